Context: an optimization exercise on an open-source flow, tuned for small area, a short achievable clock period and few clock cycles. The choices shown serve that exercise and are no tape-out recipe. RTL that was checked went through simulation tests only; none was proved equivalent to the original. Order is by start time. A run may have started before the one above it ended, and the first run may already hold edits. The series may have gaps, and a smaller design here may also do less where the tests do not look. No functional check of the RTL was part of runs 2 to 5. Power figures rest on the tool's default switching activity, not on a simulated workload.

==> flow/run.sh <==
#!/bin/bash
# synth_recipe.tcl (not shown) runs the flow's synth.tcl, then flattens the netlist and writes it again
# the make line also repeats each setting of config.mk as NAME=value (left out here)
make -C /OpenROAD-flow-scripts/flow DESIGN_CONFIG=/design/flow/config.mk WORK_HOME=/design/flow/orfs CLKGATE_MAP_FILE= SYNTH_SCRIPT=/design/flow/synth_recipe.tcl finish
==> flow/config.mk <==
export PLATFORM = sky130hd
export DESIGN_NAME = nasa_fa
export DESIGN_NICKNAME = nasa_fa
export VERILOG_FILES = /design/flow/design.v
export SDC_FILE = /design/flow/constraint.sdc
export NUM_CORES = 4
export LEC_CHECK = 0
export CAP_MARGIN = 20
export CORE_MARGIN = 2
export CORE_UTILIZATION = 40
export SLEW_MARGIN = 20
==> flow/constraint.sdc <==
create_clock -name core_clock -period 10.0 [get_ports {clk}]
set_input_delay 2.0000 -clock core_clock [delete_from_list [all_inputs] [get_ports {clk}]]
set_output_delay 2.0000 -clock core_clock [all_outputs]
set_load 0.01 [all_outputs]
==> flow/design.v <==
module nasa_fa (
    input  wire       clk,
    input  wire       rst,
    input  wire       in_valid,
    input  wire [7:0] in_data,
    output wire       in_ready,
    output reg        pl_valid,
    output reg  [7:0] pl_data,
    output reg        pl_last,
    output reg        pl_empty
);
    localparam [7:0] STX     = 8'h32;
    localparam [7:0] ETX     = 8'h34;
    localparam       DEPTH   = 128;    
    localparam       LEN_CAP = 128;    
    localparam [3:0] S_IDLE   = 4'd0,
                     S_STEP1  = 4'd1,
                     S_SCAN   = 4'd2,
                     S_STEP3  = 4'd3,
                     S_LENHI  = 4'd4,
                     S_LENLO  = 4'd5,
                     S_STEP5  = 4'd6,
                     S_ETX    = 4'd7,
                     S_CRC    = 4'd8,
                     S_CRCFHI = 4'd9,
                     S_CRCFLO = 4'd10,
                     S_EMIT   = 4'd11;
    reg [7:0] buf_mem [0:DEPTH-1];
    reg [6:0] head;
    reg [7:0] cnt;           
    reg [3:0]  state;
    reg [7:0]  k;            
    reg [7:0]  len_hi;       
    reg [7:0]  tlen;         
    reg [15:0] crc;
    reg [7:0]  crcf_hi;
    reg  [7:0] rd_off;
    wire [6:0] rd_idx  = head + rd_off[6:0];
    wire [7:0] rd_byte = buf_mem[rd_idx];
    always @* begin
        case (state)
            S_LENHI:  rd_off = 8'd1;
            S_LENLO:  rd_off = 8'd2;
            S_ETX:    rd_off = tlen - 8'd1;
            S_CRCFHI: rd_off = tlen - 8'd3;
            S_CRCFLO: rd_off = tlen - 8'd2;
            default:  rd_off = k;
        endcase
    end
    function [15:0] crc_step(input [15:0] c_in, input [7:0] b);
        integer i;
        reg [15:0] c;
        begin
            c = c_in ^ {b, 8'h00};
            for (i = 0; i < 8; i = i + 1)
                c = c[15] ? ({c[14:0], 1'b0} ^ 16'h1021) : {c[14:0], 1'b0};
            crc_step = c;
        end
    endfunction
    wire [15:0] len_field = {len_hi, rd_byte};
    wire [6:0]  wr_idx    = head + cnt[6:0];
    assign in_ready = (state == S_IDLE);
    always @(posedge clk) begin
        if (in_valid && in_ready)
            buf_mem[wr_idx] <= in_data;
    end
    always @(posedge clk) begin
        if (rst) begin
            state    <= S_IDLE;
            head     <= 7'd0;
            cnt      <= 8'd0;
            k        <= 8'd0;
            len_hi   <= 8'd0;
            tlen     <= 8'd0;
            crc      <= 16'd0;
            crcf_hi  <= 8'd0;
            pl_valid <= 1'b0;
            pl_data  <= 8'd0;
            pl_last  <= 1'b0;
            pl_empty <= 1'b0;
        end else begin
            pl_valid <= 1'b0;
            pl_last  <= 1'b0;
            pl_empty <= 1'b0;
            case (state)
                S_IDLE: begin
                    if (in_valid) begin
                        cnt   <= cnt + 8'd1;
                        state <= S_STEP1;
                    end
                end
                S_STEP1: begin
                    k <= 8'd0;
                    if (cnt == 8'd0) state <= S_IDLE;
                    else             state <= S_SCAN;
                end
                S_SCAN: begin
                    if (rd_byte == STX) begin
                        head  <= head + k[6:0];
                        cnt   <= cnt - k;
                        state <= S_STEP3;
                    end else if (k == cnt - 8'd1) begin
                        cnt   <= 8'd0;
                        state <= S_IDLE;
                    end else begin
                        k <= k + 8'd1;
                    end
                end
                S_STEP3: begin
                    if (cnt < 8'd3) state <= S_IDLE;
                    else            state <= S_LENHI;
                end
                S_LENHI: begin
                    len_hi <= rd_byte;
                    state  <= S_LENLO;
                end
                S_LENLO: begin
                    if (len_field > LEN_CAP - 2 || len_field < 16'd4) begin
                        head  <= head + 7'd1;
                        cnt   <= cnt - 8'd1;
                        state <= S_STEP1;
                    end else begin
                        tlen  <= len_field[7:0] + 8'd2;
                        state <= S_STEP5;
                    end
                end
                S_STEP5: begin
                    if (cnt < tlen) state <= S_IDLE;
                    else            state <= S_ETX;
                end
                S_ETX: begin
                    k   <= 8'd3;
                    crc <= 16'd0;
                    if (rd_byte != ETX) begin
                        head  <= head + 7'd1;
                        cnt   <= cnt - 8'd1;
                        state <= S_STEP1;
                    end else begin
                        state <= S_CRC;
                    end
                end
                S_CRC: begin
                    if (k == tlen - 8'd3) begin
                        state <= S_CRCFHI;
                    end else begin
                        crc <= crc_step(crc, rd_byte);
                        k   <= k + 8'd1;
                    end
                end
                S_CRCFHI: begin
                    crcf_hi <= rd_byte;
                    state   <= S_CRCFLO;
                end
                S_CRCFLO: begin
                    k <= 8'd3;
                    if ({crcf_hi, rd_byte} != crc) begin
                        head  <= head + 7'd1;
                        cnt   <= cnt - 8'd1;
                        state <= S_STEP1;
                    end else begin
                        state <= S_EMIT;
                    end
                end
                S_EMIT: begin
                    pl_valid <= 1'b1;
                    if (tlen == 8'd6) begin
                        pl_empty <= 1'b1;
                        pl_last  <= 1'b1;
                    end else begin
                        pl_data <= rd_byte;
                        pl_last <= (k == tlen - 8'd4);
                        k       <= k + 8'd1;
                    end
                    if (tlen == 8'd6 || k == tlen - 8'd4) begin
                        head  <= head + tlen[6:0];
                        cnt   <= cnt - tlen;
                        state <= S_STEP1;
                    end
                end
                default: state <= S_IDLE;
            endcase
        end
    end
endmodule
==> results.tsv, run 1 <==
metric	value	unit
p_int	0.00914	W
layout.nets	3597	
antenna_violating_nets_post_route	0	
final-hold-violation-count	0	
drt_first_pass_iters	6	
post_synth_instance_area	48900	µm²
pwr-share-clk	0.277	
tritoncts_clock_tree	built	
fraction_of_final_layout_cells_with_drive_strength_greater_than_1	0.0704	
placement.cell_area	50400	µm²
worst_ir_drop_vdd	0.221	mV
multi_input_gate_area	15100	µm²
avgRoutedWirePerCell	24.4	µm
endpoint_required_time_on_the_critical_path	10.67	ns
synth-warning-count	1	
start_util	0.403	
share_of_the_synthesized_area_in_compound_gates_ao_oa_aoi_oai	0.0413	
cts-hold-fix-buffers	0	
outcome	complete, no violations	
hold-path-cell-count	2	
seq_area_frac_synth	0.660	
die_width	354	µm
finalCriticalPeriod	8.12	ns
syn-num-nets	3658	
wire_length_of_the_first_global_routing_pass	190000	µm
stdcell_area	53900	µm²
count_of_different_cell_masters_after_synthesis	84	
reg2reg_to	cnt[7]	
die-height	354	µm
cap_viol_max_count	0	
seq_area	32300	µm²
synth_comb_area_leader	simple AND/OR/NAND/NOR gates	
grt_usage	0.201	
cts_num_sinks	1102	
cts.repair.resized	0	
hpwlAfterDp	77300	µm
share_of_synthesized_registers_carrying_an_async_set_or_reset	0	
critPathLaunchType	flip-flop	
synthesis.area_per_instance	13.6	µm²
hp-class	reg2reg	
max_slew.worst_pin.slew	1.13	ns
path_clk_slew	0.06	ns
routabilityCongestion	0.890	
syn_inst	3594	
cts-root-to-sink-buffers	3	
cts-root-buf	sky130_fd_sc_hd__clkbuf_16	
drv_slew	0	
core_area	122000	µm²
remaining_drc_errors	0	
routed_wl	128000	µm
power.switching_fraction	0.375	
worst_ep_arrival_time	8.79	ns
synthSimpleGateAreaFrac	0.122	
pwr-share-seq	0.353	
n_fill_cell	10800	
setup_violations	0	
grt_antenna_before_repair	0	
r2r.worst_path.cells	20	
avgViaCountPerCell	5.70	
number_of_synthesized_flops_with_an_enable_pin	1024	
worstReg2RegStart	state[0]	
hold_path_end	pl_data[0]	
grt_start_max_net_pins	168	
drt_iter0_drc	3079	
slew-limit-headroom	0.245	
floorplan.rows	128	
synth.ff_latch_count	1102	
cts_htree_levels	3	
areaGrowthSynthToFinish	10.2	%
skew	0.0618	ns
combinationalPowerShare	0.370	
cts_made_buffers	113	
p_leak	16.8	nW
critPathMaxFanout	29	
final.setup.tns	0	ns
max_freq	123	MHz
min_period_over_period	0.812	
unrepaired_setup_endpoints_after_global_routing	no	
hold_path.startpoint	pl_data[0]	
antenna-diode-count	0	
postSynth.topFlopCell	sky130_fd_sc_hd__edfxtp_1	
synth_xor_xnor_area_share	0.0200	
grt_pass1_vias	28600	
io-pin-count	23	
rrSetupSlack	1.88	ns
worstSetupEndpointType	flip-flop	
post_synth_fa_ha_maj_area_fraction	0.0143	
clock_insertion_delay_worst_skew	0.74	ns
global_route_total_overflow	0	
totalPowerFinal	0.0146	W
power.net_switching	0.00549	W
cts_setup_buffers	0	
synth.mux.area_fraction	0.110	
pwr_density_cell	271	nW/µm²
setup.worst_path.class	reg2reg	
design.die.area	125000	µm²
num_vias	29900	
placement.io_buffers	22	
critical path, stage by stage (launching register included):
cell and delay (ns):
sky130_fd_sc_hd__dfxtp_1 0.74, sky130_fd_sc_hd__nor2b_2 0.35, sky130_fd_sc_hd__nand3_1 0.67, sky130_fd_sc_hd__o21ai_0 0.39, sky130_fd_sc_hd__a21oi_1 0.10, sky130_fd_sc_hd__o21ai_0 0.32
sky130_fd_sc_hd__ha_1 0.36, sky130_fd_sc_hd__a21oi_1 0.18, sky130_fd_sc_hd__nand2_2 0.17, sky130_fd_sc_hd__xnor2_4 0.59, sky130_fd_sc_hd__buf_4 0.49, sky130_fd_sc_hd__buf_4 0.34
sky130_fd_sc_hd__mux2i_1 0.24, sky130_fd_sc_hd__o32ai_1 0.19, sky130_fd_sc_hd__o21ai_1 0.39, sky130_fd_sc_hd__nand2_1 0.25, sky130_fd_sc_hd__or3_4 0.43, sky130_fd_sc_hd__o311ai_4 0.70
sky130_fd_sc_hd__nand3_2 0.45, sky130_fd_sc_hd__or4_1 0.58, sky130_fd_sc_hd__nand2_1 0.07
Yosys cell counts (6+ instances only):
master,n,area (µm²)
sky130_fd_sc_hd__a211oi_1,27,203
sky130_fd_sc_hd__a21o_1,12,90.1
sky130_fd_sc_hd__a21oi_1,72,360
sky130_fd_sc_hd__a31oi_1,14,87.6
sky130_fd_sc_hd__a41oi_1,6,52.6
sky130_fd_sc_hd__and2_1,12,75.1
sky130_fd_sc_hd__and3_1,10,62.6
sky130_fd_sc_hd__buf_1,15,56.3
sky130_fd_sc_hd__buf_2,73,365
sky130_fd_sc_hd__buf_4,51,383
sky130_fd_sc_hd__buf_6,23,259
sky130_fd_sc_hd__clkbuf_1,87,327
sky130_fd_sc_hd__dfxtp_1,78,1560
sky130_fd_sc_hd__edfxtp_1,1024,30700
sky130_fd_sc_hd__ha_1,48,601
sky130_fd_sc_hd__inv_1,41,154
sky130_fd_sc_hd__mux2i_1,538,5390
sky130_fd_sc_hd__nand2_1,68,255
sky130_fd_sc_hd__nand2b_1,11,68.8
sky130_fd_sc_hd__nand3_1,552,2760
sky130_fd_sc_hd__nand4_1,140,876
sky130_fd_sc_hd__nor2_1,319,1200
sky130_fd_sc_hd__nor2b_1,7,43.8
sky130_fd_sc_hd__nor3_1,49,245
sky130_fd_sc_hd__nor4_1,10,62.6
sky130_fd_sc_hd__o211ai_1,9,67.6
sky130_fd_sc_hd__o21ai_0,35,175
sky130_fd_sc_hd__o21ai_1,10,50.1
sky130_fd_sc_hd__o21bai_1,6,45.0
sky130_fd_sc_hd__o22ai_1,6,37.5
sky130_fd_sc_hd__o32a_1,6,60.1
sky130_fd_sc_hd__o32ai_1,15,131
sky130_fd_sc_hd__or4_1,11,82.6
sky130_fd_sc_hd__xnor2_1,75,657
sky130_fd_sc_hd__xor2_1,30,263
layer usage:
metal / share of wire / vias to the layer above / track usage / wire, µm
li1: - / 13600 / - / -
met1: 0.44 / 15000 / 0.285 / 56100
met2: 0.46 / 1129 / 0.312 / 58700
met3: 0.074 / 202 / 0.0365 / 9540
met4: 0.030 / 0 / 0.0675 / 3820
met5: 0 / - / 0 / 0
power by group through the flow:
stage	clock (W)	sequential [W]	combinational [W]
floorplan	0	0.00521	0.00378
global placement	0	0.00526	0.00539
detailed placement	0	0.00526	0.00537
CTS	0.00412	0.00516	0.00539
global route	0.00430	0.00517	0.00577
finish	0.00406	0.00516	0.00541
final cells by class:
type	count	area share
well taps	1625	0.0377
repair buffers	75	0.0136
clock inverters	61	0.00959
flip-flops and latches	1102	0.599
multi-input cells	2199	0.281
clock buffers	144	0.0558
inverters	42	0.00306
state kept, by name (all words and copies together), names as in the netlist, 4 cells and up:
signal / cells
len_hi: 8
head: 7
state: 4
crc: 16
pl_data: 8
cnt: 8
crcf_hi: 8
buf_mem: 1024
tlen: 8
k: 8
worst max-delay path by stage:
| stage | cells past startpoint | end | start | slack [ns] |
|---|---|---|---|---|
| 2_1_floorplan | 23 | head[6] | state[1] | 4.45 |
| 6_report | 20 | cnt[7] | state[0] | 1.88 |
| 4_1_cts | 20 | cnt[7] | state[0] | 2.00 |
| 5_1_grt | 20 | cnt[7] | state[0] | 1.28 |
| 3_3_place_gp | 20 | cnt[7] | state[0] | 2.13 |
| 3_5_place_dp | 20 | cnt[7] | state[0] | 2.00 |
cells in the final DEF, fill, tap and decap left out, drive strengths merged, types with 12 or more instances in the layout:
cell type	n
xor2	31
mux2i	538
a21o	12
inv	47
clkdlybuf4s50	13
nand4	140
edfxtp	1024
o32ai	15
clkinv	48
ha	48
xnor2	77
clkbuf	144
buf	62
nor2	319
nand3	554
o21ai	45
dfxtp	78
a21oi	74
a31oi	14
a211oi	27
nor3	49
nand2	72
and2	12
per-stage QoR:
step | std cells | utilization | hold slack [ns] | worst slack [ns]
after floorplan | 3594 | - | 0.464 | 4.45
after global placement | 5043 | 0.414 | 0.492 | 2.13
final | 5248 | 0.443 | 0.501 | 1.88
after global routing | 5248 | 0.443 | 0.526 | 1.28
after CTS | 5248 | 0.443 | 0.504 | 2.00
after detailed placement | 5043 | 0.414 | 0.495 | 2.00
kinds of logic after synthesis:
logic type	Yosys count
XOR/XNOR	108
adder cells (fa/ha/maj)	53
buffers and inverters	293
AO/OA/AOI/OAI	281
AND/OR/NAND/NOR	1219
multiplexers	538
flip-flops	1102
Testbench counts, summed over its fixed seeds: cycles 153,438.
==> run 2: changes to the inputs <==
==> flow/design.v (replaced) <==
module nasa_fa (
    input  wire       clk,
    input  wire       rst,
    input  wire       in_valid,
    input  wire [7:0] in_data,
    output wire       in_ready,
    output reg        pl_valid,
    output reg  [7:0] pl_data,
    output reg        pl_last,
    output reg        pl_empty
);
    localparam [7:0] STX = 8'h32;
    localparam [7:0] ETX = 8'h34;
    localparam       FD  = 4;           
    localparam       FW  = 2;           
    localparam [1:0] S_SRCH = 2'd0, S_L1 = 2'd1, S_L2 = 2'd2, S_BODY = 2'd3;
    localparam [1:0] E_IDLE = 2'd0, E_H1 = 2'd1, E_H2 = 2'd2, E_PAY = 2'd3;
    reg  [1023:0] ring;
    reg  [6:0]    ph;
    wire [7:0]    r0   = ring[7:0];
    wire [7:0]    r31  = ring[255:248];
    wire [7:0]    r63  = ring[511:504];
    wire [7:0]    r95  = ring[767:760];
    wire [7:0]    r127 = ring[1023:1016];
    wire          ins;
    always @(posedge clk)
        ring <= {ring[1015:0], ins ? in_data : r127};
    reg  [6:0]  tail;       
    reg  [6:0]  sp;         
    reg  [7:0]  ucnt;       
    reg  [1:0]  st;
    reg  [6:0]  cs;         
    reg         hi_ok;      
    reg  [6:0]  rem;        
    reg  [15:0] crc;
    reg         nv_v;       
    reg  [6:0]  nv;         
    reg         b1_stx, b1_zero, b2_stx;    
    reg  [6:0]  fq [0:FD-1];
    reg  [FW-1:0] fwp, frp;
    reg  [FW:0] fcnt;
    reg  [1:0]  es;
    reg  [1:0]  etap;
    reg  [6:0]  ecnt;
    function [15:0] crc_step(input [15:0] c_in, input [7:0] b);
        integer i;
        reg [15:0] c;
        begin
            c = c_in ^ {b, 8'h00};
            for (i = 0; i < 8; i = i + 1)
                c = c[15] ? ({c[14:0], 1'b0} ^ 16'h1021) : {c[14:0], 1'b0};
            crc_step = c;
        end
    endfunction
    wire        cand   = (st != S_SRCH);
    wire        fne    = (fcnt != 0);
    wire        ffull  = (fcnt == FD);
    wire        empty  = !cand && (ucnt == 0) && !fne;
    wire [6:0]  front  = fq[frp];
    wire [6:0]  base   = fne ? front : cand ? cs : sp;
    wire        full   = !empty && (base == tail + 7'd1);
    wire        is_last = (rem == 7'd1);
    wire        sc_r0  = (ucnt != 0) && (sp == ph - 7'd1);
    wire        sc_tap = (ucnt != 0) && (sp == ph);
    wire        sc_go  = (sc_r0 || sc_tap) && !(ffull && st == S_BODY && is_last);
    wire [7:0]  x      = sc_r0 ? r0 : r127;
    wire        x_stx  = (x == STX);
    wire        x_len  = (x >= 8'd4) && (x <= 8'd126);
    wire        base_rel = fne || (!cand && sc_tap && !x_stx);
    wire        ins_ok   = (empty || ph == tail + 7'd1) && !(full && !base_rel);
    assign in_ready = ins_ok;
    assign ins      = in_valid && ins_ok && !rst;
    wire        nv_now  = b2_stx && b1_zero && x_len;
    wire        ok_frame = (x == ETX) && (crc == 16'd0);
    wire        len_ok  = hi_ok && x_len;
    wire        do_push = sc_go && (st == S_BODY) && is_last && ok_frame;
    wire        jump    = sc_go && (st == S_BODY) && is_last && !ok_frame && (nv_v || nv_now);
    wire [6:0]  jtgt    = nv_v ? nv : sp - 7'd2;
    wire [6:0]  tail_n  = ins ? ph : tail;
    reg  [7:0]  etb;
    always @* begin
        case (etap)
            2'd0:    etb = r31;
            2'd1:    etb = r63;
            2'd2:    etb = r95;
            default: etb = r127;
        endcase
    end
    wire        e_pop = (es == E_H2 && etb == 8'd4) || (es == E_PAY && ecnt == 7'd1);
    always @(posedge clk) begin
        if (rst) begin
            ph       <= 7'd0;
            ucnt     <= 8'd0;
            st       <= S_SRCH;
            fwp      <= 0;
            frp      <= 0;
            fcnt     <= 0;
            es       <= E_IDLE;
            pl_valid <= 1'b0;
            pl_last  <= 1'b0;
            pl_empty <= 1'b0;
        end else begin
            ph <= ph + 7'd1;
            if (ins) tail <= ph;
            if (jump) begin
                sp   <= jtgt;
                ucnt <= {1'b0, tail_n - jtgt} + 8'd1;
            end else begin
                if (sc_go) sp <= sp + 7'd1;
                else if (ins && ucnt == 0) sp <= ph;
                ucnt <= ucnt + {7'd0, ins} - {7'd0, sc_go};
            end
            if (sc_go) begin
                b2_stx  <= b1_stx;
                b1_stx  <= x_stx;
                b1_zero <= (x == 8'd0);
                case (st)
                    S_SRCH: begin
                        if (x_stx) begin
                            cs <= sp;
                            st <= S_L1;
                        end
                    end
                    S_L1: begin
                        hi_ok <= (x == 8'd0);
                        st    <= S_L2;
                    end
                    S_L2: begin
                        if (len_ok) begin
                            rem  <= x[6:0] - 7'd1;
                            crc  <= 16'd0;
                            nv_v <= 1'b0;
                            st   <= S_BODY;
                        end else if (b1_stx) begin
                            cs    <= sp - 7'd1;
                            hi_ok <= (x == 8'd0);
                            st    <= S_L2;
                        end else if (x_stx) begin
                            cs <= sp;
                            st <= S_L1;
                        end else begin
                            st <= S_SRCH;
                        end
                    end
                    S_BODY: begin
                        if (nv_now && !nv_v) begin
                            nv_v <= 1'b1;
                            nv   <= sp - 7'd2;
                        end
                        if (!is_last) begin
                            crc <= crc_step(crc, x);
                            rem <= rem - 7'd1;
                        end else if (ok_frame || nv_v || nv_now) begin
                            st <= S_SRCH;
                        end else if (b1_stx) begin
                            cs    <= sp - 7'd1;
                            hi_ok <= (x == 8'd0);
                            st    <= S_L2;
                        end else if (x_stx) begin
                            cs <= sp;
                            st <= S_L1;
                        end else begin
                            st <= S_SRCH;
                        end
                    end
                endcase
            end
            if (do_push) begin
                fq[fwp] <= cs;
                fwp     <= fwp + 1'b1;
            end
            if (e_pop) frp <= frp + 1'b1;
            fcnt <= fcnt + {{FW{1'b0}}, do_push} - {{FW{1'b0}}, e_pop};
            pl_valid <= 1'b0;
            pl_last  <= 1'b0;
            pl_empty <= 1'b0;
            case (es)
                E_IDLE: begin
                    if (fne) begin
                        if (front == ph + 7'd96) begin
                            etap <= 2'd0; es <= E_H1;
                        end else if (front == ph + 7'd64) begin
                            etap <= 2'd1; es <= E_H1;
                        end else if (front == ph + 7'd32) begin
                            etap <= 2'd2; es <= E_H1;
                        end else if (front == ph) begin
                            etap <= 2'd3; es <= E_H1;
                        end
                    end
                end
                E_H1: es <= E_H2;
                E_H2: begin
                    ecnt <= etb[6:0] - 7'd4;
                    if (etb == 8'd4) begin
                        pl_valid <= 1'b1;
                        pl_last  <= 1'b1;
                        pl_empty <= 1'b1;
                        es       <= E_IDLE;
                    end else begin
                        es <= E_PAY;
                    end
                end
                E_PAY: begin
                    pl_valid <= 1'b1;
                    pl_data  <= etb;
                    pl_last  <= (ecnt == 7'd1);
                    ecnt     <= ecnt - 7'd1;
                    if (ecnt == 7'd1) es <= E_IDLE;
                end
            endcase
        end
    end
endmodule
==> results.tsv, run 2 <==
metric	value	unit
layout.nets	2052	
synth.ff_latch_count	1156	
avgRoutedWirePerCell	14.7	µm
worst_ep_arrival_time	4.79	ns
regMostFlops	ring	
final_util	0.473	
skew	0.0445	ns
outcome	complete, no violations	
cts-root-to-sink-buffers	3	
post-place-cells	2842	
cts_made_buffers	103	
final_common_cell	sky130_fd_sc_hd__dfxtp_1	
antenna_violating_nets_post_route	0	
crit_chain	inv_1, ha_1, xor2_1, and2_1, o2111ai_1, nor3_2, buf_4, mux2i_1, ha_1, nand4_1, inv_1, o31ai_1, a2111oi_4, nor2_1, clkdlybuf4s50_1	
critPathLaunchType	flip-flop	
p_leak	13.3	nW
globalRoute.busiestLayer	met2	
placement.io_buffers	22	
grt_usage	0.122	
cpPeakStageDelay	0.58	ns
synthMostInstantiatedCell	sky130_fd_sc_hd__dfxtp_1	
category_of_cells_accounting_for_the_largest_share_of_critical_path_delay	buffers and inverters	
cts-hold-fix-buffers	0	
slew-limit-headroom	0.302	
stdcell_count	3032	
routing_usage_on_met1	0.172	
power.switching_fraction	0.209	
grt_pass1_vias	13300	
n_fill_cell	6119	
count_of_different_cell_masters_after_synthesis	63	
crit_buf_inv	4	
drt_iter0_drc	720	
cap_viol_max_count	0	
setup_violations	0	
global_route.usage.met2	0.182	
synthesis.area_per_instance	15.3	µm²
pwr-share-clk	0.425	
drv_slew	0	
tritoncts_clock_tree	built	
finalCriticalPeriod	6.79	ns
post_synth_instance_area	29100	µm²
fraction_of_final_layout_cells_with_drive_strength_greater_than_1	0.0956	
synth_top_cells_by_area	sky130_fd_sc_hd__dfxtp_1 73%, sky130_fd_sc_hd__edfxtp_1 10%, sky130_fd_sc_hd__ha_1 1.8%	
drt_first_pass_iters	5	
grt_antenna_before_repair	1	
netlist_top_cells_count	1055 x sky130_fd_sc_hd__dfxtp_1, 108 x sky130_fd_sc_hd__nand2_1, 102 x sky130_fd_sc_hd__nor2_1	
seq_area	24200	µm²
library_cell_contributing_the_largest_single_delay_on_the_critical_path	sky130_fd_sc_hd__dfxtp_1	
cts_htree_levels	3	
p_int	0.00731	W
global_route_total_overflow	0	
max_freq	147	MHz
synth-warning-count	1	
cts_num_sinks	1156	
worst_ir_drop_vdd	0.174	mV
met3_usage	0.0304	
commonest_cells_after_routing_fill_and_taps_aside	1055 x sky130_fd_sc_hd__dfxtp_1, 107 x sky130_fd_sc_hd__nand2_1, 105 x sky130_fd_sc_hd__clkbuf_16	
pwr-share-seq	0.533	
wire_length_of_the_first_global_routing_pass	72200	µm
reg.largest.list	ring x1024, fq x28, crc x16	
hp-class	reg2reg	
start_util	0.406	
worstSetupEndpointType	output pin	
postSynth.topFlopCell	sky130_fd_sc_hd__dfxtp_1	
avgViaCountPerCell	4.27	
syn_inst	1906	
clock_insertion_delay_worst_skew	0.66	ns
seq_area_frac_synth	0.830	
remaining_drc_errors	0	
multi_input_gate_area	4630	µm²
largest_register_ffs	1024	
final-hold-violation-count	0	
final.setup.tns	0	ns
path_clk_slew	0.06	ns
cts_setup_buffers	0	
routed_wl	44400	µm
min_period_over_period	0.679	
num_vias	13000	
synth_top_area_share	0.726	
number_of_synthesized_flops_with_an_enable_pin	101	
max_slew.worst_pin.slew	1.03	ns
hpwlAfterDp	27700	µm
share_of_synthesized_registers_carrying_an_async_set_or_reset	0	
combinationalPowerShare	0.042	
areaGrowthSynthToFinish	16.5	%
pwr_density_cell	273	nW/µm²
core_area	71700	µm²
syn-num-nets	1961	
io-pin-count	23	
routabilityCongestion	0.823	
die_width	274	µm
critPathMaxFanout	20	
floorplan.rows	98	
die-height	274	µm
rrSetupSlack	3.63	ns
power.net_switching	0.00193	W
cts-root-buf	sky130_fd_sc_hd__clkbuf_16	
cts.repair.resized	0	
grt_start_max_net_pins	33	
synthDominantAreaCellType	sky130_fd_sc_hd__dfxtp_1	
totalPowerFinal	0.00924	W
design.die.area	74900	µm²
unrepaired_setup_endpoints_after_global_routing	no	
setup.worst_path.class	reg2out	
endpoint_required_time_on_the_critical_path	8.00	ns
-- run 2: changes by cell type after synthesis, moves of 20 or more --
cell,previous run,this run
sky130_fd_sc_hd__a211oi_1,27,7
sky130_fd_sc_hd__a21oi_1,72,38
sky130_fd_sc_hd__buf_2,73,2
sky130_fd_sc_hd__buf_4,51,0
sky130_fd_sc_hd__buf_6,23,1
sky130_fd_sc_hd__clkbuf_1,87,33
sky130_fd_sc_hd__dfxtp_1,78,1055
sky130_fd_sc_hd__edfxtp_1,1024,101
sky130_fd_sc_hd__mux2i_1,538,23
sky130_fd_sc_hd__nand2_1,68,108
sky130_fd_sc_hd__nand3_1,552,22
sky130_fd_sc_hd__nand4_1,140,9
sky130_fd_sc_hd__nor2_1,319,102
sky130_fd_sc_hd__nor3_1,49,24
-- run 2: power by group through the flow --
stage               combinational, W  sequential [W]  clock (W)
floorplan                   0.000304         0.00499          0
global placement            0.000377         0.00502          0
detailed placement          0.000382         0.00503          0
CTS                         0.000384         0.00493    0.00404
global route                0.000432         0.00495    0.00423
finish                      0.000384         0.00493    0.00393
-- run 2: final timing paths --
check / start / end / cells after the start
max: ph[0] / in_ready / 15
min: ring[792] / ring[800] / 0
max reg2reg: ph[0] / ucnt[7] / 26
min reg2reg: ring[792] / ring[800] / 0
-- run 2: logic make-up after synthesis --
| logic type | synth area share |
|---|---|
| flops | 0.830 |
| fa+ha+maj | 0.0197 |
| buf+inv | 0.0117 |
| xor+xnor | 0.0330 |
| mux | 0.0224 |
| compound gates | 0.0297 |
| simple gates | 0.0535 |
-- run 2: area by class of cell --
type	count	area share
clock buffer	146	0.0859
antenna	1	0.0000738
sequential	1156	0.712
tap	950	0.0351
clock inverter	43	0.0171
inverter	47	0.00520
timing repair buffer	27	0.00760
multi-input combinational	662	0.137
-- run 2: stage by stage --
| stage | cell area (µm²) | hold WS (ns) | worst slack (ns) |
|---|---|---|---|
| after detailed placement | 30400 | 0.312 | 3.37 |
| after CTS | 33900 | 0.293 | 3.16 |
| after floorplan | 29100 | 0.310 | 3.91 |
| after global placement | 30400 | 0.310 | 3.53 |
| after global routing | 33900 | 0.310 | 2.81 |
| final | 33900 | 0.300 | 3.21 |
-- run 2: routing by layer --
layer | part of all wire | vias to the layer above
met5 | 0 | -
met4 | 0.031 | 0
met3 | 0.041 | 98
met2 | 0.43 | 217
met1 | 0.50 | 6179
li1 | - | 6467
==> run 3: changes to the inputs <==
==> flow/design.v (replaced) <==
module nasa_fa (
    input  wire       clk,
    input  wire       rst,
    input  wire       in_valid,
    input  wire [7:0] in_data,
    output wire       in_ready,
    output reg        pl_valid,
    output reg  [7:0] pl_data,
    output reg        pl_last,
    output reg        pl_empty
);
    localparam [7:0] STX = 8'h32;
    localparam [7:0] ETX = 8'h34;
    localparam       FD  = 4;           
    localparam       FW  = 2;           
    localparam [1:0] S_SRCH = 2'd0, S_L1 = 2'd1, S_L2 = 2'd2, S_BODY = 2'd3;
    localparam [1:0] E_IDLE = 2'd0, E_H1 = 2'd1, E_H2 = 2'd2, E_PAY = 2'd3;
    function [3:0] bcls(input [7:0] b);
        bcls = {(b >= 8'd4) && (b <= 8'd126), b == ETX, b == 8'd0, b == STX};
    endfunction
    function [15:0] crc_step(input [15:0] c_in, input [7:0] b);
        integer i;
        reg [15:0] c;
        begin
            c = c_in ^ {b, 8'h00};
            for (i = 0; i < 8; i = i + 1)
                c = c[15] ? ({c[14:0], 1'b0} ^ 16'h1021) : {c[14:0], 1'b0};
            crc_step = c;
        end
    endfunction
    reg  [1023:0] ring;
    reg  [3:0]    f0, f127;             
    wire [7:0]    r0   = ring[7:0];
    wire [7:0]    r31  = ring[255:248];
    wire [7:0]    r63  = ring[511:504];
    wire [7:0]    r95  = ring[767:760];
    wire [7:0]    r126 = ring[1015:1008];
    wire [7:0]    r127 = ring[1023:1016];
    reg           in_ready_q;
    wire          ins = in_valid && in_ready_q && !rst;
    always @(posedge clk) begin
        ring <= {ring[1015:0], ins ? in_data : r127};
        f127 <= bcls(r126);
        f0   <= ins ? bcls(in_data) : f127;
    end
    assign in_ready = in_ready_q;
    reg  [6:0]  ph;         
    reg  [6:0]  tail;       
    reg  [6:0]  sp;         
    reg  [6:0]  d;          
    reg  [7:0]  ucnt;       
    reg  [1:0]  st;
    reg  [6:0]  cs;         
    reg         hi_ok;      
    reg  [6:0]  rem;        
    reg         last_q;     
    reg  [15:0] crc;
    reg         nv_v;       
    reg  [6:0]  nv;         
    reg         b1_stx, b1_zero, b2_stx;    
    reg  [6:0]  fq [0:FD-1];
    reg  [FW-1:0] fwp, frp;
    reg  [FW:0] fcnt;
    reg  [1:0]  es;
    reg  [1:0]  etap;
    reg  [6:0]  ecnt;
    wire        uany   = (ucnt != 8'd0);
    wire        d0     = (d == 7'd0);
    wire        d127   = (d == 7'd127);
    wire        ffull  = (fcnt == FD);
    wire        stall  = ffull && (st == S_BODY) && last_q;
    wire        sc_go  = uany && (d0 || d127) && !stall;
    wire [7:0]  x      = d127 ? r0 : r127;
    wire [3:0]  xf     = d127 ? f0 : f127;
    wire        x_stx  = xf[0];
    wire        x_zero = xf[1];
    wire        x_etx  = xf[2];
    wire        x_len  = xf[3];
    wire        nv_now   = b2_stx && b1_zero && x_len;
    wire        ok_frame = x_etx && (crc == 16'd0);
    wire        body_end = (st == S_BODY) && last_q;
    wire        do_push  = sc_go && body_end && ok_frame;
    wire        jump     = sc_go && body_end && !ok_frame && (nv_v || nv_now);
    wire [6:0]  jtgt     = nv_v ? nv : sp - 7'd2;
    reg  [1:0]  st_n;
    reg  [6:0]  cs_n;
    reg  [1:0]  cs_sel;     
    always @* begin
        st_n   = st;
        cs_sel = 2'd0;
        if (sc_go) begin
            case (st)
                S_SRCH: if (x_stx) begin cs_sel = 2'd1; st_n = S_L1; end
                S_L1:   st_n = S_L2;
                S_L2: begin
                    if (hi_ok && x_len)  st_n = S_BODY;
                    else if (b1_stx)     begin cs_sel = 2'd2; st_n = S_L2; end
                    else if (x_stx)      begin cs_sel = 2'd1; st_n = S_L1; end
                    else                 st_n = S_SRCH;
                end
                S_BODY: begin
                    if (!last_q)                         st_n = S_BODY;
                    else if (ok_frame || nv_v || nv_now) st_n = S_SRCH;
                    else if (b1_stx)     begin cs_sel = 2'd2; st_n = S_L2; end
                    else if (x_stx)      begin cs_sel = 2'd1; st_n = S_L1; end
                    else                 st_n = S_SRCH;
                end
            endcase
        end
        case (cs_sel)
            2'd1:    cs_n = sp;
            2'd2:    cs_n = sp - 7'd1;
            default: cs_n = cs;
        endcase
    end
    wire [6:0]  tail_n = ins ? ph : tail;
    wire        rebase = ins && !uany;
    wire [6:0]  ph_n   = ph + 7'd1;
    reg  [6:0]  sp_n, d_n;
    reg  [7:0]  ucnt_n;
    always @* begin
        if (jump) begin
            sp_n   = jtgt;
            d_n    = jtgt - ph_n;
            ucnt_n = {1'b0, tail_n - jtgt} + 8'd1;
        end else if (sc_go) begin
            sp_n   = sp + 7'd1;
            d_n    = d;
            ucnt_n = ucnt + {7'd0, ins} - 8'd1;
        end else if (rebase) begin
            sp_n   = ph;
            d_n    = 7'd127;
            ucnt_n = 8'd1;
        end else begin
            sp_n   = sp;
            d_n    = d - 7'd1;
            ucnt_n = ucnt + {7'd0, ins};
        end
    end
    reg  [7:0]  etb;
    always @* begin
        case (etap)
            2'd0:    etb = r31;
            2'd1:    etb = r63;
            2'd2:    etb = r95;
            default: etb = r127;
        endcase
    end
    wire        fne   = (fcnt != 0);
    wire [6:0]  front = fq[frp];
    wire [6:0]  fdist = front - ph;
    wire        e_start = (es == E_IDLE) && fne && (fdist[4:0] == 5'd0);
    wire        e_pop = (es == E_H2 && etb == 8'd4) || (es == E_PAY && ecnt == 7'd1);
    wire [FW:0] fcnt_n = fcnt + {{FW{1'b0}}, do_push} - {{FW{1'b0}}, e_pop};
    wire        cand_n  = (st_n != S_SRCH);
    wire        fne_n   = (fcnt_n != 0);
    wire        uany_n  = (ucnt_n != 8'd0);
    wire        empty_n = !cand_n && !uany_n && !fne_n;
    wire        tnext_n = ins || (ph == tail);
    wire        blk_n   = !fne_n && ((cand_n && cs_n == ph_n) ||
                                     (!cand_n && uany_n && d_n == 7'd0 && r126 == STX));
    wire        in_ready_n = (empty_n || tnext_n) && !blk_n;
    always @(posedge clk) begin
        if (rst) begin
            ph         <= 7'd0;
            ucnt       <= 8'd0;
            st         <= S_SRCH;
            fwp        <= 0;
            frp        <= 0;
            fcnt       <= 0;
            es         <= E_IDLE;
            in_ready_q <= 1'b1;
            pl_valid   <= 1'b0;
            pl_last    <= 1'b0;
            pl_empty   <= 1'b0;
        end else begin
            ph         <= ph_n;
            tail       <= tail_n;
            sp         <= sp_n;
            d          <= d_n;
            ucnt       <= ucnt_n;
            st         <= st_n;
            cs         <= cs_n;
            in_ready_q <= in_ready_n;
            if (sc_go) begin
                b2_stx  <= b1_stx;
                b1_stx  <= x_stx;
                b1_zero <= x_zero;
                if (st == S_L1 || (cs_sel == 2'd2)) hi_ok <= x_zero;
                if (st == S_L2) begin
                    rem    <= x[6:0] - 7'd1;
                    last_q <= 1'b0;
                    crc    <= 16'd0;
                    nv_v   <= 1'b0;
                end
                if (st == S_BODY) begin
                    if (nv_now && !nv_v) begin
                        nv_v <= 1'b1;
                        nv   <= sp - 7'd2;
                    end
                    crc    <= crc_step(crc, x);
                    rem    <= rem - 7'd1;
                    last_q <= (rem == 7'd2);
                end
            end
            if (do_push) begin
                fq[fwp] <= cs;
                fwp     <= fwp + 1'b1;
            end
            if (e_pop) frp <= frp + 1'b1;
            fcnt <= fcnt_n;
            pl_valid <= 1'b0;
            pl_last  <= 1'b0;
            pl_empty <= 1'b0;
            case (es)
                E_IDLE: begin
                    if (e_start) begin
                        etap <= ~fdist[6:5];
                        es   <= E_H1;
                    end
                end
                E_H1: es <= E_H2;
                E_H2: begin
                    ecnt <= etb[6:0] - 7'd4;
                    if (etb == 8'd4) begin
                        pl_valid <= 1'b1;
                        pl_last  <= 1'b1;
                        pl_empty <= 1'b1;
                        es       <= E_IDLE;
                    end else begin
                        es <= E_PAY;
                    end
                end
                E_PAY: begin
                    pl_valid <= 1'b1;
                    pl_data  <= etb;
                    pl_last  <= (ecnt == 7'd1);
                    ecnt     <= ecnt - 7'd1;
                    if (ecnt == 7'd1) es <= E_IDLE;
                end
            endcase
        end
    end
endmodule
--- a/flow/config.mk
+++ b/flow/config.mk
@@ -5,7 +5,9 @@
 export SDC_FILE = /design/flow/constraint.sdc
 export NUM_CORES = 4
 export LEC_CHECK = 0
+export ABC_CLOCK_PERIOD_IN_PS = 3000
 export CAP_MARGIN = 20
 export CORE_MARGIN = 2
 export CORE_UTILIZATION = 40
+export SETUP_SLACK_MARGIN = 5
 export SLEW_MARGIN = 20
==> results.tsv, run 3 <==
metric	value	unit
cpPeakStageDelay	0.54	ns
hold-path-cell-count	0	
synth_top_cells_by_area	sky130_fd_sc_hd__dfxtp_1 72%, sky130_fd_sc_hd__edfxtp_1 11%, sky130_fd_sc_hd__ha_1 1.9%	
drv_slew	0	
netlist_top_cells_count	1064 x sky130_fd_sc_hd__dfxtp_1, 109 x sky130_fd_sc_hd__edfxtp_1, 88 x sky130_fd_sc_hd__nor2_1	
avgRoutedWirePerCell	15.1	µm
preCtsSetupSlack	3.77	ns
power.switching_fraction	0.203	
placement.io_buffers	22	
grt_start_max_net_pins	36	
crit_chain	buf_12, buf_4, mux4_2, nor4_2, nand3_1, mux2i_1, and2_4, ha_1, inv_1, ha_1, inv_1, fa_2, xor2_1, xnor2_1, and3b_2, nand2_1, or4b_4, nor4_4, a211oi_2, a311o_1	
final.setup.tns	0	ns
postSynth.topFlopCell	sky130_fd_sc_hd__dfxtp_1	
min_period_over_period	0.479	
drt_first_pass_iters	5	
r2r.worst_path.cells	20	
clock_insertion_delay_worst_skew	0.66	ns
antenna_violating_nets_post_route	0	
cap_viol_max_count	0	
hpwlAfterDp	28800	µm
combinationalPowerShare	0.021	
post_synth_instance_area	29600	µm²
num_vias	13300	
cts_num_sinks	1173	
outcome	complete, no violations	
power.net_switching	0.00185	W
final-hold-violation-count	0	
antenna-diode-count	0	
drt_iter0_drc	651	
max_slew.worst_pin.slew	1.06	ns
routabilityCongestion	0.800	
die_width	276	µm
synthesis.area_per_instance	15.5	µm²
reg2reg_to	in_ready_q	
wire_length_of_the_first_global_routing_pass	73600	µm
skew	0.0262	ns
synth-warning-count	1	
finalCriticalPeriod	4.79	ns
design.die.area	76300	µm²
syn_inst	1916	
p_int	0.00726	W
library_cell_contributing_the_largest_single_delay_on_the_critical_path	sky130_fd_sc_hd__or4b_4	
synthMostInstantiatedCell	sky130_fd_sc_hd__dfxtp_1	
layout.nets	2089	
synthDominantAreaCellType	sky130_fd_sc_hd__dfxtp_1	
hp-class	reg2reg	
count_of_different_cell_masters_after_synthesis	75	
pwr_density_cell	261	nW/µm²
number_of_synthesized_flops_with_an_enable_pin	109	
die-height	276	µm
max_freq	209	MHz
slew-limit-headroom	0.293	
io-pin-count	23	
hold_path.startpoint	ring[970]	
cts_made_buffers	104	
share_of_synthesized_registers_carrying_an_async_set_or_reset	0	
worst_ir_drop_vdd	0.143	mV
worstReg2RegStart	etap[0]	
largest_register_ffs	1024	
avgViaCountPerCell	4.32	
synth.ff_latch_count	1173	
crit_buf_inv	4	
grt_usage	0.122	
category_of_cells_accounting_for_the_largest_share_of_critical_path_delay	simple AND/OR/NAND/NOR gates	
final_common_cell	sky130_fd_sc_hd__dfxtp_1	
commonest_cells_after_routing_fill_and_taps_aside	1064 x sky130_fd_sc_hd__dfxtp_1, 111 x sky130_fd_sc_hd__clkbuf_16, 109 x sky130_fd_sc_hd__edfxtp_1	
worstSetupEndpointType	flip-flop	
synth_top_area_share	0.719	
rrSetupSlack	5.21	ns
hold_path_end	ring[978]	
seq_area_frac_synth	0.829	
pwr-share-seq	0.536	
routed_wl	46400	µm
grt_pass1_vias	13400	
p_leak	13.7	nW
fraction_of_final_layout_cells_with_drive_strength_greater_than_1	0.118	
worst_ep_arrival_time	5.33	ns
cts-root-buf	sky130_fd_sc_hd__clkbuf_16	
endpoint_required_time_on_the_critical_path	10.54	ns
path_clk_slew	0.06	ns
grt_antenna_before_repair	1	
start_util	0.405	
cts_htree_levels	3	
syn-num-nets	1975	
reg.largest.list	ring x1024, fq x28, crc x16	
areaGrowthSynthToFinish	17.5	%
core_area	73200	µm²
fin_ws	5.21	ns
global_route_total_overflow	0	
cts-root-to-sink-buffers	3	
setup.worst_path.class	reg2reg	
tritoncts_clock_tree	built	
unrepaired_setup_endpoints_after_global_routing	no	
floorplan.rows	99	
critPathLaunchType	flip-flop	
setup_violations	0	
regMostFlops	ring	
pwr-share-clk	0.443	
remaining_drc_errors	0	
critPathMaxFanout	7	
[run 3: changes by cell type in the layout (fill, tap and decap cells not counted), moves of 6 or more]
cell	delta
sky130_fd_sc_hd__nand2_1	-22
sky130_fd_sc_hd__buf_4	+18
sky130_fd_sc_hd__and2_1	-7
sky130_fd_sc_hd__dfxtp_1	+9
sky130_fd_sc_hd__o21ai_0	-7
sky130_fd_sc_hd__nor2_1	-14
sky130_fd_sc_hd__clkinv_2	-7
sky130_fd_sc_hd__nor4_1	-7
sky130_fd_sc_hd__clkbuf_1	-10
sky130_fd_sc_hd__edfxtp_1	+8
sky130_fd_sc_hd__clkbuf_8	+10
sky130_fd_sc_hd__nor3_1	+8
sky130_fd_sc_hd__clkbuf_16	+6
sky130_fd_sc_hd__inv_1	+7
[run 3: stage by stage]
step	hold WS, ns	cells	area [µm²]	util	power [W]
global placement	0.310	2861	30900	0.423	0.00516
global route	0.312	3072	34800	0.476	0.00943
detailed placement	0.312	2861	30900	0.423	0.00517
floorplan	0.310	1916	29600	-	0.00510
CTS	0.306	3054	34600	0.473	0.00920
finish	0.311	3072	34800	0.476	0.00910
[run 3: worst max-delay path by stage]
stage          startpoint    endpoint  cells past startpoint
6_report          etap[0]  in_ready_q                     20
5_1_grt           etap[0]  in_ready_q                     20
4_1_cts               rst  in_ready_q                     17
3_5_place_dp          rst  in_ready_q                     17
3_3_place_gp          rst  in_ready_q                     17
2_1_floorplan         rst  in_ready_q                     17
[run 3: power groups by stage]
stage	Clock (W)	Sequential (W)	Combinational [W]
floorplan	0	0.00496	0.000138
finish	0.00403	0.00488	0.000190
detailed placement	0	0.00498	0.000181
global route	0.00433	0.00489	0.000212
CTS	0.00414	0.00488	0.000185
global placement	0	0.00498	0.000181
[run 3: area by class of cell]
type | count | area [µm²]
Fill cell | 6164 | 38400
Sequential cell | 1173 | 24600
Multi-Input combinational cell | 648 | 4780
Clock buffer | 151 | 3140
Tap cell | 959 | 1200
Clock inverter | 38 | 463
Timing Repair Buffer | 48 | 463
Inverter | 55 | 226
[run 3: cell families (layout without fill, tap and decap cells)]
group                      Yosys count  count (layout)  share of synthesized area
buffers and inverters               96             292                     0.0126
adders and majority gates           49              49                     0.0216
AOI/OAI and AO/OA                  133             133                     0.0291
DFF                               1173            1173                      0.829
and+or+nand+nor                    317             318                     0.0543
xor gates and xnor gates           101             101                     0.0308
muxes                               47              47                     0.0225
[run 3: layer usage]
layer / up-vias / track usage / routed length (µm)
met5: - / 0 / 0
met4: 0 / 0.0482 / 1210
met3: 96 / 0.0259 / 1930
met2: 226 / 0.177 / 19300
met1: 6353 / 0.177 / 23900
li1: 6604 / - / -
[run 3: timing repair]
item,4_1_cts,5_1_grt
setup endpoints to repair,4,3
hold buffers,0,0
gates cloned,1,1
setup buffers,3,17
pin swaps,2,8
gates resized for setup,16,16
==> run 4: changes to the inputs <==
==> flow/config.mk (replaced) <==
export PLATFORM = sky130hd
export DESIGN_NAME = nasa_fa
export DESIGN_NICKNAME = nasa_fa
export VERILOG_FILES = /design/flow/design.v
export SDC_FILE = /design/flow/constraint.sdc
export NUM_CORES = 4
export LEC_CHECK = 0
export CAP_MARGIN = 20
export CORE_MARGIN = 2
export CORE_UTILIZATION = 40
export SLEW_MARGIN = 20
==> results.tsv, run 4 <==
metric	value	unit
min_period_over_period	0.579	
cts_made_buffers	106	
cts_setup_buffers	0	
die_width	276	µm
cts.repair.resized	0	
largest_register_ffs	1024	
share_of_the_synthesized_area_in_compound_gates_ao_oa_aoi_oai	0.0291	
synth_xor_xnor_area_share	0.0308	
synth.ff_latch_count	1173	
synthMostInstantiatedCell	sky130_fd_sc_hd__dfxtp_1	
wire_length_of_the_first_global_routing_pass	73000	µm
avgRoutedWirePerCell	15.0	µm
routabilityCongestion	0.794	
worstSetupEndpointType	flip-flop	
n_fill_cell	6198	
skew	0.0266	ns
hold_path.startpoint	ring[89]	
antenna_violating_nets_post_route	0	
timing.hold.ws	0.301	ns
syn_inst	1916	
cts-hold-fix-buffers	0	
finalCriticalPeriod	5.79	ns
synthSimpleGateAreaFrac	0.0543	
floorplan.rows	99	
drt_first_pass_iters	5	
remaining_drc_errors	0	
drt_iter0_drc	865	
worst_ep_arrival_time	6.33	ns
seq_area_frac_synth	0.829	
final.setup.tns	0	ns
synth_top_area_share	0.719	
max_slew.worst_pin.slew	1.00	ns
syn-num-nets	1975	
clock_insertion_delay_worst_skew	0.66	ns
rrSetupSlack	4.66	ns
r2r.worst_path.cells	18	
synthDominantAreaCellType	sky130_fd_sc_hd__dfxtp_1	
io-pin-count	23	
synth-warning-count	1	
grt_start_max_net_pins	36	
hpwlAfterDp	28800	µm
grt_pass1_vias	13400	
fraction_of_final_layout_cells_with_drive_strength_greater_than_1	0.104	
synth.mux.area_fraction	0.0225	
p_leak	13.6	nW
setup.worst_path.class	in2reg	
routed_wl	45600	µm
share_of_synthesized_registers_carrying_an_async_set_or_reset	0	
synthesis.area_per_instance	15.5	µm²
outcome	complete, no violations	
start_util	0.405	
global_route_total_overflow	0	
cts_num_sinks	1173	
reg2reg_to	in_ready_q	
final_common_cell	sky130_fd_sc_hd__dfxtp_1	
cts-root-to-sink-buffers	3	
postSynth.topFlopCell	sky130_fd_sc_hd__dfxtp_1	
layout.nets	2070	
critPathMaxFanout	35	
final-hold-violation-count	0	
core_area	73200	µm²
critPathLaunchType	input pin	
grt_usage	0.121	
max_freq	173	MHz
synth_top_cells_by_area	sky130_fd_sc_hd__dfxtp_1 72%, sky130_fd_sc_hd__edfxtp_1 11%, sky130_fd_sc_hd__ha_1 1.9%	
path_clk_slew	0.07	ns
synth_comb_area_leader	simple AND/OR/NAND/NOR gates	
grt_antenna_before_repair	0	
areaGrowthSynthToFinish	16.6	%
placement.io_buffers	22	
design.die.area	76300	µm²
post_synth_instance_area	29600	µm²
cap_viol_max_count	0	
slew-limit-headroom	0.328	
netlist_top_cells_count	1064 x sky130_fd_sc_hd__dfxtp_1, 109 x sky130_fd_sc_hd__edfxtp_1, 88 x sky130_fd_sc_hd__nor2_1	
worst_ir_drop_vdd	0.149	mV
unrepaired_setup_endpoints_after_global_routing	no	
tritoncts_clock_tree	built	
hold-path-cell-count	0	
hp-class	reg2reg	
hold_path_end	ring[97]	
number_of_synthesized_flops_with_an_enable_pin	109	
regMostFlops	ring	
cts-root-buf	sky130_fd_sc_hd__clkbuf_16	
reg.largest.list	ring x1024, fq x28, crc x16	
count_of_different_cell_masters_after_synthesis	75	
pwr_density_cell	264	nW/µm²
drv_slew	0	
cts_htree_levels	3	
setup_violations	0	
avgViaCountPerCell	4.34	
die-height	276	µm
commonest_cells_after_routing_fill_and_taps_aside	1064 x sky130_fd_sc_hd__dfxtp_1, 113 x sky130_fd_sc_hd__clkbuf_16, 109 x sky130_fd_sc_hd__edfxtp_1	
num_vias	13200	
endpoint_required_time_on_the_critical_path	10.54	ns
worstReg2RegStart	etap[0]	
post_synth_fa_ha_maj_area_fraction	0.0216	
run 4: critical path, cell delays in order:
cell and delay (ns):
sky130_fd_sc_hd__clkdlybuf4s50_1 0.40, sky130_fd_sc_hd__buf_4 0.26, sky130_fd_sc_hd__inv_2 0.48, sky130_fd_sc_hd__nand3_4 0.37, sky130_fd_sc_hd__inv_2 0.34, sky130_fd_sc_hd__a21boi_0 0.21
sky130_fd_sc_hd__ha_1 0.29, sky130_fd_sc_hd__fa_1 0.41, sky130_fd_sc_hd__nor2b_1 0.13, sky130_fd_sc_hd__o21ai_0 0.08, sky130_fd_sc_hd__nand2b_1 0.11, sky130_fd_sc_hd__xnor3_1 0.28
sky130_fd_sc_hd__nand3_1 0.14, sky130_fd_sc_hd__xor2_1 0.16, sky130_fd_sc_hd__mux2i_1 0.10, sky130_fd_sc_hd__and4_1 0.20, sky130_fd_sc_hd__a311o_1 0.34
run 4: final cells by class:
cell class | instances | area (µm²) | area share
antenna | 1 | 2.50 | 0.0000724
clock buffer | 144 | 3110 | 0.0901
clock inverter | 42 | 503 | 0.0145
inverter | 55 | 206 | 0.00597
multi-input combinational | 647 | 4700 | 0.136
sequential | 1173 | 24600 | 0.711
tap | 959 | 1200 | 0.0347
timing repair buffer | 28 | 273 | 0.00789
run 4: power breakdown:
| part | total, W | switching, W | leakage (nW) | internal [W] |
|---|---|---|---|---|
| sequential | 0.00488 | 0.0000405 | 9.63 | 0.00484 |
| combinational | 0.000182 | 0.000105 | 2.16 | 0.0000771 |
| clock | 0.00405 | 0.00167 | 1.80 | 0.00237 |
| total | 0.00911 | 0.00182 | 13.6 | 0.00729 |
run 4: how the worst max path moves through the flow:
stage | start | end | slack [ns] | cells past startpoint
2_1_floorplan | rst | in_ready_q | 4.76 | 17
3_3_place_gp | rst | in_ready_q | 3.46 | 17
3_5_place_dp | rst | in_ready_q | 3.47 | 17
4_1_cts | rst | in_ready_q | 4.18 | 17
5_1_grt | rst | in_ready_q | 3.89 | 17
6_report | rst | in_ready_q | 4.21 | 17
run 4: cell families after synthesis:
kind of cell,count (synthesis)
DFF,1173
and+or+nand+nor,317
muxes,47
AOI/OAI and AO/OA,133
adders and majority gates,49
xor gates and xnor gates,101
buffers and inverters,96
run 4: metrics by stage:
step	std cells	util	worst slack, ns	cell area [µm²]	total power (W)
after floorplan	1916	-	4.76	29600	0.00510
after global placement	2861	0.423	3.46	30900	0.00516
after detailed placement	2861	0.423	3.47	30900	0.00517
after CTS	3047	0.472	4.18	34600	0.00923
after global routing	3048	0.472	3.89	34600	0.00944
final	3049	0.472	4.21	34600	0.00911
run 4: layer usage:
layer / wire length [µm] / global-route usage / vias up
met3: 1960 / 0.0308 / 99
met1: 23300 / 0.173 / 6330
met4: 1240 / 0.0458 / 0
met5: 0 / 0 / -
li1: - / - / 6547
met2: 19200 / 0.177 / 248
==> run 5: changes to the inputs <==
--- a/flow/design.v
+++ b/flow/design.v
@@ -48,7 +48,7 @@
     reg  [6:0]  tail;       
     reg  [6:0]  sp;         
     reg  [6:0]  d;          
-    reg  [7:0]  ucnt;       
+    reg         uany;       
     reg  [1:0]  st;
     reg  [6:0]  cs;         
     reg         hi_ok;      
@@ -64,7 +64,7 @@
     reg  [1:0]  es;
     reg  [1:0]  etap;
     reg  [6:0]  ecnt;
-    wire        uany   = (ucnt != 8'd0);
+    reg         ezero, eone;    
     wire        d0     = (d == 7'd0);
     wire        d127   = (d == 7'd127);
     wire        ffull  = (fcnt == FD);
@@ -117,26 +117,22 @@
     wire        rebase = ins && !uany;
     wire [6:0]  ph_n   = ph + 7'd1;
     reg  [6:0]  sp_n, d_n;
-    reg  [7:0]  ucnt_n;
     always @* begin
         if (jump) begin
-            sp_n   = jtgt;
-            d_n    = jtgt - ph_n;
-            ucnt_n = {1'b0, tail_n - jtgt} + 8'd1;
+            sp_n = jtgt;
+            d_n  = jtgt - ph_n;
         end else if (sc_go) begin
-            sp_n   = sp + 7'd1;
-            d_n    = d;
-            ucnt_n = ucnt + {7'd0, ins} - 8'd1;
+            sp_n = sp + 7'd1;
+            d_n  = d;
         end else if (rebase) begin
-            sp_n   = ph;
-            d_n    = 7'd127;
-            ucnt_n = 8'd1;
+            sp_n = ph;
+            d_n  = 7'd127;
         end else begin
-            sp_n   = sp;
-            d_n    = d - 7'd1;
-            ucnt_n = ucnt + {7'd0, ins};
-        end
-    end
+            sp_n = sp;
+            d_n  = d - 7'd1;
+        end
+    end
+    wire        uany_n = jump || ins || (uany && !(sc_go && sp == tail));
     reg  [7:0]  etb;
     always @* begin
         case (etap)
@@ -150,20 +146,19 @@
     wire [6:0]  front = fq[frp];
     wire [6:0]  fdist = front - ph;
     wire        e_start = (es == E_IDLE) && fne && (fdist[4:0] == 5'd0);
-    wire        e_pop = (es == E_H2 && etb == 8'd4) || (es == E_PAY && ecnt == 7'd1);
+    wire        e_pop = (es == E_PAY) && (ezero || eone);
     wire [FW:0] fcnt_n = fcnt + {{FW{1'b0}}, do_push} - {{FW{1'b0}}, e_pop};
-    wire        cand_n  = (st_n != S_SRCH);
-    wire        fne_n   = (fcnt_n != 0);
-    wire        uany_n  = (ucnt_n != 8'd0);
-    wire        empty_n = !cand_n && !uany_n && !fne_n;
-    wire        tnext_n = ins || (ph == tail);
-    wire        blk_n   = !fne_n && ((cand_n && cs_n == ph_n) ||
-                                     (!cand_n && uany_n && d_n == 7'd0 && r126 == STX));
-    wire        in_ready_n = (empty_n || tnext_n) && !blk_n;
+    wire        cand    = (st != S_SRCH);
+    wire        empty   = !cand && !uany && !fne;
+    wire        jump_mb = (st == S_BODY) && last_q && (nv_v || b2_stx);
+    wire        nfne_n  = (fcnt == 0) || (fcnt == 1 && e_pop);
+    wire        blk_n   = nfne_n && ((cand && cs == ph_n) ||
+                                     ((uany || ins) && (d0 || d == 7'd1 || jump_mb) && r126 == STX));
+    wire        in_ready_n = (empty || ins || ph == tail) && !blk_n;
     always @(posedge clk) begin
         if (rst) begin
             ph         <= 7'd0;
-            ucnt       <= 8'd0;
+            uany       <= 1'b0;
             st         <= S_SRCH;
             fwp        <= 0;
             frp        <= 0;
@@ -178,7 +173,7 @@
             tail       <= tail_n;
             sp         <= sp_n;
             d          <= d_n;
-            ucnt       <= ucnt_n;
+            uany       <= uany_n;
             st         <= st_n;
             cs         <= cs_n;
             in_ready_q <= in_ready_n;
@@ -221,22 +216,19 @@
                 end
                 E_H1: es <= E_H2;
                 E_H2: begin
-                    ecnt <= etb[6:0] - 7'd4;
-                    if (etb == 8'd4) begin
-                        pl_valid <= 1'b1;
-                        pl_last  <= 1'b1;
-                        pl_empty <= 1'b1;
-                        es       <= E_IDLE;
-                    end else begin
-                        es <= E_PAY;
-                    end
+                    ecnt  <= etb[6:0] - 7'd4;
+                    ezero <= (etb == 8'd4);
+                    eone  <= (etb == 8'd5);
+                    es    <= E_PAY;
                 end
                 E_PAY: begin
                     pl_valid <= 1'b1;
                     pl_data  <= etb;
-                    pl_last  <= (ecnt == 7'd1);
+                    pl_last  <= ezero || eone;
+                    pl_empty <= ezero;
                     ecnt     <= ecnt - 7'd1;
-                    if (ecnt == 7'd1) es <= E_IDLE;
+                    eone     <= (ecnt == 7'd2);
+                    if (ezero || eone) es <= E_IDLE;
                 end
             endcase
         end
--- a/flow/config.mk
+++ b/flow/config.mk
@@ -5,7 +5,9 @@
 export SDC_FILE = /design/flow/constraint.sdc
 export NUM_CORES = 4
 export LEC_CHECK = 0
+export ABC_CLOCK_PERIOD_IN_PS = 3000
 export CAP_MARGIN = 20
 export CORE_MARGIN = 2
 export CORE_UTILIZATION = 40
+export SETUP_SLACK_MARGIN = 5
 export SLEW_MARGIN = 20
==> results.tsv, run 5 <==
metric	value	unit
outcome	complete, no violations	
n_fill_cell	6012	
synthesis.area_per_instance	16.1	µm²
slew-limit-headroom	0.391	
setup_violations	0	
largest_register_ffs	1024	
cts-root-to-sink-buffers	3	
num_vias	12200	
remaining_drc_errors	0	
critPathLaunchType	input pin	
cpPeakStageDelay	0.50	ns
crit_buf_inv	3	
tritoncts_clock_tree	built	
regMostFlops	ring	
pwr_density_cell	265	nW/µm²
final_util	0.470	
commonest_cells_after_routing_fill_and_taps_aside	1057 x sky130_fd_sc_hd__dfxtp_1, 111 x sky130_fd_sc_hd__edfxtp_1, 106 x sky130_fd_sc_hd__clkbuf_16	
cts_made_buffers	101	
synth_top_cells_by_area	sky130_fd_sc_hd__dfxtp_1 74%, sky130_fd_sc_hd__edfxtp_1 12%, sky130_fd_sc_hd__ha_1 1.6%	
post_synth_instance_area	28600	µm²
library_cell_contributing_the_largest_single_delay_on_the_critical_path	sky130_fd_sc_hd__inv_1	
critPathMaxFanout	33	
hpwlAfterDp	25000	µm
crit_chain	clkdlybuf4s50_1, buf_4, or2_2, inv_1, nand2_1, nand2_1	
cts-root-buf	sky130_fd_sc_hd__clkbuf_16	
routabilityCongestion	0.826	
cts_num_sinks	1168	
placement.io_buffers	22	
routed_wl	40600	µm
worst_ir_drop_vdd	0.153	mV
cts_htree_levels	3	
fin_ws	6.12	ns
cap_viol_max_count	0	
start_util	0.402	
die_width	272	µm
cts-hold-fix-buffers	0	
share_of_synthesized_registers_carrying_an_async_set_or_reset	0	
worst_ep_arrival_time	4.18	ns
floorplan.rows	98	
preCtsSetupSlack	5.47	ns
finalCriticalPeriod	3.88	ns
cts_setup_buffers	0	
core_area	71200	µm²
syn_inst	1776	
antenna_violating_nets_post_route	0	
avgViaCountPerCell	4.21	
drt_first_pass_iters	4	
io-pin-count	23	
hp-class	reg2reg	
final.setup.tns	0	ns
final_common_cell	sky130_fd_sc_hd__dfxtp_1	
worst_path_most_repeated_cell	sky130_fd_sc_hd__nand2_1	
count_of_different_cell_masters_after_synthesis	64	
cts.repair.resized	0	
grt_pass1_vias	12300	
synthMostInstantiatedCell	sky130_fd_sc_hd__dfxtp_1	
grt_usage	0.112	
max_freq	257	MHz
synthDominantAreaCellType	sky130_fd_sc_hd__dfxtp_1	
max_slew.worst_pin.slew	0.911	ns
unrepaired_setup_endpoints_after_global_routing	no	
die-height	272	µm
postSynth.topFlopCell	sky130_fd_sc_hd__dfxtp_1	
grt_antenna_before_repair	1	
path_clk_slew	0.06	ns
areaGrowthSynthToFinish	16.9	%
syn-num-nets	1826	
synth-warning-count	1	
synth.ff_latch_count	1168	
category_of_cells_accounting_for_the_largest_share_of_critical_path_delay	buffers and inverters	
reg.largest.list	ring x1024, fq x28, crc x16	
drt_iter0_drc	773	
wire_length_of_the_first_global_routing_pass	66000	µm
skew	0.0318	ns
final-hold-violation-count	0	
drv_slew	0	
endpoint_required_time_on_the_critical_path	10.30	ns
seq_area_frac_synth	0.855	
layout.nets	1923	
p_leak	13.1	nW
min_period_over_period	0.388	
design.die.area	73800	µm²
clock_insertion_delay_worst_skew	0.65	ns
netlist_top_cells_count	1057 x sky130_fd_sc_hd__dfxtp_1, 111 x sky130_fd_sc_hd__edfxtp_1, 85 x sky130_fd_sc_hd__nand2_1	
worstSetupEndpointType	flip-flop	
setup.worst_path.class	in2reg	
global_route_total_overflow	0	
grt_start_max_net_pins	34	
synth_top_area_share	0.739	
fraction_of_final_layout_cells_with_drive_strength_greater_than_1	0.107	
number_of_synthesized_flops_with_an_enable_pin	111	
avgRoutedWirePerCell	14.0	µm
run 5: cell count changes after synthesis, moves of 5 or more:
| cell | change |
|---|---|
| sky130_fd_sc_hd__a21oi_1 | -16 |
| sky130_fd_sc_hd__nor4_1 | +5 |
| sky130_fd_sc_hd__ha_1 | -8 |
| sky130_fd_sc_hd__xnor2_1 | -9 |
| sky130_fd_sc_hd__and3_1 | -5 |
| sky130_fd_sc_hd__dfxtp_1 | -7 |
| sky130_fd_sc_hd__nor2_1 | -21 |
| sky130_fd_sc_hd__mux2i_1 | -9 |
| sky130_fd_sc_hd__nand2b_1 | +5 |
| sky130_fd_sc_hd__clkbuf_1 | -12 |
| sky130_fd_sc_hd__xor2_1 | -8 |
| sky130_fd_sc_hd__nor3_1 | -13 |
| sky130_fd_sc_hd__inv_1 | -11 |
run 5: cells by family after synthesis:
logic type / synth area share
buffers and inverters: 0.0103
adders and majority gates: 0.0178
and+or+nand+nor: 0.0443
muxes: 0.0212
DFF: 0.855
AOI/OAI and AO/OA: 0.0247
xor gates and xnor gates: 0.0265
run 5: layer usage:
metal | global-route usage | up-vias | wire [µm]
met4 | 0.0431 | 0 | 1180
met5 | 0 | - | 0
met3 | 0.0264 | 88 | 1680
li1 | - | 6044 | -
met2 | 0.161 | 221 | 16900
met1 | 0.163 | 5893 | 20900
run 5: final timing paths:
check	from	to	slack [ns]	cells past startpoint
setup / recovery	rst	sp[0]	6.12	6
hold / removal	ring[905]	ring[913]	0.31	0
setup reg to reg	d[4]	fcnt[2]	6.44	10
hold reg to reg	ring[905]	ring[913]	0.31	0
run 5: final cells by class:
| class | count | area, µm² | share of cell area |
|---|---|---|---|
| clock buffers | 137 | 2950 | 0.0880 |
| multi-input cells | 534 | 3850 | 0.115 |
| inverters | 43 | 161 | 0.00482 |
| clock inverters | 48 | 601 | 0.0179 |
| flip-flops and latches | 1168 | 24500 | 0.731 |
| diodes | 1 | 2.50 | 0.0000747 |
| well taps | 950 | 1190 | 0.0355 |
| repair buffers | 25 | 246 | 0.00736 |
run 5: power by group:
group	total, W	switching (W)	internal, W
clock network	0.00397	0.00165	0.00232
logic	0.0000806	0.0000459	0.0000348
registers	0.00482	0.0000297	0.00479
run 5: metrics by stage:
| step | cell area (µm²) | total power, W | hold slack [ns] | cells |
|---|---|---|---|---|
| final | 33500 | 0.00888 | 0.311 | 2906 |
| after global routing | 33500 | 0.00920 | 0.308 | 2905 |
| after CTS | 33500 | 0.00899 | 0.314 | 2904 |
| after detailed placement | 29900 | 0.00501 | 0.312 | 2719 |
| after global placement | 29900 | 0.00500 | 0.310 | 2719 |
| after floorplan | 28600 | 0.00498 | 0.310 | 1776 |
==> run 6: changes to the inputs <==
==> flow/design.v (replaced) <==
module nasa_fa (
    input  wire       clk,
    input  wire       rst,
    input  wire       in_valid,
    input  wire [7:0] in_data,
    output wire       in_ready,
    output reg        pl_valid,
    output reg  [7:0] pl_data,
    output reg        pl_last,
    output reg        pl_empty
);
    localparam [7:0] STX = 8'h32;
    localparam [7:0] ETX = 8'h34;
    localparam [1:0] S_SRCH = 2'd0, S_L1 = 2'd1, S_L2 = 2'd2, S_BODY = 2'd3;
    localparam [1:0] E_IDLE = 2'd0, E_H1 = 2'd1, E_H2 = 2'd2, E_PAY = 2'd3;
    function [3:0] bcls(input [7:0] b);
        bcls = {(b >= 8'd4) && (b <= 8'd126), b == ETX, b == 8'd0, b == STX};
    endfunction
    function [15:0] crc_step(input [15:0] c_in, input [7:0] b);
        integer i;
        reg [15:0] c;
        begin
            c = c_in ^ {b, 8'h00};
            for (i = 0; i < 8; i = i + 1)
                c = c[15] ? ({c[14:0], 1'b0} ^ 16'h1021) : {c[14:0], 1'b0};
            crc_step = c;
        end
    endfunction
    reg  [1023:0] ring;
    reg  [3:0]    f0, f127;             
    wire [7:0]    r0   = ring[7:0];
    wire [7:0]    r31  = ring[255:248];
    wire [7:0]    r63  = ring[511:504];
    wire [7:0]    r95  = ring[767:760];
    wire [7:0]    r126 = ring[1015:1008];
    wire [7:0]    r127 = ring[1023:1016];
    reg           in_ready_q;
    wire          ins = in_valid && in_ready_q;
    always @(posedge clk) begin
        ring <= {ring[1015:0], ins ? in_data : r127};
        f127 <= bcls(r126);
        f0   <= ins ? bcls(in_data) : f127;
    end
    assign in_ready = in_ready_q;
    reg  [6:0]  ph;         
    reg  [6:0]  tail;       
    reg         uany;       
    reg  [6:0]  sp;         
    reg  [6:0]  d;          
    reg         d0, d127;   
    reg  [1:0]  st;
    reg  [6:0]  cs;         
    reg         hi_ok;      
    reg  [6:0]  rem;        
    reg         last_q;     
    reg  [15:0] crc;
    reg         crcz;       
    reg         nv_v;       
    reg  [6:0]  nv;         
    reg         b1_stx, b1_zero, b2_stx;    
    reg  [6:0]  fq0, fq1, fq2, fq3;
    reg  [1:0]  fwp, frp;
    reg  [3:0]  focc;       
    reg  [1:0]  es;
    reg  [1:0]  etap;
    reg  [6:0]  ecnt;
    reg         ezero, eone;    
    wire        fne    = focc[0];
    wire        ffull  = focc[3];
    wire [7:0]  x      = d127 ? r0 : r127;
    wire [3:0]  xf     = d127 ? f0 : f127;
    wire        x_stx  = xf[0];
    wire        x_zero = xf[1];
    wire        x_etx  = xf[2];
    wire        x_len  = xf[3];
    wire        ok_frame = x_etx && crcz;
    wire        body_end = (st == S_BODY) && last_q;
    wire        stall  = ffull && body_end && ok_frame;
    wire        sc_go  = uany && (d0 || d127) && !stall;
    wire        nv_now   = b2_stx && b1_zero && x_len;
    wire        do_push  = sc_go && body_end && ok_frame;
    wire        jump     = sc_go && body_end && !ok_frame && (nv_v || nv_now);
    wire [6:0]  jtgt     = nv_v ? nv : sp - 7'd2;
    reg  [1:0]  st_n;
    reg  [1:0]  cs_sel;     
    always @* begin
        st_n   = st;
        cs_sel = 2'd0;
        if (sc_go) begin
            case (st)
                S_SRCH: if (x_stx) begin cs_sel = 2'd1; st_n = S_L1; end
                S_L1:   st_n = S_L2;
                S_L2: begin
                    if (hi_ok && x_len)  st_n = S_BODY;
                    else if (b1_stx)     begin cs_sel = 2'd2; st_n = S_L2; end
                    else if (x_stx)      begin cs_sel = 2'd1; st_n = S_L1; end
                    else                 st_n = S_SRCH;
                end
                S_BODY: begin
                    if (!last_q)                         st_n = S_BODY;
                    else if (ok_frame || nv_v || nv_now) st_n = S_SRCH;
                    else if (b1_stx)     begin cs_sel = 2'd2; st_n = S_L2; end
                    else if (x_stx)      begin cs_sel = 2'd1; st_n = S_L1; end
                    else                 st_n = S_SRCH;
                end
            endcase
        end
    end
    wire        rebase = ins && !uany;
    wire [6:0]  ph_n   = ph + 7'd1;
    wire        uany_n = jump || ins || (uany && !(sc_go && sp == tail));
    reg  [7:0]  etb;
    always @* begin
        case (etap)
            2'd0:    etb = r31;
            2'd1:    etb = r63;
            2'd2:    etb = r95;
            default: etb = r127;
        endcase
    end
    reg  [6:0]  front;
    always @* begin
        case (frp)
            2'd0:    front = fq0;
            2'd1:    front = fq1;
            2'd2:    front = fq2;
            default: front = fq3;
        endcase
    end
    wire        e_start = (es == E_IDLE) && fne && (front[4:0] == ph[4:0]);
    wire        e_pop   = (es == E_PAY) && (ezero || eone);
    wire        cand    = (st != S_SRCH);
    wire        empty   = !cand && !uany && !fne;
    wire        jump_mb = (st == S_BODY) && last_q && (nv_v || b2_stx);
    wire        nfne_n  = !focc[0] || (!focc[1] && e_pop);
    wire        blk_n   = nfne_n && ((cand && cs == ph_n) ||
                                     (uany && (d0 || d == 7'd1 || jump_mb) && r126 == STX));
    wire        in_ready_n = (empty || ins || ph == tail) && !blk_n;
    always @(posedge clk) begin
        if (rst) begin
            ph         <= 7'd0;
            uany       <= 1'b0;
            st         <= S_SRCH;
            focc       <= 4'd0;
            fwp        <= 2'd0;
            frp        <= 2'd0;
            es         <= E_IDLE;
            in_ready_q <= 1'b1;
            pl_valid   <= 1'b0;
            pl_last    <= 1'b0;
            pl_empty   <= 1'b0;
        end else begin
            ph         <= ph_n;
            uany       <= uany_n;
            st         <= st_n;
            in_ready_q <= in_ready_n;
            if (do_push && !e_pop)      focc <= {focc[2:0], 1'b1};
            else if (e_pop && !do_push) focc <= {1'b0, focc[3:1]};
            if (do_push) fwp <= fwp + 2'd1;
            if (e_pop)   frp <= frp + 2'd1;
            pl_valid <= (es == E_PAY);
            pl_last  <= (es == E_PAY) && (ezero || eone);
            pl_empty <= (es == E_PAY) && ezero;
            case (es)
                E_IDLE:  if (e_start) es <= E_H1;
                E_H1:    es <= E_H2;
                E_H2:    es <= E_PAY;
                default: if (ezero || eone) es <= E_IDLE;
            endcase
        end
    end
    always @(posedge clk) begin
        if (ins) tail <= ph;
        if (jump) begin
            sp   <= jtgt;
            d    <= jtgt - ph_n;
            d0   <= nv_v ? (nv == ph_n) : (d == 7'd3);
            d127 <= nv_v ? (nv == ph)   : (d == 7'd2);
        end else if (sc_go) begin
            sp   <= sp + 7'd1;
        end else if (rebase) begin
            sp   <= ph;
            d    <= 7'd127;
            d0   <= 1'b0;
            d127 <= 1'b1;
        end else begin
            d    <= d - 7'd1;
            d0   <= (d == 7'd1);
            d127 <= d0;
        end
        case (cs_sel)
            2'd1: cs <= sp;
            2'd2: cs <= sp - 7'd1;
            default: ;
        endcase
        if (sc_go) begin
            b2_stx  <= b1_stx;
            b1_stx  <= x_stx;
            b1_zero <= x_zero;
            if (st == S_L1 || (cs_sel == 2'd2)) hi_ok <= x_zero;
            if (st == S_L2) begin
                rem    <= x[6:0] - 7'd1;
                last_q <= 1'b0;
                crc    <= 16'd0;
                crcz   <= 1'b1;
                nv_v   <= 1'b0;
            end
            if (st == S_BODY) begin
                if (nv_now && !nv_v) begin
                    nv_v <= 1'b1;
                    nv   <= sp - 7'd2;
                end
                crc    <= crc_step(crc, x);
                crcz   <= (crc_step(crc, x) == 16'd0);
                rem    <= rem - 7'd1;
                last_q <= (rem == 7'd2);
            end
        end
        if (do_push) begin
            case (fwp)
                2'd0:    fq0 <= cs;
                2'd1:    fq1 <= cs;
                2'd2:    fq2 <= cs;
                default: fq3 <= cs;
            endcase
        end
        case (es)
            E_IDLE: etap <= ~(front[6:5] - ph[6:5]);
            E_H2: begin
                ecnt  <= etb[6:0] - 7'd4;
                ezero <= (etb == 8'd4);
                eone  <= (etb == 8'd5);
            end
            E_PAY: begin
                ecnt  <= ecnt - 7'd1;
                eone  <= (ecnt == 7'd2);
            end
            default: ;
        endcase
        if (es == E_PAY) pl_data <= etb;
    end
endmodule
==> results.tsv, run 6 <==
metric	value	unit
outcome	complete, no violations	
remaining_drc_errors	0	
cpPeakStageDelay	0.62	ns
commonest_cells_after_routing_fill_and_taps_aside	1056 x sky130_fd_sc_hd__dfxtp_1, 114 x sky130_fd_sc_hd__edfxtp_1, 106 x sky130_fd_sc_hd__clkbuf_16	
placement.io_buffers	22	
path_clk_slew	0.06	ns
tritoncts_clock_tree	built	
seq_area	24600	µm²
worstReg2RegStart	d127	
routabilityCongestion	0.765	
setup.worst_path.class	in2reg	
slew-limit-headroom	0.335	
max_freq	276	MHz
hold-path-cell-count	0	
critPathMaxFanout	19	
rrSetupSlack	6.71	ns
grt_usage	0.113	
clock_insertion_delay_worst_skew	0.64	ns
synthMostInstantiatedCell	sky130_fd_sc_hd__dfxtp_1	
hold_path.startpoint	ring[129]	
netlist_top_cells_count	1056 x sky130_fd_sc_hd__dfxtp_1, 114 x sky130_fd_sc_hd__edfxtp_1, 69 x sky130_fd_sc_hd__nor2_1	
worst_ep_arrival_time	4.15	ns
skew	0.0202	ns
cts_num_sinks	1170	
routed_wl	40900	µm
reg2reg_to	focc[1]	
design.die.area	73900	µm²
worst_ir_drop_vdd	0.170	mV
synth-warning-count	1	
drt_iter0_drc	670	
critPathLaunchType	input pin	
unrepaired_setup_endpoints_after_global_routing	no	
pwr_density_cell	272	nW/µm²
endpoint_required_time_on_the_critical_path	10.52	ns
core_area	71200	µm²
wire_length_of_the_first_global_routing_pass	66100	µm
worstSetupEndpointType	flip-flop	
cts-root-buf	sky130_fd_sc_hd__clkbuf_16	
avgViaCountPerCell	4.19	
cts_made_buffers	103	
cap_viol_max_count	0	
regMostFlops	ring	
grt_pass1_vias	12100	
cts-root-to-sink-buffers	3	
syn-num-nets	1799	
fraction_of_final_layout_cells_with_drive_strength_greater_than_1	0.116	
synthesis.area_per_instance	16.4	µm²
p_leak	13.1	nW
n_fill_cell	5972	
cts.repair.resized	0	
hpwlAfterDp	24300	µm
hold_path_end	ring[137]	
areaGrowthSynthToFinish	16.9	%
antenna_violating_nets_post_route	0	
count_of_different_cell_masters_after_synthesis	72	
max_slew.worst_pin.slew	0.995	ns
reg.largest.list	ring x1024, crc x16, pl_data x8	
drv_slew	0	
cts-hold-fix-buffers	0	
library_cell_contributing_the_largest_single_delay_on_the_critical_path	sky130_fd_sc_hd__nand2_1	
post_synth_instance_area	28700	µm²
crit_chain	clkdlybuf4s50_1, nand2_1, inv_1, nor3_1, a31oi_1, a211o_1	
floorplan.rows	98	
antenna-diode-count	0	
cts_htree_levels	3	
finalCriticalPeriod	3.63	ns
share_of_synthesized_registers_carrying_an_async_set_or_reset	0	
grt_start_max_net_pins	29	
setup_violations	0	
synthDominantAreaCellType	sky130_fd_sc_hd__dfxtp_1	
start_util	0.403	
syn_inst	1750	
io-pin-count	23	
final-hold-violation-count	0	
die_width	272	µm
num_vias	12100	
final_common_cell	sky130_fd_sc_hd__dfxtp_1	
cts_setup_buffers	0	
die-height	272	µm
r2r.worst_path.cells	11	
grt_antenna_before_repair	1	
synth_top_area_share	0.737	
synth.ff_latch_count	1170	
drt_first_pass_iters	5	
global_route_total_overflow	0	
number_of_synthesized_flops_with_an_enable_pin	114	
largest_register_ffs	1024	
final.setup.tns	0	ns
synth_top_cells_by_area	sky130_fd_sc_hd__dfxtp_1 74%, sky130_fd_sc_hd__edfxtp_1 12%, sky130_fd_sc_hd__xnor2_1 1.6%	
hp-class	reg2reg	
layout.nets	1895	
min_period_over_period	0.363	
seq_area_frac_synth	0.856	
postSynth.topFlopCell	sky130_fd_sc_hd__dfxtp_1	
avgRoutedWirePerCell	14.2	µm
multi_input_gate_area	3840	µm²
totalPowerFinal	0.00914	W
[run 6: cell type report]
class	instances	area share
inverters	34	0.00380
well taps	950	0.0354
multi-input cells	513	0.114
flip-flops and latches	1170	0.732
repair buffers	24	0.00701
clock buffers	137	0.0888
clock inverters	55	0.0184
[run 6: power breakdown]
| group | internal, W | switching, W | leakage [nW] |
|---|---|---|---|
| Clock | 0.00237 | 0.00167 | 1.80 |
| Sequential | 0.00485 | 0.0000615 | 9.65 |
| Combinational | 0.0000808 | 0.000100 | 1.65 |
[run 6: cell families (layout without fill, tap and decap cells)]
logic type      count (synthesis)  in the layout  share of synthesized area
mux                            42             42                     0.0199
flops                        1170           1170                      0.856
fa+ha+maj                      38             38                     0.0168
xor+xnor                      106            106                     0.0339
simple gates                  221            221                     0.0384
compound gates                106            106                     0.0243
buf+inv                        67            250                     0.0104
[run 6: critical path, delay by kind of cell]
family          cells  cell delay (ns)
compound gates      2             0.36
simple gates        2             0.97
buf+inv             2             0.81
[run 6: per-stage QoR]
step	worst slack (ns)	area [µm²]	cells	util	hold WS, ns
5_1_grt	6.23	33500	2883	0.471	0.316
6_report	6.37	33500	2883	0.471	0.317
2_1_floorplan	6.40	28700	1750	-	0.310
4_1_cts	6.34	33500	2883	0.471	0.310
3_3_place_gp	5.75	30000	2691	0.420	0.310
3_5_place_dp	5.73	30000	2691	0.420	0.312
[run 6: worst max path at each step]
stage	from	slack [ns]	to	cells after the start
after floorplan	d127	6.40	cs[6]	13
after global placement	in_valid	5.75	in_ready_q	6
after detailed placement	in_valid	5.73	in_ready_q	6
after CTS	pl_data[4]	6.34	pl_data[4]	1
after global routing	in_valid	6.23	in_ready_q	6
final	in_valid	6.37	in_ready_q	6
[run 6: metal layers]
metal  global-route usage  part of all wire  vias to the layer above
li1                     -                 -                     5988
met1                0.167              0.53                     5805
met3               0.0282             0.038                       86
met4               0.0432             0.025                        0
met5                    0                 0                        -
met2                0.159              0.41                      189
Testbench counts for the RTL of run 6, summed over its fixed seeds: cycles 18,671.
==> run 7: changes to the inputs <==
--- a/flow/config.mk
+++ b/flow/config.mk
@@ -9,5 +9,8 @@
 export CAP_MARGIN = 20
 export CORE_MARGIN = 2
 export CORE_UTILIZATION = 40
+export CTS_BUF_LIST = sky130_fd_sc_hd__clkbuf_8
+export CTS_CLUSTER_DIAMETER = 60
+export CTS_CLUSTER_SIZE = 18
 export SETUP_SLACK_MARGIN = 5
 export SLEW_MARGIN = 20
==> results.tsv, run 7 <==
metric	value	unit
start_util	0.403	
worst_ir_drop_vdd	0.119	mV
netlist_top_cells_count	1056 x sky130_fd_sc_hd__dfxtp_1, 114 x sky130_fd_sc_hd__edfxtp_1, 69 x sky130_fd_sc_hd__nor2_1	
finalCriticalPeriod	3.61	ns
p_int	0.00571	W
largest_register_ffs	1024	
min_period_over_period	0.361	
critPathLaunchType	flip-flop	
design.die.area	73900	µm²
synthMostInstantiatedCell	sky130_fd_sc_hd__dfxtp_1	
final_common_cell	sky130_fd_sc_hd__dfxtp_1	
synthDominantAreaCellType	sky130_fd_sc_hd__dfxtp_1	
grt_pass1_vias	11600	
unrepaired_setup_endpoints_after_global_routing	no	
cts.repair.resized	0	
preCtsSetupSlack	5.73	ns
share_of_synthesized_registers_carrying_an_async_set_or_reset	0	
io-pin-count	23	
synth-warning-count	1	
seq_area_frac_synth	0.856	
synth_top_cells_by_area	sky130_fd_sc_hd__dfxtp_1 74%, sky130_fd_sc_hd__edfxtp_1 12%, sky130_fd_sc_hd__xnor2_1 1.6%	
n_fill_cell	6190	
commonest_cells_after_routing_fill_and_taps_aside	1056 x sky130_fd_sc_hd__dfxtp_1, 114 x sky130_fd_sc_hd__edfxtp_1, 80 x sky130_fd_sc_hd__clkbuf_8	
cap_viol_max_count	0	
power.net_switching	0.00151	W
category_of_cells_accounting_for_the_largest_share_of_critical_path_delay	buffers and inverters	
cpPeakStageDelay	0.56	ns
worst_ep_arrival_time	1.61	ns
library_cell_contributing_the_largest_single_delay_on_the_critical_path	sky130_fd_sc_hd__clkdlybuf4s50_1	
pwr-share-clk	0.295	
endpoint_required_time_on_the_critical_path	8.00	ns
pwr-share-seq	0.680	
skew	0.0453	ns
max_slew.worst_pin.slew	0.994	ns
die-height	272	µm
antenna_violating_nets_post_route	0	
drt_first_pass_iters	5	
crit_chain	clkdlybuf4s50_1	
stdcell_count	2805	
post_synth_instance_area	28700	µm²
routed_wl	39400	µm
max_freq	277	MHz
clock_insertion_delay_worst_skew	0.69	ns
cts_htree_levels	3	
avgViaCountPerCell	4.19	
core_area	71200	µm²
drv_slew	0	
areaGrowthSynthToFinish	9.00	%
cts_num_sinks	1170	
setup_violations	0	
tritoncts_clock_tree	built	
p_leak	12.0	nW
routabilityCongestion	0.765	
syn-num-nets	1799	
number_of_synthesized_flops_with_an_enable_pin	114	
wire_length_of_the_first_global_routing_pass	63800	µm
combinationalPowerShare	0.025	
pwr_density_cell	231	nW/µm²
global_route_total_overflow	0	
grt_antenna_before_repair	2	
outcome	complete, no violations	
hpwlAfterDp	24300	µm
cts-root-buf	sky130_fd_sc_hd__clkbuf_8	
hp-class	reg2reg	
final_util	0.439	
postSynth.topFlopCell	sky130_fd_sc_hd__dfxtp_1	
slew-limit-headroom	0.335	
synth.ff_latch_count	1170	
crit_buf_inv	1	
cts_setup_buffers	0	
final.setup.tns	0	ns
num_vias	11700	
count_of_different_cell_masters_after_synthesis	72	
power.switching_fraction	0.209	
floorplan.rows	98	
syn_inst	1750	
fin_ws	6.39	ns
grt_usage	0.109	
setup.worst_path.class	reg2out	
post-place-cells	2691	
layout.nets	1870	
cts_made_buffers	78	
placement.io_buffers	22	
reg.largest.list	ring x1024, crc x16, pl_data x8	
worstSetupEndpointType	output pin	
die_width	272	µm
avgRoutedWirePerCell	14.0	µm
synth_top_area_share	0.737	
path_clk_slew	0.10	ns
remaining_drc_errors	0	
synthesis.area_per_instance	16.4	µm²
cts-hold-fix-buffers	0	
grt_start_max_net_pins	29	
fraction_of_final_layout_cells_with_drive_strength_greater_than_1	0.0761	
drt_iter0_drc	612	
critPathMaxFanout	2	
final-hold-violation-count	0	
regMostFlops	ring	
cts-root-to-sink-buffers	3	
-- run 7: cell types whose count changed in the layout (fill, tap and decap cells not counted), sizes merged --
cell,delta
diode,+2
clkinv,-25
clkinvlp,+2
bufinv,-9
clkbuf,-57
inv,+9
-- run 7: metrics by stage --
stage	instance area, µm²	power, W	hold slack (ns)
5_1_grt	31300	0.00753	0.317
2_1_floorplan	28700	0.00514	0.310
6_report	31300	0.00722	0.299
3_3_place_gp	30000	0.00519	0.310
3_5_place_dp	30000	0.00520	0.312
4_1_cts	31300	0.00732	0.308
-- run 7: cells by family (layout without fill, tap and decap cells) --
group / Yosys count / after routing / share of synthesized area
compound gates: 106 / 106 / 0.0243
other cells: 0 / 2 / 0
flops: 1170 / 1170 / 0.856
simple gates: 221 / 221 / 0.0384
fa+ha+maj: 38 / 38 / 0.0168
mux: 42 / 42 / 0.0199
xor+xnor: 106 / 106 / 0.0339
buf+inv: 67 / 170 / 0.0104
-- run 7: final timing paths --
check | from | to | slack [ns] | cells past startpoint
max | in_ready_q | in_ready | 6.39 | 1
min | ring[30] | ring[38] | 0.30 | 0
max reg2reg | d127 | focc[1] | 6.69 | 11
min reg2reg | ring[30] | ring[38] | 0.30 | 0
-- run 7: area by class of cell --
class,count,area [µm²],area share
flip-flops and latches,1170,24600,0.786
multi-input cells,513,3840,0.123
well taps,950,1190,0.0380
clock buffers,80,1100,0.0352
repair buffers,24,235,0.00752
clock inverters,32,214,0.00684
inverters,34,128,0.00408
diodes,2,5.00,0.000160
-- run 7: power by group through the flow --
stage          Clock, W  Sequential (W)  Combinational, W
2_1_floorplan         0         0.00498          0.000158
3_3_place_gp          0         0.00501          0.000177
3_5_place_dp          0         0.00502          0.000180
4_1_cts         0.00222         0.00491          0.000182
5_1_grt         0.00240         0.00492          0.000201
6_report        0.00213         0.00491          0.000181
-- run 7: per-layer routing --
metal / vias up / part of all wire / global-route usage
li1: 5855 / - / -
met1: 5632 / 0.54 / 0.166
met2: 189 / 0.40 / 0.150
met3: 72 / 0.040 / 0.0256
met4: 0 / 0.024 / 0.0398
met5: - / 0 / 0
==> run 8: changes to the inputs <==
==> flow/flow/run.sh (new file) <==
#!/bin/bash
# Own flow: the standard layout (standard.sh), unchanged synthesis, with
# two changes for the later steps: the port buffers are buf_4 cells instead
# of the smallest buffer, and timing repair aims at a larger setup margin.
set -euo pipefail
bash standard.sh synth > synth.log 2>&1
export SETUP_SLACK_MARGIN=7
export BUFFER_PORTS_ARGS="-buffer_cell sky130_fd_sc_hd__buf_4"
bash standard.sh > layout.log 2>&1
==> flow/standard.sh (new file) <==
#!/bin/bash
# synth_recipe.tcl (not shown) runs the flow's synth.tcl, then flattens the netlist and writes it again
# the make line also repeats each setting of config.mk as NAME=value (left out here)
make -C /OpenROAD-flow-scripts/flow DESIGN_CONFIG=/design/flow/config.mk WORK_HOME=/design/flow/orfs CLKGATE_MAP_FILE= SYNTH_SCRIPT=/design/flow/synth_recipe.tcl "${@:-finish}"
--- a/flow/config.mk
+++ b/flow/config.mk
@@ -12,5 +12,4 @@
 export CTS_BUF_LIST = sky130_fd_sc_hd__clkbuf_8
 export CTS_CLUSTER_DIAMETER = 60
 export CTS_CLUSTER_SIZE = 18
-export SETUP_SLACK_MARGIN = 5
 export SLEW_MARGIN = 20
removed: flow/run.sh
==> results.tsv, run 8 <==
metric	value	unit
min_period_over_period	0.331	
cts-hold-fix-buffers	0	
cts_num_sinks	1170	
unrepaired_setup_endpoints_after_global_routing	yes	
worst_ir_drop_vdd	0.113	mV
synthMostInstantiatedCell	sky130_fd_sc_hd__dfxtp_1	
cts_made_buffers	79	
synthesis.area_per_instance	16.4	µm²
final-hold-violation-count	0	
seq_area_frac_synth	0.856	
synthSimpleGateAreaFrac	0.0384	
critPathMaxFanout	1	
path_clk_slew	0.10	ns
endpoint_required_time_on_the_critical_path	8.00	ns
layout.nets	1887	
final.setup.tns	0	ns
syn-num-nets	1799	
floorplan.rows	98	
design.die.area	73900	µm²
hpwlAfterDp	24500	µm
power.net_switching	0.00153	W
setup_violations	0	
routabilityCongestion	0.798	
max_freq	302	MHz
tritoncts_clock_tree	built	
crit_chain	buf_6	
avgRoutedWirePerCell	14.3	µm
regMostFlops	ring	
wire_length_of_the_first_global_routing_pass	64900	µm
share_of_the_synthesized_area_in_compound_gates_ao_oa_aoi_oai	0.0243	
skew	0.0317	ns
share_of_synthesized_registers_carrying_an_async_set_or_reset	0	
count_of_different_cell_masters_after_synthesis	72	
max_slew.worst_pin.slew	0.995	ns
power.switching_fraction	0.211	
synth.mux.area_fraction	0.0199	
final_util	0.441	
cap_viol_max_count	0	
synthDominantAreaCellType	sky130_fd_sc_hd__dfxtp_1	
post_synth_fa_ha_maj_area_fraction	0.0168	
final_common_cell	sky130_fd_sc_hd__dfxtp_1	
r2r.worst_path.cells	9	
grt_start_max_net_pins	29	
crit_buf_inv	1	
reg2reg_to	d[6]	
synth-warning-count	1	
areaGrowthSynthToFinish	9.53	%
worst_ep_arrival_time	1.31	ns
antenna_violating_nets_post_route	0	
synth_xor_xnor_area_share	0.0339	
reg.largest.list	ring x1024, crc x16, pl_data x8	
die_width	272	µm
remaining_drc_errors	0	
syn_inst	1750	
netlist_top_cells_count	1056 x sky130_fd_sc_hd__dfxtp_1, 114 x sky130_fd_sc_hd__edfxtp_1, 69 x sky130_fd_sc_hd__nor2_1	
drt_first_pass_iters	6	
slew-limit-headroom	0.335	
number_of_synthesized_flops_with_an_enable_pin	114	
grt_usage	0.111	
outcome	complete, no violations	
largest_register_ffs	1024	
worstReg2RegStart	sp[2]	
postSynth.topFlopCell	sky130_fd_sc_hd__dfxtp_1	
avgViaCountPerCell	4.22	
category_of_cells_accounting_for_the_largest_share_of_critical_path_delay	flip-flops	
drv_slew	0	
core_area	71200	µm²
setup.worst_path.class	reg2out	
drt_iter0_drc	642	
cts-root-to-sink-buffers	3	
cts-root-buf	sky130_fd_sc_hd__clkbuf_8	
io-pin-count	23	
pwr-share-clk	0.293	
pwr_density_cell	230	nW/µm²
hold_path_end	ring[969]	
p_leak	12.1	nW
grt_antenna_before_repair	1	
cpPeakStageDelay	0.46	ns
p_int	0.00570	W
hp-class	reg2reg	
library_cell_contributing_the_largest_single_delay_on_the_critical_path	sky130_fd_sc_hd__edfxtp_1	
num_vias	11900	
grt_pass1_vias	12000	
fraction_of_final_layout_cells_with_drive_strength_greater_than_1	0.105	
commonest_cells_after_routing_fill_and_taps_aside	1051 x sky130_fd_sc_hd__dfxtp_1, 114 x sky130_fd_sc_hd__edfxtp_1, 79 x sky130_fd_sc_hd__clkbuf_8	
hold-path-cell-count	0	
global_route_total_overflow	0	
combinationalPowerShare	0.028	
synth.ff_latch_count	1170	
worstSetupEndpointType	output pin	
critPathLaunchType	flip-flop	
synth_top_cells_by_area	sky130_fd_sc_hd__dfxtp_1 74%, sky130_fd_sc_hd__edfxtp_1 12%, sky130_fd_sc_hd__xnor2_1 1.6%	
routed_wl	40300	µm
cts_htree_levels	3	
post_synth_instance_area	28700	µm²
start_util	0.403	
rrSetupSlack	7.24	ns
clock_insertion_delay_worst_skew	0.71	ns
synth_top_area_share	0.737	
synth_comb_area_leader	simple AND/OR/NAND/NOR gates	
hold_path.startpoint	ring[961]	
die-height	272	µm
pwr-share-seq	0.678	
placement.io_buffers	22	
finalCriticalPeriod	3.31	ns
[run 8: final cells by class]
| type | count | area [µm²] |
|---|---|---|
| fill | 6227 | 39800 |
| timing repair buffer | 39 | 338 |
| multi-input combinational | 514 | 3890 |
| clock inverter | 30 | 218 |
| sequential | 1170 | 24600 |
| clock buffer | 79 | 1090 |
| tap | 950 | 1190 |
| antenna | 2 | 5.00 |
| inverter | 34 | 128 |
[run 8: logic make-up after synthesis]
kind of cell,count (synthesis)
flip-flops,1170
AND/OR/NAND/NOR,221
multiplexers,42
AO/OA/AOI/OAI,106
buffers and inverters,67
XOR/XNOR,106
adder cells (fa/ha/maj),38
[run 8: power by group through the flow]
stage | combinational, W | sequential [W] | clock (W)
floorplan | 0.000158 | 0.00498 | 0
global placement | 0.000176 | 0.00501 | 0
detailed placement | 0.000179 | 0.00502 | 0
CTS | 0.000194 | 0.00490 | 0.00221
global route | 0.000227 | 0.00491 | 0.00238
finish | 0.000204 | 0.00490 | 0.00212
[run 8: metal layers]
metal	vias to the layer above	wire, µm	GRT usage
li1	5895	-	-
met5	-	0	0
met2	221	16300	0.155
met4	0	1040	0.0424
met1	5678	21300	0.165
met3	91	1770	0.0267
[run 8: worst max-delay path by stage]
stage	cells past startpoint	startpoint	end
6_report	1	pl_data[1]	pl_data[1]
5_1_grt	1	pl_data[6]	pl_data[6]
4_1_cts	1	pl_data[6]	pl_data[6]
3_5_place_dp	11	d127	cs[6]
3_3_place_gp	11	d127	cs[6]
2_1_floorplan	3	in_data[3]	f0[1]
[run 8: repair_timing]
action | CTS | global route
endpoints found under the setup margin | 71 | 32
gates resized for setup | 16 | 11
setup buffers | 6 | 11
cloned | 1 | 0
pin swaps | 1 | 2
[run 8: stage by stage]
stage          setup WS (ns)  instance area (µm²)  hold slack [ns]  cells  total power (W)
3_3_place_gp            6.40                29900            0.310   2689          0.00519
2_1_floorplan           6.92                28700            0.310   1750          0.00514
3_5_place_dp            6.34                29900            0.312   2689          0.00520
4_1_cts                 6.59                31300            0.314   2805          0.00731
6_report                6.69                31400            0.311   2818          0.00722
5_1_grt                 6.59                31400            0.323   2817          0.00752
==> run 9: changes to the inputs <==
--- a/flow/design.v
+++ b/flow/design.v
@@ -56,7 +56,6 @@
     reg  [15:0] crc;
     reg         crcz;       
     reg         nv_v;       
-    reg  [6:0]  nv;         
     reg         b1_stx, b1_zero, b2_stx;    
     reg  [6:0]  fq0, fq1, fq2, fq3;
     reg  [1:0]  fwp, frp;
@@ -80,7 +79,7 @@
     wire        nv_now   = b2_stx && b1_zero && x_len;
     wire        do_push  = sc_go && body_end && ok_frame;
     wire        jump     = sc_go && body_end && !ok_frame && (nv_v || nv_now);
-    wire [6:0]  jtgt     = nv_v ? nv : sp - 7'd2;
+    wire [6:0]  jtgt     = nv_v ? cs + 7'd1 : sp - 7'd2;
     reg  [1:0]  st_n;
     reg  [1:0]  cs_sel;     
     always @* begin
@@ -174,8 +173,8 @@
         if (jump) begin
             sp   <= jtgt;
             d    <= jtgt - ph_n;
-            d0   <= nv_v ? (nv == ph_n) : (d == 7'd3);
-            d127 <= nv_v ? (nv == ph)   : (d == 7'd2);
+            d0   <= nv_v ? (cs == ph)        : (d == 7'd3);
+            d127 <= nv_v ? (cs == ph - 7'd1) : (d == 7'd2);
         end else if (sc_go) begin
             sp   <= sp + 7'd1;
         end else if (rebase) begin
@@ -206,10 +205,7 @@
                 nv_v   <= 1'b0;
             end
             if (st == S_BODY) begin
-                if (nv_now && !nv_v) begin
-                    nv_v <= 1'b1;
-                    nv   <= sp - 7'd2;
-                end
+                if (nv_now) nv_v <= 1'b1;
                 crc    <= crc_step(crc, x);
                 crcz   <= (crc_step(crc, x) == 16'd0);
                 rem    <= rem - 7'd1;
@@ -237,6 +233,6 @@
             end
             default: ;
         endcase
-        if (es == E_PAY) pl_data <= etb;
+        pl_data <= etb;
     end
 endmodule
==> results.tsv, run 9 <==
metric	value	unit
netlist_top_cells_count	1064 x sky130_fd_sc_hd__dfxtp_1, 99 x sky130_fd_sc_hd__edfxtp_1, 80 x sky130_fd_sc_hd__nor2_1	
synth.ff_latch_count	1163	
r2r.worst_path.cells	11	
cts_num_sinks	1163	
start_util	0.406	
grt_pass1_vias	12400	
wire_length_of_the_first_global_routing_pass	64400	µm
multi_input_gate_area	4000	µm²
p_leak	12.1	nW
floorplan.rows	97	
io-pin-count	23	
unrepaired_setup_endpoints_after_global_routing	yes	
seq_area_frac_synth	0.851	
final_util	0.444	
share_of_synthesized_registers_carrying_an_async_set_or_reset	0	
routing_usage_on_met1	0.155	
synth_top_area_share	0.747	
avgViaCountPerCell	4.27	
globalRoute.busiestLayer	met2	
drt_iter0_drc	734	
syn-num-nets	1834	
max_freq	316	MHz
grt_start_max_net_pins	29	
cts-root-to-sink-buffers	3	
drv_slew	0	
worstSetupEndpointType	output pin	
hold_path.startpoint	ring[133]	
layout.nets	1910	
areaGrowthSynthToFinish	9.44	%
min_period_over_period	0.317	
crit_buf_inv	1	
cts_made_buffers	78	
library_cell_contributing_the_largest_single_delay_on_the_critical_path	sky130_fd_sc_hd__dfxtp_4	
totalPowerFinal	0.00721	W
remaining_drc_errors	0	
slew-limit-headroom	0.403	
synthMostInstantiatedCell	sky130_fd_sc_hd__dfxtp_1	
cts-hold-fix-buffers	0	
commonest_cells_after_routing_fill_and_taps_aside	1050 x sky130_fd_sc_hd__dfxtp_1, 99 x sky130_fd_sc_hd__edfxtp_1, 81 x sky130_fd_sc_hd__clkbuf_8	
seq_area	24300	µm²
global_route.usage.met2	0.161	
hold_path_end	ring[141]	
cpPeakStageDelay	0.37	ns
crit_chain	buf_6	
pwr_density_cell	231	nW/µm²
final.setup.tns	0	ns
synth-warning-count	1	
regMostFlops	ring	
skew	0.0403	ns
post_synth_instance_area	28500	µm²
finalCriticalPeriod	3.17	ns
post-place-cells	2707	
n_fill_cell	6155	
syn_inst	1783	
synthesis.area_per_instance	16.0	µm²
avgRoutedWirePerCell	14.0	µm
synth_top_cells_by_area	sky130_fd_sc_hd__dfxtp_1 75%, sky130_fd_sc_hd__edfxtp_1 10%, sky130_fd_sc_hd__xnor2_1 2.0%	
worstReg2RegStart	d127	
hpwlAfterDp	24100	µm
largest_register_ffs	1024	
outcome	complete, no violations	
count_of_different_cell_masters_after_synthesis	64	
postSynth.topFlopCell	sky130_fd_sc_hd__dfxtp_1	
reg.largest.list	ring x1024, crc x16, pl_data x8	
drt_first_pass_iters	5	
stdcell_count	2826	
path_clk_slew	0.10	ns
fraction_of_final_layout_cells_with_drive_strength_greater_than_1	0.0993	
critPathMaxFanout	1	
setup_violations	0	
cap_viol_max_count	0	
reg2reg_to	focc[2]	
routed_wl	39500	µm
die_width	271	µm
placement.io_buffers	22	
max_slew.worst_pin.slew	0.894	ns
critPathLaunchType	flip-flop	
worst_ir_drop_vdd	0.109	mV
design.die.area	73500	µm²
category_of_cells_accounting_for_the_largest_share_of_critical_path_delay	flip-flops	
cts-root-buf	sky130_fd_sc_hd__clkbuf_8	
die-height	271	µm
grt_usage	0.110	
grt_antenna_before_repair	3	
global_route_total_overflow	0	
worst_ep_arrival_time	1.17	ns
setup.worst_path.class	reg2out	
rrSetupSlack	7.21	ns
clock_insertion_delay_worst_skew	0.69	ns
final-hold-violation-count	0	
hp-class	reg2reg	
hold-path-cell-count	0	
endpoint_required_time_on_the_critical_path	8.00	ns
antenna_violating_nets_post_route	0	
cts_htree_levels	3	
routabilityCongestion	0.808	
synthDominantAreaCellType	sky130_fd_sc_hd__dfxtp_1	
num_vias	12100	
final_common_cell	sky130_fd_sc_hd__dfxtp_1	
met3_usage	0.0280	
number_of_synthesized_flops_with_an_enable_pin	99	
tritoncts_clock_tree	built	
core_area	70300	µm²
## run 9: cell types whose count changed after synthesis, moves of 7 or more
cell | previous run | this run
sky130_fd_sc_hd__dfxtp_1 | 1056 | 1064
sky130_fd_sc_hd__edfxtp_1 | 114 | 99
sky130_fd_sc_hd__o21ai_0 | 24 | 31
sky130_fd_sc_hd__a21oi_1 | 29 | 38
sky130_fd_sc_hd__xnor2_1 | 54 | 66
sky130_fd_sc_hd__nor2_1 | 69 | 80
## run 9: area by class of cell
type                       count  share of cell area
antenna                        2            0.000160
timing repair buffer          35             0.00986
multi-input combinational    550               0.128
tap                          940              0.0377
clock buffer                  81              0.0357
clock inverter                24             0.00677
inverter                      31             0.00373
sequential                  1163               0.778
## run 9: where the power goes
part           internal, W  switching, W
clock             0.000793       0.00135
combinational    0.0000929      0.000111
sequential         0.00481     0.0000568
total              0.00570       0.00151
## run 9: how the worst max path moves through the flow
stage | from | endpoint | slack [ns] | cells past startpoint
after floorplan | in_data[3] | f0[1] | 6.92 | 3
after global placement | in_valid | sp[3] | 6.27 | 4
after detailed placement | in_valid | sp[3] | 6.23 | 4
after CTS | pl_data[4] | pl_data[4] | 6.74 | 1
after global routing | pl_data[2] | pl_data[2] | 6.75 | 1
final | pl_data[2] | pl_data[2] | 6.83 | 1
## run 9: cell families after synthesis
kind of cell    share of synthesized area
compound gates                     0.0245
xor+xnor                           0.0352
fa+ha+maj                          0.0178
buf+inv                            0.0107
flops                               0.851
mux                                0.0175
simple gates                       0.0435
## run 9: what timing repair did
action | 4_1_cts | 5_1_grt
hold endpoints to repair | 0 | 0
setup endpoints to repair | 55 | 37
resized for setup | 28 | 10
setup buffers | 5 | 7
## run 9: metal layers
metal	share of wire	routed length, µm
met2	0.42	16500
met3	0.051	2020
met1	0.50	19900
met4	0.025	972
met5	0.00033	13
## run 9: per-stage QoR
step	worst slack, ns	hold slack (ns)	area (µm²)
floorplan	6.92	0.310	28500
global placement	6.27	0.310	29700
detailed placement	6.23	0.312	29700
CTS	6.74	0.296	31100
global route	6.75	0.301	31200
finish	6.83	0.295	31200
Testbench counts for the RTL of run 9, summed over its fixed seeds: cycles 18,671.
==> run 10: changes to the inputs <==
--- a/flow/design.v
+++ b/flow/design.v
@@ -45,7 +45,6 @@
     reg  [6:0]  ph;         
     reg  [6:0]  tail;       
     reg         uany;       
-    reg  [6:0]  sp;         
     reg  [6:0]  d;          
     reg         d0, d127;   
     reg  [1:0]  st;
@@ -79,7 +78,9 @@
     wire        nv_now   = b2_stx && b1_zero && x_len;
     wire        do_push  = sc_go && body_end && ok_frame;
     wire        jump     = sc_go && body_end && !ok_frame && (nv_v || nv_now);
-    wire [6:0]  jtgt     = nv_v ? cs + 7'd1 : sp - 7'd2;
+    wire [6:0]  phm1     = ph - 7'd1;
+    wire [6:0]  sp       = d127 ? phm1 : ph;
+    wire [6:0]  dj       = nv_v ? cs - ph : d - 7'd3;
     reg  [1:0]  st_n;
     reg  [1:0]  cs_sel;     
     always @* begin
@@ -107,7 +108,9 @@
     end
     wire        rebase = ins && !uany;
     wire [6:0]  ph_n   = ph + 7'd1;
-    wire        uany_n = jump || ins || (uany && !(sc_go && sp == tail));
+    wire        ph_tail = (ph == tail);
+    wire        sp_tail = d127 ? (phm1 == tail) : ph_tail;
+    wire        uany_n  = jump || ins || (uany && !(sc_go && sp_tail));
     reg  [7:0]  etb;
     always @* begin
         case (etap)
@@ -134,7 +137,7 @@
     wire        nfne_n  = !focc[0] || (!focc[1] && e_pop);
     wire        blk_n   = nfne_n && ((cand && cs == ph_n) ||
                                      (uany && (d0 || d == 7'd1 || jump_mb) && r126 == STX));
-    wire        in_ready_n = (empty || ins || ph == tail) && !blk_n;
+    wire        in_ready_n = (empty || ins || ph_tail) && !blk_n;
     always @(posedge clk) begin
         if (rst) begin
             ph         <= 7'd0;
@@ -171,14 +174,11 @@
     always @(posedge clk) begin
         if (ins) tail <= ph;
         if (jump) begin
-            sp   <= jtgt;
-            d    <= jtgt - ph_n;
-            d0   <= nv_v ? (cs == ph)        : (d == 7'd3);
-            d127 <= nv_v ? (cs == ph - 7'd1) : (d == 7'd2);
+            d    <= dj;
+            d0   <= (dj == 7'd0);
+            d127 <= (dj == 7'd127);
         end else if (sc_go) begin
-            sp   <= sp + 7'd1;
         end else if (rebase) begin
-            sp   <= ph;
             d    <= 7'd127;
             d0   <= 1'b0;
             d127 <= 1'b1;
==> results.tsv, run 10 <==
metric	value	unit
outcome	complete, no violations	
avgRoutedWirePerCell	13.8	µm
clock_insertion_delay_worst_skew	0.68	ns
combinationalPowerShare	0.028	
pwr-share-seq	0.679	
synth-warning-count	1	
synth_top_area_share	0.760	
synthesis.area_per_instance	16.4	µm²
grt_pass1_vias	11500	
n_fill_cell	6148	
grt_start_max_net_pins	29	
power.switching_fraction	0.210	
postSynth.topFlopCell	sky130_fd_sc_hd__dfxtp_1	
unrepaired_setup_endpoints_after_global_routing	yes	
worst_ir_drop_vdd	0.116	mV
layout.nets	1835	
die_width	269	µm
pwr_density_cell	232	nW/µm²
hp-class	reg2reg	
post_synth_instance_area	28000	µm²
drt_first_pass_iters	5	
hpwlAfterDp	22900	µm
min_period_over_period	0.319	
fin_ws	6.81	ns
final-hold-violation-count	0	
worstSetupEndpointType	output pin	
max_freq	313	MHz
power.net_switching	0.00149	W
tritoncts_clock_tree	built	
syn-num-nets	1758	
crit_buf_inv	1	
endpoint_required_time_on_the_critical_path	8.00	ns
cap_viol_max_count	0	
library_cell_contributing_the_largest_single_delay_on_the_critical_path	sky130_fd_sc_hd__dfxtp_4	
final.setup.tns	0	ns
cts_htree_levels	3	
category_of_cells_accounting_for_the_largest_share_of_critical_path_delay	flip-flops	
reg.largest.list	ring x1024, crc x16, pl_data x8	
avgViaCountPerCell	4.21	
cts-root-to-sink-buffers	3	
fraction_of_final_layout_cells_with_drive_strength_greater_than_1	0.0992	
final_util	0.440	
commonest_cells_after_routing_fill_and_taps_aside	1051 x sky130_fd_sc_hd__dfxtp_1, 92 x sky130_fd_sc_hd__edfxtp_1, 80 x sky130_fd_sc_hd__clkbuf_8	
finalCriticalPeriod	3.19	ns
share_of_synthesized_registers_carrying_an_async_set_or_reset	0	
max_slew.worst_pin.slew	0.873	ns
placement.io_buffers	22	
areaGrowthSynthToFinish	9.27	%
crit_chain	buf_6	
antenna_violating_nets_post_route	0	
wire_length_of_the_first_global_routing_pass	61400	µm
cpPeakStageDelay	0.40	ns
cts-hold-fix-buffers	0	
critPathMaxFanout	2	
num_vias	11600	
met2WireLength	15800	µm
floorplan.rows	97	
synth.ff_latch_count	1156	
critPathLaunchType	flip-flop	
preCtsSetupSlack	6.44	ns
cts_num_sinks	1156	
grt_usage	0.108	
seq_area	24100	µm²
netlist_top_cells_count	1064 x sky130_fd_sc_hd__dfxtp_1, 92 x sky130_fd_sc_hd__edfxtp_1, 76 x sky130_fd_sc_hd__nor2_1	
core_area	69700	µm²
routed_wl	38000	µm
topRoutingLayerUsed	met4	
start_util	0.402	
synthDominantAreaCellType	sky130_fd_sc_hd__dfxtp_1	
p_int	0.00562	W
grt_antenna_before_repair	1	
final_common_cell	sky130_fd_sc_hd__dfxtp_1	
route.met3.wl	1850	µm
largest_register_ffs	1024	
cts-root-buf	sky130_fd_sc_hd__clkbuf_8	
multi_input_gate_area	3770	µm²
setup.worst_path.class	reg2out	
global_route_total_overflow	0	
pwr-share-clk	0.293	
routabilityCongestion	0.828	
antenna-diode-count	0	
path_clk_slew	0.12	ns
design.die.area	72200	µm²
skew	0.0263	ns
timing.hold.ws	0.307	ns
synth_top_cells_by_area	sky130_fd_sc_hd__dfxtp_1 76%, sky130_fd_sc_hd__edfxtp_1 9.9%, sky130_fd_sc_hd__xnor2_1 1.6%	
die-height	269	µm
regMostFlops	ring	
io-pin-count	23	
cts_made_buffers	77	
seq_area_frac_synth	0.858	
setup_violations	0	
slew-limit-headroom	0.416	
cts_setup_buffers	0	
route.layer.met1.wl	19300	µm
drv_slew	0	
worst_ep_arrival_time	1.19	ns
synthMostInstantiatedCell	sky130_fd_sc_hd__dfxtp_1	
count_of_different_cell_masters_after_synthesis	73	
number_of_synthesized_flops_with_an_enable_pin	92	
remaining_drc_errors	0	
syn_inst	1714	
p_leak	11.8	nW
drt_iter0_drc	565	
==> run 10: cell types whose count changed in the layout (fill, tap and decap cells not counted), moves of 6 or more <==
cell	change
sky130_fd_sc_hd__ha_1	-8
sky130_fd_sc_hd__xor2_1	-7
sky130_fd_sc_hd__a21oi_1	-8
sky130_fd_sc_hd__edfxtp_1	-7
sky130_fd_sc_hd__nor3_1	-12
sky130_fd_sc_hd__a31oi_1	-6
sky130_fd_sc_hd__inv_1	-7
sky130_fd_sc_hd__xnor2_1	-15
sky130_fd_sc_hd__buf_4	-13
==> run 10: metal layers <==
| metal | track usage | up-vias |
|---|---|---|
| met4 | 0.0486 | 0 |
| met1 | 0.155 | 5509 |
| met2 | 0.156 | 243 |
| li1 | - | 5765 |
| met3 | 0.0255 | 80 |
| met5 | 0 | - |
==> run 10: final timing paths <==
path | start | endpoint | slack (ns) | depth (start not counted)
worst min-delay path | ring[121] | ring[129] | 0.31 | 0
worst min register to register | ring[121] | ring[129] | 0.31 | 0
worst max register to register | d127 | cs[4] | 6.99 | 11
worst max-delay path | in_ready_q | in_ready | 6.81 | 1
==> run 10: cell type report <==
class,count,share of cell area
clock buffer,80,0.0359
clock inverter,22,0.00580
inverter,27,0.00331
multi-input combinational,506,0.123
sequential,1156,0.786
tap,940,0.0384
timing repair buffer,23,0.00751
==> run 10: kinds of logic (layout without fill, tap and decap cells) <==
| kind of cell | after synthesis | in the layout | synth area share |
|---|---|---|---|
| mux | 37 | 37 | 0.0193 |
| buf+inv | 52 | 152 | 0.00826 |
| flops | 1156 | 1156 | 0.858 |
| fa+ha+maj | 33 | 33 | 0.0150 |
| simple gates | 231 | 231 | 0.0418 |
| xor+xnor | 91 | 91 | 0.0303 |
| compound gates | 114 | 114 | 0.0271 |
==> run 10: power by group through the flow <==
stage	Combinational, W	Sequential [W]	Clock (W)
floorplan	0.000167	0.00491	0
global placement	0.000193	0.00494	0
detailed placement	0.000196	0.00494	0
CTS	0.000200	0.00484	0.00219
global route	0.000222	0.00485	0.00234
finish	0.000200	0.00483	0.00208
==> run 10: through the flow <==
step | std cells | cell area (µm²) | power, W
4_1_cts | 2754 | 30600 | 0.00722
3_5_place_dp | 2652 | 29300 | 0.00514
3_3_place_gp | 2652 | 29300 | 0.00513
6_report | 2754 | 30600 | 0.00712
2_1_floorplan | 1714 | 28000 | 0.00508
5_1_grt | 2754 | 30600 | 0.00742
==> run 10: repair_timing <==
action | 4_1_cts | 5_1_grt
resized for setup | 25 | 10
cloned | 0 | 0
endpoints found under the setup margin | 14 | 19
Testbench counts for the RTL of run 10, summed over its fixed seeds: cycles 18,671.
==> run 11: changes to the inputs <==
--- a/flow/config.mk
+++ b/flow/config.mk
@@ -9,7 +9,7 @@
 export CAP_MARGIN = 20
 export CORE_MARGIN = 2
 export CORE_UTILIZATION = 40
-export CTS_BUF_LIST = sky130_fd_sc_hd__clkbuf_8
-export CTS_CLUSTER_DIAMETER = 60
-export CTS_CLUSTER_SIZE = 18
+export CTS_BUF_LIST = sky130_fd_sc_hd__clkbuf_4
+export CTS_CLUSTER_DIAMETER = 40
+export CTS_CLUSTER_SIZE = 10
 export SLEW_MARGIN = 20
==> results.tsv, run 11 <==
metric	value	unit
wire_length_of_the_first_global_routing_pass	63100	µm
synth_top_cells_by_area	sky130_fd_sc_hd__dfxtp_1 76%, sky130_fd_sc_hd__edfxtp_1 9.9%, sky130_fd_sc_hd__xnor2_1 1.6%	
netlist_top_cells_count	1064 x sky130_fd_sc_hd__dfxtp_1, 92 x sky130_fd_sc_hd__edfxtp_1, 76 x sky130_fd_sc_hd__nor2_1	
reg2reg_to	cs[4]	
finalCriticalPeriod	3.44	ns
areaGrowthSynthToFinish	10.4	%
syn_inst	1714	
timing.hold.ws	0.306	ns
post_synth_instance_area	28000	µm²
setup_violations	0	
avgRoutedWirePerCell	13.6	µm
synthDominantAreaCellType	sky130_fd_sc_hd__dfxtp_1	
commonest_cells_after_routing_fill_and_taps_aside	1052 x sky130_fd_sc_hd__dfxtp_1, 160 x sky130_fd_sc_hd__clkbuf_4, 92 x sky130_fd_sc_hd__edfxtp_1	
critical_path.startpoint	in_ready_q	
avgViaCountPerCell	4.22	
grt_usage	0.113	
power.switching_fraction	0.213	
remaining_drc_errors	0	
cts_made_buffers	143	
fin_ws	6.56	ns
pwr-share-seq	0.656	
design.die.area	72200	µm²
synth-warning-count	1	
clock_insertion_delay_worst_skew	0.95	ns
count_of_different_cell_masters_after_synthesis	73	
cap_viol_max_count	0	
hp-class	reg2reg	
pwr_density_cell	238	nW/µm²
routed_wl	38800	µm
path_clk_slew	0.10	ns
drt_iter0_drc	555	
placement.io_buffers	22	
pwr-share-clk	0.316	
rrSetupSlack	7.02	ns
combinationalPowerShare	0.028	
n_fill_cell	6197	
final-hold-violation-count	0	
grt_pass1_vias	12200	
cpPeakStageDelay	0.40	ns
cts_htree_levels	4	
worstReg2RegStart	d127	
regMostFlops	ring	
category_of_cells_accounting_for_the_largest_share_of_critical_path_delay	flip-flops	
core_area	69700	µm²
hpwlAfterDp	22900	µm
min_period_over_period	0.344	
die-height	269	µm
final.setup.tns	0	ns
endpoint	in_ready	
crit_buf_inv	1	
reg.largest.list	ring x1024, crc x16, pl_data x8	
unrepaired_setup_endpoints_after_global_routing	yes	
drv_slew	0	
critPathLaunchType	flip-flop	
synthesis.area_per_instance	16.4	µm²
num_vias	12000	
floorplan.rows	97	
critical_path_depth	1	
endpoint_required_time_on_the_critical_path	8.00	ns
postSynth.topFlopCell	sky130_fd_sc_hd__dfxtp_1	
cts-root-buf	sky130_fd_sc_hd__clkbuf_4	
synthMostInstantiatedCell	sky130_fd_sc_hd__dfxtp_1	
power.net_switching	0.00157	W
crit_chain	buf_6	
cts-root-to-sink-buffers	3	
start_util	0.402	
seq_area_frac_synth	0.858	
die_width	269	µm
number_of_synthesized_flops_with_an_enable_pin	92	
drt_first_pass_iters	5	
layout.nets	1903	
preCtsSetupSlack	6.44	ns
fraction_of_final_layout_cells_with_drive_strength_greater_than_1	0.146	
routabilityCongestion	0.828	
max_slew.worst_pin.slew	0.884	ns
worst_ir_drop_vdd	0.139	mV
grt_start_max_net_pins	29	
largest_register_ffs	1024	
skew	0.0385	ns
global_route_total_overflow	0	
final_common_cell	sky130_fd_sc_hd__dfxtp_1	
critPathMaxFanout	2	
p_leak	12.0	nW
worst_ep_arrival_time	1.44	ns
p_int	0.00580	W
grt_antenna_before_repair	2	
cts_num_sinks	1156	
synth_top_area_share	0.760	
outcome	complete, no violations	
tritoncts_clock_tree	built	
slew-limit-headroom	0.409	
antenna_violating_nets_post_route	0	
io-pin-count	23	
synth.ff_latch_count	1156	
max_freq	291	MHz
library_cell_contributing_the_largest_single_delay_on_the_critical_path	sky130_fd_sc_hd__dfxtp_4	
hold-path-cell-count	0	
share_of_synthesized_registers_carrying_an_async_set_or_reset	0	
r2r.worst_path.cells	11	
setup.worst_path.class	reg2out	
syn-num-nets	1758	
worstSetupEndpointType	output pin	
run 11: changes by cell type in the layout (fill, tap and decap cells not counted), sizes merged, moves of 3 or more:
cell      previous run  this run
bufinv               0         6
clkbuf              80       161
clkinv               9        14
clkinvlp             3         6
run 11: how the worst min path moves through the flow:
stage / to / start
floorplan: ring[1000] / ring[992]
global placement: ring[181] / ring[173]
detailed placement: ring[342] / ring[334]
CTS: ring[661] / ring[653]
global route: ring[661] / ring[653]
finish: ring[160] / ring[152]
run 11: cell families (layout without fill, tap and decap cells):
| group | count (synthesis) | after routing | synth area share |
|---|---|---|---|
| flip-flops | 1156 | 1156 | 0.858 |
| AND/OR/NAND/NOR | 231 | 231 | 0.0418 |
| AO/OA/AOI/OAI | 114 | 114 | 0.0271 |
| XOR/XNOR | 91 | 91 | 0.0303 |
| buffers and inverters | 52 | 247 | 0.00826 |
| multiplexers | 37 | 37 | 0.0193 |
| adder cells (fa/ha/maj) | 33 | 33 | 0.0150 |
| other | 0 | 1 | 0 |
run 11: power by group through the flow:
stage               combinational [W]  clock (W)  sequential (W)
finish                       0.000205    0.00233         0.00483
global route                 0.000227    0.00264         0.00485
CTS                          0.000200    0.00245         0.00484
detailed placement           0.000196          0         0.00494
global placement             0.000193          0         0.00494
floorplan                    0.000167          0         0.00491
run 11: what timing repair did:
action	in CTS	in global routing
setup buffers	0	1
endpoints found under the setup margin	14	18
hold buffers	0	0
cloned	0	1
resized for setup	26	8
run 11: cell type report:
| type | instances | area [µm²] | share of cell area |
|---|---|---|---|
| clock buffer | 160 | 1200 | 0.0388 |
| antenna | 1 | 2.50 | 0.0000808 |
| clock inverter | 35 | 374 | 0.0121 |
| timing repair buffer | 25 | 263 | 0.00849 |
| multi-input combinational | 506 | 3770 | 0.122 |
| sequential | 1156 | 24100 | 0.778 |
| inverter | 27 | 101 | 0.00327 |
| tap | 940 | 1180 | 0.0380 |
run 11: routing by layer:
layer | global-route usage | vias up | part of all wire
met1 | 0.152 | 5692 | 0.50
li1 | - | 5970 | -
met5 | 0 | - | 0
met4 | 0.0565 | 0 | 0.028
met3 | 0.0410 | 90 | 0.056
met2 | 0.160 | 282 | 0.42
run 11: stage by stage:
stage	power [W]	util	std cells	instance area, µm²
floorplan	0.00508	-	1714	28000
global placement	0.00513	0.420	2652	29300
detailed placement	0.00514	0.420	2652	29300
CTS	0.00748	0.444	2847	30900
global route	0.00771	0.445	2850	31000
finish	0.00737	0.445	2850	31000
==> run 12: changes to the inputs <==
--- a/flow/config.mk
+++ b/flow/config.mk
@@ -8,8 +8,8 @@
 export ABC_CLOCK_PERIOD_IN_PS = 3000
 export CAP_MARGIN = 20
 export CORE_MARGIN = 2
-export CORE_UTILIZATION = 40
-export CTS_BUF_LIST = sky130_fd_sc_hd__clkbuf_4
-export CTS_CLUSTER_DIAMETER = 40
-export CTS_CLUSTER_SIZE = 10
+export CORE_UTILIZATION = 60
+export CTS_BUF_LIST = sky130_fd_sc_hd__clkbuf_8
+export CTS_CLUSTER_DIAMETER = 60
+export CTS_CLUSTER_SIZE = 18
 export SLEW_MARGIN = 20
==> results.tsv, run 12 <==
metric	value	unit
category_of_cells_accounting_for_the_largest_share_of_critical_path_delay	flip-flops	
library_cell_contributing_the_largest_single_delay_on_the_critical_path	sky130_fd_sc_hd__dfxtp_4	
preCtsSetupSlack	6.49	ns
pwr-share-seq	0.682	
final_common_cell	sky130_fd_sc_hd__dfxtp_1	
tritoncts_clock_tree	built	
synth.ff_latch_count	1156	
hp-class	reg2reg	
path_clk_slew	0.11	ns
antenna_violating_nets_post_route	0	
crit_chain	buf_6	
fin_ws	6.84	ns
count_of_different_cell_masters_after_synthesis	73	
cts-root-buf	sky130_fd_sc_hd__clkbuf_8	
post-place-cells	2320	
die_width	220	µm
reg.largest.list	ring x1024, crc x16, pl_data x8	
grt_usage	0.157	
cts_htree_levels	3	
drt_iter0_drc	565	
finalCriticalPeriod	3.16	ns
clock_insertion_delay_worst_skew	0.67	ns
hold_path.startpoint	ring[995]	
netlist_top_cells_count	1064 x sky130_fd_sc_hd__dfxtp_1, 92 x sky130_fd_sc_hd__edfxtp_1, 76 x sky130_fd_sc_hd__nor2_1	
critPathLaunchType	flip-flop	
routabilityCongestion	0.794	
power.net_switching	0.00145	W
floorplan.rows	79	
setup_violations	0	
seq_area	24100	µm²
routed_wl	36500	µm
postSynth.topFlopCell	sky130_fd_sc_hd__dfxtp_1	
pwr_density_cell	234	nW/µm²
avgViaCountPerCell	4.73	
grt_pass1_vias	11300	
synth_top_area_share	0.760	
die-height	220	µm
stdcell_area	30200	µm²
wire_length_of_the_first_global_routing_pass	58600	µm
synthMostInstantiatedCell	sky130_fd_sc_hd__dfxtp_1	
io-pin-count	23	
hpwlAfterDp	22200	µm
number_of_synthesized_flops_with_an_enable_pin	92	
regMostFlops	ring	
syn_inst	1714	
global_route_total_overflow	0	
grt_start_max_net_pins	29	
cpPeakStageDelay	0.38	ns
design.die.area	48500	µm²
n_fill_cell	3382	
fraction_of_final_layout_cells_with_drive_strength_greater_than_1	0.0982	
worst_ep_arrival_time	1.16	ns
skew	0.0248	ns
cts-root-to-sink-buffers	3	
multi_input_gate_area	3770	µm²
power.switching_fraction	0.205	
commonest_cells_after_routing_fill_and_taps_aside	1051 x sky130_fd_sc_hd__dfxtp_1, 92 x sky130_fd_sc_hd__edfxtp_1, 79 x sky130_fd_sc_hd__clkbuf_8	
slew-limit-headroom	0.433	
combinationalPowerShare	0.028	
drv_slew	0	
final-hold-violation-count	0	
max_freq	316	MHz
max_slew.worst_pin.slew	0.848	ns
final.setup.tns	0	ns
synthDominantAreaCellType	sky130_fd_sc_hd__dfxtp_1	
share_of_synthesized_registers_carrying_an_async_set_or_reset	0	
crit_buf_inv	1	
largest_register_ffs	1024	
grt_antenna_before_repair	1	
p_leak	11.8	nW
layout.nets	1836	
timing.hold.ws	0.314	ns
cts_num_sinks	1156	
drt_first_pass_iters	5	
core_area	46400	µm²
placement.io_buffers	22	
placement.cell_area	28900	µm²
cap_viol_max_count	0	
worstReg2RegStart	d127	
cts_made_buffers	76	
seq_area_frac_synth	0.858	
stdcell_count	2420	
unrepaired_setup_endpoints_after_global_routing	yes	
setup.worst_path.class	reg2out	
min_period_over_period	0.316	
critPathMaxFanout	2	
critical_path.startpoint	in_ready_q	
synth-warning-count	1	
start_util	0.605	
p_int	0.00563	W
remaining_drc_errors	0	
areaGrowthSynthToFinish	7.72	%
post_synth_instance_area	28000	µm²
pwr-share-clk	0.289	
synthesis.area_per_instance	16.4	µm²
endpoint_required_time_on_the_critical_path	8.00	ns
worstSetupEndpointType	output pin	
num_vias	11400	
worst_ir_drop_vdd	0.177	mV
outcome	complete, no violations	
syn-num-nets	1758	
synth_top_cells_by_area	sky130_fd_sc_hd__dfxtp_1 76%, sky130_fd_sc_hd__edfxtp_1 9.9%, sky130_fd_sc_hd__xnor2_1 1.6%	
avgRoutedWirePerCell	15.1	µm
-- run 12: area by class of cell --
class                      instances  share of cell area
timing repair buffer              25             0.00812
tap                              607              0.0251
multi-input combinational        506               0.125
clock inverter                    19             0.00497
sequential                      1156               0.797
antenna                            1           0.0000829
inverter                          27             0.00344
clock buffer                      79              0.0360
-- run 12: through the flow --
step                total power (W)   util
CTS                         0.00717  0.651
finish                      0.00708  0.651
global route                0.00737  0.651
detailed placement          0.00513  0.622
floorplan                   0.00508      -
global placement            0.00513  0.622
-- run 12: worst paths after layout --
path	endpoint	slack (ns)	cells after the start
max	in_ready	6.84	1
min	ring[1003]	0.31	0
max reg2reg	cs[4]	7.16	10
min reg2reg	ring[1003]	0.31	0
-- run 12: logic make-up after synthesis --
logic type | synth area share
XOR/XNOR | 0.0303
buffers and inverters | 0.00826
adder cells (fa/ha/maj) | 0.0150
flip-flops | 0.858
AO/OA/AOI/OAI | 0.0271
multiplexers | 0.0193
AND/OR/NAND/NOR | 0.0418
-- run 12: timing repair --
item / 4_1_cts / 5_1_grt
hold buffers: 0 / 0
pin swaps: 0 / 1
setup endpoints to repair: 21 / 17
setup buffers: 0 / 1
gates resized for setup: 27 / 10
-- run 12: metal layers --
| metal | routed length, µm | global-route usage | up-vias |
|---|---|---|---|
| met5 | 0 | 0 | - |
| met3 | 1410 | 0.0381 | 78 |
| li1 | - | - | 5756 |
| met4 | 996 | 0.0604 | 0 |
| met1 | 19100 | 0.232 | 5440 |
| met2 | 15000 | 0.225 | 163 |
-- run 12: power groups by stage --
stage / sequential [W] / combinational (W) / clock, W
global placement: 0.00494 / 0.000190 / 0
detailed placement: 0.00494 / 0.000193 / 0
CTS: 0.00483 / 0.000198 / 0.00214
finish: 0.00483 / 0.000199 / 0.00205
floorplan: 0.00491 / 0.000167 / 0
global route: 0.00485 / 0.000221 / 0.00230
==> run 13: changes to the inputs <==
--- a/flow/flow/run.sh
+++ b/flow/flow/run.sh
@@ -4,6 +4,6 @@
 # of the smallest buffer, and timing repair aims at a larger setup margin.
 set -euo pipefail
 bash standard.sh synth > synth.log 2>&1
-export SETUP_SLACK_MARGIN=7
+export SETUP_SLACK_MARGIN=7.5
 export BUFFER_PORTS_ARGS="-buffer_cell sky130_fd_sc_hd__buf_4"
 bash standard.sh > layout.log 2>&1
==> results.tsv, run 13 <==
metric	value	unit
hp-class	reg2reg	
synth-warning-count	1	
grt_antenna_before_repair	2	
hold_path.startpoint	ring[556]	
reg2reg_to	cs[4]	
largest_register_ffs	1024	
start_util	0.605	
layout.nets	1865	
worst_ir_drop_vdd	0.193	mV
design.die.area	48500	µm²
min_period_over_period	0.318	
slew-limit-headroom	0.401	
path_clk_slew	0.11	ns
grt_start_max_net_pins	29	
critical_path_depth	1	
die-height	220	µm
postSynth.topFlopCell	sky130_fd_sc_hd__dfxtp_1	
tritoncts_clock_tree	built	
pwr_density_cell	232	nW/µm²
outcome	complete, no violations	
placement.io_buffers	22	
cts_htree_levels	3	
critPathMaxFanout	2	
drt_first_pass_iters	5	
unrepaired_setup_endpoints_after_global_routing	yes	
stdcell_area	30700	µm²
grt_usage	0.160	
final_common_cell	sky130_fd_sc_hd__dfxtp_1	
final.setup.tns	0	ns
globalRoute.busiestLayer	met1	
critPathLaunchType	flip-flop	
crit_buf_inv	1	
global_route_total_overflow	0	
final_util	0.663	
syn_inst	1714	
cpPeakStageDelay	0.38	ns
synth_top_cells_by_area	sky130_fd_sc_hd__dfxtp_1 76%, sky130_fd_sc_hd__edfxtp_1 9.9%, sky130_fd_sc_hd__xnor2_1 1.6%	
commonest_cells_after_routing_fill_and_taps_aside	1047 x sky130_fd_sc_hd__dfxtp_1, 92 x sky130_fd_sc_hd__edfxtp_1, 79 x sky130_fd_sc_hd__clkbuf_8	
final-hold-violation-count	0	
worst_ep_arrival_time	1.18	ns
wire_length_of_the_first_global_routing_pass	59500	µm
cts-hold-fix-buffers	0	
synthesis.area_per_instance	16.4	µm²
grt_pass1_vias	11300	
number_of_synthesized_flops_with_an_enable_pin	92	
global_route.usage.met2	0.234	
synthMostInstantiatedCell	sky130_fd_sc_hd__dfxtp_1	
drt_iter0_drc	739	
routed_wl	38300	µm
synth_top_area_share	0.760	
worstSetupEndpointType	output pin	
timing.hold.ws	0.318	ns
setup_violations	0	
synthDominantAreaCellType	sky130_fd_sc_hd__dfxtp_1	
avgRoutedWirePerCell	15.6	µm
library_cell_contributing_the_largest_single_delay_on_the_critical_path	sky130_fd_sc_hd__dfxtp_4	
cts-root-to-sink-buffers	3	
die_width	220	µm
hpwlAfterDp	23000	µm
remaining_drc_errors	0	
hold-path-cell-count	0	
syn-num-nets	1758	
post_synth_instance_area	28000	µm²
drv_slew	0	
setup.worst_path.class	reg2out	
synth.ff_latch_count	1156	
count_of_different_cell_masters_after_synthesis	73	
rrSetupSlack	7.52	ns
seq_area_frac_synth	0.858	
routing_usage_on_met1	0.235	
hold_path_end	ring[564]	
category_of_cells_accounting_for_the_largest_share_of_critical_path_delay	flip-flops	
core_area	46400	µm²
antenna_violating_nets_post_route	0	
endpoint_required_time_on_the_critical_path	8.00	ns
routabilityCongestion	0.816	
max_slew.worst_pin.slew	0.887	ns
finalCriticalPeriod	3.18	ns
placement.cell_area	28900	µm²
max_freq	314	MHz
num_vias	11700	
skew	0.0220	ns
cts-root-buf	sky130_fd_sc_hd__clkbuf_8	
netlist_top_cells_count	1064 x sky130_fd_sc_hd__dfxtp_1, 92 x sky130_fd_sc_hd__edfxtp_1, 76 x sky130_fd_sc_hd__nor2_1	
floorplan.rows	79	
cap_viol_max_count	0	
p_leak	12.0	nW
met3_usage	0.0384	
regMostFlops	ring	
crit_chain	buf_6	
clock_insertion_delay_worst_skew	0.68	ns
io-pin-count	23	
reg.largest.list	ring x1024, crc x16, pl_data x8	
avgViaCountPerCell	4.79	
areaGrowthSynthToFinish	9.56	%
cts_made_buffers	76	
share_of_synthesized_registers_carrying_an_async_set_or_reset	0	
fraction_of_final_layout_cells_with_drive_strength_greater_than_1	0.129	
r2r.worst_path.cells	10	
worstReg2RegStart	d127	
cts_num_sinks	1156	
-- run 13: cell counts after synthesis --
No cell type changed its count.
-- run 13: how the worst max path moves through the flow --
stage,from,endpoint,slack [ns]
global placement,in_data[3],f0[1],6.75
finish,in_ready_q,in_ready,6.82
floorplan,in_data[3],f0[1],6.92
global route,in_ready_q,in_ready,6.75
CTS,in_ready_q,in_ready,6.72
detailed placement,in_data[3],f0[1],6.65
-- run 13: logic make-up (layout without fill, tap and decap cells) --
group           after synthesis  in the layout  synth area share
compound gates              114            114            0.0271
xor+xnor                     91             91            0.0303
fa+ha+maj                    33             33            0.0150
buf+inv                      52            179           0.00826
flops                      1156           1156             0.858
mux                          37             37            0.0193
other cells                   0              2                 0
simple gates                231            231            0.0418
-- run 13: layout make-up --
cell class                      count  area (µm²)
Antenna cell                        2        5.00
Clock buffer                       79        1090
Clock inverter                     19         153
Fill cell                        3320       15600
Inverter                           27         110
Multi-Input combinational cell    506        4000
Sequential cell                  1156       24100
Tap cell                          607         759
Timing Repair Buffer               54         504
-- run 13: report_power, final --
part | total [W] | switching [W] | internal, W
Sequential | 0.00483 | 0.0000503 | 0.00478
Clock | 0.00205 | 0.00129 | 0.000762
Combinational | 0.000244 | 0.000125 | 0.000119
Total | 0.00712 | 0.00146 | 0.00566
-- run 13: what timing repair did --
| action | CTS | global route |
|---|---|---|
| resized for setup | 50 | 31 |
| pin swaps | 8 | 13 |
| endpoints found under the setup margin | 77 | 48 |
| gates cloned | 1 | 0 |
| setup buffers | 9 | 20 |
-- run 13: metrics by stage --
step	cells	power (W)	setup slack, ns
floorplan	1714	0.00508	6.92
global placement	2320	0.00513	6.75
detailed placement	2320	0.00514	6.65
CTS	2428	0.00720	6.72
global route	2449	0.00742	6.75
finish	2450	0.00712	6.82
-- run 13: routing by layer --
| layer | wire length [µm] | share of wire |
|---|---|---|
| met3 | 1660 | 0.043 |
| met2 | 16300 | 0.43 |
| met1 | 19400 | 0.51 |
| met5 | 0 | 0 |
| met4 | 944 | 0.025 |
==> run 14: changes to the inputs <==
--- a/flow/flow/run.sh
+++ b/flow/flow/run.sh
@@ -4,6 +4,6 @@
 # of the smallest buffer, and timing repair aims at a larger setup margin.
 set -euo pipefail
 bash standard.sh synth > synth.log 2>&1
-export SETUP_SLACK_MARGIN=7.5
+export SETUP_SLACK_MARGIN=7
 export BUFFER_PORTS_ARGS="-buffer_cell sky130_fd_sc_hd__buf_4"
 bash standard.sh > layout.log 2>&1
--- a/flow/config.mk
+++ b/flow/config.mk
@@ -8,7 +8,7 @@
 export ABC_CLOCK_PERIOD_IN_PS = 3000
 export CAP_MARGIN = 20
 export CORE_MARGIN = 2
-export CORE_UTILIZATION = 60
+export CORE_UTILIZATION = 75
 export CTS_BUF_LIST = sky130_fd_sc_hd__clkbuf_8
 export CTS_CLUSTER_DIAMETER = 60
 export CTS_CLUSTER_SIZE = 18
==> results.tsv, run 14 <==
metric	value	unit
hold_path_end	ring[851]	
wire_length_of_the_first_global_routing_pass	72800	µm
skew	0.0300	ns
hpwlAfterDp	28600	µm
r2r.worst_path.cells	11	
antenna-diode-count	0	
max_freq	318	MHz
pwr-share-clk	0.286	
endpoint_required_time_on_the_critical_path	8.00	ns
timing.hold.ws	0.319	ns
areaGrowthSynthToFinish	6.95	%
crit_buf_inv	1	
placement.io_buffers	22	
pwr-share-seq	0.684	
finalCriticalPeriod	3.15	ns
num_vias	12100	
category_of_cells_accounting_for_the_largest_share_of_critical_path_delay	flip-flops	
hold-path-cell-count	0	
seq_area_frac_synth	0.858	
unrepaired_setup_endpoints_after_global_routing	yes	
max_slew.worst_pin.slew	0.943	ns
remaining_drc_errors	0	
netlist_top_cells_count	1064 x sky130_fd_sc_hd__dfxtp_1, 92 x sky130_fd_sc_hd__edfxtp_1, 76 x sky130_fd_sc_hd__nor2_1	
setup_violations	0	
core_area	36700	µm²
drt_first_pass_iters	5	
tritoncts_clock_tree	built	
power.switching_fraction	0.211	
synthMostInstantiatedCell	sky130_fd_sc_hd__dfxtp_1	
synthesis.area_per_instance	16.4	µm²
reg.largest.list	ring x1024, crc x16, pl_data x8	
library_cell_contributing_the_largest_single_delay_on_the_critical_path	sky130_fd_sc_hd__dfxtp_2	
final-hold-violation-count	0	
cap_viol_max_count	0	
hp-class	reg2reg	
p_leak	11.8	nW
worst_ir_drop_vdd	0.210	mV
setup.worst_path.class	reg2out	
synth.ff_latch_count	1156	
cpPeakStageDelay	0.38	ns
worstSetupEndpointType	output pin	
grt_antenna_before_repair	1	
fin_ws	6.85	ns
preCtsSetupSlack	6.47	ns
power.net_switching	0.00150	W
rrSetupSlack	7.17	ns
outcome	complete, no violations	
grt_start_max_net_pins	29	
share_of_synthesized_registers_carrying_an_async_set_or_reset	0	
final_common_cell	sky130_fd_sc_hd__dfxtp_1	
clock_insertion_delay_worst_skew	0.65	ns
io-pin-count	23	
routed_wl	47100	µm
drt_iter0_drc	944	
commonest_cells_after_routing_fill_and_taps_aside	1049 x sky130_fd_sc_hd__dfxtp_1, 92 x sky130_fd_sc_hd__edfxtp_1, 77 x sky130_fd_sc_hd__clkbuf_8	
final.setup.tns	0	ns
synth_top_area_share	0.760	
die_width	197	µm
p_int	0.00559	W
cts_htree_levels	3	
hold_path.startpoint	ring[843]	
grt_pass1_vias	12800	
avgRoutedWirePerCell	20.6	µm
post_synth_instance_area	28000	µm²
die-height	197	µm
cts-root-to-sink-buffers	3	
syn_inst	1714	
global_route_total_overflow	0	
cts-hold-fix-buffers	0	
synthDominantAreaCellType	sky130_fd_sc_hd__dfxtp_1	
routabilityCongestion	0.840	
combinationalPowerShare	0.030	
floorplan.rows	70	
worst_ep_arrival_time	1.15	ns
fraction_of_final_layout_cells_with_drive_strength_greater_than_1	0.0970	
drv_slew	0	
layout.nets	1837	
cts-root-buf	sky130_fd_sc_hd__clkbuf_8	
postSynth.topFlopCell	sky130_fd_sc_hd__dfxtp_1	
synth_top_cells_by_area	sky130_fd_sc_hd__dfxtp_1 76%, sky130_fd_sc_hd__edfxtp_1 9.9%, sky130_fd_sc_hd__xnor2_1 1.6%	
regMostFlops	ring	
number_of_synthesized_flops_with_an_enable_pin	92	
antenna_violating_nets_post_route	0	
critPathMaxFanout	1	
count_of_different_cell_masters_after_synthesis	73	
design.die.area	38900	µm²
syn-num-nets	1758	
crit_chain	buf_6	
cts_made_buffers	75	
worstReg2RegStart	d127	
slew-limit-headroom	0.370	
avgViaCountPerCell	5.29	
pwr_density_cell	236	nW/µm²
grt_usage	0.252	
reg2reg_to	cs[4]	
largest_register_ffs	1024	
start_util	0.764	
synth-warning-count	1	
cts_num_sinks	1156	
min_period_over_period	0.315	
critPathLaunchType	flip-flop	
path_clk_slew	0.11	ns
run 14: cell counts after synthesis:
Identical to the previous run, type by type.
run 14: area by class of cell:
class	count	area [µm²]
Inverter	27	104
Clock buffer	77	1060
Fill cell	1605	6710
Timing Repair Buffer	27	278
Multi-Input combinational cell	506	3770
Clock inverter	22	110
Sequential cell	1156	24100
Tap cell	468	586
run 14: how the worst max path moves through the flow:
stage               start    endpoint  slack (ns)  depth (start not counted)
2_1_floorplan  in_data[3]       f0[1]        6.92                          3
3_3_place_gp     in_valid  in_ready_q        6.53                          6
3_5_place_dp     in_valid  in_ready_q        6.47                          6
4_1_cts           pl_last     pl_last        6.80                          1
5_1_grt        in_ready_q    in_ready        6.80                          1
6_report          pl_last     pl_last        6.85                          1
run 14: cells by family (layout without fill, tap and decap cells):
group | count (synthesis) | after routing | share of synthesized area
flip-flops | 1156 | 1156 | 0.858
AND/OR/NAND/NOR | 231 | 231 | 0.0418
AO/OA/AOI/OAI | 114 | 114 | 0.0271
XOR/XNOR | 91 | 91 | 0.0303
buffers and inverters | 52 | 153 | 0.00826
multiplexers | 37 | 37 | 0.0193
adder cells (fa/ha/maj) | 33 | 33 | 0.0150
run 14: power groups by stage:
stage                     registers [W]  clock network, W  logic [W]
after global placement          0.00494                 0   0.000190
after global routing            0.00486           0.00223   0.000231
after CTS                       0.00485           0.00207   0.000205
after detailed placement        0.00495                 0   0.000197
final                           0.00484           0.00203   0.000212
after floorplan                 0.00491                 0   0.000167
run 14: metal layers:
metal,up-vias,GRT usage,wire [µm]
met2,397,0.424,22900
li1,5774,-,-
met4,0,0.0972,1660
met1,5792,0.325,19900
met3,122,0.0517,2610
met5,-,0,0
run 14: stage by stage:
step	std cells	area [µm²]	total power [W]	util
after floorplan	1714	28000	0.00508	-
after global placement	2181	28700	0.00513	0.782
after detailed placement	2181	28700	0.00514	0.782
after CTS	2281	29900	0.00712	0.815
after global routing	2283	30000	0.00732	0.817
final	2283	30000	0.00709	0.817
run 14: what timing repair did:
| item | CTS | global route |
|---|---|---|
| resized for setup | 26 | 11 |
| gates cloned | 0 | 1 |
| endpoints found under the setup margin | 22 | 17 |
| setup buffers | 1 | 1 |
| pin swaps | 0 | 1 |
==> run 15: changes to the inputs <==
--- a/flow/config.mk
+++ b/flow/config.mk
@@ -5,7 +5,7 @@
 export SDC_FILE = /design/flow/constraint.sdc
 export NUM_CORES = 4
 export LEC_CHECK = 0
-export ABC_CLOCK_PERIOD_IN_PS = 3000
+export ABC_AREA = 1
 export CAP_MARGIN = 20
 export CORE_MARGIN = 2
 export CORE_UTILIZATION = 75
==> results.tsv, run 15 <==
metric	value	unit
final.setup.tns	0	ns
routabilityCongestion	0.865	
design.die.area	39400	µm²
syn_inst	1956	
tritoncts_clock_tree	built	
final_common_cell	sky130_fd_sc_hd__dfxtp_1	
placement.cell_area	29100	µm²
remaining_drc_errors	0	
cts_htree_levels	3	
min_period_over_period	0.313	
worstSetupEndpointType	output pin	
final_util	0.811	
avgRoutedWirePerCell	19.1	µm
setup_violations	0	
global_route.usage.met2	0.437	
crit_buf_inv	1	
globalRoute.busiestLayer	met2	
critPathMaxFanout	1	
commonest_cells_after_routing_fill_and_taps_aside	1052 x sky130_fd_sc_hd__dfxtp_1, 230 x sky130_fd_sc_hd__nand2_1, 110 x sky130_fd_sc_hd__inv_1	
multi_input_gate_area	3790	µm²
cts_num_sinks	1156	
skew	0.0283	ns
endpoint_required_time_on_the_critical_path	8.00	ns
library_cell_contributing_the_largest_single_delay_on_the_critical_path	sky130_fd_sc_hd__dfxtp_2	
slew-limit-headroom	0.431	
number_of_synthesized_flops_with_an_enable_pin	92	
routed_wl	49200	µm
postSynth.topFlopCell	sky130_fd_sc_hd__dfxtp_1	
path_clk_slew	0.11	ns
drt_first_pass_iters	6	
antenna_violating_nets_post_route	0	
grt_usage	0.261	
num_vias	13300	
category_of_cells_accounting_for_the_largest_share_of_critical_path_delay	flip-flops	
worst_ep_arrival_time	1.13	ns
placement.io_buffers	22	
fraction_of_final_layout_cells_with_drive_strength_greater_than_1	0.0902	
wire_length_of_the_first_global_routing_pass	76700	µm
hp-class	reg2reg	
critPathLaunchType	flip-flop	
layout.nets	2089	
setup.worst_path.class	reg2out	
synthMostInstantiatedCell	sky130_fd_sc_hd__dfxtp_1	
final-hold-violation-count	0	
r2r.worst_path.cells	11	
stdcell_area	30400	µm²
hold-path-cell-count	0	
die_width	198	µm
synth-warning-count	1	
max_freq	319	MHz
n_fill_cell	1778	
drv_slew	0	
floorplan.rows	71	
syn-num-nets	2000	
io-pin-count	23	
crit_chain	buf_6	
met3_usage	0.0375	
antenna-diode-count	0	
synthDominantAreaCellType	sky130_fd_sc_hd__dfxtp_1	
outcome	complete, no violations	
p_leak	12.4	nW
die-height	198	µm
post_synth_instance_area	28400	µm²
cap_viol_max_count	0	
synthesis.area_per_instance	14.5	µm²
largest_register_ffs	1024	
reg.largest.list	ring x1024, crc x16, pl_data x8	
cts-root-to-sink-buffers	3	
totalPowerFinal	0.00725	W
critical_path_depth	1	
grt_pass1_vias	13800	
clock_insertion_delay_worst_skew	0.66	ns
cts-root-buf	sky130_fd_sc_hd__clkbuf_8	
areaGrowthSynthToFinish	7.15	%
regMostFlops	ring	
synth.ff_latch_count	1156	
unrepaired_setup_endpoints_after_global_routing	yes	
synth_top_cells_by_area	sky130_fd_sc_hd__dfxtp_1 75%, sky130_fd_sc_hd__edfxtp_1 9.7%, sky130_fd_sc_hd__nand2_1 3.0%	
max_slew.worst_pin.slew	0.841	ns
avgViaCountPerCell	5.16	
drt_iter0_drc	1008	
hpwlAfterDp	30200	µm
cts_made_buffers	75	
finalCriticalPeriod	3.13	ns
global_route_total_overflow	0	
routing_usage_on_met1	0.339	
pwr_density_cell	239	nW/µm²
grt_start_max_net_pins	27	
seq_area_frac_synth	0.848	
count_of_different_cell_masters_after_synthesis	54	
rrSetupSlack	7.05	ns
timing.hold.ws	0.319	ns
core_area	37500	µm²
share_of_synthesized_registers_carrying_an_async_set_or_reset	0	
worst_ir_drop_vdd	0.192	mV
start_util	0.757	
seq_area	24100	µm²
cpPeakStageDelay	0.38	ns
netlist_top_cells_count	1064 x sky130_fd_sc_hd__dfxtp_1, 230 x sky130_fd_sc_hd__nand2_1, 102 x sky130_fd_sc_hd__inv_1	
synth_top_area_share	0.751	
grt_antenna_before_repair	0	
==> run 15: cell types whose count changed after synthesis, sizes merged, moves of 8 or more <==
cell / before / now
mux2i: 15 / 3
mux4: 8 / 0
inv: 26 / 106
nand2: 47 / 246
xnor2: 56 / 22
and2: 12 / 0
nor2: 76 / 91
nor2b: 8 / 0
nand4: 6 / 17
o21ai: 31 / 64
nand3: 22 / 65
mux2: 14 / 0
a21oi: 30 / 39
==> run 15: cell type report <==
cell class / count / share of cell area
Multi-Input combinational cell: 673 / 0.125
Tap cell: 511 / 0.0210
Inverter: 107 / 0.0135
Clock inverter: 16 / 0.00354
Clock buffer: 78 / 0.0353
Timing Repair Buffer: 32 / 0.00959
Sequential cell: 1156 / 0.792
==> run 15: worst paths after layout <==
kind	from	endpoint
worst max-delay path	pl_data[6]	pl_data[6]
worst min-delay path	ring[39]	ring[47]
worst max register to register	etap[0]	ecnt[6]
worst min register to register	ring[39]	ring[47]
==> run 15: cells by family (layout without fill, tap and decap cells) <==
kind of cell               after synthesis  count (layout)  synth area share
buffers and inverters                  127             233            0.0187
xor gates and xnor gates                63              63            0.0210
muxes                                    3               3           0.00106
and+or+nand+nor                        452             452            0.0712
adders and majority gates               33              33            0.0148
AOI/OAI and AO/OA                      122             122            0.0247
DFF                                   1156            1156             0.848
==> run 15: per-layer routing <==
layer,part of all wire,up-vias
li1,-,6362
met1,0.42,6322
met2,0.49,468
met3,0.050,129
met4,0.038,0
met5,0,-
==> run 15: where the power goes <==
group	switching, W	total [W]	leakage [nW]	internal (W)
Clock	0.00133	0.00206	0.647	0.000726
Combinational	0.000216	0.000325	2.26	0.000109
Sequential	0.0000655	0.00487	9.54	0.00480
Total	0.00161	0.00725	12.4	0.00564
==> run 15: metrics by stage <==
stage | cells | setup slack (ns)
3_3_place_gp | 2472 | 6.46
5_1_grt | 2573 | 6.83
3_5_place_dp | 2472 | 6.39
4_1_cts | 2566 | 6.82
6_report | 2573 | 6.87
2_1_floorplan | 1956 | 7.01
==> run 15: what timing repair did <==
item | CTS | global route
endpoints found under the setup margin | 14 | 16
gates cloned | 0 | 0
hold buffers | 0 | 0
gates resized for setup | 24 | 9
pin swaps | 0 | 1
setup buffers | 0 | 7
==> run 16: changes to the inputs <==
==> flow/config.mk (replaced) <==
export PLATFORM = sky130hd
export DESIGN_NAME = nasa_fa
export DESIGN_NICKNAME = nasa_fa
export VERILOG_FILES = /design/flow/design.v
export SDC_FILE = /design/flow/constraint.sdc
export NUM_CORES = 4
export LEC_CHECK = 0
export ABC_CLOCK_PERIOD_IN_PS = 3000
export CAP_MARGIN = 20
export CORE_MARGIN = 2
export CORE_UTILIZATION = 75
export CTS_BUF_LIST = sky130_fd_sc_hd__clkbuf_16
export CTS_CLUSTER_DIAMETER = 60
export CTS_CLUSTER_SIZE = 28
export SLEW_MARGIN = 20
==> results.tsv, run 16 <==
metric	value	unit
outcome	complete, no violations	
critPathMaxFanout	2	
syn_inst	1714	
routabilityCongestion	0.840	
skew	0.0329	ns
synth_top_area_share	0.760	
synth_top_cells_by_area	sky130_fd_sc_hd__dfxtp_1 76%, sky130_fd_sc_hd__edfxtp_1 9.9%, sky130_fd_sc_hd__xnor2_1 1.6%	
floorplan.rows	70	
power.net_switching	0.00159	W
fin_ws	6.89	ns
remaining_drc_errors	0	
drt_iter0_drc	1147	
die_width	197	µm
critPathLaunchType	flip-flop	
synth-warning-count	1	
drv_slew	0	
synthesis.area_per_instance	16.4	µm²
design.die.area	38900	µm²
power.switching_fraction	0.215	
min_period_over_period	0.311	
seq_area	24100	µm²
areaGrowthSynthToFinish	8.12	%
slew-limit-headroom	0.352	
grt_start_max_net_pins	30	
avgRoutedWirePerCell	23.4	µm
crit_chain	buf_6	
path_clk_slew	0.12	ns
number_of_synthesized_flops_with_an_enable_pin	92	
p_leak	11.9	nW
synthDominantAreaCellType	sky130_fd_sc_hd__dfxtp_1	
netlist_top_cells_count	1064 x sky130_fd_sc_hd__dfxtp_1, 92 x sky130_fd_sc_hd__edfxtp_1, 76 x sky130_fd_sc_hd__nor2_1	
pwr-share-clk	0.315	
core_area	36700	µm²
avgViaCountPerCell	5.51	
syn-num-nets	1758	
seq_area_frac_synth	0.858	
category_of_cells_accounting_for_the_largest_share_of_critical_path_delay	flip-flops	
cts_htree_levels	2	
cts-hold-fix-buffers	0	
wire_length_of_the_first_global_routing_pass	79600	µm
endpoint_required_time_on_the_critical_path	8.00	ns
routed_wl	52900	µm
share_of_synthesized_registers_carrying_an_async_set_or_reset	0	
cts-root-buf	sky130_fd_sc_hd__clkbuf_16	
final_common_cell	sky130_fd_sc_hd__dfxtp_1	
synth.ff_latch_count	1156	
hpwlAfterDp	28600	µm
reg.largest.list	ring x1024, crc x16, pl_data x8	
library_cell_contributing_the_largest_single_delay_on_the_critical_path	sky130_fd_sc_hd__dfxtp_2	
io-pin-count	23	
finalCriticalPeriod	3.11	ns
grt_antenna_before_repair	5	
commonest_cells_after_routing_fill_and_taps_aside	1050 x sky130_fd_sc_hd__dfxtp_1, 92 x sky130_fd_sc_hd__edfxtp_1, 74 x sky130_fd_sc_hd__nor2_1	
antenna-diode-count	0	
start_util	0.764	
hp-class	reg2reg	
cts_num_sinks	1156	
pwr_density_cell	244	nW/µm²
antenna_violating_nets_post_route	0	
cts-root-to-sink-buffers	3	
max_slew.worst_pin.slew	0.970	ns
unrepaired_setup_endpoints_after_global_routing	yes	
grt_usage	0.281	
drt_first_pass_iters	5	
postSynth.topFlopCell	sky130_fd_sc_hd__dfxtp_1	
post_synth_instance_area	28000	µm²
combinationalPowerShare	0.030	
crit_buf_inv	1	
multi_input_gate_area	3770	µm²
worst_ir_drop_vdd	0.258	mV
max_freq	321	MHz
cap_viol_max_count	0	
clock_insertion_delay_worst_skew	0.62	ns
synthMostInstantiatedCell	sky130_fd_sc_hd__dfxtp_1	
setup_violations	0	
fraction_of_final_layout_cells_with_drive_strength_greater_than_1	0.0898	
layout.nets	1820	
placement.io_buffers	22	
worst_ep_arrival_time	1.11	ns
final.setup.tns	0	ns
final-hold-violation-count	0	
worstSetupEndpointType	output pin	
cpPeakStageDelay	0.38	ns
count_of_different_cell_masters_after_synthesis	73	
tritoncts_clock_tree	built	
largest_register_ffs	1024	
preCtsSetupSlack	6.47	ns
cts_made_buffers	50	
pwr-share-seq	0.655	
n_fill_cell	1547	
grt_pass1_vias	13100	
num_vias	12500	
global_route_total_overflow	0	
setup.worst_path.class	reg2out	
regMostFlops	ring	
die-height	197	µm
rrSetupSlack	7.12	ns
p_int	0.00582	W
==> run 16: cell types whose count changed after synthesis, sizes merged, moves of 9 or more <==
cell / before / now
mux2: 0 / 14
nand3: 65 / 22
mux2i: 3 / 15
xnor2: 22 / 56
inv: 106 / 26
o21ai: 64 / 31
nand2: 246 / 47
nor2: 91 / 76
a21oi: 39 / 30
and2: 0 / 12
nand4: 17 / 6
==> run 16: power by group through the flow <==
stage / logic [W] / clock network (W) / registers [W]
CTS: 0.000209 / 0.00235 / 0.00485
global placement: 0.000190 / 0 / 0.00494
floorplan: 0.000167 / 0 / 0.00491
finish: 0.000222 / 0.00233 / 0.00485
global route: 0.000238 / 0.00251 / 0.00486
detailed placement: 0.000197 / 0 / 0.00495
==> run 16: what timing repair did <==
action,CTS,global route
setup buffers,1,9
gates cloned,0,1
gates resized for setup,28,9
pin swaps,0,1
setup endpoints to repair,22,19
==> run 16: logic make-up (layout without fill, tap and decap cells) <==
logic type      Yosys count  count (layout)  synth area share
compound gates          114             114            0.0271
xor+xnor                 91              91            0.0303
fa+ha+maj                33              33            0.0150
buf+inv                  52             131           0.00826
flops                  1156            1156             0.858
mux                      37              37            0.0193
simple gates            231             231            0.0418
==> run 16: final cells by class <==
cell class | instances | share of cell area
clock buffers | 50 | 0.0413
clock inverters | 19 | 0.00603
inverters | 27 | 0.00355
multi-input cells | 506 | 0.124
flip-flops and latches | 1156 | 0.794
well taps | 468 | 0.0193
repair buffers | 35 | 0.0111
==> run 16: final timing paths <==
kind	start	to	cells after the start
worst max-delay path	in_ready_q	in_ready	1
worst min-delay path	ring[612]	ring[620]	0
worst max register to register	d127	focc[1]	9
worst min register to register	ring[612]	ring[620]	0
==> run 16: layer usage <==
metal  track usage  share of wire  vias to the layer above
met5             0        0.00057                        -
li1              -              -                     5738
met4         0.135          0.046                        4
met2         0.479           0.49                      501
met1         0.351           0.40                     6062
met3        0.0475          0.062                      162
==> run 16: stage by stage <==
stage / cells / area (µm²) / hold WS (ns) / total power [W] / utilization
2_1_floorplan: 1714 / 28000 / 0.310 / 0.00508 / -
3_3_place_gp: 2181 / 28700 / 0.310 / 0.00513 / 0.782
3_5_place_dp: 2181 / 28700 / 0.312 / 0.00514 / 0.782
4_1_cts: 2251 / 30200 / 0.315 / 0.00741 / 0.823
5_1_grt: 2261 / 30300 / 0.318 / 0.00761 / 0.826
6_report: 2261 / 30300 / 0.314 / 0.00741 / 0.826
==> run 17: changes to the inputs <==
--- a/flow/design.v
+++ b/flow/design.v
@@ -27,26 +27,24 @@
         end
     endfunction
     reg  [1023:0] ring;
-    reg  [3:0]    f0, f127;             
+    reg  [3:0]    f0;                   
     wire [7:0]    r0   = ring[7:0];
     wire [7:0]    r31  = ring[255:248];
     wire [7:0]    r63  = ring[511:504];
     wire [7:0]    r95  = ring[767:760];
-    wire [7:0]    r126 = ring[1015:1008];
     wire [7:0]    r127 = ring[1023:1016];
     reg           in_ready_q;
     wire          ins = in_valid && in_ready_q;
     always @(posedge clk) begin
         ring <= {ring[1015:0], ins ? in_data : r127};
-        f127 <= bcls(r126);
-        f0   <= ins ? bcls(in_data) : f127;
+        f0   <= bcls(ins ? in_data : r127);
     end
     assign in_ready = in_ready_q;
     reg  [6:0]  ph;         
     reg  [6:0]  tail;       
     reg         uany;       
     reg  [6:0]  d;          
-    reg         d0, d127;   
+    reg         d127;       
     reg  [1:0]  st;
     reg  [6:0]  cs;         
     reg         hi_ok;      
@@ -65,8 +63,8 @@
     reg         ezero, eone;    
     wire        fne    = focc[0];
     wire        ffull  = focc[3];
-    wire [7:0]  x      = d127 ? r0 : r127;
-    wire [3:0]  xf     = d127 ? f0 : f127;
+    wire [7:0]  x      = r0;
+    wire [3:0]  xf     = f0;
     wire        x_stx  = xf[0];
     wire        x_zero = xf[1];
     wire        x_etx  = xf[2];
@@ -74,13 +72,13 @@
     wire        ok_frame = x_etx && crcz;
     wire        body_end = (st == S_BODY) && last_q;
     wire        stall  = ffull && body_end && ok_frame;
-    wire        sc_go  = uany && (d0 || d127) && !stall;
+    wire        sc_go  = uany && d127 && !stall;
     wire        nv_now   = b2_stx && b1_zero && x_len;
     wire        do_push  = sc_go && body_end && ok_frame;
     wire        jump     = sc_go && body_end && !ok_frame && (nv_v || nv_now);
     wire [6:0]  phm1     = ph - 7'd1;
-    wire [6:0]  sp       = d127 ? phm1 : ph;
-    wire [6:0]  dj       = nv_v ? cs - ph : d - 7'd3;
+    wire [6:0]  sp       = phm1;
+    wire [6:0]  dj       = nv_v ? cs - ph : 7'd124;
     reg  [1:0]  st_n;
     reg  [1:0]  cs_sel;     
     always @* begin
@@ -109,7 +107,7 @@
     wire        rebase = ins && !uany;
     wire [6:0]  ph_n   = ph + 7'd1;
     wire        ph_tail = (ph == tail);
-    wire        sp_tail = d127 ? (phm1 == tail) : ph_tail;
+    wire        sp_tail = (phm1 == tail);
     wire        uany_n  = jump || ins || (uany && !(sc_go && sp_tail));
     reg  [7:0]  etb;
     always @* begin
@@ -136,7 +134,7 @@
     wire        jump_mb = (st == S_BODY) && last_q && (nv_v || b2_stx);
     wire        nfne_n  = !focc[0] || (!focc[1] && e_pop);
     wire        blk_n   = nfne_n && ((cand && cs == ph_n) ||
-                                     (uany && (d0 || d == 7'd1 || jump_mb) && r126 == STX));
+                                     (uany && (d == 7'd1 || jump_mb)));
     wire        in_ready_n = (empty || ins || ph_tail) && !blk_n;
     always @(posedge clk) begin
         if (rst) begin
@@ -175,17 +173,14 @@
         if (ins) tail <= ph;
         if (jump) begin
             d    <= dj;
-            d0   <= (dj == 7'd0);
             d127 <= (dj == 7'd127);
         end else if (sc_go) begin
         end else if (rebase) begin
             d    <= 7'd127;
-            d0   <= 1'b0;
             d127 <= 1'b1;
         end else begin
             d    <= d - 7'd1;
-            d0   <= (d == 7'd1);
-            d127 <= d0;
+            d127 <= (d == 7'd0);
         end
         case (cs_sel)
             2'd1: cs <= sp;
--- a/flow/config.mk
+++ b/flow/config.mk
@@ -9,7 +9,7 @@
 export CAP_MARGIN = 20
 export CORE_MARGIN = 2
 export CORE_UTILIZATION = 75
-export CTS_BUF_LIST = sky130_fd_sc_hd__clkbuf_16
+export CTS_BUF_LIST = sky130_fd_sc_hd__clkbuf_8
 export CTS_CLUSTER_DIAMETER = 60
-export CTS_CLUSTER_SIZE = 28
+export CTS_CLUSTER_SIZE = 18
 export SLEW_MARGIN = 20
==> results.tsv, run 17 <==
metric	value	unit
outcome	complete, no violations	
synthDominantAreaCellType	sky130_fd_sc_hd__dfxtp_1	
max_slew.worst_pin.slew	0.987	ns
placement.cell_area	28000	µm²
path_clk_slew	0.11	ns
fraction_of_final_layout_cells_with_drive_strength_greater_than_1	0.0870	
final-hold-violation-count	0	
tritoncts_clock_tree	built	
final.setup.tns	0	ns
synth.ff_latch_count	1151	
seq_area_frac_synth	0.875	
worst_ep_arrival_time	1.14	ns
pwr_density_cell	235	nW/µm²
layout.nets	1765	
placement.io_buffers	22	
drt_first_pass_iters	5	
clock_insertion_delay_worst_skew	0.66	ns
grt_pass1_vias	11500	
hold_path.startpoint	ring[796]	
library_cell_contributing_the_largest_single_delay_on_the_critical_path	sky130_fd_sc_hd__dfxtp_4	
wire_length_of_the_first_global_routing_pass	61900	µm
hpwlAfterDp	23600	µm
remaining_drc_errors	0	
drt_iter0_drc	719	
slew-limit-headroom	0.340	
commonest_cells_after_routing_fill_and_taps_aside	1049 x sky130_fd_sc_hd__dfxtp_1, 91 x sky130_fd_sc_hd__edfxtp_1, 77 x sky130_fd_sc_hd__clkbuf_8	
synth_top_cells_by_area	sky130_fd_sc_hd__dfxtp_1 78%, sky130_fd_sc_hd__edfxtp_1 10%, sky130_fd_sc_hd__xnor2_1 1.7%	
reg.largest.list	ring x1024, crc x16, pl_data x8	
areaGrowthSynthToFinish	7.00	%
avgRoutedWirePerCell	17.8	µm
routabilityCongestion	0.830	
critical_path.startpoint	in_ready_q	
synthMostInstantiatedCell	sky130_fd_sc_hd__dfxtp_1	
critPathLaunchType	flip-flop	
syn-num-nets	1684	
final_common_cell	sky130_fd_sc_hd__dfxtp_1	
global_route_total_overflow	0	
regMostFlops	ring	
grt_start_max_net_pins	26	
category_of_cells_accounting_for_the_largest_share_of_critical_path_delay	flip-flops	
worst_ir_drop_vdd	0.198	mV
floorplan.rows	69	
share_of_synthesized_registers_carrying_an_async_set_or_reset	0	
num_vias	11100	
min_period_over_period	0.314	
p_leak	11.5	nW
number_of_synthesized_flops_with_an_enable_pin	91	
die_width	195	µm
largest_register_ffs	1024	
setup_violations	0	
max_freq	319	MHz
worstReg2RegStart	st[1]	
cts-root-to-sink-buffers	3	
endpoint_required_time_on_the_critical_path	8.00	ns
synth-warning-count	1	
cts-root-buf	sky130_fd_sc_hd__clkbuf_8	
cts_htree_levels	3	
post_synth_instance_area	27400	µm²
count_of_different_cell_masters_after_synthesis	67	
grt_usage	0.214	
routed_wl	39200	µm
design.die.area	38000	µm²
skew	0.0381	ns
cts_made_buffers	74	
setup.worst_path.class	reg2out	
syn_inst	1637	
antenna_violating_nets_post_route	0	
hp-class	reg2reg	
io-pin-count	23	
grt_antenna_before_repair	1	
crit_chain	buf_6	
synthesis.area_per_instance	16.7	µm²
cts_num_sinks	1151	
postSynth.topFlopCell	sky130_fd_sc_hd__dfxtp_1	
cap_viol_max_count	0	
finalCriticalPeriod	3.14	ns
synth_top_area_share	0.775	
core_area	35700	µm²
netlist_top_cells_count	1060 x sky130_fd_sc_hd__dfxtp_1, 91 x sky130_fd_sc_hd__edfxtp_1, 63 x sky130_fd_sc_hd__nor2_1	
worstSetupEndpointType	output pin	
stdcell_area	29300	µm²
unrepaired_setup_endpoints_after_global_routing	yes	
avgViaCountPerCell	5.04	
cpPeakStageDelay	0.36	ns
crit_buf_inv	1	
drv_slew	0	
critPathMaxFanout	2	
start_util	0.766	
die-height	195	µm
[run 17: changes by cell type after synthesis, sizes merged, moves of 5 or more]
cell / previous run / this run
a21oi: 30 / 25
a31oi: 1 / 6
and3: 6 / 1
inv: 26 / 36
mux2: 14 / 3
nand2: 47 / 31
nand4: 6 / 11
nor2: 76 / 63
nor3: 17 / 26
o21ai: 31 / 19
[run 17: per-layer routing]
layer	share of wire	track usage	vias up	routed length, µm
met5	0	0	-	0
met2	0.47	0.346	247	18400
met4	0.029	0.0769	0	1130
met1	0.46	0.290	5289	17900
met3	0.044	0.0468	90	1740
li1	-	-	5466	-
[run 17: layout make-up]
| cell class | instances | area [µm²] |
|---|---|---|
| Antenna cell | 2 | 5.00 |
| Clock buffer | 77 | 1060 |
| Clock inverter | 17 | 100 |
| Fill cell | 1715 | 6450 |
| Inverter | 37 | 151 |
| Multi-Input combinational cell | 431 | 3210 |
| Sequential cell | 1151 | 24000 |
| Tap cell | 461 | 577 |
| Timing Repair Buffer | 23 | 218 |
[run 17: repair_timing]
item	in CTS	in global routing
gates resized for setup	27	1
setup buffers	1	0
hold buffers	0	0
setup endpoints to repair	13	13
[run 17: report_power, final]
group	switching (W)	internal, W	total, W
sequential	0.0000428	0.00475	0.00479
combinational	0.0000582	0.0000442	0.000102
clock	0.00128	0.000714	0.00200
[run 17: path summary, 6_finish.rpt]
| check | end | slack, ns | cells past startpoint |
|---|---|---|---|
| setup reg to reg | cs[5] | 7.04 | 9 |
| hold / removal | ring[804] | 0.31 | 0 |
| setup / recovery | in_ready | 6.86 | 1 |
| hold reg to reg | ring[804] | 0.31 | 0 |
[run 17: logic make-up after synthesis]
group | count (synthesis) | synth area share
xor gates and xnor gates | 84 | 0.0272
muxes | 29 | 0.0144
and+or+nand+nor | 201 | 0.0384
AOI/OAI and AO/OA | 80 | 0.0187
DFF | 1151 | 0.875
adders and majority gates | 37 | 0.0171
buffers and inverters | 55 | 0.00928
[run 17: through the flow]
stage / power [W] / std cells / worst slack, ns / util / hold slack (ns)
CTS: 0.00694 / 2197 / 6.81 / 0.819 / 0.307
finish: 0.00689 / 2199 / 6.86 / 0.819 / 0.312
global placement: 0.00498 / 2102 / 6.59 / 0.784 / 0.310
detailed placement: 0.00499 / 2102 / 6.55 / 0.784 / 0.312
floorplan: 0.00495 / 1637 / 6.83 / - / 0.310
global route: 0.00712 / 2197 / 6.79 / 0.819 / 0.322
Testbench counts for the RTL of run 17, summed over its fixed seeds: cycles 18,671.
==> run 18: changes to the inputs <==
--- a/flow/design.v
+++ b/flow/design.v
@@ -41,7 +41,7 @@
     end
     assign in_ready = in_ready_q;
     reg  [6:0]  ph;         
-    reg  [6:0]  tail;       
+    reg  [6:0]  dt;         
     reg         uany;       
     reg  [6:0]  d;          
     reg         d127;       
@@ -76,9 +76,9 @@
     wire        nv_now   = b2_stx && b1_zero && x_len;
     wire        do_push  = sc_go && body_end && ok_frame;
     wire        jump     = sc_go && body_end && !ok_frame && (nv_v || nv_now);
-    wire [6:0]  phm1     = ph - 7'd1;
-    wire [6:0]  sp       = phm1;
-    wire [6:0]  dj       = nv_v ? cs - ph : 7'd124;
+    wire [6:0]  sp       = ph - 7'd1;
+    wire [6:0]  cs_ph    = cs - ph;
+    wire [6:0]  dj       = nv_v ? cs_ph : 7'd124;
     reg  [1:0]  st_n;
     reg  [1:0]  cs_sel;     
     always @* begin
@@ -106,8 +106,8 @@
     end
     wire        rebase = ins && !uany;
     wire [6:0]  ph_n   = ph + 7'd1;
-    wire        ph_tail = (ph == tail);
-    wire        sp_tail = (phm1 == tail);
+    wire        ph_tail = (dt == 7'd0);
+    wire        sp_tail = (dt == 7'd1);
     wire        uany_n  = jump || ins || (uany && !(sc_go && sp_tail));
     reg  [7:0]  etb;
     always @* begin
@@ -131,9 +131,9 @@
     wire        e_pop   = (es == E_PAY) && (ezero || eone);
     wire        cand    = (st != S_SRCH);
     wire        empty   = !cand && !uany && !fne;
-    wire        jump_mb = (st == S_BODY) && last_q && (nv_v || b2_stx);
+    wire        jump_mb = (st == S_BODY) && last_q && nv_v;
     wire        nfne_n  = !focc[0] || (!focc[1] && e_pop);
-    wire        blk_n   = nfne_n && ((cand && cs == ph_n) ||
+    wire        blk_n   = nfne_n && ((cand && cs_ph == 7'd1) ||
                                      (uany && (d == 7'd1 || jump_mb)));
     wire        in_ready_n = (empty || ins || ph_tail) && !blk_n;
     always @(posedge clk) begin
@@ -170,7 +170,7 @@
         end
     end
     always @(posedge clk) begin
-        if (ins) tail <= ph;
+        dt <= ins ? 7'd1 : dt + 7'd1;
         if (jump) begin
             d    <= dj;
             d127 <= (dj == 7'd127);
--- a/flow/config.mk
+++ b/flow/config.mk
@@ -9,7 +9,7 @@
 export CAP_MARGIN = 20
 export CORE_MARGIN = 2
 export CORE_UTILIZATION = 75
-export CTS_BUF_LIST = sky130_fd_sc_hd__clkbuf_8
+export CTS_BUF_LIST = sky130_fd_sc_hd__clkbuf_8 sky130_fd_sc_hd__clkbuf_16
 export CTS_CLUSTER_DIAMETER = 60
 export CTS_CLUSTER_SIZE = 18
 export SLEW_MARGIN = 20
==> results.tsv, run 18 <==
metric	value	unit
outcome	complete, no violations	
synthDominantAreaCellType	sky130_fd_sc_hd__dfxtp_1	
worst_ir_drop_vdd	0.283	mV
die-height	194	µm
path_clk_slew	0.09	ns
rrSetupSlack	7.06	ns
regMostFlops	ring	
post-place-cells	2085	
drt_first_pass_iters	5	
start_util	0.761	
synth_top_cells_by_area	sky130_fd_sc_hd__dfxtp_1 79%, sky130_fd_sc_hd__edfxtp_1 9.3%, sky130_fd_sc_hd__xnor2_1 1.6%	
skew	0.0199	ns
cts_htree_levels	3	
remaining_drc_errors	0	
synth-warning-count	1	
antenna_violating_nets_post_route	0	
crit_buf_inv	1	
count_of_different_cell_masters_after_synthesis	60	
grt_usage	0.276	
reg.largest.list	ring x1024, crc x16, pl_data x8	
met3_usage	0.0569	
core_area	35600	µm²
cts_made_buffers	74	
avgRoutedWirePerCell	23.2	µm
syn-num-nets	1664	
final_common_cell	sky130_fd_sc_hd__dfxtp_1	
endpoint	in_ready	
design.die.area	37600	µm²
postSynth.topFlopCell	sky130_fd_sc_hd__dfxtp_1	
placement.io_buffers	22	
critical_path.startpoint	in_ready_q	
worst_ep_arrival_time	1.10	ns
die_width	194	µm
tritoncts_clock_tree	built	
areaGrowthSynthToFinish	10.9	%
routing_usage_on_met1	0.351	
cpPeakStageDelay	0.37	ns
finalCriticalPeriod	3.10	ns
synthMostInstantiatedCell	sky130_fd_sc_hd__dfxtp_1	
library_cell_contributing_the_largest_single_delay_on_the_critical_path	sky130_fd_sc_hd__dfxtp_4	
grt_antenna_before_repair	5	
fraction_of_final_layout_cells_with_drive_strength_greater_than_1	0.0892	
reg2reg_to	cs[6]	
drv_slew	0	
hpwlAfterDp	20800	µm
stdcell_area	30000	µm²
pwr_density_cell	264	nW/µm²
critPathMaxFanout	2	
cap_viol_max_count	0	
p_leak	11.9	nW
largest_register_ffs	1024	
worstReg2RegStart	st[1]	
global_route_total_overflow	0	
synth_top_area_share	0.789	
unrepaired_setup_endpoints_after_global_routing	yes	
share_of_synthesized_registers_carrying_an_async_set_or_reset	0	
category_of_cells_accounting_for_the_largest_share_of_critical_path_delay	flip-flops	
netlist_top_cells_count	1067 x sky130_fd_sc_hd__dfxtp_1, 84 x sky130_fd_sc_hd__edfxtp_1, 67 x sky130_fd_sc_hd__nor2_1	
r2r.worst_path.cells	11	
num_vias	11700	
post_synth_instance_area	27100	µm²
hp-class	reg2reg	
cts-root-buf	sky130_fd_sc_hd__clkbuf_16	
layout.nets	1752	
setup.worst_path.class	reg2out	
slew-limit-headroom	0.311	
max_slew.worst_pin.slew	1.03	ns
global_route.usage.met2	0.471	
endpoint_required_time_on_the_critical_path	8.00	ns
routed_wl	50700	µm
floorplan.rows	69	
final.setup.tns	0	ns
critical_path_depth	1	
number_of_synthesized_flops_with_an_enable_pin	84	
placement.cell_area	27800	µm²
grt_start_max_net_pins	26	
routabilityCongestion	0.802	
fin_ws	6.90	ns
clock_insertion_delay_worst_skew	0.61	ns
preCtsSetupSlack	6.44	ns
avgViaCountPerCell	5.34	
globalRoute.busiestLayer	met2	
seq_area_frac_synth	0.882	
final-hold-violation-count	0	
n_fill_cell	1506	
cts_num_sinks	1151	
synth.ff_latch_count	1151	
cts-hold-fix-buffers	0	
io-pin-count	23	
synthesis.area_per_instance	16.7	µm²
commonest_cells_after_routing_fill_and_taps_aside	1055 x sky130_fd_sc_hd__dfxtp_1, 84 x sky130_fd_sc_hd__edfxtp_1, 79 x sky130_fd_sc_hd__clkbuf_16	
worstSetupEndpointType	output pin	
drt_iter0_drc	994	
max_freq	323	MHz
crit_chain	buf_6	
critPathLaunchType	flip-flop	
grt_pass1_vias	12600	
min_period_over_period	0.310	
stdcell_count	2189	
wire_length_of_the_first_global_routing_pass	77100	µm
cts-root-to-sink-buffers	3	
syn_inst	1619	
setup_violations	0	
==> run 18: cell types whose count changed after synthesis, sizes merged, moves of 3 or more <==
cell / change
a21boi: -3
and2: +3
dfxtp: +7
edfxtp: -7
nand2: +9
nand4: -6
nor2: +4
nor3: -3
o21ai: -7
or3: -3
xor2: -8
==> run 18: kinds of logic (layout without fill, tap and decap cells) <==
family,after synthesis,after routing,share of synthesized area
xor gates and xnor gates,74,74,0.0242
AOI/OAI and AO/OA,76,76,0.0186
buffers and inverters,53,160,0.00790
adders and majority gates,34,34,0.0160
muxes,26,26,0.0134
DFF,1151,1151,0.882
and+or+nand+nor,205,205,0.0380
other,0,2,0
==> run 18: power breakdown <==
group          switching, W  internal, W  total (W)  leakage [nW]
clock network       0.00151      0.00143    0.00294          1.07
registers         0.0000757      0.00476    0.00483          9.46
logic             0.0000916    0.0000678   0.000159          1.37
==> run 18: worst min path at each step <==
stage,start,end,slack [ns],cells after the start
2_1_floorplan,ring[992],ring[1000],0.31,0
3_3_place_gp,ring[13],ring[21],0.31,0
3_5_place_dp,ring[328],ring[336],0.31,0
4_1_cts,ring[997],ring[1005],0.32,0
5_1_grt,ring[828],ring[836],0.32,0
6_report,ring[828],ring[836],0.31,0
==> run 18: layout make-up <==
type / instances / area (µm²) / share of cell area
Timing Repair Buffer: 29 / 263 / 0.00875
Sequential cell: 1151 / 23900 / 0.796
Multi-Input combinational cell: 415 / 3040 / 0.101
Clock buffer: 80 / 1990 / 0.0663
Antenna cell: 2 / 5.00 / 0.000167
Inverter: 36 / 135 / 0.00450
Clock inverter: 15 / 120 / 0.00400
Tap cell: 461 / 577 / 0.0192
==> run 18: what timing repair did <==
| item | CTS | global route |
|---|---|---|
| pin swaps | 0 | 1 |
| setup buffers | 1 | 6 |
| endpoints found under the setup margin | 15 | 17 |
| cloned | 0 | 0 |
| resized for setup | 26 | 7 |
==> run 18: metal layers <==
metal	up-vias	share of wire	wire [µm]
met5	-	0.00026	13
met4	2	0.035	1780
met3	126	0.054	2730
met2	401	0.51	25600
met1	5740	0.41	20600
li1	5417	-	-
==> run 18: stage by stage <==
| step | utilization | total power (W) | hold slack [ns] |
|---|---|---|---|
| floorplan | - | 0.00500 | 0.310 |
| global route | 0.844 | 0.00815 | 0.317 |
| CTS | 0.842 | 0.00791 | 0.321 |
| global placement | 0.780 | 0.00504 | 0.310 |
| finish | 0.844 | 0.00793 | 0.314 |
| detailed placement | 0.780 | 0.00505 | 0.312 |
Testbench counts for the RTL of run 18, summed over its fixed seeds: cycles 18,671.
==> run 19: changes to the inputs <==
--- a/flow/config.mk
+++ b/flow/config.mk
@@ -9,7 +9,7 @@
 export CAP_MARGIN = 20
 export CORE_MARGIN = 2
 export CORE_UTILIZATION = 75
-export CTS_BUF_LIST = sky130_fd_sc_hd__clkbuf_8 sky130_fd_sc_hd__clkbuf_16
+export CTS_BUF_LIST = sky130_fd_sc_hd__clkbuf_8
 export CTS_CLUSTER_DIAMETER = 60
 export CTS_CLUSTER_SIZE = 18
 export SLEW_MARGIN = 20
==> results.tsv, run 19 <==
metric	value	unit
outcome	complete, no violations	
antenna_violating_nets_post_route	0	
fraction_of_final_layout_cells_with_drive_strength_greater_than_1	0.0849	
final.setup.tns	0	ns
io-pin-count	23	
drt_first_pass_iters	6	
synth_top_cells_by_area	sky130_fd_sc_hd__dfxtp_1 79%, sky130_fd_sc_hd__edfxtp_1 9.3%, sky130_fd_sc_hd__xnor2_1 1.6%	
final_common_cell	sky130_fd_sc_hd__dfxtp_1	
cts_made_buffers	74	
hold-path-cell-count	0	
cts-hold-fix-buffers	0	
slew-limit-headroom	0.328	
netlist_top_cells_count	1067 x sky130_fd_sc_hd__dfxtp_1, 84 x sky130_fd_sc_hd__edfxtp_1, 67 x sky130_fd_sc_hd__nor2_1	
synthDominantAreaCellType	sky130_fd_sc_hd__dfxtp_1	
regMostFlops	ring	
endpoint_required_time_on_the_critical_path	8.00	ns
worst_ep_arrival_time	1.15	ns
synth_top_area_share	0.789	
pwr_density_cell	241	nW/µm²
start_util	0.761	
share_of_synthesized_registers_carrying_an_async_set_or_reset	0	
hold_path_end	ring[673]	
floorplan.rows	69	
tritoncts_clock_tree	built	
fin_ws	6.85	ns
cts-root-to-sink-buffers	3	
crit_chain	buf_6	
wire_length_of_the_first_global_routing_pass	60300	µm
clock_insertion_delay_worst_skew	0.66	ns
antenna-diode-count	0	
synthMostInstantiatedCell	sky130_fd_sc_hd__dfxtp_1	
synthesis.area_per_instance	16.7	µm²
synth-warning-count	1	
cap_viol_max_count	0	
core_area	35600	µm²
worstSetupEndpointType	output pin	
largest_register_ffs	1024	
path_clk_slew	0.11	ns
setup_violations	0	
cpPeakStageDelay	0.37	ns
hpwlAfterDp	20800	µm
seq_area	23900	µm²
r2r.worst_path.cells	12	
critPathMaxFanout	2	
unrepaired_setup_endpoints_after_global_routing	yes	
category_of_cells_accounting_for_the_largest_share_of_critical_path_delay	flip-flops	
critPathLaunchType	flip-flop	
max_slew.worst_pin.slew	1.01	ns
min_period_over_period	0.315	
syn_inst	1619	
seq_area_frac_synth	0.882	
postSynth.topFlopCell	sky130_fd_sc_hd__dfxtp_1	
preCtsSetupSlack	6.44	ns
n_fill_cell	1758	
count_of_different_cell_masters_after_synthesis	60	
max_freq	317	MHz
avgViaCountPerCell	4.97	
hp-class	reg2reg	
worst_ir_drop_vdd	0.214	mV
die-height	194	µm
worstReg2RegStart	nv_v	
final-hold-violation-count	0	
multi_input_gate_area	3030	µm²
cts_num_sinks	1151	
remaining_drc_errors	0	
final_util	0.817	
commonest_cells_after_routing_fill_and_taps_aside	1055 x sky130_fd_sc_hd__dfxtp_1, 84 x sky130_fd_sc_hd__edfxtp_1, 79 x sky130_fd_sc_hd__clkbuf_8	
areaGrowthSynthToFinish	7.33	%
placement.io_buffers	22	
finalCriticalPeriod	3.15	ns
routed_wl	37300	µm
setup.worst_path.class	reg2out	
layout.nets	1746	
number_of_synthesized_flops_with_an_enable_pin	84	
cts_htree_levels	3	
rrSetupSlack	7.06	ns
hold_path.startpoint	ring[665]	
syn-num-nets	1664	
reg2reg_to	cs[6]	
drv_slew	0	
p_leak	11.5	nW
crit_buf_inv	1	
grt_pass1_vias	11300	
cts-root-buf	sky130_fd_sc_hd__clkbuf_8	
routabilityCongestion	0.802	
design.die.area	37600	µm²
reg.largest.list	ring x1024, crc x16, pl_data x8	
post_synth_instance_area	27100	µm²
grt_antenna_before_repair	2	
grt_usage	0.207	
library_cell_contributing_the_largest_single_delay_on_the_critical_path	sky130_fd_sc_hd__dfxtp_4	
num_vias	10800	
grt_start_max_net_pins	26	
skew	0.0279	ns
avgRoutedWirePerCell	17.1	µm
synth.ff_latch_count	1151	
die_width	194	µm
global_route_total_overflow	0	
drt_iter0_drc	541	
critical_path.startpoint	in_ready_q	
-- run 19: area by class of cell --
class,count,share of cell area
Sequential cell,1151,0.822
Multi-Input combinational cell,415,0.104
Clock buffer,79,0.0374
Tap cell,461,0.0198
Timing Repair Buffer,23,0.00749
Inverter,36,0.00465
Clock inverter,16,0.00418
-- run 19: stage by stage --
step | hold WS (ns) | std cells | power, W | area (µm²)
final | 0.322 | 2181 | 0.00700 | 29100
after global routing | 0.328 | 2181 | 0.00723 | 29100
after CTS | 0.316 | 2181 | 0.00706 | 29000
after detailed placement | 0.312 | 2085 | 0.00505 | 27800
after global placement | 0.310 | 2085 | 0.00504 | 27800
after floorplan | 0.310 | 1619 | 0.00500 | 27100
-- run 19: repair_timing --
item                       CTS  global route
resized for setup           25             5
setup endpoints to repair   15            16
setup buffers                1             0
-- run 19: layer usage --
metal / GRT usage / vias up / wire length, µm
met4: 0.0721 / 0 / 939
met2: 0.330 / 186 / 17400
met1: 0.293 / 5179 / 17600
met5: 0 / - / 0
li1: - / 5389 / -
met3: 0.0344 / 78 / 1350
-- run 19: worst max path at each step --
stage,end,slack [ns],cells after the start
after global routing,cs[6],6.77,12
after global placement,f0[3],6.48,6
after detailed placement,f0[3],6.44,6
final,in_ready,6.85,1
after floorplan,f0[3],6.71,6
after CTS,in_ready,6.80,1
-- run 19: cell families (layout without fill, tap and decap cells) --
group                      Yosys count  count (layout)  share of synthesized area
DFF                               1151            1151                      0.882
and+or+nand+nor                    205             205                     0.0380
AOI/OAI and AO/OA                   76              76                     0.0186
xor gates and xnor gates            74              74                     0.0242
buffers and inverters               53             154                    0.00790
adders and majority gates           34              34                     0.0160
muxes                               26              26                     0.0134
-- run 19: worst register-to-register path, stage by stage (launching register included) --
cell and delay (ns):
sky130_fd_sc_hd__edfxtp_1 0.55, sky130_fd_sc_hd__a31oi_4 0.30, sky130_fd_sc_hd__nand2_1 0.13, sky130_fd_sc_hd__nor2_1 0.11
sky130_fd_sc_hd__a21oi_1 0.06, sky130_fd_sc_hd__nor4bb_1 0.39, sky130_fd_sc_hd__ha_2 0.34, sky130_fd_sc_hd__nand2_1 0.10
sky130_fd_sc_hd__nor3_1 0.14, sky130_fd_sc_hd__nand3_1 0.10, sky130_fd_sc_hd__o21a_1 0.15, sky130_fd_sc_hd__nor3_1 0.20
sky130_fd_sc_hd__xor2_1 0.10
-- run 19: where the power goes --
part	total [W]	internal [W]	switching (W)
combinational	0.000138	0.0000646	0.0000739
sequential	0.00482	0.00476	0.0000602
clock	0.00205	0.000753	0.00129
==> run 20: changes to the inputs <==
--- a/flow/config.mk
+++ b/flow/config.mk
@@ -8,7 +8,7 @@
 export ABC_CLOCK_PERIOD_IN_PS = 3000
 export CAP_MARGIN = 20
 export CORE_MARGIN = 2
-export CORE_UTILIZATION = 75
+export CORE_UTILIZATION = 85
 export CTS_BUF_LIST = sky130_fd_sc_hd__clkbuf_8
 export CTS_CLUSTER_DIAMETER = 60
 export CTS_CLUSTER_SIZE = 18
==> results.tsv, run 20 <==
metric	value	unit
die_width	182	µm
count_of_different_cell_masters_after_synthesis	60	
firstError	[ERROR DPL-0033] detailed placement checks failed during check placement.	
synthDominantAreaCellType	sky130_fd_sc_hd__dfxtp_1	
routabilityCongestion	0.815	
synth_top_area_share	0.789	
hpwlAfterDp	34200	µm
io-pin-count	23	
outcome	stopped before the end	
number_of_synthesized_flops_with_an_enable_pin	84	
syn_inst	1619	
haltStage	detailed placement (3_5_place_dp)	
synthesis.area_per_instance	16.7	µm²
post_synth_instance_area	27100	µm²
synthMostInstantiatedCell	sky130_fd_sc_hd__dfxtp_1	
netlist_top_cells_count	1067 x sky130_fd_sc_hd__dfxtp_1, 84 x sky130_fd_sc_hd__edfxtp_1, 67 x sky130_fd_sc_hd__nor2_1	
synth.ff_latch_count	1151	
synth_top_cells_by_area	sky130_fd_sc_hd__dfxtp_1 79%, sky130_fd_sc_hd__edfxtp_1 9.3%, sky130_fd_sc_hd__xnor2_1 1.6%	
placement.io_buffers	22	
die-height	182	µm
start_util	0.860	
postSynth.topFlopCell	sky130_fd_sc_hd__dfxtp_1	
floorplan.rows	65	
share_of_synthesized_registers_carrying_an_async_set_or_reset	0	
seq_area_frac_synth	0.882	
syn-num-nets	1664	
synth-warning-count	1	
==> run 20: cell counts after synthesis <==
Identical to the previous run, type by type.
==> run 20: worst max-delay path by stage <==
stage / end / slack, ns / cells past startpoint
after floorplan: f0[3] / 6.71 / 6
after global placement: f0[3] / 6.47 / 6
==> run 20: power groups by stage <==
| stage | registers (W) | logic, W | clock network (W) |
|---|---|---|---|
| after floorplan | 0.00489 | 0.000111 | 0 |
| after global placement | 0.00491 | 0.000128 | 0 |
==> run 20: kinds of logic after synthesis <==
group | count (synthesis) | share of synthesized area
and+or+nand+nor | 205 | 0.0380
adders and majority gates | 34 | 0.0160
muxes | 26 | 0.0134
xor gates and xnor gates | 74 | 0.0242
AOI/OAI and AO/OA | 76 | 0.0186
buffers and inverters | 53 | 0.00790
DFF | 1151 | 0.882
==> run 20: stage by stage <==
| stage | cells | hold WS (ns) | worst slack (ns) | instance area (µm²) | power, W |
|---|---|---|---|---|---|
| after global placement | 2026 | 0.310 | 6.47 | 27700 | 0.00504 |
| after floorplan | 1619 | 0.310 | 6.71 | 27100 | 0.00500 |
==> run 21: changes to the inputs <==
--- a/flow/config.mk
+++ b/flow/config.mk
@@ -5,10 +5,10 @@
 export SDC_FILE = /design/flow/constraint.sdc
 export NUM_CORES = 4
 export LEC_CHECK = 0
-export ABC_CLOCK_PERIOD_IN_PS = 3000
+export ABC_CLOCK_PERIOD_IN_PS = 6000
 export CAP_MARGIN = 20
 export CORE_MARGIN = 2
-export CORE_UTILIZATION = 85
+export CORE_UTILIZATION = 75
 export CTS_BUF_LIST = sky130_fd_sc_hd__clkbuf_8
 export CTS_CLUSTER_DIAMETER = 60
 export CTS_CLUSTER_SIZE = 18
==> results.tsv, run 21 <==
metric	value	unit
clock_insertion_delay_worst_skew	0.66	ns
cts_htree_levels	3	
unrepaired_setup_endpoints_after_global_routing	yes	
totalPowerFinal	0.00700	W
crit_chain	buf_6	
max_slew.worst_pin.slew	1.01	ns
tritoncts_clock_tree	built	
final_common_cell	sky130_fd_sc_hd__dfxtp_1	
global_route_total_overflow	0	
synth_top_cells_by_area	sky130_fd_sc_hd__dfxtp_1 79%, sky130_fd_sc_hd__edfxtp_1 9.3%, sky130_fd_sc_hd__xnor2_1 1.6%	
r2r.worst_path.cells	12	
pwr_density_cell	241	nW/µm²
library_cell_contributing_the_largest_single_delay_on_the_critical_path	sky130_fd_sc_hd__dfxtp_4	
core_area	35600	µm²
post_synth_instance_area	27100	µm²
min_period_over_period	0.315	
p_int	0.00558	W
drv_slew	0	
finalCriticalPeriod	3.15	ns
start_util	0.761	
io-pin-count	23	
grt_pass1_vias	11300	
netlist_top_cells_count	1067 x sky130_fd_sc_hd__dfxtp_1, 84 x sky130_fd_sc_hd__edfxtp_1, 67 x sky130_fd_sc_hd__nor2_1	
synthesis.area_per_instance	16.7	µm²
synthDominantAreaCellType	sky130_fd_sc_hd__dfxtp_1	
antenna-diode-count	0	
hpwlAfterDp	20800	µm
critical_path_depth	1	
final-hold-violation-count	0	
drt_first_pass_iters	6	
grt_antenna_before_repair	2	
cts_num_sinks	1151	
hold_path.startpoint	ring[665]	
largest_register_ffs	1024	
num_vias	10800	
skew	0.0279	ns
syn-num-nets	1664	
die_width	194	µm
pwr-share-clk	0.292	
routed_wl	37300	µm
power.net_switching	0.00143	W
cpPeakStageDelay	0.37	ns
synth-warning-count	1	
crit_buf_inv	1	
max_freq	317	MHz
reg.largest.list	ring x1024, crc x16, pl_data x8	
worstReg2RegStart	nv_v	
synth_top_area_share	0.789	
wire_length_of_the_first_global_routing_pass	60300	µm
routabilityCongestion	0.802	
die-height	194	µm
layout.nets	1746	
grt_start_max_net_pins	26	
preCtsSetupSlack	6.44	ns
postSynth.topFlopCell	sky130_fd_sc_hd__dfxtp_1	
regMostFlops	ring	
worstSetupEndpointType	output pin	
endpoint_required_time_on_the_critical_path	8.00	ns
drt_iter0_drc	541	
floorplan.rows	69	
setup.worst_path.class	reg2out	
placement.io_buffers	22	
setup_violations	0	
design.die.area	37600	µm²
combinationalPowerShare	0.020	
critPathMaxFanout	2	
synth.ff_latch_count	1151	
remaining_drc_errors	0	
seq_area_frac_synth	0.882	
cts_made_buffers	74	
fraction_of_final_layout_cells_with_drive_strength_greater_than_1	0.0849	
synthMostInstantiatedCell	sky130_fd_sc_hd__dfxtp_1	
p_leak	11.5	nW
cap_viol_max_count	0	
worst_ir_drop_vdd	0.214	mV
commonest_cells_after_routing_fill_and_taps_aside	1055 x sky130_fd_sc_hd__dfxtp_1, 84 x sky130_fd_sc_hd__edfxtp_1, 79 x sky130_fd_sc_hd__clkbuf_8	
antenna_violating_nets_post_route	0	
stdcell_count	2181	
syn_inst	1619	
avgViaCountPerCell	4.97	
hold-path-cell-count	0	
path_clk_slew	0.11	ns
avgRoutedWirePerCell	17.1	µm
cts-root-buf	sky130_fd_sc_hd__clkbuf_8	
critical_path.startpoint	in_ready_q	
power.switching_fraction	0.204	
category_of_cells_accounting_for_the_largest_share_of_critical_path_delay	flip-flops	
final.setup.tns	0	ns
fin_ws	6.85	ns
share_of_synthesized_registers_carrying_an_async_set_or_reset	0	
post-place-cells	2085	
grt_usage	0.207	
hp-class	reg2reg	
slew-limit-headroom	0.328	
outcome	complete, no violations	
cts-root-to-sink-buffers	3	
pwr-share-seq	0.688	
number_of_synthesized_flops_with_an_enable_pin	84	
critPathLaunchType	flip-flop	
areaGrowthSynthToFinish	7.33	%
count_of_different_cell_masters_after_synthesis	60	
worst_ep_arrival_time	1.15	ns
run 21: cell counts after synthesis:
Identical to the previous run, type by type.
run 21: kinds of logic (layout without fill, tap and decap cells):
kind of cell / count (synthesis) / after routing / share of synthesized area
AND/OR/NAND/NOR: 205 / 205 / 0.0380
adder cells (fa/ha/maj): 34 / 34 / 0.0160
AO/OA/AOI/OAI: 76 / 76 / 0.0186
multiplexers: 26 / 26 / 0.0134
XOR/XNOR: 74 / 74 / 0.0242
flip-flops: 1151 / 1151 / 0.882
buffers and inverters: 53 / 154 / 0.00790
run 21: through the flow:
step / util / hold slack [ns] / cell area, µm²
final: 0.817 / 0.322 / 29100
after global routing: 0.817 / 0.328 / 29100
after CTS: 0.816 / 0.316 / 29000
after detailed placement: 0.780 / 0.312 / 27800
after global placement: 0.780 / 0.310 / 27800
after floorplan: - / 0.310 / 27100
run 21: path summary, 6_finish.rpt:
kind | end | slack [ns]
max | in_ready | 6.85
min | ring[673] | 0.32
max reg2reg | cs[6] | 7.06
min reg2reg | ring[673] | 0.32
run 21: layout make-up:
class | count | area (µm²)
Inverter | 36 | 135
Sequential cell | 1151 | 23900
Tap cell | 461 | 577
Clock inverter | 16 | 121
Timing Repair Buffer | 23 | 218
Clock buffer | 79 | 1090
Fill cell | 1758 | 6500
Multi-Input combinational cell | 415 | 3030
run 21: what timing repair did:
action	4_1_cts	5_1_grt
pin swaps	0	0
setup buffers	1	0
hold buffers	0	0
gates cloned	0	0
resized for setup	25	5
endpoints found under the setup margin	15	16
run 21: power groups by stage:
stage	clock network [W]	registers, W	logic [W]
after floorplan	0	0.00489	0.000111
after global placement	0	0.00491	0.000129
after detailed placement	0	0.00492	0.000133
after CTS	0.00210	0.00482	0.000138
after global routing	0.00224	0.00483	0.000154
final	0.00205	0.00482	0.000138
run 21: per-layer routing:
metal	GRT usage	share of wire
met4	0.0721	0.025
met2	0.330	0.47
met1	0.293	0.47
met5	0	0
met3	0.0344	0.036
==> run 22: changes to the inputs <==
--- a/flow/config.mk
+++ b/flow/config.mk
@@ -5,7 +5,7 @@
 export SDC_FILE = /design/flow/constraint.sdc
 export NUM_CORES = 4
 export LEC_CHECK = 0
-export ABC_CLOCK_PERIOD_IN_PS = 6000
+export ABC_CLOCK_PERIOD_IN_PS = 2000
 export CAP_MARGIN = 20
 export CORE_MARGIN = 2
 export CORE_UTILIZATION = 75
==> results.tsv, run 22 <==
metric	value	unit
outcome	complete, no violations	
regMostFlops	ring	
hold_path.startpoint	ring[665]	
final_common_cell	sky130_fd_sc_hd__dfxtp_1	
grt_pass1_vias	11300	
num_vias	10800	
io-pin-count	23	
finalCriticalPeriod	3.15	ns
worst_ep_arrival_time	1.15	ns
route.met3.wl	1350	µm
min_period_over_period	0.315	
p_leak	11.5	nW
tritoncts_clock_tree	built	
final-hold-violation-count	0	
drt_first_pass_iters	6	
crit_chain	buf_6	
die_width	194	µm
post_synth_instance_area	27100	µm²
commonest_cells_after_routing_fill_and_taps_aside	1055 x sky130_fd_sc_hd__dfxtp_1, 84 x sky130_fd_sc_hd__edfxtp_1, 79 x sky130_fd_sc_hd__clkbuf_8	
pwr_density_cell	241	nW/µm²
synth.ff_latch_count	1151	
global_route_total_overflow	0	
areaGrowthSynthToFinish	7.33	%
library_cell_contributing_the_largest_single_delay_on_the_critical_path	sky130_fd_sc_hd__dfxtp_4	
layout.nets	1746	
endpoint_required_time_on_the_critical_path	8.00	ns
share_of_synthesized_registers_carrying_an_async_set_or_reset	0	
synthDominantAreaCellType	sky130_fd_sc_hd__dfxtp_1	
cap_viol_max_count	0	
slew-limit-headroom	0.328	
setup_violations	0	
syn_inst	1619	
floorplan.rows	69	
critical_path.startpoint	in_ready_q	
critPathMaxFanout	2	
worst_ir_drop_vdd	0.214	mV
crit_buf_inv	1	
synthMostInstantiatedCell	sky130_fd_sc_hd__dfxtp_1	
drt_iter0_drc	541	
die-height	194	µm
fraction_of_final_layout_cells_with_drive_strength_greater_than_1	0.0849	
worstSetupEndpointType	output pin	
placement.cell_area	27800	µm²
number_of_synthesized_flops_with_an_enable_pin	84	
grt_antenna_before_repair	2	
routabilityCongestion	0.802	
worstReg2RegStart	nv_v	
stdcell_area	29100	µm²
largest_register_ffs	1024	
remaining_drc_errors	0	
postSynth.topFlopCell	sky130_fd_sc_hd__dfxtp_1	
skew	0.0279	ns
antenna_violating_nets_post_route	0	
max_freq	317	MHz
seq_area_frac_synth	0.882	
route.layer.met1.wl	17600	µm
avgRoutedWirePerCell	17.1	µm
totalPowerFinal	0.00700	W
routed_wl	37300	µm
syn-num-nets	1664	
synth_top_cells_by_area	sky130_fd_sc_hd__dfxtp_1 79%, sky130_fd_sc_hd__edfxtp_1 9.3%, sky130_fd_sc_hd__xnor2_1 1.6%	
critPathLaunchType	flip-flop	
avgViaCountPerCell	4.97	
cts_num_sinks	1151	
hpwlAfterDp	20800	µm
wire_length_of_the_first_global_routing_pass	60300	µm
cts_made_buffers	74	
clock_insertion_delay_worst_skew	0.66	ns
netlist_top_cells_count	1067 x sky130_fd_sc_hd__dfxtp_1, 84 x sky130_fd_sc_hd__edfxtp_1, 67 x sky130_fd_sc_hd__nor2_1	
cts-root-buf	sky130_fd_sc_hd__clkbuf_8	
drv_slew	0	
setup.worst_path.class	reg2out	
count_of_different_cell_masters_after_synthesis	60	
topRoutingLayerUsed	met4	
grt_start_max_net_pins	26	
synth-warning-count	1	
synth_top_area_share	0.789	
hp-class	reg2reg	
start_util	0.761	
cts_htree_levels	3	
met2WireLength	17400	µm
reg.largest.list	ring x1024, crc x16, pl_data x8	
final.setup.tns	0	ns
cts-hold-fix-buffers	0	
synthesis.area_per_instance	16.7	µm²
design.die.area	37600	µm²
path_clk_slew	0.11	ns
placement.io_buffers	22	
timing.hold.ws	0.322	ns
category_of_cells_accounting_for_the_largest_share_of_critical_path_delay	flip-flops	
max_slew.worst_pin.slew	1.01	ns
unrepaired_setup_endpoints_after_global_routing	yes	
core_area	35600	µm²
antenna-diode-count	0	
grt_usage	0.207	
cpPeakStageDelay	0.37	ns
cts-root-to-sink-buffers	3	
## run 22: area by class of cell
type | instances | area, µm²
well taps | 461 | 577
clock inverters | 16 | 121
repair buffers | 23 | 218
multi-input cells | 415 | 3030
fillers | 1758 | 6500
flip-flops and latches | 1151 | 23900
clock buffers | 79 | 1090
inverters | 36 | 135
## run 22: power by group
part	switching [W]	internal (W)	leakage, nW
registers	0.0000602	0.00476	9.46
clock network	0.00129	0.000753	0.660
logic	0.0000739	0.0000646	1.35
## run 22: timing repair
action	in CTS	in global routing
gates resized for setup	25	5
gates cloned	0	0
setup buffers	1	0
setup endpoints to repair	15	16
## run 22: final timing paths
path / endpoint / slack [ns] / depth (start not counted)
worst max register to register: cs[6] / 7.06 / 12
worst max-delay path: in_ready / 6.85 / 1
worst min register to register: ring[673] / 0.32 / 0
worst min-delay path: ring[673] / 0.32 / 0
## run 22: logic make-up after synthesis
group,after synthesis,synth area share
simple gates,205,0.0380
mux,26,0.0134
compound gates,76,0.0186
xor+xnor,74,0.0242
buf+inv,53,0.00790
flops,1151,0.882
fa+ha+maj,34,0.0160
## run 22: per-stage QoR
stage / setup WS, ns / util / std cells
after floorplan: 6.71 / - / 1619
after global placement: 6.48 / 0.780 / 2085
after detailed placement: 6.44 / 0.780 / 2085
after CTS: 6.80 / 0.816 / 2181
after global routing: 6.77 / 0.817 / 2181
final: 6.85 / 0.817 / 2181
## run 22: per-layer routing
metal	global-route usage	up-vias
met3	0.0344	78
met4	0.0721	0
li1	-	5389
met5	0	-
met1	0.293	5179
met2	0.330	186
## run 22: worst reg2reg max path: stages (launching register included)
cell and delay [ns]:
sky130_fd_sc_hd__edfxtp_1 0.55, sky130_fd_sc_hd__a31oi_4 0.30, sky130_fd_sc_hd__nand2_1 0.13, sky130_fd_sc_hd__nor2_1 0.11, sky130_fd_sc_hd__a21oi_1 0.06, sky130_fd_sc_hd__nor4bb_1 0.39, sky130_fd_sc_hd__ha_2 0.34, sky130_fd_sc_hd__nand2_1 0.10
sky130_fd_sc_hd__nor3_1 0.14, sky130_fd_sc_hd__nand3_1 0.10, sky130_fd_sc_hd__o21a_1 0.15, sky130_fd_sc_hd__nor3_1 0.20, sky130_fd_sc_hd__xor2_1 0.10
==> run 23: changes to the inputs <==
==> flow/config.mk (replaced) <==
export PLATFORM = sky130hd
export DESIGN_NAME = nasa_fa
export DESIGN_NICKNAME = nasa_fa
export VERILOG_FILES = /design/flow/design.v
export SDC_FILE = /design/flow/constraint.sdc
export NUM_CORES = 4
export LEC_CHECK = 0
export ABC_CLOCK_PERIOD_IN_PS = 3000
export CAP_MARGIN = 20
export CORE_MARGIN = 2
export CORE_UTILIZATION = 75
export CTS_BUF_LIST = sky130_fd_sc_hd__clkbuf_8
export CTS_CLUSTER_DIAMETER = 48
export CTS_CLUSTER_SIZE = 21
export SLEW_MARGIN = 20
==> results.tsv, run 23 <==
metric	value	unit
die-height	194	µm
cap_viol_max_count	0	
pwr_density_cell	240	nW/µm²
hpwlAfterDp	20800	µm
setup_violations	0	
placement.io_buffers	22	
max_freq	321	MHz
cts-hold-fix-buffers	0	
regMostFlops	ring	
p_leak	11.4	nW
reg2reg_to	cs[6]	
routed_wl	36500	µm
antenna-diode-count	0	
count_of_different_cell_masters_after_synthesis	60	
grt_start_max_net_pins	26	
commonest_cells_after_routing_fill_and_taps_aside	1055 x sky130_fd_sc_hd__dfxtp_1, 84 x sky130_fd_sc_hd__edfxtp_1, 73 x sky130_fd_sc_hd__clkbuf_8	
category_of_cells_accounting_for_the_largest_share_of_critical_path_delay	flip-flops	
path_clk_slew	0.12	ns
timing.hold.ws	0.314	ns
core_area	35600	µm²
grt_usage	0.200	
seq_area_frac_synth	0.882	
drv_slew	0	
synth_top_cells_by_area	sky130_fd_sc_hd__dfxtp_1 79%, sky130_fd_sc_hd__edfxtp_1 9.3%, sky130_fd_sc_hd__xnor2_1 1.6%	
grt_antenna_before_repair	1	
totalPowerFinal	0.00696	W
rrSetupSlack	7.16	ns
avgViaCountPerCell	4.97	
antenna_violating_nets_post_route	0	
tritoncts_clock_tree	built	
skew	0.0361	ns
grt_pass1_vias	11000	
layout.nets	1740	
library_cell_contributing_the_largest_single_delay_on_the_critical_path	sky130_fd_sc_hd__dfxtp_4	
global_route_total_overflow	0	
areaGrowthSynthToFinish	7.17	%
max_slew.worst_pin.slew	1.01	ns
worstReg2RegStart	nv_v	
critPathMaxFanout	2	
critPathLaunchType	flip-flop	
num_vias	10800	
r2r.worst_path.cells	12	
cts-root-buf	sky130_fd_sc_hd__clkbuf_8	
final-hold-violation-count	0	
drt_first_pass_iters	6	
netlist_top_cells_count	1067 x sky130_fd_sc_hd__dfxtp_1, 84 x sky130_fd_sc_hd__edfxtp_1, 67 x sky130_fd_sc_hd__nor2_1	
setup.worst_path.class	reg2out	
synthDominantAreaCellType	sky130_fd_sc_hd__dfxtp_1	
floorplan.rows	69	
clock_insertion_delay_worst_skew	0.66	ns
crit_buf_inv	1	
final.setup.tns	0	ns
outcome	complete, no violations	
syn_inst	1619	
start_util	0.761	
cts-root-to-sink-buffers	3	
unrepaired_setup_endpoints_after_global_routing	yes	
wire_length_of_the_first_global_routing_pass	58600	µm
avgRoutedWirePerCell	16.8	µm
crit_chain	buf_6	
drt_iter0_drc	567	
synthMostInstantiatedCell	sky130_fd_sc_hd__dfxtp_1	
fraction_of_final_layout_cells_with_drive_strength_greater_than_1	0.0856	
min_period_over_period	0.312	
number_of_synthesized_flops_with_an_enable_pin	84	
die_width	194	µm
cpPeakStageDelay	0.37	ns
synth.ff_latch_count	1151	
critical_path.startpoint	in_ready_q	
critical_path_depth	1	
worstSetupEndpointType	output pin	
worst_ep_arrival_time	1.12	ns
hp-class	reg2reg	
synthesis.area_per_instance	16.7	µm²
endpoint_required_time_on_the_critical_path	8.00	ns
post_synth_instance_area	27100	µm²
io-pin-count	23	
n_fill_cell	1768	
worst_ir_drop_vdd	0.223	mV
final_common_cell	sky130_fd_sc_hd__dfxtp_1	
slew-limit-headroom	0.324	
routabilityCongestion	0.802	
finalCriticalPeriod	3.12	ns
endpoint	in_ready	
cts_made_buffers	68	
largest_register_ffs	1024	
reg.largest.list	ring x1024, crc x16, pl_data x8	
postSynth.topFlopCell	sky130_fd_sc_hd__dfxtp_1	
cts_htree_levels	3	
synth_top_area_share	0.789	
synth-warning-count	1	
cts_num_sinks	1151	
design.die.area	37600	µm²
syn-num-nets	1664	
share_of_synthesized_registers_carrying_an_async_set_or_reset	0	
remaining_drc_errors	0	
run 23: cell families (layout without fill, tap and decap cells):
logic type,count (synthesis),count (layout),share of synthesized area
buf+inv,53,151,0.00790
fa+ha+maj,34,34,0.0160
compound gates,76,76,0.0186
simple gates,205,205,0.0380
xor+xnor,74,74,0.0242
mux,26,26,0.0134
flops,1151,1151,0.882
run 23: cell type report:
type	count	area [µm²]	area share
sequential	1151	23900	0.824
multi-input combinational	415	3030	0.104
clock buffer	73	1000	0.0346
tap	461	577	0.0199
timing repair buffer	23	218	0.00750
clock inverter	19	159	0.00548
inverter	36	135	0.00466
run 23: timing repair:
item	CTS	global route
gates resized for setup	24	6
endpoints found under the setup margin	15	15
setup buffers	1	0
run 23: routing by layer:
metal,vias up,GRT usage,part of all wire
li1,5378,-,-
met1,5201,0.289,0.48
met2,175,0.314,0.46
met3,70,0.0397,0.035
met4,0,0.0539,0.020
met5,-,0,0
run 23: power breakdown:
part           switching, W  internal (W)  leakage [nW]
Clock               0.00131      0.000695         0.622
Sequential        0.0000593       0.00476          9.46
Combinational     0.0000733     0.0000647          1.35
Total               0.00144       0.00552          11.4
run 23: through the flow:
stage	std cells	instance area [µm²]	setup WS (ns)	utilization
6_report	2178	29000	6.88	0.816
5_1_grt	2178	29000	6.82	0.816
4_1_cts	2178	29000	6.83	0.815
3_5_place_dp	2085	27800	6.44	0.780
3_3_place_gp	2085	27800	6.48	0.780
2_1_floorplan	1619	27100	6.71	-
run 23: worst min-delay path by stage:
stage,cells past startpoint,endpoint,slack (ns),startpoint
2_1_floorplan,0,ring[1000],0.31,ring[992]
6_report,0,ring[976],0.31,ring[968]
4_1_cts,0,ring[976],0.32,ring[968]
3_3_place_gp,0,ring[21],0.31,ring[13]
5_1_grt,0,ring[976],0.32,ring[968]
3_5_place_dp,0,ring[336],0.31,ring[328]
==> run 24: changes to the inputs <==
--- a/flow/config.mk
+++ b/flow/config.mk
@@ -10,6 +10,6 @@
 export CORE_MARGIN = 2
 export CORE_UTILIZATION = 75
 export CTS_BUF_LIST = sky130_fd_sc_hd__clkbuf_8
-export CTS_CLUSTER_DIAMETER = 48
-export CTS_CLUSTER_SIZE = 21
+export CTS_CLUSTER_DIAMETER = 55
+export CTS_CLUSTER_SIZE = 20
 export SLEW_MARGIN = 20
==> results.tsv, run 24 <==
metric	value	unit
crit_buf_inv	1	
share_of_synthesized_registers_carrying_an_async_set_or_reset	0	
grt_start_max_net_pins	26	
synth-warning-count	1	
synthesis.area_per_instance	16.7	µm²
combinationalPowerShare	0.020	
avgViaCountPerCell	4.97	
endpoint_required_time_on_the_critical_path	8.00	ns
pwr_density_cell	240	nW/µm²
num_vias	10800	
count_of_different_cell_masters_after_synthesis	60	
grt_pass1_vias	11100	
power.switching_fraction	0.203	
n_fill_cell	1769	
pwr-share-clk	0.287	
final.setup.tns	0	ns
hpwlAfterDp	20800	µm
p_leak	11.4	nW
cap_viol_max_count	0	
seq_area_frac_synth	0.882	
layout.nets	1741	
cts-root-to-sink-buffers	3	
remaining_drc_errors	0	
floorplan.rows	69	
post_synth_instance_area	27100	µm²
synthMostInstantiatedCell	sky130_fd_sc_hd__dfxtp_1	
syn_inst	1619	
reg.largest.list	ring x1024, crc x16, pl_data x8	
share_of_the_synthesized_area_in_compound_gates_ao_oa_aoi_oai	0.0186	
synth_comb_area_leader	simple AND/OR/NAND/NOR gates	
clock_insertion_delay_worst_skew	0.64	ns
slew-limit-headroom	0.343	
grt_antenna_before_repair	1	
grt_usage	0.199	
met3_usage	0.0400	
final-hold-violation-count	0	
p_int	0.00554	W
routing_usage_on_met1	0.284	
global_route.usage.met2	0.313	
drt_first_pass_iters	7	
hp-class	reg2reg	
netlist_top_cells_count	1067 x sky130_fd_sc_hd__dfxtp_1, 84 x sky130_fd_sc_hd__edfxtp_1, 67 x sky130_fd_sc_hd__nor2_1	
die_width	194	µm
cts_num_sinks	1151	
cts-root-buf	sky130_fd_sc_hd__clkbuf_8	
outcome	complete, no violations	
cpPeakStageDelay	0.37	ns
number_of_synthesized_flops_with_an_enable_pin	84	
min_period_over_period	0.312	
core_area	35600	µm²
unrepaired_setup_endpoints_after_global_routing	yes	
areaGrowthSynthToFinish	7.12	%
fraction_of_final_layout_cells_with_drive_strength_greater_than_1	0.0834	
critPathMaxFanout	2	
tritoncts_clock_tree	built	
global_route_total_overflow	0	
critPathLaunchType	flip-flop	
pwr-share-seq	0.693	
synthDominantAreaCellType	sky130_fd_sc_hd__dfxtp_1	
synth.mux.area_fraction	0.0134	
skew	0.0321	ns
die-height	194	µm
wire_length_of_the_first_global_routing_pass	58500	µm
worstSetupEndpointType	output pin	
max_slew.worst_pin.slew	0.983	ns
largest_register_ffs	1024	
synth.ff_latch_count	1151	
finalCriticalPeriod	3.12	ns
routed_wl	36100	µm
routabilityCongestion	0.802	
crit_chain	buf_6	
setup_violations	0	
cts-hold-fix-buffers	0	
totalPowerFinal	0.00695	W
regMostFlops	ring	
final_common_cell	sky130_fd_sc_hd__dfxtp_1	
worst_ep_arrival_time	1.12	ns
setup.worst_path.class	reg2out	
postSynth.topFlopCell	sky130_fd_sc_hd__dfxtp_1	
synth_xor_xnor_area_share	0.0242	
commonest_cells_after_routing_fill_and_taps_aside	1055 x sky130_fd_sc_hd__dfxtp_1, 84 x sky130_fd_sc_hd__edfxtp_1, 71 x sky130_fd_sc_hd__clkbuf_8	
antenna_violating_nets_post_route	0	
syn-num-nets	1664	
synthSimpleGateAreaFrac	0.0380	
start_util	0.761	
library_cell_contributing_the_largest_single_delay_on_the_critical_path	sky130_fd_sc_hd__dfxtp_4	
path_clk_slew	0.11	ns
design.die.area	37600	µm²
synth_top_cells_by_area	sky130_fd_sc_hd__dfxtp_1 79%, sky130_fd_sc_hd__edfxtp_1 9.3%, sky130_fd_sc_hd__xnor2_1 1.6%	
power.net_switching	0.00141	W
avgRoutedWirePerCell	16.6	µm
post_synth_fa_ha_maj_area_fraction	0.0160	
antenna-diode-count	0	
worst_ir_drop_vdd	0.209	mV
globalRoute.busiestLayer	met2	
io-pin-count	23	
cts_htree_levels	3	
placement.io_buffers	22	
drt_iter0_drc	538	
max_freq	321	MHz
cts_made_buffers	69	
drv_slew	0	
synth_top_area_share	0.789	
category_of_cells_accounting_for_the_largest_share_of_critical_path_delay	flip-flops	
-- run 24: cell count changes in the layout (fill, tap and decap cells not counted), moves of 2 or more --
cell	delta
sky130_fd_sc_hd__inv_6	-4
sky130_fd_sc_hd__clkinvlp_4	+2
sky130_fd_sc_hd__inv_1	+3
sky130_fd_sc_hd__clkbuf_8	-2
sky130_fd_sc_hd__clkinv_8	-2
sky130_fd_sc_hd__bufinv_16	+2
-- run 24: worst paths after layout --
check	start	end	slack [ns]	cells past startpoint
worst max-delay path	in_ready_q	in_ready	6.88	1
worst min-delay path	ring[533]	ring[541]	0.32	0
worst min register to register	ring[533]	ring[541]	0.32	0
worst max register to register	nv_v	cs[6]	7.03	12
-- run 24: cells by family after synthesis --
family,count (synthesis)
AOI/OAI and AO/OA,76
xor gates and xnor gates,74
adders and majority gates,34
buffers and inverters,53
DFF,1151
muxes,26
and+or+nand+nor,205
-- run 24: stage by stage --
stage,hold WS [ns],instances,setup WS [ns],cell area [µm²],util
3_5_place_dp,0.312,2085,6.44,27800,0.780
5_1_grt,0.324,2176,6.82,29000,0.816
6_report,0.322,2176,6.88,29000,0.816
2_1_floorplan,0.310,1619,6.71,27100,-
4_1_cts,0.318,2176,6.83,29000,0.815
3_3_place_gp,0.310,2085,6.48,27800,0.780
-- run 24: final cells by class --
cell class / count / area [µm²] / share of cell area
Clock buffer: 71 / 977 / 0.0337
Sequential cell: 1151 / 23900 / 0.824
Inverter: 36 / 135 / 0.00466
Timing Repair Buffer: 23 / 218 / 0.00750
Multi-Input combinational cell: 415 / 3030 / 0.104
Tap cell: 461 / 577 / 0.0199
Clock inverter: 19 / 175 / 0.00604
-- run 24: timing repair --
action / 4_1_cts / 5_1_grt
setup buffers: 1 / 0
gates resized for setup: 25 / 5
endpoints found under the setup margin: 15 / 16
-- run 24: layer usage --
layer / vias to the layer above / share of wire
met5: - / 0.00036
met4: 2 / 0.023
met3: 75 / 0.036
met2: 185 / 0.46
met1: 5172 / 0.48
li1: 5371 / -
-- run 24: power by group through the flow --
stage               Combinational (W)  Sequential [W]  Clock (W)
floorplan                    0.000111         0.00489          0
global placement             0.000129         0.00491          0
detailed placement           0.000133         0.00492          0
CTS                          0.000137         0.00482    0.00205
global route                 0.000153         0.00483    0.00220
finish                       0.000137         0.00482    0.00200
==> run 25: changes to the inputs <==
--- a/flow/config.mk
+++ b/flow/config.mk
@@ -6,10 +6,10 @@
 export NUM_CORES = 4
 export LEC_CHECK = 0
 export ABC_CLOCK_PERIOD_IN_PS = 3000
-export CAP_MARGIN = 20
+export CAP_MARGIN = 0
 export CORE_MARGIN = 2
 export CORE_UTILIZATION = 75
 export CTS_BUF_LIST = sky130_fd_sc_hd__clkbuf_8
 export CTS_CLUSTER_DIAMETER = 55
 export CTS_CLUSTER_SIZE = 20
-export SLEW_MARGIN = 20
+export SLEW_MARGIN = 0
==> results.tsv, run 25 <==
metric	value	unit
outcome	complete, no violations	
finalCriticalPeriod	3.12	ns
cts_num_sinks	1151	
routed_wl	36100	µm
drt_iter0_drc	538	
regMostFlops	ring	
floorplan.rows	69	
wire_length_of_the_first_global_routing_pass	58500	µm
antenna-diode-count	0	
remaining_drc_errors	0	
synth_top_cells_by_area	sky130_fd_sc_hd__dfxtp_1 79%, sky130_fd_sc_hd__edfxtp_1 9.3%, sky130_fd_sc_hd__xnor2_1 1.6%	
core_area	35600	µm²
reg.largest.list	ring x1024, crc x16, pl_data x8	
skew	0.0321	ns
synthDominantAreaCellType	sky130_fd_sc_hd__dfxtp_1	
postSynth.topFlopCell	sky130_fd_sc_hd__dfxtp_1	
cpPeakStageDelay	0.37	ns
layout.nets	1741	
grt_start_max_net_pins	26	
hpwlAfterDp	20800	µm
worstSetupEndpointType	output pin	
post_synth_instance_area	27100	µm²
cap_viol_max_count	0	
areaGrowthSynthToFinish	7.12	%
final.setup.tns	0	ns
pwr_density_cell	240	nW/µm²
library_cell_contributing_the_largest_single_delay_on_the_critical_path	sky130_fd_sc_hd__dfxtp_4	
critPathLaunchType	flip-flop	
count_of_different_cell_masters_after_synthesis	60	
synth.ff_latch_count	1151	
placement.cell_area	27800	µm²
number_of_synthesized_flops_with_an_enable_pin	84	
final_common_cell	sky130_fd_sc_hd__dfxtp_1	
min_period_over_period	0.312	
drt_first_pass_iters	7	
unrepaired_setup_endpoints_after_global_routing	yes	
grt_antenna_before_repair	1	
p_leak	11.4	nW
largest_register_ffs	1024	
num_vias	10800	
setup.worst_path.class	reg2out	
avgViaCountPerCell	4.96	
synth-warning-count	1	
placement.io_buffers	22	
routabilityCongestion	0.802	
synth_top_area_share	0.789	
path_clk_slew	0.11	ns
grt_pass1_vias	11100	
cts_htree_levels	3	
crit_chain	buf_6	
endpoint_required_time_on_the_critical_path	8.00	ns
max_slew.worst_pin.slew	1.11	ns
max_freq	321	MHz
fraction_of_final_layout_cells_with_drive_strength_greater_than_1	0.0828	
die-height	194	µm
seq_area_frac_synth	0.882	
start_util	0.761	
stdcell_area	29000	µm²
design.die.area	37600	µm²
cts-root-buf	sky130_fd_sc_hd__clkbuf_8	
synthMostInstantiatedCell	sky130_fd_sc_hd__dfxtp_1	
tritoncts_clock_tree	built	
crit_buf_inv	1	
synthesis.area_per_instance	16.7	µm²
share_of_synthesized_registers_carrying_an_async_set_or_reset	0	
cts_made_buffers	69	
clock_insertion_delay_worst_skew	0.64	ns
worst_ir_drop_vdd	0.209	mV
grt_usage	0.199	
final-hold-violation-count	0	
drv_slew	0	
antenna_violating_nets_post_route	0	
critPathMaxFanout	2	
worst_ep_arrival_time	1.12	ns
die_width	194	µm
slew-limit-headroom	0.258	
syn-num-nets	1664	
commonest_cells_after_routing_fill_and_taps_aside	1055 x sky130_fd_sc_hd__dfxtp_1, 84 x sky130_fd_sc_hd__edfxtp_1, 71 x sky130_fd_sc_hd__clkbuf_8	
syn_inst	1619	
hp-class	reg2reg	
io-pin-count	23	
global_route_total_overflow	0	
cts-root-to-sink-buffers	3	
netlist_top_cells_count	1067 x sky130_fd_sc_hd__dfxtp_1, 84 x sky130_fd_sc_hd__edfxtp_1, 67 x sky130_fd_sc_hd__nor2_1	
setup_violations	0	
category_of_cells_accounting_for_the_largest_share_of_critical_path_delay	flip-flops	
avgRoutedWirePerCell	16.6	µm
## run 25: stage by stage
stage	power, W	instances	hold WS, ns	utilization	setup WS, ns
after floorplan	0.00500	1619	0.310	-	6.71
after global placement	0.00504	2085	0.310	0.780	6.48
after detailed placement	0.00505	2085	0.312	0.780	6.44
after CTS	0.00701	2176	0.318	0.815	6.83
after global routing	0.00718	2176	0.324	0.816	6.82
final	0.00695	2176	0.322	0.816	6.88
## run 25: repair_timing
item | in CTS | in global routing
setup endpoints to repair | 15 | 16
setup buffers | 1 | 0
resized for setup | 25 | 5
endpoints found under the hold margin | 0 | 0
hold buffers | 0 | 0
## run 25: path summary, 6_finish.rpt
check | start | endpoint | slack, ns | depth (start not counted)
min reg2reg | ring[533] | ring[541] | 0.32 | 0
min | ring[533] | ring[541] | 0.32 | 0
max | in_ready_q | in_ready | 6.88 | 1
max reg2reg | nv_v | cs[6] | 7.06 | 12
## run 25: where the power goes
group	internal (W)	leakage, nW	switching, W	total, W
Combinational	0.0000646	1.34	0.0000727	0.000137
Clock	0.000720	0.620	0.00128	0.00200
Sequential	0.00476	9.46	0.0000583	0.00482
## run 25: area by class of cell
cell class              count  area, µm²
clock buffers              71        977
multi-input cells         415       3030
repair buffers             23        218
well taps                 461        577
fillers                  1770       6560
clock inverters            19        175
flip-flops and latches   1151      23900
inverters                  36        135
## run 25: logic make-up after synthesis
logic type / after synthesis / share of synthesized area
compound gates: 76 / 0.0186
xor+xnor: 74 / 0.0242
fa+ha+maj: 34 / 0.0160
buf+inv: 53 / 0.00790
flops: 1151 / 0.882
mux: 26 / 0.0134
simple gates: 205 / 0.0380
## run 25: metal layers
metal  vias to the layer above  track usage  part of all wire
met1                      5169        0.284              0.48
met3                        70       0.0400             0.035
met5                         -            0           0.00036
li1                       5371            -                 -
met2                       177        0.313              0.46
met4                         2       0.0614             0.023
==> run 26: changes to the inputs <==
--- a/flow/config.mk
+++ b/flow/config.mk
@@ -6,10 +6,11 @@
 export NUM_CORES = 4
 export LEC_CHECK = 0
 export ABC_CLOCK_PERIOD_IN_PS = 3000
-export CAP_MARGIN = 0
+export CAP_MARGIN = 20
 export CORE_MARGIN = 2
 export CORE_UTILIZATION = 75
 export CTS_BUF_LIST = sky130_fd_sc_hd__clkbuf_8
 export CTS_CLUSTER_DIAMETER = 55
 export CTS_CLUSTER_SIZE = 20
-export SLEW_MARGIN = 0
+export GPL_TIMING_DRIVEN = 1
+export SLEW_MARGIN = 20
==> results.tsv, run 26 <==
metric	value	unit
outcome	complete, no violations	
synth_xor_xnor_area_share	0.0242	
count_of_different_cell_masters_after_synthesis	60	
grt_antenna_before_repair	1	
reg.largest.list	ring x1024, crc x16, pl_data x8	
synth-warning-count	1	
r2r.worst_path.cells	12	
routabilityCongestion	0.802	
seq_area_frac_synth	0.882	
antenna_violating_nets_post_route	0	
io-pin-count	23	
drt_iter0_drc	538	
die_width	194	µm
num_vias	10800	
cpPeakStageDelay	0.37	ns
drv_slew	0	
critPathLaunchType	flip-flop	
library_cell_contributing_the_largest_single_delay_on_the_critical_path	sky130_fd_sc_hd__dfxtp_4	
layout.nets	1741	
cts_htree_levels	3	
endpoint	in_ready	
max_freq	321	MHz
cts-root-to-sink-buffers	3	
setup.worst_path.class	reg2out	
endpoint_required_time_on_the_critical_path	8.00	ns
synth.mux.area_fraction	0.0134	
critPathMaxFanout	2	
max_slew.worst_pin.slew	0.983	ns
cts-hold-fix-buffers	0	
number_of_synthesized_flops_with_an_enable_pin	84	
n_fill_cell	1769	
synthSimpleGateAreaFrac	0.0380	
largest_register_ffs	1024	
regMostFlops	ring	
grt_usage	0.199	
wire_length_of_the_first_global_routing_pass	58500	µm
synth_top_cells_by_area	sky130_fd_sc_hd__dfxtp_1 79%, sky130_fd_sc_hd__edfxtp_1 9.3%, sky130_fd_sc_hd__xnor2_1 1.6%	
critical_path_depth	1	
synth_top_area_share	0.789	
areaGrowthSynthToFinish	7.12	%
unrepaired_setup_endpoints_after_global_routing	yes	
seq_area	23900	µm²
post_synth_fa_ha_maj_area_fraction	0.0160	
fin_ws	6.88	ns
post_synth_instance_area	27100	µm²
grt_start_max_net_pins	26	
commonest_cells_after_routing_fill_and_taps_aside	1055 x sky130_fd_sc_hd__dfxtp_1, 84 x sky130_fd_sc_hd__edfxtp_1, 71 x sky130_fd_sc_hd__clkbuf_8	
worst_ep_arrival_time	1.12	ns
antenna-diode-count	0	
avgViaCountPerCell	4.97	
avgRoutedWirePerCell	16.6	µm
clock_insertion_delay_worst_skew	0.64	ns
cap_viol_max_count	0	
crit_buf_inv	1	
remaining_drc_errors	0	
rrSetupSlack	7.03	ns
tritoncts_clock_tree	built	
synthesis.area_per_instance	16.7	µm²
drt_first_pass_iters	7	
worstSetupEndpointType	output pin	
hp-class	reg2reg	
skew	0.0321	ns
cts_made_buffers	69	
path_clk_slew	0.11	ns
p_leak	11.4	nW
hpwlAfterDp	20800	µm
pwr_density_cell	240	nW/µm²
category_of_cells_accounting_for_the_largest_share_of_critical_path_delay	flip-flops	
synthDominantAreaCellType	sky130_fd_sc_hd__dfxtp_1	
slew-limit-headroom	0.343	
postSynth.topFlopCell	sky130_fd_sc_hd__dfxtp_1	
start_util	0.761	
share_of_the_synthesized_area_in_compound_gates_ao_oa_aoi_oai	0.0186	
final.setup.tns	0	ns
worst_ir_drop_vdd	0.209	mV
syn-num-nets	1664	
fraction_of_final_layout_cells_with_drive_strength_greater_than_1	0.0834	
synthMostInstantiatedCell	sky130_fd_sc_hd__dfxtp_1	
synth_comb_area_leader	simple AND/OR/NAND/NOR gates	
reg2reg_to	cs[6]	
worstReg2RegStart	nv_v	
die-height	194	µm
share_of_synthesized_registers_carrying_an_async_set_or_reset	0	
timing.hold.ws	0.322	ns
cts_num_sinks	1151	
synth.ff_latch_count	1151	
routed_wl	36100	µm
core_area	35600	µm²
critical_path.startpoint	in_ready_q	
netlist_top_cells_count	1067 x sky130_fd_sc_hd__dfxtp_1, 84 x sky130_fd_sc_hd__edfxtp_1, 67 x sky130_fd_sc_hd__nor2_1	
syn_inst	1619	
design.die.area	37600	µm²
setup_violations	0	
grt_pass1_vias	11100	
crit_chain	buf_6	
placement.io_buffers	22	
multi_input_gate_area	3030	µm²
stdcell_count	2176	
final_common_cell	sky130_fd_sc_hd__dfxtp_1	
final-hold-violation-count	0	
preCtsSetupSlack	6.44	ns
floorplan.rows	69	
finalCriticalPeriod	3.12	ns
cts-root-buf	sky130_fd_sc_hd__clkbuf_8	
min_period_over_period	0.312	
post-place-cells	2085	
global_route_total_overflow	0	
-- run 26: cell types whose count changed in the layout (fill, tap and decap cells not counted) --
cell,previous run,this run
sky130_fd_sc_hd__and2_1,11,10
sky130_fd_sc_hd__and2_2,0,1
-- run 26: power breakdown --
group          internal (W)  total, W  switching, W  leakage [nW]
clock              0.000720   0.00200       0.00128         0.620
sequential          0.00476   0.00482     0.0000583          9.46
combinational     0.0000646  0.000137     0.0000728          1.35
total               0.00554   0.00695       0.00141          11.4
-- run 26: metal layers --
| metal | global-route usage | vias up | wire (µm) | part of all wire |
|---|---|---|---|---|
| met1 | 0.284 | 5172 | 17400 | 0.48 |
| met3 | 0.0400 | 75 | 1290 | 0.036 |
| met2 | 0.313 | 185 | 16600 | 0.46 |
| met4 | 0.0614 | 2 | 825 | 0.023 |
| met5 | 0 | - | 13 | 0.00036 |
| li1 | - | 5371 | - | - |
-- run 26: area by class of cell --
| type | instances | area share |
|---|---|---|
| clock buffers | 71 | 0.0337 |
| clock inverters | 19 | 0.00604 |
| flip-flops and latches | 1151 | 0.824 |
| multi-input cells | 415 | 0.104 |
| inverters | 36 | 0.00466 |
| well taps | 461 | 0.0199 |
| repair buffers | 23 | 0.00750 |
-- run 26: worst register-to-register path, cell delays in order (launching register included) --
cell	delay, ns
sky130_fd_sc_hd__edfxtp_1	0.55
sky130_fd_sc_hd__a31oi_4	0.31
sky130_fd_sc_hd__nand2_1	0.14
sky130_fd_sc_hd__nor2_1	0.11
sky130_fd_sc_hd__a21oi_1	0.06
sky130_fd_sc_hd__nor4bb_1	0.37
sky130_fd_sc_hd__ha_2	0.34
sky130_fd_sc_hd__nand2_1	0.11
sky130_fd_sc_hd__nor3_1	0.14
sky130_fd_sc_hd__nand3_1	0.13
sky130_fd_sc_hd__o21a_1	0.16
sky130_fd_sc_hd__nor3_1	0.21
sky130_fd_sc_hd__xor2_1	0.10
-- run 26: kinds of logic after synthesis --
logic type               count (synthesis)
XOR/XNOR                                74
adder cells (fa/ha/maj)                 34
multiplexers                            26
flip-flops                            1151
AND/OR/NAND/NOR                        205
AO/OA/AOI/OAI                           76
buffers and inverters                   53
-- run 26: how the worst min path moves through the flow --
stage	start	to	slack, ns	cells after the start
final	ring[533]	ring[541]	0.32	0
after global routing	ring[736]	ring[744]	0.32	0
after CTS	ring[838]	ring[846]	0.32	0
after detailed placement	ring[328]	ring[336]	0.31	0
after global placement	ring[13]	ring[21]	0.31	0
after floorplan	ring[992]	ring[1000]	0.31	0
-- run 26: what timing repair did --
action / in CTS / in global routing
setup buffers: 1 / 0
pin swaps: 0 / 0
setup endpoints to repair: 15 / 16
endpoints found under the hold margin: 0 / 0
gates resized for setup: 25 / 5
-- run 26: metrics by stage --
| step | total power [W] | utilization | area [µm²] |
|---|---|---|---|
| final | 0.00695 | 0.816 | 29000 |
| after global routing | 0.00718 | 0.816 | 29000 |
| after CTS | 0.00701 | 0.815 | 29000 |
| after detailed placement | 0.00505 | 0.780 | 27800 |
| after global placement | 0.00504 | 0.780 | 27800 |
| after floorplan | 0.00500 | - | 27100 |
==> run 27: changes to the inputs <==
--- a/flow/config.mk
+++ b/flow/config.mk
@@ -9,8 +9,7 @@
 export CAP_MARGIN = 20
 export CORE_MARGIN = 2
 export CORE_UTILIZATION = 75
-export CTS_BUF_LIST = sky130_fd_sc_hd__clkbuf_8
+export CTS_BUF_LIST = sky130_fd_sc_hd__clkbuf_4 sky130_fd_sc_hd__clkbuf_8
 export CTS_CLUSTER_DIAMETER = 55
 export CTS_CLUSTER_SIZE = 20
-export GPL_TIMING_DRIVEN = 1
 export SLEW_MARGIN = 20
==> results.tsv, run 27 <==
metric	value	unit
worstSetupEndpointType	output pin	
pwr-share-clk	0.291	
grt_usage	0.198	
met2WireLength	16400	µm
fraction_of_final_layout_cells_with_drive_strength_greater_than_1	0.0886	
regMostFlops	ring	
netlist_top_cells_count	1067 x sky130_fd_sc_hd__dfxtp_1, 84 x sky130_fd_sc_hd__edfxtp_1, 67 x sky130_fd_sc_hd__nor2_1	
design.die.area	37600	µm²
cts_made_buffers	69	
skew	0.0329	ns
cts-root-buf	sky130_fd_sc_hd__clkbuf_8	
synth_top_cells_by_area	sky130_fd_sc_hd__dfxtp_1 79%, sky130_fd_sc_hd__edfxtp_1 9.3%, sky130_fd_sc_hd__xnor2_1 1.6%	
syn-num-nets	1664	
cts_num_sinks	1151	
synthesis.area_per_instance	16.7	µm²
areaGrowthSynthToFinish	7.25	%
syn_inst	1619	
max_slew.worst_pin.slew	1.00	ns
layout.nets	1741	
post-place-cells	2085	
share_of_synthesized_registers_carrying_an_async_set_or_reset	0	
cts_htree_levels	3	
endpoint_required_time_on_the_critical_path	8.00	ns
reg.largest.list	ring x1024, crc x16, pl_data x8	
grt_pass1_vias	11100	
routed_wl	36100	µm
hpwlAfterDp	20800	µm
clock_insertion_delay_worst_skew	0.64	ns
pwr-share-seq	0.690	
final.setup.tns	0	ns
antenna_violating_nets_post_route	0	
count_of_different_cell_masters_after_synthesis	60	
final_util	0.817	
grt_antenna_before_repair	1	
finalCriticalPeriod	3.12	ns
topRoutingLayerUsed	met5	
wire_length_of_the_first_global_routing_pass	58500	µm
hp-class	reg2reg	
p_leak	11.4	nW
commonest_cells_after_routing_fill_and_taps_aside	1055 x sky130_fd_sc_hd__dfxtp_1, 84 x sky130_fd_sc_hd__edfxtp_1, 71 x sky130_fd_sc_hd__clkbuf_8	
drt_iter0_drc	489	
slew-limit-headroom	0.331	
timing.hold.ws	0.319	ns
die_width	194	µm
critPathLaunchType	flip-flop	
core_area	35600	µm²
power.switching_fraction	0.201	
cts-root-to-sink-buffers	3	
outcome	complete, no violations	
avgRoutedWirePerCell	16.6	µm
library_cell_contributing_the_largest_single_delay_on_the_critical_path	sky130_fd_sc_hd__dfxtp_4	
postSynth.topFlopCell	sky130_fd_sc_hd__dfxtp_1	
floorplan.rows	69	
synth.ff_latch_count	1151	
drv_slew	0	
crit_chain	buf_6	
post_synth_instance_area	27100	µm²
route.layer.met1.wl	17500	µm
setup.worst_path.class	reg2out	
antenna-diode-count	0	
worst_ir_drop_vdd	0.209	mV
worst_ep_arrival_time	1.12	ns
unrepaired_setup_endpoints_after_global_routing	yes	
category_of_cells_accounting_for_the_largest_share_of_critical_path_delay	flip-flops	
combinationalPowerShare	0.020	
global_route_total_overflow	0	
critPathMaxFanout	2	
final-hold-violation-count	0	
largest_register_ffs	1024	
pwr_density_cell	240	nW/µm²
stdcell_count	2176	
setup_violations	0	
routabilityCongestion	0.802	
synth-warning-count	1	
crit_buf_inv	1	
route.met3.wl	1280	µm
tritoncts_clock_tree	built	
num_vias	10700	
grt_start_max_net_pins	26	
cts-hold-fix-buffers	0	
final_common_cell	sky130_fd_sc_hd__dfxtp_1	
start_util	0.761	
placement.io_buffers	22	
path_clk_slew	0.11	ns
power.net_switching	0.00141	W
die-height	194	µm
synth_top_area_share	0.789	
io-pin-count	23	
drt_first_pass_iters	5	
synthDominantAreaCellType	sky130_fd_sc_hd__dfxtp_1	
remaining_drc_errors	0	
number_of_synthesized_flops_with_an_enable_pin	84	
n_fill_cell	1762	
synthMostInstantiatedCell	sky130_fd_sc_hd__dfxtp_1	
cap_viol_max_count	0	
seq_area_frac_synth	0.882	
max_freq	320	MHz
cpPeakStageDelay	0.37	ns
min_period_over_period	0.312	
p_int	0.00558	W
avgViaCountPerCell	4.93	
run 27: cell families (layout without fill, tap and decap cells):
group,after synthesis,in the layout,share of synthesized area
compound gates,76,76,0.0186
xor+xnor,74,74,0.0242
simple gates,205,205,0.0380
flops,1151,1151,0.882
mux,26,26,0.0134
fa+ha+maj,34,34,0.0160
buf+inv,53,149,0.00790
run 27: final timing paths:
path	from	to	slack, ns	cells after the start
max reg2reg	nv_v	cs[6]	7.07	12
max	in_ready_q	in_ready	6.88	1
min	ring[150]	ring[158]	0.32	0
min reg2reg	ring[150]	ring[158]	0.32	0
run 27: cell type report:
cell class	count	area (µm²)	share of cell area
Sequential cell	1151	23900	0.823
Multi-Input combinational cell	415	3030	0.104
Tap cell	461	577	0.0199
Clock inverter	10	141	0.00487
Timing Repair Buffer	23	218	0.00750
Inverter	36	135	0.00465
Clock buffer	80	1040	0.0360
run 27: power groups by stage:
stage | clock, W | sequential (W) | combinational (W)
final | 0.00203 | 0.00482 | 0.000137
after global placement | 0 | 0.00491 | 0.000129
after floorplan | 0 | 0.00489 | 0.000111
after detailed placement | 0 | 0.00492 | 0.000133
after CTS | 0.00208 | 0.00482 | 0.000137
after global routing | 0.00223 | 0.00483 | 0.000153
run 27: stage by stage:
step	instance area, µm²	power (W)	setup slack, ns
2_1_floorplan	27100	0.00500	6.71
3_3_place_gp	27800	0.00504	6.48
3_5_place_dp	27800	0.00505	6.44
4_1_cts	29000	0.00704	6.83
5_1_grt	29000	0.00722	6.82
6_report	29000	0.00698	6.88
run 27: repair_timing:
action / 4_1_cts / 5_1_grt
cloned: 0 / 0
setup buffers: 1 / 0
gates resized for setup: 25 / 5
setup endpoints to repair: 15 / 16
run 27: layer usage:
layer,GRT usage,up-vias
met5,0,-
met4,0.0631,2
met3,0.0405,71
met2,0.310,184
met1,0.285,5105
li1,-,5369

re-timing with driven ports:
The flow's constraints put no driver on any port. The routed layouts listed below were extracted and timed again, unchanged, in two steps. Step 1, drivers: a clkbuf_16 drives clk and a buf_2 each remaining input, both assumed. Step 2 times the ports against the registers' clock, not the clock port: input delays grow and output delays shrink by t, the midpoint of the rising clock arrivals with the driver on. a / b / c = no drivers / after step 1 / after step 2; a / b = the first two.
| run | t (ns) | setup WS [ns] | hold WS [ns] | worst setup path at the end | latest minus earliest clock arrival (ns) |
|---|---|---|---|---|---|
| run 1 | 0.786 | 1.881 / 1.881 / 1.881 | 0.501 / 0.501 / 0.501 | register to register | 0.068 / 0.068 |
| run 2 | 0.700 | 3.212 / 3.154 / 3.630 | 0.300 / 0.300 / 0.300 | register to register | 0.049 / 0.048 |
| run 3 | 0.710 | 5.214 / 5.214 / 4.619 | 0.311 / 0.311 / 0.311 | input to register | 0.030 / 0.031 |
| run 4 | 0.703 | 4.211 / 4.242 / 3.539 | 0.301 / 0.301 / 0.301 | input to register | 0.031 / 0.031 |
| run 5 | 0.689 | 6.115 / 6.151 / 5.462 | 0.311 / 0.311 / 0.311 | input to register | 0.032 / 0.032 |
| run 6 | 0.692 | 6.371 / 6.370 / 5.716 | 0.317 / 0.317 / 0.317 | input to register | 0.022 / 0.023 |
| run 7 | 0.726 | 6.392 / 6.331 / 5.710 | 0.299 / 0.299 / 0.299 | input to register | 0.050 / 0.051 |
| run 8 | 0.744 | 6.686 / 6.627 / 6.430 | 0.311 / 0.311 / 0.311 | input to register | 0.045 / 0.045 |
| run 9 | 0.732 | 6.834 / 6.779 / 6.567 | 0.295 / 0.295 / 0.295 | input to register | 0.051 / 0.051 |
| run 10 | 0.716 | 6.805 / 6.750 / 6.460 | 0.307 / 0.307 / 0.307 | input to register | 0.044 / 0.044 |
| run 11 | 0.986 | 6.562 / 6.506 / 6.469 | 0.306 / 0.306 / 0.306 | input to register | 0.046 / 0.046 |
| run 12 | 0.713 | 6.838 / 6.784 / 6.546 | 0.314 / 0.314 / 0.314 | input to register | 0.028 / 0.028 |
| run 13 | 0.721 | 6.820 / 6.768 / 6.661 | 0.318 / 0.318 / 0.318 | input to register | 0.026 / 0.026 |
| run 14 | 0.690 | 6.855 / 6.803 / 6.431 | 0.319 / 0.319 / 0.319 | input to register | 0.036 / 0.037 |
| run 15 | 0.698 | 6.868 / 6.817 / 6.501 | 0.319 / 0.319 / 0.319 | input to register | 0.038 / 0.038 |
| run 16 | 0.670 | 6.885 / 6.828 / 6.480 | 0.314 / 0.314 / 0.314 | input to register | 0.044 / 0.044 |
| run 17 | 0.693 | 6.865 / 6.817 / 6.556 | 0.312 / 0.312 / 0.312 | input to register | 0.038 / 0.038 |
| run 18 | 0.662 | 6.901 / 6.844 / 6.490 | 0.314 / 0.314 / 0.314 | input to register | 0.023 / 0.022 |
| run 19 | 0.705 | 6.846 / 6.791 / 6.430 | 0.322 / 0.322 / 0.322 | input to register | 0.030 / 0.030 |
| run 21 | 0.705 | 6.846 / 6.791 / 6.430 | 0.322 / 0.322 / 0.322 | input to register | 0.030 / 0.030 |
| run 22 | 0.705 | 6.846 / 6.791 / 6.430 | 0.322 / 0.322 / 0.322 | input to register | 0.030 / 0.030 |
| run 23 | 0.693 | 6.882 / 6.832 / 6.418 | 0.314 / 0.314 / 0.314 | input to register | 0.037 / 0.036 |
| run 24 | 0.675 | 6.881 / 6.833 / 6.446 | 0.322 / 0.322 / 0.322 | input to register | 0.034 / 0.035 |
| run 25 | 0.675 | 6.881 / 6.833 / 6.446 | 0.322 / 0.322 / 0.322 | input to register | 0.034 / 0.035 |
| run 26 | 0.675 | 6.881 / 6.833 / 6.446 | 0.322 / 0.322 / 0.322 | input to register | 0.034 / 0.035 |
| run 27 | 0.675 | 6.880 / 6.831 / 6.461 | 0.319 / 0.319 / 0.319 | input to register | 0.034 / 0.035 |
After both steps setup and hold are still met in every run listed. For run 7, which loses most, drivers alone change the setup slack by -0.061 ns; drivers and shift together by -0.682 ns.
